From an optimization exercise on the open Yosys and OpenROAD flow, aimed at small area, a short achievable clock period and few clock cycles per item; shortcuts taken in it are not production practice. At most, simulation tests tie the RTL to the original design; equivalence was not proved. Order is by start time. A run may have started before the one above it ended, and the first run may already hold edits. Not every run is shown, and edits may drop behaviour that the tests do not exercise. Function not checked in runs 2 to 6: the RTL went through the layout flow alone.

[flow/design.v]
module isd_decode (
    input  wire         clk,
    input  wire         rst,
    input  wire         start,
    input  wire [5:0]   n_in,
    input  wire [4:0]   k_in,
    input  wire [5:0]   t_in,
    output wire         ready,
    input  wire         row_valid,
    input  wire [32:0]  row_in,       
    input  wire [7:0]   y_in,         
    output wire         row_ready,
    output reg          done,
    output reg  [2:0]   err,
    output reg  [32:0]  m_out
);
    localparam NMAX = 32;
    localparam KMAX = 16;
    localparam SW   = 13;                      
    localparam [2:0] E_NONE     = 3'd0;
    localparam [2:0] E_PRECOND  = 3'd2;
    localparam [2:0] E_RANGE    = 3'd3;
    localparam [2:0] E_SENTINEL = 3'd5;
    localparam [1:0] S_IDLE = 2'd0;
    localparam [1:0] S_LOAD = 2'd1;
    localparam [1:0] S_RANK = 2'd2;
    reg [1:0] state;
    reg [5:0] n_r;
    reg [4:0] k_r;
    reg [5:0] t_r;
    reg [2:0] code_r;                          
    reg       bad_r;                           
    reg [4:0] cnt;                             
    reg [4:0] col;                             
    reg signed [SW-1:0] score [0:NMAX-1];
    reg [NMAX-1:0] sel;
    assign ready     = (state == S_IDLE);
    assign row_ready = (state == S_LOAD);
    wire [2:0] start_code = (t_in > n_in)                  ? E_PRECOND :
                            (n_in > NMAX || k_in > KMAX)   ? E_RANGE   :
                                                             E_NONE;
    reg row_bad;
    integer b;
    always @(*) begin
        row_bad = 1'b0;
        for (b = 0; b <= NMAX; b = b + 1) begin
            if (b == n_r && !row_in[b])
                row_bad = 1'b1;
            if (b > n_r && row_in[b])
                row_bad = 1'b1;
        end
    end
    wire signed [SW-1:0] y_pos = $signed({{(SW-8){1'b0}}, y_in});
    wire signed [SW-1:0] y_neg = $signed({{(SW-6){1'b0}}, t_r}) - y_pos;
    wire signed [SW-1:0] s_col = score[col];
    reg  [NMAX-1:0] ahead;                     
    reg  [5:0] n_ahead;
    integer ri;
    always @(*) begin
        for (ri = 0; ri < NMAX; ri = ri + 1)
            ahead[ri] = (ri < n_r) &&
                        ((score[ri] > s_col) || (score[ri] == s_col && ri < col));
        n_ahead = 6'd0;
        for (ri = 0; ri < NMAX; ri = ri + 1)
            n_ahead = n_ahead + {5'd0, ahead[ri]};
    end
    wire col_sel = ({1'b0, col} < n_r) && (n_ahead < t_r);
    wire [NMAX-1:0] sel_final = {col_sel, sel[NMAX-2:0]};
    reg  [32:0] res_packed;
    integer pi;
    always @(*) begin
        for (pi = 0; pi < NMAX; pi = pi + 1)
            res_packed[pi] = (pi < n_r) ? sel_final[pi] : (pi == n_r);
        res_packed[NMAX] = (n_r == NMAX);
    end
    integer j;
    always @(posedge clk) begin
        if (rst) begin
            state <= S_IDLE;
            done  <= 1'b0;
            err   <= E_NONE;
            cnt   <= 5'd0;
            col   <= 5'd0;
        end else begin
            done <= 1'b0;
            case (state)
                S_IDLE: begin
                    if (start) begin
                        n_r    <= n_in;
                        k_r    <= k_in;
                        t_r    <= t_in;
                        code_r <= start_code;
                        bad_r  <= 1'b0;
                        cnt    <= 5'd0;
                        col    <= 5'd0;
                        for (j = 0; j < NMAX; j = j + 1)
                            score[j] <= {SW{1'b0}};
                        state  <= (k_in == 5'd0) ? S_RANK : S_LOAD;
                    end
                end
                S_LOAD: begin
                    if (row_valid) begin
                        if (code_r == E_NONE) begin
                            for (j = 0; j < NMAX; j = j + 1)
                                score[j] <= score[j] + (row_in[j] ? y_pos : y_neg);
                            if (row_bad)
                                bad_r <= 1'b1;
                        end
                        cnt <= cnt + 5'd1;
                        if (cnt == k_r - 5'd1)
                            state <= S_RANK;
                    end
                end
                S_RANK: begin
                    if (code_r != E_NONE || bad_r) begin
                        state <= S_IDLE;
                        done  <= 1'b1;
                        err   <= (code_r != E_NONE) ? code_r : E_SENTINEL;
                        m_out <= 33'd0;
                    end else begin
                        sel[col] <= col_sel;
                        col <= col + 5'd1;
                        if (col == NMAX - 1) begin
                            state <= S_IDLE;
                            done  <= 1'b1;
                            err   <= E_NONE;
                            m_out <= res_packed;
                        end
                    end
                end
                default: state <= S_IDLE;
            endcase
        end
    end
endmodule
[flow/run.sh]
#!/bin/bash
# synth_recipe.tcl (not shown) runs the flow's synth.tcl, then flattens the netlist and writes it again
# the make line also repeats each setting of config.mk as NAME=value (left out here)
make -C /OpenROAD-flow-scripts/flow DESIGN_CONFIG=/design/flow/config.mk WORK_HOME=/design/flow/orfs CLKGATE_MAP_FILE= SYNTH_SCRIPT=/design/flow/synth_recipe.tcl finish
[flow/config.mk]
export PLATFORM = sky130hd
export DESIGN_NAME = isd_decode
export DESIGN_NICKNAME = isd_decode
export VERILOG_FILES = /design/flow/design.v
export SDC_FILE = /design/flow/constraint.sdc
export NUM_CORES = 4
export LEC_CHECK = 0
export CAP_MARGIN = 20
export CORE_MARGIN = 2
export CORE_UTILIZATION = 35
export SLEW_MARGIN = 20
[flow/constraint.sdc]
create_clock -name core_clock -period 15.0 [get_ports {clk}]
set_input_delay 3.0000 -clock core_clock [delete_from_list [all_inputs] [get_ports {clk}]]
set_output_delay 3.0000 -clock core_clock [all_outputs]
set_load 0.01 [all_outputs]
==> impl_results.md, run 1 <==
* Setup crit end kind: flip-flop
* Number of synthesized flops with an enable pin at 500
* Die height at approximately 390 um
* Syn-to-layout area delta at 11.5%
* Top FF cell, synth: edfxtp_1
* Crit-path slowest cell: nor3_1
* Final Max Slew Viols at 0
* CP startpoint: col[1]
* Arr. time, crit path at ~13 ns
* Post-layout min period at 12.60 ns
* Cts bufs inserted at 68
* Max FO, Critical Path at 26
* Largest net degree at the start of global routing at 77
* WHS at about 0.48 ns
* Leading cell types in the layout, fill and taps excluded: 844 x nor2_1, 838 x ha_1, 500 x edfxtp_1, 374 x nand2_1, 356 x o21ai_0
* Post-synth design cell area at around 53000 um^2
* Critical Path Source Type: flip-flop
* Largest stage delay on the critical path at about 0.83 ns
* Vias at slightly below 50000
* CTS sink cnt at roughly 520
* Syn. warnings at 2
* Seq/Total Area, Yosys at 0.291
* Clk slew on worst S/H paths at approximately 0.070 ns
* CTS tree: built
* Die ar. at 154000 um^2
* Async SR Flop Fraction at 0
* DR pass1 iterations at 6
* Post-route DRC at 0
* Port bufs at 100
* Worst Skew at between 0.05 and 0.06 ns
* FF+latch area at around 15000 um^2
* Final wirelength at between 200 and 250 mm
* Clk root buf: clkbuf_16
* Clock Latency Late Sink at approximately 0.72 ns
* Final count of hold timing violations at 0
* Gr ovfl total at 0
* Count of cell types in the netlist at 83
* Footprint of the multi-input gates at 36300 um^2
* Hold_sp: err[1]
* Setup TNS at 0 ns
* Final Wtd Congestion at between 1 and 1.5
* Ports at 101
* Setup Crit Path Kind: flip-flop to flip-flop
* R2r endpoint: sel[25]
* Post-DP HPWL at roughly 170 mm
* Hold buffer count at cts at 0
* WHS Endpoint: err[1]
* Synth Net Count at between 6000 and 7000
* Hold crit path type: flip-flop to flip-flop
* Post-DR vias/cell at roughly 6
* Status: no timing/DRC/antenna violations
* Core area at roughly 150000 um^2
* Synthesized instance count at 5862
* Fin crit share at 0.840
* Initial antenna violation count at 11
* Cell Rows at between 100 and 150
* Final setup violating endpoints at 0
* Slew headroom at 0.0782
* DR WL/cell at about 28 um
* Most frequent cell on the critical path: fa_1
* Critical Path RT at approximately 16 ns
* Initial core utilization at 0.352
* Worst-margin pin slew at 1.37 ns
* First-pass GRT wire length at roughly 320 mm
* Proportion of layout cells with a drive suffix above 1 at 0.0622
* RSZ-0062 raised after global routing: false
* Avg Inst Size Synth at 9.00 um^2
* FMAX at around 79 MHz
* Reg2reg setup slack at 2.40 ns
* Post-CTS Resized at 0
* Hold depth at 2
* Worst-case clock buffer depth at 3
* Post-CTS setup buffers at 0
* Max-cap viol count at 0
* Worst reg-to-reg path cell count at 36
* Post-detailed-route count of antenna-violating nets at 0
* Final nets at approximately 6900
* Total GRT Usage at 0.287
* Commonest non-fill, non-tap cell in the layout: nor2_1
* FF-to-FF Start: col[1]
* DRT iter0 DRCs at around 5800
* Die Width at between 300 and 400 um
* H-tree depth at 3
* Filler Cell Count at roughly 15000
* Synth Register Bits at between 500 and 600
* Vias in the first global route at between 40000 and 50000
cells in the mapped netlist, types with 27 or more instances:
master      n  share of area
o31ai_1    27         0.0038
and2_1     76         0.0090
a22o_1     72          0.012
o21a_1    111          0.016
nor4_1     48         0.0057
nor3_1    199          0.019
edfxtp_1  500           0.28
clkbuf_1  221          0.016
and3_1     60         0.0071
nand3_1   127          0.012
o21ai_0   356          0.034
nor2b_1    47         0.0056
a22oi_1    41         0.0058
inv_1     143          0.010
mux2_2     45         0.0096
a221oi_1   62          0.010
nand4_1   100          0.012
a211o_1    55         0.0091
nand2_1   375          0.027
ha_1      838           0.20
a211oi_1  115          0.016
o211ai_1   42         0.0060
a21o_1    107          0.015
nand2b_1   96          0.011
nor2_1    844          0.060
a21oi_1   291          0.028
xnor2_1   171          0.028
xor2_1    225          0.037
fa_1       57          0.022
o41ai_1    57         0.0095
worst max path at each step:
stage | to | slack, ns | depth (start not counted)
2_1_floorplan | bad_r | 1.00 | 5
3_3_place_gp | sel[25] | 2.87 | 34
3_5_place_dp | sel[29] | 2.84 | 36
4_1_cts | sel[25] | 2.81 | 36
5_1_grt | sel[25] | 2.22 | 36
6_report | sel[25] | 2.40 | 36
sequential cells by signal (all words and copies together), names as in the netlist:
signal  count
score     416
m_out      33
sel        31
n_r         6
t_r         6
cnt         5
col         5
k_r         5
err         3
code_r      2
state       2
bad_r       1
done        1
worst max-delay path, delay by kind of cell (launching register included):
kind            cells  cell delay, ns
buf+inv             8            1.72
compound gates      8            2.08
fa+ha+maj          12            5.25
flops               1            0.36
simple gates        8            2.93
stage by stage:
step	util	instances	area, um^2	setup WS, ns
global placement	0.378	7862	56600	2.87
global route	0.393	7983	58800	2.22
CTS	0.393	7982	58800	2.81
floorplan	-	5862	52800	1.00
detailed placement	0.378	7862	56600	2.84
finish	0.393	7987	58800	2.40
cell families (layout without fill, tap and decap cells):
kind of cell,after synthesis,after routing,synth area share
AND/OR/NAND/NOR,2055,2055,0.180
buffers and inverters,389,494,0.0280
multiplexers,57,57,0.0121
flip-flops,516,516,0.291
adder cells (fa/ha/maj),895,895,0.220
AO/OA/AOI/OAI,1554,1554,0.203
other,0,4,0
XOR/XNOR,396,396,0.0657
layer usage:
layer,up-vias,share of wire,track usage
li1,22300,-,-
met1,23800,0.41,0.373
met2,2434,0.42,0.436
met3,696,0.092,0.0598
met4,16,0.076,0.172
met5,-,0.00051,0
final cells by class:
type | count | share of cell area
repair buffers | 228 | 0.0327
flip-flops and latches | 516 | 0.261
well taps | 2016 | 0.0429
diodes | 4 | 0.000170
clock buffers | 84 | 0.0308
multi-input cells | 4957 | 0.617
clock inverters | 36 | 0.00668
inverters | 146 | 0.00933
Testbench counts, summed over its fixed seeds: cycles 39,526, items 960.
Power of run 1 is not shown: the default activity estimate is doubtful for this run.
==> run 2: changes to the inputs <==
==> flow/design.v (replaced) <==
module isd_decode (
    input  wire         clk,
    input  wire         rst,
    input  wire         start,
    input  wire [5:0]   n_in,
    input  wire [4:0]   k_in,
    input  wire [5:0]   t_in,
    output wire         ready,
    input  wire         row_valid,
    input  wire [32:0]  row_in,       
    input  wire [7:0]   y_in,         
    output wire         row_ready,
    output reg          done,
    output reg  [2:0]   err,
    output reg  [32:0]  m_out
);
    localparam NMAX = 32;
    localparam KW   = 13;                      
    localparam PW   = KW + 5;                  
    localparam [2:0] E_NONE     = 3'd0;
    localparam [2:0] E_PRECOND  = 3'd2;
    localparam [2:0] E_RANGE    = 3'd3;
    localparam [2:0] E_SENTINEL = 3'd5;
    localparam [1:0] S_IDLE  = 2'd0;
    localparam [1:0] S_LOAD  = 2'd1;
    localparam [1:0] S_FLUSH = 2'd2;
    localparam [1:0] S_RANK  = 2'd3;
    reg [1:0] state;
    reg [5:0] n_r;
    reg [4:0] k_r;
    reg [5:0] t_r;
    reg [2:0] code_r;                          
    reg       bad_r;                           
    reg [4:0] cnt;                             
    reg          v_r;
    reg [32:0]   row_r;
    reg [7:0]    y_r;
    reg [KW-1:0] key [0:NMAX-1];
    reg [KW-1:0] bound;                        
    reg [NMAX-1:0] act;                        
    reg [5:0]      need;
    reg [PW-1:0]   psel;                       
    assign ready     = (state == S_IDLE);
    assign row_ready = (state == S_LOAD);
    wire [2:0] start_code = (t_in > n_in)                  ? E_PRECOND :
                            (n_in > NMAX || k_in > 5'd16)  ? E_RANGE   :
                                                             E_NONE;
    reg row_bad;
    integer b;
    always @(*) begin
        row_bad = 1'b0;
        for (b = 0; b <= NMAX; b = b + 1) begin
            if (b == n_r && !row_r[b])
                row_bad = 1'b1;
            if (b > n_r && row_r[b])
                row_bad = 1'b1;
        end
    end
    wire [8:0] a_one  = v_r ? {y_r, 1'b0} : 9'd0;
    wire [5:0] a_zero = v_r ? t_r : 6'd0;
    wire [8:0] a_max  = (a_one > {3'd0, a_zero}) ? a_one : {3'd0, a_zero};
    wire [KW-1:0] bound_nx = bound + {4'd0, a_max};
    reg [PW-1:0] psel0;
    integer q;
    always @(*) begin
        psel0 = {{(PW-5){1'b0}}, 5'b10000};
        for (q = 0; q < KW; q = q + 1)
            if (bound_nx[q])
                psel0 = {{(PW-1){1'b0}}, 1'b1} << (q + 5);
    end
    reg [NMAX-1:0] kbit;                       
    integer c, p;
    always @(*) begin
        for (c = 0; c < NMAX; c = c + 1) begin
            kbit[c] = 1'b0;
            for (p = 0; p < KW; p = p + 1)
                kbit[c] = kbit[c] | (psel[p + 5] & key[c][p]);
            for (p = 0; p < 5; p = p + 1)
                kbit[c] = kbit[c] | (psel[p] & ~c[p]);
        end
    end
    wire [NMAX-1:0] ones = act & kbit;
    reg  [5:0] ocnt;
    integer oi;
    always @(*) begin
        ocnt = 6'd0;
        for (oi = 0; oi < NMAX; oi = oi + 1)
            ocnt = ocnt + {5'd0, ones[oi]};
    end
    wire [6:0] diff   = {1'b0, need} - {1'b0, ocnt};
    wire       d_eq   = (diff == 7'd0);
    wire       d_more = diff[6];               
    reg [NMAX-1:0] below_n;
    reg [32:0]     at_n;
    integer mi;
    always @(*) begin
        for (mi = 0; mi < NMAX; mi = mi + 1)
            below_n[mi] = (mi < n_r);
        for (mi = 0; mi <= NMAX; mi = mi + 1)
            at_n[mi] = (mi == n_r);
    end
    integer j;
    always @(posedge clk) begin
        row_r <= row_in;
        y_r   <= y_in;
        v_r   <= !rst && row_valid && (state == S_LOAD);
        for (j = 0; j < NMAX; j = j + 1)
            key[j] <= (state == S_IDLE) ? {KW{1'b0}}
                    : key[j] + (row_r[j] ? {4'd0, a_one} : {7'd0, a_zero});
        bound <= (state == S_IDLE) ? {KW{1'b0}} : bound_nx;
        if (v_r && row_bad)
            bad_r <= 1'b1;
        if (rst) begin
            state <= S_IDLE;
            done  <= 1'b0;
            err   <= E_NONE;
        end else begin
            done <= 1'b0;
            case (state)
                S_IDLE: begin
                    if (start) begin
                        n_r    <= n_in;
                        k_r    <= k_in;
                        t_r    <= t_in;
                        code_r <= start_code;
                        bad_r  <= 1'b0;
                        cnt    <= 5'd0;
                        state  <= (k_in == 5'd0) ? S_FLUSH : S_LOAD;
                    end
                end
                S_LOAD: begin
                    if (row_valid) begin
                        cnt <= cnt + 5'd1;
                        if (cnt == k_r - 5'd1)
                            state <= S_FLUSH;
                    end
                end
                S_FLUSH: begin
                    act  <= below_n;
                    need <= t_r;
                    psel <= psel0;
                    if (code_r != E_NONE || bad_r || (v_r && row_bad)) begin
                        state <= S_IDLE;
                        done  <= 1'b1;
                        err   <= (code_r != E_NONE) ? code_r : E_SENTINEL;
                        m_out <= 33'd0;
                    end else if (t_r == 6'd0 || t_r == n_r) begin
                        state <= S_IDLE;
                        done  <= 1'b1;
                        err   <= E_NONE;
                        m_out <= at_n | ((t_r == 6'd0) ? 33'd0 : {1'b0, below_n});
                    end else begin
                        state <= S_RANK;
                        m_out <= at_n;
                    end
                end
                S_RANK: begin
                    psel <= psel >> 1;
                    if (!d_more)
                        m_out <= m_out | {1'b0, ones};
                    if (d_eq) begin
                        state <= S_IDLE;
                        done  <= 1'b1;
                        err   <= E_NONE;
                    end else if (d_more) begin
                        act <= ones;
                    end else begin
                        act  <= act & ~kbit;
                        need <= diff[5:0];
                    end
                end
            endcase
        end
    end
endmodule
==> run 2 against run 1 <==
  * Maximum frequency grew 38%
  * Critical path depth down 12
  * Sequential cell count increased by 75
  * Design area shrank 28%
  * Setup slack better by 3.5 ns
  * Die area decreased by 28%
  * Wire length fell by 42%
  * Utilization grew 0.34 points
  * Cell count shrank 27%
  * Global-route usage is 5.8 points lower
  * Synthesized area down 29%
  * Count of clock-buffer cells in the layout up 11
==> impl_results.md, run 2 <==
* Status: no timing/DRC/antenna violations
* WP buf/inv at 6 (-2)
* Most frequent cell on the critical path: fa_1
* Fin crit share at 0.610 (-0.230)
* Routed wl met2 at 58.9 mm (-38%)
* Avg Inst Size Synth at 8.62 um^2 (-4.2%)
* Max FO, Critical Path at 34 (+31%)
* CTS sink cnt at 591 (+15%)
* Count of cell types in the netlist at 85 (+2.4%)
* Ports at 101 (unchanged)
* Cell taking the most area after synthesis: dfxtp_1
* Largest stage delay on the critical path at 0.86 ns (+0.03 ns)
* CP cell instances: buf_4 -> a221oi_1 -> nand3_1 -> a2111oi_1 -> nor2b_1 -> fa_1 -> inv_1 -> ha_1 -> ha_1 -> inv_1 -> fa_1 -> fa_1 -> inv_1 -> fa_1 -> fa_1 -> fa_1 -> ha_1 -> a21o_1 -> a21oi_1 -> xnor2_2 -> buf_4 -> nor3_1 -> buf_4 -> nor2_4
* RSZ-0062 raised after global routing: false
* Post-DP HPWL at 82.7 mm (-52%)
* Critical Path Source Type: flip-flop
* Commonest non-fill, non-tap cell in the layout: nor2_1
* Synthesized instance count at 4370 (-25%)
* Post-route DRC at 0 (unchanged)
* Max FFs per register at 416 (unchanged)
* Top layer reached by signal wires: met4
* Top cells by area, synth: dfxtp_1 25%, ha_1 11%, edfxtp_1 9.0%
* Met3 wire len at 10.4 mm (-50%)
* Initial antenna violation count at 4 (-7)
* Setup crit end kind: flip-flop
* Final nets at 4830 (-30%)
* Core area at 107000 um^2 (-29%)
* Seq/Total Area, Yosys at 0.344 (+0.0535)
* Post-synth design cell area at 37700 um^2 (-29%)
* First-pass GRT wire length at 195 mm (-40%)
* Max-cap viol count at 0 (unchanged)
* Final Wtd Congestion at 0.940 (-13%)
* DRT iter0 DRCs at 3162 (-45%)
* Hold crit path type: flip-flop to flip-flop
* Hold buffer count at cts at 0 (unchanged)
* Crit-path slowest cell: edfxtp_1
* FMAX at 109 MHz (+38%)
* Top Registers: key x416, m_out x33, row_r x33
* Worst-margin pin slew at 1.20 ns (-0.173 ns)
* Crit path max-delay family: adder cells
* Post-layout min period at 9.15 ns (-3.45 ns)
* Cts bufs inserted at 70 (+2.9%)
* Setup Crit Path Kind: flip-flop to flip-flop
* Leading cell types in the layout, fill and taps excluded: 557 x nor2_1, 474 x dfxtp_1, 412 x nand2_1, 339 x ha_1, 273 x o21ai_0
* Commonest cells post-synth: 558 x nor2_1, 478 x dfxtp_1, 419 x nand2_1, 339 x ha_1, 273 x o21ai_0
* Clk root buf: clkbuf_16
* Syn. warnings at 2 (unchanged)
* Final setup violating endpoints at 0 (unchanged)
* Most common cell in the netlist: nor2_1
* Initial core utilization at 0.352 (about the same)
* Syn-to-layout area delta at 12.5%
* Cell Rows at 120 (-15%)
* Die height at 332 um (-15%)
* Total GRT Usage at 0.228 (-0.0583)
* Vias at 33200 (-33%)
* Worst-case clock buffer depth at 3 (unchanged)
* Synth Register Bits at 591 (+15%)
* Clk slew on worst S/H paths at 0.06 ns (about the same)
* Slew headroom at 0.202 (+0.124)
* Gr ovfl total at 0 (unchanged)
* Number of synthesized flops with an enable pin at 113 (-77%)
* DR WL/cell at 22.2 um (-21%)
* Top FF cell, synth: dfxtp_1
* Largest net degree at the start of global routing at 103 (+34%)
* Wire length on met1 at 55.1 mm (-40%)
* Post-detailed-route count of antenna-violating nets at 0 (unchanged)
* Async SR Flop Fraction at 0 (unchanged)
* Synth top area share at 0.254 (-0.0305)
* Die Width at 332 um (-15%)
* Post-DR vias/cell at 5.70 (-7.5%)
* Post-CTS Resized at 0 (unchanged)
* Worst Skew at 0.0290 ns (-0.0236 ns)
* Final count of hold timing violations at 0 (unchanged)
* Die ar. at 110000 um^2 (-28%)
* Final Max Slew Viols at 0 (unchanged)
* Synth Net Count at 4834 (-29%)
* Post-CTS setup buffers at 0 (unchanged)
* Setup TNS at 0 ns (unchanged)
* Final wirelength at 129 mm (-42%)
* Top reg by flops: key
* DR pass1 iterations at 10 (+4)
* Arr. time, crit path at 9.40 ns (-3.73 ns)
* Port bufs at 100 (unchanged)
* H-tree depth at 3 (unchanged)
* Vias in the first global route at 31400 (-32%)
* Critical Path RT at 15.25 ns (-0.27 ns)
* Proportion of layout cells with a drive suffix above 1 at 0.0457 (-0.0165)
* Clock Latency Late Sink at 0.64 ns (-0.08 ns)
* CTS tree: built
* Reg2reg setup slack at 5.85 ns (+3.45 ns)
==> run 2: path summary, 6_finish.rpt <==
kind,startpoint,end,cells past startpoint
worst min register to register,key[26][12],key[26][12],2
worst max register to register,psel[9],act[17],24
worst min-delay path,key[26][12],key[26][12],2
worst max-delay path,psel[9],act[17],24
==> run 2: cell families after synthesis <==
kind of cell    synth area share
flops                      0.344
fa+ha+maj                  0.146
mux                      0.00269
xor+xnor                  0.0814
compound gates             0.207
simple gates               0.182
buf+inv                   0.0362
==> run 2: per-layer routing <==
layer | up-vias | GRT usage
li1 | 15600 | -
met2 | 1373 | 0.371
met4 | 0 | 0.0865
met1 | 16000 | 0.306
met3 | 275 | 0.0344
met5 | - | 0
==> run 2: area by class of cell <==
cell class	count	area, um^2
fill	10800	64500
antenna	3	7.51
inverter	112	428
multi-input combinational	3433	23400
timing repair buffer	158	1440
sequential	591	13000
clock inverter	34	322
tap	1403	1760
clock buffer	95	2050
==> run 2: metrics by stage <==
| step | area, um^2 | utilization | cells | worst slack (ns) | hold slack [ns] |
|---|---|---|---|---|---|
| 2_1_floorplan | 37700 | - | 4370 | 6.32 | 0.456 |
| 3_3_place_gp | 40000 | 0.374 | 5697 | 5.78 | 0.469 |
| 3_5_place_dp | 40000 | 0.374 | 5697 | 5.69 | 0.478 |
| 4_1_cts | 42400 | 0.396 | 5826 | 5.69 | 0.487 |
| 5_1_grt | 42400 | 0.396 | 5827 | 5.53 | 0.499 |
| 6_report | 42400 | 0.396 | 5829 | 5.85 | 0.482 |
==> run 2: worst reg2reg max path: stages, from the launching register on <==
cell,delay (ns)
edfxtp_1,0.86
buf_4,0.48
a221oi_1,0.33
nand3_1,0.11
a2111oi_1,0.85
nor2b_1,0.25
fa_1,0.57
inv_1,0.05
ha_1,0.20
ha_1,0.19
inv_1,0.07
fa_1,0.44
fa_1,0.53
inv_1,0.05
fa_1,0.47
fa_1,0.46
fa_1,0.43
ha_1,0.28
a21o_1,0.17
a21oi_1,0.22
xnor2_2,0.13
buf_4,0.50
nor3_1,0.14
buf_4,0.19
nor2_4,0.75
Power of run 2 is not shown: the default activity estimate is doubtful for this run.
==> run 3: changes to the inputs <==
==> flow/design.v (replaced) <==
module isd_decode (
    input  wire         clk,
    input  wire         rst,
    input  wire         start,
    input  wire [5:0]   n_in,
    input  wire [4:0]   k_in,
    input  wire [5:0]   t_in,
    output wire         ready,
    input  wire         row_valid,
    input  wire [32:0]  row_in,       
    input  wire [7:0]   y_in,         
    output wire         row_ready,
    output reg          done,
    output reg  [2:0]   err,
    output reg  [32:0]  m_out
);
    localparam NMAX = 32;
    localparam KW   = 13;                      
    localparam LW   = 6;                       
    localparam HW   = KW - LW;                 
    localparam PW   = KW + 5;                  
    localparam [2:0] E_NONE     = 3'd0;
    localparam [2:0] E_PRECOND  = 3'd2;
    localparam [2:0] E_RANGE    = 3'd3;
    localparam [2:0] E_SENTINEL = 3'd5;
    reg st_idle, st_load, st_flush, st_rank;
    reg [5:0] n_r;
    reg [4:0] k_r;
    reg [5:0] t_r;
    reg [4:0] rem;                             
    reg       rem1;                            
    reg       bad_r;                           
    reg          v_r;
    reg [32:0]   row_r;
    reg [7:0]    y_r;
    reg  [LW-1:0] key_lo [0:NMAX-1];
    reg  [HW-1:0] key_hi [0:NMAX-1];
    reg  [NMAX-1:0] key_cy;                    
    wire [KW-1:0] key_sum [0:NMAX-1];
    wire [NMAX-1:0] lo_cy;
    reg  [KW-1:0] bound;                       
    reg [NMAX-1:0] act;                        
    reg [5:0]      need;
    reg [5:0]      cnt;                        
    reg [PW-1:0]   psel;                       
    reg [NMAX-1:0] kb;                         
    reg [NMAX-1:0] kbn;                        
    assign ready     = st_idle;
    assign row_ready = st_load;
    wire [2:0] code = (t_r > n_r)                   ? E_PRECOND :
                      (n_r > NMAX || k_r > 5'd16)   ? E_RANGE   :
                                                      E_NONE;
    reg row_bad;
    integer b;
    always @(*) begin
        row_bad = 1'b0;
        for (b = 0; b <= NMAX; b = b + 1) begin
            if (b == n_r && !row_r[b])
                row_bad = 1'b1;
            if (b > n_r && row_r[b])
                row_bad = 1'b1;
        end
    end
    wire [8:0] a_one  = v_r ? {y_r, 1'b0} : 9'd0;
    wire [5:0] a_zero = v_r ? t_r : 6'd0;
    genvar gc, gb;
    generate
        for (gc = 0; gc < NMAX; gc = gc + 1) begin : g_acc
            wire [KW-1:0] ad = row_r[gc] ? {4'd0, a_one} : {7'd0, a_zero};
            wire [KW-1:0] kv = {key_hi[gc], key_lo[gc]};
            wire [KW:0]   co;                  
            wire [KW-1:0] ci;                  
            for (gb = 0; gb < KW; gb = gb + 1) begin : g_bit
                if (gb == 0)
                    assign ci[gb] = 1'b0;
                else if (gb == LW)
                    assign ci[gb] = key_cy[gc];
                else
                    assign ci[gb] = co[gb];
                assign key_sum[gc][gb] = kv[gb] ^ ad[gb] ^ ci[gb];
                assign co[gb+1] = (kv[gb] & ad[gb]) | (ci[gb] & (kv[gb] ^ ad[gb]));
            end
            assign co[0] = 1'b0;
            assign lo_cy[gc] = co[LW];
        end
    endgenerate
    wire [8:0] a_max  = (a_one > {3'd0, a_zero}) ? a_one : {3'd0, a_zero};
    wire [KW-1:0] bound_nx = bound + {4'd0, a_max};
    reg [PW-1:0] psel0;
    integer q;
    always @(*) begin
        psel0 = {{(PW-5){1'b0}}, 5'b10000};
        for (q = 0; q < KW; q = q + 1)
            if (bound_nx[q])
                psel0 = {{(PW-1){1'b0}}, 1'b1} << (q + 5);
    end
    reg [NMAX-1:0] kbit_nx;
    integer c, p;
    always @(*) begin
        for (c = 0; c < NMAX; c = c + 1) begin
            kbit_nx[c] = 1'b0;
            for (p = 0; p < KW; p = p + 1)
                kbit_nx[c] = kbit_nx[c] | (psel[p + 5] & key_sum[c][p]);
            for (p = 0; p < 5; p = p + 1)
                kbit_nx[c] = kbit_nx[c] | (psel[p] & ~c[p]);
        end
    end
    wire d_eq   = (cnt == need);
    wire d_more = (cnt > need);
    wire [NMAX-1:0] ones   = act & kb;
    wire [NMAX-1:0] sel_c1 = act & kb & kbn;
    wire [NMAX-1:0] sel_c0 = act & ~kb & kbn;
    wire [5:0] c1, c0;
    wire pc1_w1;
    wire pc1_w2;
    wire pc1_w3;
    wire pc1_w4;
    wire pc1_w5;
    wire pc1_w6;
    wire pc1_w7;
    wire pc1_w8;
    wire pc1_w9;
    wire pc1_w10;
    wire pc1_w11;
    wire pc1_w12;
    wire pc1_w13;
    wire pc1_w14;
    wire pc1_w15;
    wire pc1_w16;
    wire pc1_w17;
    wire pc1_w18;
    wire pc1_w19;
    wire pc1_w20;
    wire pc1_w21;
    wire pc1_w22;
    wire pc1_w23;
    wire pc1_w24;
    wire pc1_w25;
    wire pc1_w26;
    wire pc1_w27;
    wire pc1_w28;
    wire pc1_w29;
    wire pc1_w30;
    wire pc1_w31;
    wire pc1_w32;
    wire pc1_w33;
    wire pc1_w34;
    wire pc1_w35;
    wire pc1_w36;
    wire pc1_w37;
    wire pc1_w38;
    wire pc1_w39;
    wire pc1_w40;
    wire pc1_w41;
    wire pc1_w42;
    wire pc1_w43;
    wire pc1_w44;
    wire pc1_w45;
    wire pc1_w46;
    wire pc1_w47;
    wire pc1_w48;
    wire pc1_w49;
    wire pc1_w50;
    wire pc1_w51;
    wire pc1_w52;
    wire pc1_w53;
    wire pc1_w54;
    wire pc1_w55;
    wire pc1_w56;
    wire pc1_w57;
    wire pc1_w58;
    wire pc1_w59;
    wire pc1_w60;
    wire pc1_w61;
    wire pc1_w62;
    wire pc1_w63;
    wire pc1_w64;
    wire pc1_w65;
    wire pc1_w66;
    wire pc1_w67;
    wire pc1_w68;
    wire pc1_w69;
    wire pc1_w70;
    wire pc1_w71;
    wire pc1_w72;
    wire pc1_w73;
    wire pc1_w74;
    wire pc1_w75;
    wire pc1_w76;
    assign pc1_w1 = sel_c1[0] ^ sel_c1[1] ^ sel_c1[2];
    assign pc1_w2 = (sel_c1[0] & sel_c1[1]) | (sel_c1[2] & (sel_c1[0] ^ sel_c1[1]));
    assign pc1_w3 = sel_c1[3] ^ sel_c1[4] ^ sel_c1[5];
    assign pc1_w4 = (sel_c1[3] & sel_c1[4]) | (sel_c1[5] & (sel_c1[3] ^ sel_c1[4]));
    assign pc1_w5 = sel_c1[6] ^ sel_c1[7] ^ sel_c1[8];
    assign pc1_w6 = (sel_c1[6] & sel_c1[7]) | (sel_c1[8] & (sel_c1[6] ^ sel_c1[7]));
    assign pc1_w7 = sel_c1[9] ^ sel_c1[10] ^ sel_c1[11];
    assign pc1_w8 = (sel_c1[9] & sel_c1[10]) | (sel_c1[11] & (sel_c1[9] ^ sel_c1[10]));
    assign pc1_w9 = sel_c1[12] ^ sel_c1[13] ^ sel_c1[14];
    assign pc1_w10 = (sel_c1[12] & sel_c1[13]) | (sel_c1[14] & (sel_c1[12] ^ sel_c1[13]));
    assign pc1_w11 = sel_c1[15] ^ sel_c1[16] ^ sel_c1[17];
    assign pc1_w12 = (sel_c1[15] & sel_c1[16]) | (sel_c1[17] & (sel_c1[15] ^ sel_c1[16]));
    assign pc1_w13 = sel_c1[18] ^ sel_c1[19] ^ sel_c1[20];
    assign pc1_w14 = (sel_c1[18] & sel_c1[19]) | (sel_c1[20] & (sel_c1[18] ^ sel_c1[19]));
    assign pc1_w15 = sel_c1[21] ^ sel_c1[22] ^ sel_c1[23];
    assign pc1_w16 = (sel_c1[21] & sel_c1[22]) | (sel_c1[23] & (sel_c1[21] ^ sel_c1[22]));
    assign pc1_w17 = sel_c1[24] ^ sel_c1[25] ^ sel_c1[26];
    assign pc1_w18 = (sel_c1[24] & sel_c1[25]) | (sel_c1[26] & (sel_c1[24] ^ sel_c1[25]));
    assign pc1_w19 = sel_c1[27] ^ sel_c1[28] ^ sel_c1[29];
    assign pc1_w20 = (sel_c1[27] & sel_c1[28]) | (sel_c1[29] & (sel_c1[27] ^ sel_c1[28]));
    assign pc1_w21 = pc1_w1 ^ pc1_w3 ^ pc1_w5;
    assign pc1_w22 = (pc1_w1 & pc1_w3) | (pc1_w5 & (pc1_w1 ^ pc1_w3));
    assign pc1_w23 = pc1_w7 ^ pc1_w9 ^ pc1_w11;
    assign pc1_w24 = (pc1_w7 & pc1_w9) | (pc1_w11 & (pc1_w7 ^ pc1_w9));
    assign pc1_w25 = pc1_w13 ^ pc1_w15 ^ pc1_w17;
    assign pc1_w26 = (pc1_w13 & pc1_w15) | (pc1_w17 & (pc1_w13 ^ pc1_w15));
    assign pc1_w27 = pc1_w19 ^ sel_c1[30] ^ sel_c1[31];
    assign pc1_w28 = (pc1_w19 & sel_c1[30]) | (sel_c1[31] & (pc1_w19 ^ sel_c1[30]));
    assign pc1_w29 = pc1_w2 ^ pc1_w4 ^ pc1_w6;
    assign pc1_w30 = (pc1_w2 & pc1_w4) | (pc1_w6 & (pc1_w2 ^ pc1_w4));
    assign pc1_w31 = pc1_w8 ^ pc1_w10 ^ pc1_w12;
    assign pc1_w32 = (pc1_w8 & pc1_w10) | (pc1_w12 & (pc1_w8 ^ pc1_w10));
    assign pc1_w33 = pc1_w14 ^ pc1_w16 ^ pc1_w18;
    assign pc1_w34 = (pc1_w14 & pc1_w16) | (pc1_w18 & (pc1_w14 ^ pc1_w16));
    assign pc1_w35 = pc1_w21 ^ pc1_w23 ^ pc1_w25;
    assign pc1_w36 = (pc1_w21 & pc1_w23) | (pc1_w25 & (pc1_w21 ^ pc1_w23));
    assign pc1_w37 = pc1_w22 ^ pc1_w24 ^ pc1_w26;
    assign pc1_w38 = (pc1_w22 & pc1_w24) | (pc1_w26 & (pc1_w22 ^ pc1_w24));
    assign pc1_w39 = pc1_w28 ^ pc1_w29 ^ pc1_w31;
    assign pc1_w40 = (pc1_w28 & pc1_w29) | (pc1_w31 & (pc1_w28 ^ pc1_w29));
    assign pc1_w41 = pc1_w30 ^ pc1_w32 ^ pc1_w34;
    assign pc1_w42 = (pc1_w30 & pc1_w32) | (pc1_w34 & (pc1_w30 ^ pc1_w32));
    assign pc1_w43 = pc1_w35 ^ pc1_w27;
    assign pc1_w44 = pc1_w35 & pc1_w27;
    assign pc1_w45 = pc1_w36 ^ pc1_w37 ^ pc1_w39;
    assign pc1_w46 = (pc1_w36 & pc1_w37) | (pc1_w39 & (pc1_w36 ^ pc1_w37));
    assign pc1_w47 = pc1_w38 ^ pc1_w40 ^ pc1_w41;
    assign pc1_w48 = (pc1_w38 & pc1_w40) | (pc1_w41 & (pc1_w38 ^ pc1_w40));
    assign pc1_w49 = pc1_w44 ^ pc1_w45 ^ pc1_w33;
    assign pc1_w50 = (pc1_w44 & pc1_w45) | (pc1_w33 & (pc1_w44 ^ pc1_w45));
    assign pc1_w51 = pc1_w46 ^ pc1_w47;
    assign pc1_w52 = pc1_w46 & pc1_w47;
    assign pc1_w53 = pc1_w48 ^ pc1_w42;
    assign pc1_w54 = pc1_w48 & pc1_w42;
    assign pc1_w55 = pc1_w49 ^ pc1_w20;
    assign pc1_w56 = pc1_w49 & pc1_w20;
    assign pc1_w57 = pc1_w50 ^ pc1_w51;
    assign pc1_w58 = pc1_w50 & pc1_w51;
    assign pc1_w59 = pc1_w52 ^ pc1_w53;
    assign pc1_w60 = pc1_w52 & pc1_w53;
    assign pc1_w61 = pc1_w56 ^ pc1_w57;
    assign pc1_w62 = pc1_w56 & pc1_w57;
    assign pc1_w63 = pc1_w58 ^ pc1_w59;
    assign pc1_w64 = pc1_w58 & pc1_w59;
    assign pc1_w65 = pc1_w60 ^ pc1_w54;
    assign pc1_w66 = pc1_w60 & pc1_w54;
    assign pc1_w67 = pc1_w62 ^ pc1_w63;
    assign pc1_w68 = pc1_w62 & pc1_w63;
    assign pc1_w69 = pc1_w64 ^ pc1_w65;
    assign pc1_w70 = pc1_w64 & pc1_w65;
    assign pc1_w71 = pc1_w68 ^ pc1_w69;
    assign pc1_w72 = pc1_w68 & pc1_w69;
    assign pc1_w73 = pc1_w70 ^ pc1_w66;
    assign pc1_w74 = pc1_w70 & pc1_w66;
    assign pc1_w75 = pc1_w72 ^ pc1_w73;
    assign pc1_w76 = pc1_w72 & pc1_w73;
    assign c1 = {pc1_w75, pc1_w71, pc1_w67, pc1_w61, pc1_w55, pc1_w43};
    wire pc0_w1;
    wire pc0_w2;
    wire pc0_w3;
    wire pc0_w4;
    wire pc0_w5;
    wire pc0_w6;
    wire pc0_w7;
    wire pc0_w8;
    wire pc0_w9;
    wire pc0_w10;
    wire pc0_w11;
    wire pc0_w12;
    wire pc0_w13;
    wire pc0_w14;
    wire pc0_w15;
    wire pc0_w16;
    wire pc0_w17;
    wire pc0_w18;
    wire pc0_w19;
    wire pc0_w20;
    wire pc0_w21;
    wire pc0_w22;
    wire pc0_w23;
    wire pc0_w24;
    wire pc0_w25;
    wire pc0_w26;
    wire pc0_w27;
    wire pc0_w28;
    wire pc0_w29;
    wire pc0_w30;
    wire pc0_w31;
    wire pc0_w32;
    wire pc0_w33;
    wire pc0_w34;
    wire pc0_w35;
    wire pc0_w36;
    wire pc0_w37;
    wire pc0_w38;
    wire pc0_w39;
    wire pc0_w40;
    wire pc0_w41;
    wire pc0_w42;
    wire pc0_w43;
    wire pc0_w44;
    wire pc0_w45;
    wire pc0_w46;
    wire pc0_w47;
    wire pc0_w48;
    wire pc0_w49;
    wire pc0_w50;
    wire pc0_w51;
    wire pc0_w52;
    wire pc0_w53;
    wire pc0_w54;
    wire pc0_w55;
    wire pc0_w56;
    wire pc0_w57;
    wire pc0_w58;
    wire pc0_w59;
    wire pc0_w60;
    wire pc0_w61;
    wire pc0_w62;
    wire pc0_w63;
    wire pc0_w64;
    wire pc0_w65;
    wire pc0_w66;
    wire pc0_w67;
    wire pc0_w68;
    wire pc0_w69;
    wire pc0_w70;
    wire pc0_w71;
    wire pc0_w72;
    wire pc0_w73;
    wire pc0_w74;
    wire pc0_w75;
    wire pc0_w76;
    assign pc0_w1 = sel_c0[0] ^ sel_c0[1] ^ sel_c0[2];
    assign pc0_w2 = (sel_c0[0] & sel_c0[1]) | (sel_c0[2] & (sel_c0[0] ^ sel_c0[1]));
    assign pc0_w3 = sel_c0[3] ^ sel_c0[4] ^ sel_c0[5];
    assign pc0_w4 = (sel_c0[3] & sel_c0[4]) | (sel_c0[5] & (sel_c0[3] ^ sel_c0[4]));
    assign pc0_w5 = sel_c0[6] ^ sel_c0[7] ^ sel_c0[8];
    assign pc0_w6 = (sel_c0[6] & sel_c0[7]) | (sel_c0[8] & (sel_c0[6] ^ sel_c0[7]));
    assign pc0_w7 = sel_c0[9] ^ sel_c0[10] ^ sel_c0[11];
    assign pc0_w8 = (sel_c0[9] & sel_c0[10]) | (sel_c0[11] & (sel_c0[9] ^ sel_c0[10]));
    assign pc0_w9 = sel_c0[12] ^ sel_c0[13] ^ sel_c0[14];
    assign pc0_w10 = (sel_c0[12] & sel_c0[13]) | (sel_c0[14] & (sel_c0[12] ^ sel_c0[13]));
    assign pc0_w11 = sel_c0[15] ^ sel_c0[16] ^ sel_c0[17];
    assign pc0_w12 = (sel_c0[15] & sel_c0[16]) | (sel_c0[17] & (sel_c0[15] ^ sel_c0[16]));
    assign pc0_w13 = sel_c0[18] ^ sel_c0[19] ^ sel_c0[20];
    assign pc0_w14 = (sel_c0[18] & sel_c0[19]) | (sel_c0[20] & (sel_c0[18] ^ sel_c0[19]));
    assign pc0_w15 = sel_c0[21] ^ sel_c0[22] ^ sel_c0[23];
    assign pc0_w16 = (sel_c0[21] & sel_c0[22]) | (sel_c0[23] & (sel_c0[21] ^ sel_c0[22]));
    assign pc0_w17 = sel_c0[24] ^ sel_c0[25] ^ sel_c0[26];
    assign pc0_w18 = (sel_c0[24] & sel_c0[25]) | (sel_c0[26] & (sel_c0[24] ^ sel_c0[25]));
    assign pc0_w19 = sel_c0[27] ^ sel_c0[28] ^ sel_c0[29];
    assign pc0_w20 = (sel_c0[27] & sel_c0[28]) | (sel_c0[29] & (sel_c0[27] ^ sel_c0[28]));
    assign pc0_w21 = pc0_w1 ^ pc0_w3 ^ pc0_w5;
    assign pc0_w22 = (pc0_w1 & pc0_w3) | (pc0_w5 & (pc0_w1 ^ pc0_w3));
    assign pc0_w23 = pc0_w7 ^ pc0_w9 ^ pc0_w11;
    assign pc0_w24 = (pc0_w7 & pc0_w9) | (pc0_w11 & (pc0_w7 ^ pc0_w9));
    assign pc0_w25 = pc0_w13 ^ pc0_w15 ^ pc0_w17;
    assign pc0_w26 = (pc0_w13 & pc0_w15) | (pc0_w17 & (pc0_w13 ^ pc0_w15));
    assign pc0_w27 = pc0_w19 ^ sel_c0[30] ^ sel_c0[31];
    assign pc0_w28 = (pc0_w19 & sel_c0[30]) | (sel_c0[31] & (pc0_w19 ^ sel_c0[30]));
    assign pc0_w29 = pc0_w2 ^ pc0_w4 ^ pc0_w6;
    assign pc0_w30 = (pc0_w2 & pc0_w4) | (pc0_w6 & (pc0_w2 ^ pc0_w4));
    assign pc0_w31 = pc0_w8 ^ pc0_w10 ^ pc0_w12;
    assign pc0_w32 = (pc0_w8 & pc0_w10) | (pc0_w12 & (pc0_w8 ^ pc0_w10));
    assign pc0_w33 = pc0_w14 ^ pc0_w16 ^ pc0_w18;
    assign pc0_w34 = (pc0_w14 & pc0_w16) | (pc0_w18 & (pc0_w14 ^ pc0_w16));
    assign pc0_w35 = pc0_w21 ^ pc0_w23 ^ pc0_w25;
    assign pc0_w36 = (pc0_w21 & pc0_w23) | (pc0_w25 & (pc0_w21 ^ pc0_w23));
    assign pc0_w37 = pc0_w22 ^ pc0_w24 ^ pc0_w26;
    assign pc0_w38 = (pc0_w22 & pc0_w24) | (pc0_w26 & (pc0_w22 ^ pc0_w24));
    assign pc0_w39 = pc0_w28 ^ pc0_w29 ^ pc0_w31;
    assign pc0_w40 = (pc0_w28 & pc0_w29) | (pc0_w31 & (pc0_w28 ^ pc0_w29));
    assign pc0_w41 = pc0_w30 ^ pc0_w32 ^ pc0_w34;
    assign pc0_w42 = (pc0_w30 & pc0_w32) | (pc0_w34 & (pc0_w30 ^ pc0_w32));
    assign pc0_w43 = pc0_w35 ^ pc0_w27;
    assign pc0_w44 = pc0_w35 & pc0_w27;
    assign pc0_w45 = pc0_w36 ^ pc0_w37 ^ pc0_w39;
    assign pc0_w46 = (pc0_w36 & pc0_w37) | (pc0_w39 & (pc0_w36 ^ pc0_w37));
    assign pc0_w47 = pc0_w38 ^ pc0_w40 ^ pc0_w41;
    assign pc0_w48 = (pc0_w38 & pc0_w40) | (pc0_w41 & (pc0_w38 ^ pc0_w40));
    assign pc0_w49 = pc0_w44 ^ pc0_w45 ^ pc0_w33;
    assign pc0_w50 = (pc0_w44 & pc0_w45) | (pc0_w33 & (pc0_w44 ^ pc0_w45));
    assign pc0_w51 = pc0_w46 ^ pc0_w47;
    assign pc0_w52 = pc0_w46 & pc0_w47;
    assign pc0_w53 = pc0_w48 ^ pc0_w42;
    assign pc0_w54 = pc0_w48 & pc0_w42;
    assign pc0_w55 = pc0_w49 ^ pc0_w20;
    assign pc0_w56 = pc0_w49 & pc0_w20;
    assign pc0_w57 = pc0_w50 ^ pc0_w51;
    assign pc0_w58 = pc0_w50 & pc0_w51;
    assign pc0_w59 = pc0_w52 ^ pc0_w53;
    assign pc0_w60 = pc0_w52 & pc0_w53;
    assign pc0_w61 = pc0_w56 ^ pc0_w57;
    assign pc0_w62 = pc0_w56 & pc0_w57;
    assign pc0_w63 = pc0_w58 ^ pc0_w59;
    assign pc0_w64 = pc0_w58 & pc0_w59;
    assign pc0_w65 = pc0_w60 ^ pc0_w54;
    assign pc0_w66 = pc0_w60 & pc0_w54;
    assign pc0_w67 = pc0_w62 ^ pc0_w63;
    assign pc0_w68 = pc0_w62 & pc0_w63;
    assign pc0_w69 = pc0_w64 ^ pc0_w65;
    assign pc0_w70 = pc0_w64 & pc0_w65;
    assign pc0_w71 = pc0_w68 ^ pc0_w69;
    assign pc0_w72 = pc0_w68 & pc0_w69;
    assign pc0_w73 = pc0_w70 ^ pc0_w66;
    assign pc0_w74 = pc0_w70 & pc0_w66;
    assign pc0_w75 = pc0_w72 ^ pc0_w73;
    assign pc0_w76 = pc0_w72 & pc0_w73;
    assign c0 = {pc0_w75, pc0_w71, pc0_w67, pc0_w61, pc0_w55, pc0_w43};
    reg [NMAX-1:0] below_n;
    reg [32:0]     at_n;
    integer mi;
    always @(*) begin
        for (mi = 0; mi < NMAX; mi = mi + 1)
            below_n[mi] = (mi < n_r);
        for (mi = 0; mi <= NMAX; mi = mi + 1)
            at_n[mi] = (mi == n_r);
    end
    integer j;
    always @(posedge clk) begin
        row_r <= row_in;
        y_r   <= y_in;
        v_r   <= !rst && row_valid && st_load;
        for (j = 0; j < NMAX; j = j + 1) begin
            key_lo[j] <= st_idle ? {LW{1'b0}} : key_sum[j][LW-1:0];
            key_hi[j] <= st_idle ? {HW{1'b0}} : key_sum[j][KW-1:LW];
        end
        key_cy <= st_idle ? {NMAX{1'b0}} : lo_cy;
        bound  <= st_idle ? {KW{1'b0}} : bound_nx;
        if (v_r && row_bad)
            bad_r <= 1'b1;
        kb   <= kbn;
        kbn  <= kbit_nx;
        psel <= psel >> 1;
        if (rst) begin
            st_idle  <= 1'b1;
            st_load  <= 1'b0;
            st_flush <= 1'b0;
            st_rank  <= 1'b0;
            done     <= 1'b0;
            err      <= E_NONE;
        end else begin
            done <= 1'b0;
            if (st_idle) begin
                if (start) begin
                    n_r      <= n_in;
                    k_r      <= k_in;
                    t_r      <= t_in;
                    rem      <= k_in;
                    rem1     <= (k_in == 5'd1);
                    bad_r    <= 1'b0;
                    st_idle  <= 1'b0;
                    st_load  <= (k_in != 5'd0);
                    st_flush <= (k_in == 5'd0);
                end
            end
            if (st_load) begin
                if (row_valid) begin
                    rem  <= rem - 5'd1;
                    rem1 <= (rem == 5'd2);
                    if (rem1) begin
                        st_load  <= 1'b0;
                        st_flush <= 1'b1;
                    end
                end
            end
            if (st_flush) begin
                st_flush <= 1'b0;
                act  <= below_n;
                need <= t_r;
                cnt  <= 6'd0;
                psel <= psel0;
                kb   <= {NMAX{1'b0}};
                kbn  <= {NMAX{1'b0}};
                if (code != E_NONE || bad_r || (v_r && row_bad)) begin
                    st_idle <= 1'b1;
                    done    <= 1'b1;
                    err     <= (code != E_NONE) ? code : E_SENTINEL;
                    m_out   <= 33'd0;
                end else if (t_r == 6'd0 || t_r == n_r) begin
                    st_idle <= 1'b1;
                    done    <= 1'b1;
                    err     <= E_NONE;
                    m_out   <= at_n | ((t_r == 6'd0) ? 33'd0 : {1'b0, below_n});
                end else begin
                    st_rank <= 1'b1;
                    m_out   <= at_n;
                end
            end
            if (st_rank) begin
                if (!d_more)
                    m_out <= m_out | {1'b0, ones};
                if (d_eq) begin
                    st_rank <= 1'b0;
                    st_idle <= 1'b1;
                    done    <= 1'b1;
                    err     <= E_NONE;
                end else if (d_more) begin
                    act <= ones;
                    cnt <= c1;
                end else begin
                    act  <= act & ~kb;
                    need <= need - cnt;
                    cnt  <= c0;
                end
            end
        end
    end
endmodule
--- a/flow/config.mk
+++ b/flow/config.mk
@@ -7,5 +7,5 @@
 export LEC_CHECK = 0
 export CAP_MARGIN = 20
 export CORE_MARGIN = 2
-export CORE_UTILIZATION = 35
+export CORE_UTILIZATION = 50
 export SLEW_MARGIN = 20
==> run 3 against run 2 <==
  * Clock skew decreased by 0.0067 ns
  * Synthesized cell count shrank 10%
  * Via count decreased by 15%
  * Setup slack better by 3.0 ns
  * First-iteration DRC count fell by 24%
  * Global-route usage grew 7.0 points
  * Utilization rose by 17 points
  * Maximum frequency is 48% higher
  * Design area down 0.83%
  * Cell count shrank 15%
  * Count of clock-buffer cells in the layout increased by 22
  * Highest routed layer unchanged
  * Sequential share of layout area rose by 4.9 points
==> impl_results.md, run 3 <==
* Status: no timing/DRC/antenna violations
* DR WL/cell at 23.2 um (+4.3%)
* Clock Latency Late Sink at 0.64 ns (about the same)
* Final count of hold timing violations at 0 (unchanged)
* Setup WS post-layout at 8.81 ns (+2.96 ns)
* Largest net degree at the start of global routing at 187 (+82%)
* Port bufs at 100 (unchanged)
* Top cells by area, synth: dfxtp_1 32%, fa_1 17%, edfxtp_1 8.0%
* DRT iter0 DRCs at 2402 (-24%)
* First-pass GRT wire length at 174 mm (-10%)
* Leading cell types in the layout, fill and taps excluded: 582 x dfxtp_1, 387 x inv_1, 377 x nor2_1, 343 x nand2_1, 310 x fa_1
* Gr ovfl total at 0 (unchanged)
* Place WS at 8.91 ns (+3.21 ns)
* Post-synth design cell area at 37600 um^2 (-0.23%)
* Synthesized instance count at 3912 (-10%)
* Die Width at 278 um (-16%)
* Worst reg-to-reg path cell count at 22 (-8.3%)
* DR pass1 iterations at 6 (-4)
* Crit path max-delay family: compound AO/OA/AOI/OAI gates
* Top reg by flops: key_hi
* GR Util met3 at 0.0415 (+0.00708)
* Synth top area share at 0.316 (+0.0624)
* Vias in the first global route at 28300 (-9.9%)
* Hold crit path type: flip-flop to flip-flop
* Top Registers: key_hi x224, key_lo x192
* WP buf/inv at 3 (-3)
* FF-to-FF Start: v_r
* Async SR Flop Fraction at 0 (unchanged)
* Post-route DRC at 0 (unchanged)
* Most common cell in the netlist: dfxtp_1
* Seq/Total Area, Yosys at 0.396 (+0.0522)
* Final wirelength at 115 mm (-11%)
* Die ar. at 77400 um^2 (-30%)
* Die height at 278 um (-16%)
* Ports at 101 (unchanged)
* Post-DP HPWL at 74.7 mm (-9.7%)
* GRT Max-Usage Layer: met2
* Crit-path slowest cell: dfxtp_2
* CTS tree: built
* Worst Skew at 0.0223 ns (-0.00668 ns)
* CTS sink cnt at 694 (+17%)
* Setup TNS at 0 ns (unchanged)
* WHS Endpoint: psel[12]
* Cts bufs inserted at 80 (+14%)
* Slew headroom at 0.271 (+0.0686)
* Setup Crit Path Kind: flip-flop to flip-flop
* Top FF cell, synth: dfxtp_1
* Post-detailed-route count of antenna-violating nets at 0 (unchanged)
* Synth Net Count at 4460 (-7.7%)
* Syn. warnings at 3 (+1)
* Final Max Slew Viols at 0 (unchanged)
* Final Wtd Congestion at 0.899 (-4.4%)
* Hold depth at 2 (unchanged)
* Critical Path RT at 15.53 ns (+0.28 ns)
* Largest stage delay on the critical path at 0.66 ns (-0.20 ns)
* Post-CTS setup buffers at 0 (unchanged)
* CP cell instances: buf_4 -> nand2_2 -> buf_4 -> ha_1 -> a21o_1 -> a21o_1 -> a21o_1 -> a21o_1 -> a21oi_1 -> o21ai_1 -> nor2_1 -> ha_1 -> inv_1 -> fa_1 -> nor2b_1 -> o2111ai_1 -> a21oi_1 -> o2111ai_1 -> xor2_1 -> nand2_1 -> or4b_4 -> o41ai_2
* Post-layout min period at 6.19 ns (-2.96 ns)
* Critical Path Source Type: flip-flop
* Initial antenna violation count at 2 (-2)
* Proportion of layout cells with a drive suffix above 1 at 0.0644 (+0.0187)
* Avg Inst Size Synth at 9.61 um^2 (+11%)
* Number of synthesized flops with an enable pin at 100 (-12%)
* H-tree depth at 3 (unchanged)
* Commonest cells post-synth: 594 x dfxtp_1, 390 x inv_1, 380 x nor2_1, 349 x nand2_1, 310 x fa_1
* Post-route insts no fill at 4947 (-15%)
* Core area at 74400 um^2 (-30%)
* Most frequent cell on the critical path: a21o_1
* Vias at 28300 (-15%)
* Count of cell types in the netlist at 81 (-4.7%)
* Syn-to-layout area delta at 11.8%
* Dpl cells at 4804 (-16%)
* Synth Register Bits at 694 (+17%)
* FMAX at 162 MHz (+48%)
* Post-DR vias/cell at 5.72 (+0.35%)
* Max-cap viol count at 0 (unchanged)
* Worst-case clock buffer depth at 3 (unchanged)
* Setup crit end kind: flip-flop
* Final setup violating endpoints at 0 (unchanged)
* Ant diodes at 0 (-3)
* Cell taking the most area after synthesis: dfxtp_1
* Clk root buf: clkbuf_16
* Max FFs per register at 224 (-46%)
* Commonest non-fill, non-tap cell in the layout: dfxtp_1
* Hold buffer count at cts at 0 (unchanged)
* Clk slew on worst S/H paths at 0.06 ns (about the same)
* Reg2reg setup slack at 8.81 ns (+2.96 ns)
* Post-CTS Resized at 0 (unchanged)
* Arr. time, crit path at 6.72 ns (-2.68 ns)
* Met1 usage in global routing at 0.405 (+0.0996)
* Total GRT Usage at 0.298 (+0.0699)
* RSZ-0062 raised after global routing: false
* R2r endpoint: psel[6]
* Max FO, Critical Path at 35 (+2.9%)
* Final nets at 4465 (-7.6%)
* Fin crit share at 0.413 (-0.197)
* Worst-margin pin slew at 1.09 ns (-0.103 ns)
* Grt met2 use at 0.483 (+0.112)
* Hold_sp: psel[13]
* Cell Rows at 100 (-17%)
* Initial core utilization at 0.505 (+0.152)
## run 3: cell count changes in the layout (fill, tap and decap cells not counted), moves of 151 or more
cell / previous run / this run
inv_1: 105 / 387
fa_1: 63 / 310
nor2b_1: 56 / 300
nor2_1: 557 / 377
xnor2_1: 174 / 7
ha_1: 339 / 176
a21o_1: 166 / 15
## run 3: worst max-delay path by stage
stage / startpoint / endpoint / slack, ns / cells past startpoint
floorplan: rst / psel[11] / 9.20 / 7
global placement: v_r / psel[6] / 8.99 / 22
detailed placement: v_r / psel[6] / 8.91 / 22
CTS: v_r / psel[6] / 8.89 / 22
global route: v_r / psel[6] / 8.45 / 22
finish: v_r / psel[6] / 8.81 / 22
## run 3: area by class of cell
type                            count  area, um^2
Fill cell                        6704       32400
Timing Repair Buffer              166        1510
Clock buffer                      117        2350
Inverter                          393        1480
Sequential cell                   694       14900
Tap cell                          969        1210
Clock inverter                     26         273
Multi-Input combinational cell   2582       20300
## run 3: through the flow
stage	hold WS (ns)	util	area (um^2)
2_1_floorplan	0.425	-	37600
3_3_place_gp	0.443	0.529	39400
3_5_place_dp	0.447	0.529	39400
4_1_cts	0.462	0.564	42000
5_1_grt	0.486	0.564	42000
6_report	0.469	0.564	42000
## run 3: logic make-up after synthesis
logic type,after synthesis,share of synthesized area
fa+ha+maj,486,0.224
flops,694,0.396
buf+inv,636,0.0650
mux,17,0.00456
compound gates,752,0.131
xor+xnor,79,0.0184
simple gates,1248,0.161
## run 3: worst register-to-register path: stages (launching register included)
cell       delay [ns]
dfxtp_2          0.66
buf_4            0.55
nand2_2          0.09
buf_4            0.30
ha_1             0.39
a21o_1           0.16
a21o_1           0.16
a21o_1           0.16
a21o_1           0.17
a21oi_1          0.13
o21ai_1          0.24
nor2_1           0.18
ha_1             0.20
inv_1            0.06
fa_1             0.43
nor2b_1          0.16
o2111ai_1        0.16
a21oi_1          0.31
o2111ai_1        0.18
xor2_1           0.33
nand2_1          0.18
or4b_4           0.61
o41ai_2          0.28
## run 3: metal layers
metal  share of wire  up-vias  wire [um]
met5               0        -          0
li1                -    13000          -
met4           0.044        0       5050
met1            0.43    14000      49200
met2            0.46     1075      53000
met3           0.064      249       7350
Power of run 3 is not shown: the default activity estimate is doubtful for this run.
==> run 4: changes to the inputs <==
--- a/flow/design.v
+++ b/flow/design.v
@@ -23,7 +23,8 @@
     localparam [2:0] E_PRECOND  = 3'd2;
     localparam [2:0] E_RANGE    = 3'd3;
     localparam [2:0] E_SENTINEL = 3'd5;
-    reg st_idle, st_load, st_flush, st_rank;
+    reg st_idle, st_load, st_flush, st_rank, st_first;
+    reg rdy_q, rrdy_q;
     reg [5:0] n_r;
     reg [4:0] k_r;
     reg [5:0] t_r;
@@ -32,7 +33,8 @@
     reg       bad_r;                           
     reg          v_r;
     reg [32:0]   row_r;
-    reg [7:0]    y_r;
+    reg [7:0]    y_g;
+    reg [5:0]    t_g;
     reg  [LW-1:0] key_lo [0:NMAX-1];
     reg  [HW-1:0] key_hi [0:NMAX-1];
     reg  [NMAX-1:0] key_cy;                    
@@ -45,8 +47,9 @@
     reg [PW-1:0]   psel;                       
     reg [NMAX-1:0] kb;                         
     reg [NMAX-1:0] kbn;                        
-    assign ready     = st_idle;
-    assign row_ready = st_load;
+    assign ready     = rdy_q;
+    assign row_ready = rrdy_q;
+    wire take = st_load && row_valid;          
     wire [2:0] code = (t_r > n_r)                   ? E_PRECOND :
                       (n_r > NMAX || k_r > 5'd16)   ? E_RANGE   :
                                                       E_NONE;
@@ -61,8 +64,9 @@
                 row_bad = 1'b1;
         end
     end
-    wire [8:0] a_one  = v_r ? {y_r, 1'b0} : 9'd0;
-    wire [5:0] a_zero = v_r ? t_r : 6'd0;
+    wire fault = (code != E_NONE) || bad_r || (v_r && row_bad);
+    wire [8:0] a_one  = {y_g, 1'b0};
+    wire [5:0] a_zero = t_g;
     genvar gc, gb;
     generate
         for (gc = 0; gc < NMAX; gc = gc + 1) begin : g_acc
@@ -84,25 +88,26 @@
             assign lo_cy[gc] = co[LW];
         end
     endgenerate
-    wire [8:0] a_max  = (a_one > {3'd0, a_zero}) ? a_one : {3'd0, a_zero};
+    wire [8:0]    a_max    = (a_one > {3'd0, a_zero}) ? a_one : {3'd0, a_zero};
     wire [KW-1:0] bound_nx = bound + {4'd0, a_max};
     reg [PW-1:0] psel0;
     integer q;
     always @(*) begin
         psel0 = {{(PW-5){1'b0}}, 5'b10000};
         for (q = 0; q < KW; q = q + 1)
-            if (bound_nx[q])
+            if (bound[q])
                 psel0 = {{(PW-1){1'b0}}, 1'b1} << (q + 5);
     end
+    wire [PW-1:0] fsel = st_first ? psel0 : psel;
     reg [NMAX-1:0] kbit_nx;
     integer c, p;
     always @(*) begin
         for (c = 0; c < NMAX; c = c + 1) begin
             kbit_nx[c] = 1'b0;
             for (p = 0; p < KW; p = p + 1)
-                kbit_nx[c] = kbit_nx[c] | (psel[p + 5] & key_sum[c][p]);
+                kbit_nx[c] = kbit_nx[c] | (fsel[p + 5] & key_sum[c][p]);
             for (p = 0; p < 5; p = p + 1)
-                kbit_nx[c] = kbit_nx[c] | (psel[p] & ~c[p]);
+                kbit_nx[c] = kbit_nx[c] | (fsel[p] & ~c[p]);
         end
     end
     wire d_eq   = (cnt == need);
@@ -426,93 +431,86 @@
         for (mi = 0; mi <= NMAX; mi = mi + 1)
             at_n[mi] = (mi == n_r);
     end
+    wire fin_flush = st_flush && (fault || t_r == 6'd0 || t_r == n_r);
+    wire fin_rank  = st_rank && d_eq;
+    wire nx_idle   = (st_idle && !start) || fin_flush || fin_rank;
+    wire nx_load   = (st_idle && start && k_in != 5'd0) || (st_load && !(row_valid && rem1));
+    always @(posedge clk) begin
+        if (rst) begin
+            st_idle  <= 1'b1;
+            rdy_q    <= 1'b1;
+            st_load  <= 1'b0;
+            rrdy_q   <= 1'b0;
+            st_flush <= 1'b0;
+            st_rank  <= 1'b0;
+            st_first <= 1'b0;
+            done     <= 1'b0;
+            v_r      <= 1'b0;
+        end else begin
+            st_idle  <= nx_idle;
+            rdy_q    <= nx_idle;
+            st_load  <= nx_load;
+            rrdy_q   <= nx_load;
+            st_flush <= (st_idle && start && k_in == 5'd0) || (take && rem1);
+            st_rank  <= (st_flush && !fin_flush) || (st_rank && !d_eq);
+            st_first <= st_flush && !fin_flush;
+            done     <= fin_flush || fin_rank;
+            v_r      <= take;
+        end
+    end
     integer j;
     always @(posedge clk) begin
         row_r <= row_in;
-        y_r   <= y_in;
-        v_r   <= !rst && row_valid && st_load;
+        y_g   <= take ? y_in : 8'd0;
+        t_g   <= take ? t_r  : 6'd0;
         for (j = 0; j < NMAX; j = j + 1) begin
             key_lo[j] <= st_idle ? {LW{1'b0}} : key_sum[j][LW-1:0];
             key_hi[j] <= st_idle ? {HW{1'b0}} : key_sum[j][KW-1:LW];
         end
         key_cy <= st_idle ? {NMAX{1'b0}} : lo_cy;
         bound  <= st_idle ? {KW{1'b0}} : bound_nx;
-        if (v_r && row_bad)
-            bad_r <= 1'b1;
-        kb   <= kbn;
-        kbn  <= kbit_nx;
-        psel <= psel >> 1;
-        if (rst) begin
-            st_idle  <= 1'b1;
-            st_load  <= 1'b0;
-            st_flush <= 1'b0;
-            st_rank  <= 1'b0;
-            done     <= 1'b0;
-            err      <= E_NONE;
+        if (st_idle && start) begin
+            n_r   <= n_in;
+            k_r   <= k_in;
+            t_r   <= t_in;
+            rem   <= k_in;
+            rem1  <= (k_in == 5'd1);
+            bad_r <= 1'b0;
         end else begin
-            done <= 1'b0;
-            if (st_idle) begin
-                if (start) begin
-                    n_r      <= n_in;
-                    k_r      <= k_in;
-                    t_r      <= t_in;
-                    rem      <= k_in;
-                    rem1     <= (k_in == 5'd1);
-                    bad_r    <= 1'b0;
-                    st_idle  <= 1'b0;
-                    st_load  <= (k_in != 5'd0);
-                    st_flush <= (k_in == 5'd0);
-                end
+            if (take) begin
+                rem  <= rem - 5'd1;
+                rem1 <= (rem == 5'd2);
             end
-            if (st_load) begin
-                if (row_valid) begin
-                    rem  <= rem - 5'd1;
-                    rem1 <= (rem == 5'd2);
-                    if (rem1) begin
-                        st_load  <= 1'b0;
-                        st_flush <= 1'b1;
-                    end
-                end
-            end
-            if (st_flush) begin
-                st_flush <= 1'b0;
-                act  <= below_n;
-                need <= t_r;
-                cnt  <= 6'd0;
-                psel <= psel0;
-                kb   <= {NMAX{1'b0}};
-                kbn  <= {NMAX{1'b0}};
-                if (code != E_NONE || bad_r || (v_r && row_bad)) begin
-                    st_idle <= 1'b1;
-                    done    <= 1'b1;
-                    err     <= (code != E_NONE) ? code : E_SENTINEL;
-                    m_out   <= 33'd0;
-                end else if (t_r == 6'd0 || t_r == n_r) begin
-                    st_idle <= 1'b1;
-                    done    <= 1'b1;
-                    err     <= E_NONE;
-                    m_out   <= at_n | ((t_r == 6'd0) ? 33'd0 : {1'b0, below_n});
-                end else begin
-                    st_rank <= 1'b1;
-                    m_out   <= at_n;
-                end
+            if (v_r && row_bad)
+                bad_r <= 1'b1;
+        end
+        kb   <= kbn;
+        kbn  <= kbit_nx;
+        psel <= fsel >> 1;
+        if (st_flush) begin
+            act  <= below_n;
+            need <= t_r;
+            cnt  <= 6'd0;
+            kb   <= {NMAX{1'b0}};
+            kbn  <= {NMAX{1'b0}};
+            if (fault) begin
+                err   <= (code != E_NONE) ? code : E_SENTINEL;
+                m_out <= 33'd0;
+            end else begin
+                err   <= E_NONE;
+                m_out <= at_n | ((t_r == n_r) ? {1'b0, below_n} : 33'd0);
             end
-            if (st_rank) begin
-                if (!d_more)
-                    m_out <= m_out | {1'b0, ones};
-                if (d_eq) begin
-                    st_rank <= 1'b0;
-                    st_idle <= 1'b1;
-                    done    <= 1'b1;
-                    err     <= E_NONE;
-                end else if (d_more) begin
-                    act <= ones;
-                    cnt <= c1;
-                end else begin
-                    act  <= act & ~kb;
-                    need <= need - cnt;
-                    cnt  <= c0;
-                end
+        end
+        if (st_rank) begin
+            if (!d_more)
+                m_out <= m_out | {1'b0, ones};
+            if (d_more) begin
+                act <= ones;
+                cnt <= c1;
+            end else begin
+                act  <= act & ~kb;
+                need <= need - cnt;
+                cnt  <= c0;
             end
         end
     end
==> run 4 against run 3 <==
  * Wire length increased by 5.4%
  * Cell count up 0.91%
  * Still clean
  * Clock skew grew 0.0025 ns
  * Sequential share of layout area down 1.2 points
  * Worst hold slack better by 0.0078 ns
  * Register-to-register slack better by 1.3 ns
  * Synthesized cell count increased by 1.2%
  * Critical path type is now flip-flop to primary output
==> impl_results.md, run 4 <==
* DR WL/cell at 24.2 um (+4.5%)
* Total GRT Usage at 0.310 (+0.0122)
* Post-DR vias/cell at 5.73 (about the same)
* Commonest cells post-synth: 635 x dfxtp_1, 428 x nor2_1, 391 x inv_1, 318 x nor2b_1, 310 x fa_1
* Fin crit share at 0.349 (-0.0641)
* Leading cell types in the layout, fill and taps excluded: 622 x dfxtp_1, 428 x nor2_1, 391 x inv_1, 317 x nor2b_1, 310 x fa_1
* Post-CTS Resized at 0 (unchanged)
* Gr ovfl total at 0 (unchanged)
* Vias at 28600 (+0.98%)
* Critical Path RT at 12.00 ns (-3.53 ns)
* Final wirelength at 121 mm (+5.4%)
* WP depth at 1 (-95%)
* FMAX at 191 MHz (+18%)
* Final Max Slew Viols at 0 (unchanged)
* Cts bufs inserted at 80 (unchanged)
* Final Wtd Congestion at 0.989 (+10%)
* Proportion of layout cells with a drive suffix above 1 at 0.0720 (+0.00766)
* Die ar. at 78600 um^2 (+1.6%)
* Clk root buf: clkbuf_16
* Top FF cell, synth: dfxtp_1
* RSZ-0062 raised after global routing: false
* Clk slew on worst S/H paths at 0.07 ns (about the same)
* CP endpoint: ready
* H-tree depth at 3 (unchanged)
* Async SR Flop Fraction at 0 (unchanged)
* Count of cell types in the netlist at 86 (+6.2%)
* CP cell instances: clkdlybuf4s50_1
* Initial antenna violation count at 5 (+3)
* Die height at 280 um (+0.78%)
* Setup crit end kind: primary output
* Setup TNS at 0 ns (unchanged)
* First-pass GRT wire length at 181 mm (+4.1%)
* Max-cap viol count at 0 (unchanged)
* Max FFs per register at 224 (unchanged)
* Post-CTS setup buffers at 0 (unchanged)
* Final nets at 4495 (+0.67%)
* Ports at 101 (unchanged)
* Synth Register Bits at 700 (+0.86%)
* Post-detailed-route count of antenna-violating nets at 0 (unchanged)
* DR pass1 iterations at 6 (unchanged)
* Synthesized instance count at 3957 (+1.2%)
* Setup Crit Path Kind: flip-flop to primary output
* Most common cell in the netlist: dfxtp_1
* Worst-case clock buffer depth at 3 (unchanged)
* Final count of hold timing violations at 0 (unchanged)
* FF-to-FF Start: t_g[1]
* Hold crit path type: flip-flop to flip-flop
* DRT iter0 DRCs at 2603 (+8.4%)
* CTS tree: built
* Max FO, Critical Path at 75 (+110%)
* CP startpoint: rdy_q
* Worst-margin pin slew at 1.20 ns (+0.106 ns)
* Post-synth design cell area at 38200 um^2 (+1.6%)
* Synth Net Count at 4505 (+1.0%)
* Cell taking the most area after synthesis: dfxtp_1
* Vias in the first global route at 28400 (+0.35%)
* Arr. time, crit path at 2.23 ns (-4.49 ns)
* Post-route DRC at 0 (unchanged)
* Critical Path Source Type: flip-flop
* Slew headroom at 0.198 (-0.0729)
* Post-DP HPWL at 79.0 mm (+5.7%)
* Largest stage delay on the critical path at 0.90 ns (+0.24 ns)
* Number of synthesized flops with an enable pin at 65 (-35%)
* Post-layout min period at 5.23 ns (-0.961 ns)
* Syn. warnings at 3 (unchanged)
* Top Registers: key_hi x224, key_lo x192
* Crit path max-delay family: flip-flops
* Top reg by flops: key_hi
* Commonest non-fill, non-tap cell in the layout: dfxtp_1
* Final setup violating endpoints at 0 (unchanged)
* Hold buffer count at cts at 0 (unchanged)
* Worst reg-to-reg path cell count at 15 (-32%)
* Reg2reg setup slack at 10.14 ns (+1.33 ns)
* Filler Cell Count at 6811 (+1.6%)
* R2r endpoint: kbn[0]
* Worst Skew at 0.0247 ns (+0.00245 ns)
* WP buf/inv at 1 (-2)
* Top cells by area, synth: dfxtp_1 33%, fa_1 16%, ha_1 5.8%
* Hold depth at 1 (-1)
* Status: no timing/DRC/antenna violations
* Largest net degree at the start of global routing at 204 (+9.1%)
* Seq/Total Area, Yosys at 0.384 (-0.0123)
* Syn-to-layout area delta at 12.2%
* CTS sink cnt at 700 (+0.86%)
* Die Width at 280 um (+0.78%)
* Clock Latency Late Sink at 0.63 ns (about the same)
* Avg Inst Size Synth at 9.65 um^2 (+0.44%)
* Port bufs at 100 (unchanged)
* Core area at 75800 um^2 (+1.8%)
* Crit-path slowest cell: dfxtp_4
* Initial core utilization at 0.503 (-0.00124)
* Cell Rows at 101 (+1.0%)
* Synth top area share at 0.333 (+0.0165)
## run 4: cell families after synthesis
group	count (synthesis)	share of synthesized area
compound gates	653	0.117
xor+xnor	79	0.0181
fa+ha+maj	486	0.220
buf+inv	654	0.0668
flops	700	0.384
mux	119	0.0321
simple gates	1266	0.162
## run 4: metrics by stage
stage / hold slack (ns) / instances / area, um^2 / setup slack [ns] / util
3_5_place_dp: 0.473 / 4843 / 40000 / 10.18 / 0.527
3_3_place_gp: 0.471 / 4843 / 40000 / 10.16 / 0.527
4_1_cts: 0.480 / 4991 / 42800 / 9.73 / 0.565
5_1_grt: 0.492 / 4991 / 42800 / 9.68 / 0.565
2_1_floorplan: 0.444 / 3957 / 38200 / 10.45 / -
6_report: 0.477 / 4992 / 42800 / 9.77 / 0.565
## run 4: worst min-delay path by stage
stage | to | from | slack [ns]
final | kb[26] | kbn[26] | 0.48
after global routing | kb[29] | kbn[29] | 0.49
after CTS | kb[26] | kbn[26] | 0.48
after detailed placement | kb[26] | kbn[26] | 0.47
after global placement | kb[26] | kbn[26] | 0.47
after floorplan | kb[22] | kbn[22] | 0.44
## run 4: metal layers
metal	routed length [um]	up-vias	GRT usage
met5	26	-	0
met4	4700	4	0.114
met3	9210	272	0.0537
met2	54100	1106	0.487
met1	52800	14100	0.431
li1	-	13100	-
## run 4: worst register-to-register path, cell delays in order (launching register included)
cell	delay, ns
dfxtp_1	0.33
inv_1	0.17
buf_4	0.34
o21ai_0	0.31
fa_1	0.23
inv_1	0.06
fa_1	0.41
fa_1	0.43
fa_1	0.40
inv_1	0.08
fa_1	0.46
a21oi_1	0.15
o2111ai_1	0.12
a211o_1	0.28
nor4_1	0.65
a31oi_1	0.26
## run 4: cell type report
cell class	count	area, um^2	area share
Inverter	397	1490	0.0348
Clock buffer	122	2500	0.0583
Multi-Input combinational cell	2603	21100	0.492
Clock inverter	26	365	0.00853
Tap cell	978	1220	0.0286
Antenna cell	1	2.50	0.0000584
Sequential cell	700	14700	0.343
Timing Repair Buffer	165	1510	0.0353
Power of run 4 is not shown: the default activity estimate is doubtful for this run.
==> run 5: changes to the inputs <==
==> flow/design.v (replaced) <==
module isd_decode (
    input  wire         clk,
    input  wire         rst,
    input  wire         start,
    input  wire [5:0]   n_in,
    input  wire [4:0]   k_in,
    input  wire [5:0]   t_in,
    output wire         ready,
    input  wire         row_valid,
    input  wire [32:0]  row_in,       
    input  wire [7:0]   y_in,         
    output wire         row_ready,
    output reg          done,
    output reg  [2:0]   err,
    output reg  [32:0]  m_out
);
    localparam NMAX = 32;
    localparam KW   = 13;                      
    localparam LW   = 6;                       
    localparam HW   = KW - LW;                 
    localparam PW   = KW + 5;                  
    localparam [2:0] E_NONE     = 3'd0;
    localparam [2:0] E_PRECOND  = 3'd2;
    localparam [2:0] E_RANGE    = 3'd3;
    localparam [2:0] E_SENTINEL = 3'd5;
    reg st_idle, st_load, st_flush, st_rank, st_first;
    reg rdy_q, rrdy_q;
    reg [5:0] n_r;
    reg [4:0] k_r;
    reg [5:0] t_r;
    reg [4:0] rem;                             
    reg       rem1;                            
    reg       bad_r;                           
    reg          v_r;
    reg [32:0]   row_r;
    reg [7:0]    y_g;
    reg [5:0]    t_g;
    reg  [LW-1:0] key_lo [0:NMAX-1];
    reg  [HW-1:0] key_hi [0:NMAX-1];
    reg  [NMAX-1:0] key_cy;                    
    wire [KW-1:0] key_sum [0:NMAX-1];
    wire [NMAX-1:0] lo_cy;
    reg  [KW-1:0] bound;                       
    reg [NMAX-1:0] act;                        
    reg [5:0]      need;
    reg [4:0]      cnt_l, cnt_h;               
    reg [4:0]      pos;                        
    reg [NMAX-1:0] kb;                         
    reg [NMAX-1:0] kbn;                        
    assign ready     = rdy_q;
    assign row_ready = rrdy_q;
    wire take = st_load && row_valid;          
    wire [2:0] code = (t_r > n_r)                   ? E_PRECOND :
                      (n_r > NMAX || k_r > 5'd16)   ? E_RANGE   :
                                                      E_NONE;
    reg row_bad;
    integer b;
    always @(*) begin
        row_bad = 1'b0;
        for (b = 0; b <= NMAX; b = b + 1) begin
            if (b == n_r && !row_r[b])
                row_bad = 1'b1;
            if (b > n_r && row_r[b])
                row_bad = 1'b1;
        end
    end
    wire fault = (code != E_NONE) || bad_r || (v_r && row_bad);
    wire [8:0] a_one  = {y_g, 1'b0};
    wire [5:0] a_zero = t_g;
    genvar gc, gb;
    generate
        for (gc = 0; gc < NMAX; gc = gc + 1) begin : g_acc
            wire [KW-1:0] ad = row_r[gc] ? {4'd0, a_one} : {7'd0, a_zero};
            wire [KW-1:0] kv = {key_hi[gc], key_lo[gc]};
            wire [KW:0]   co;                  
            wire [KW-1:0] ci;                  
            for (gb = 0; gb < KW; gb = gb + 1) begin : g_bit
                if (gb == 0)
                    assign ci[gb] = 1'b0;
                else if (gb == LW)
                    assign ci[gb] = key_cy[gc];
                else
                    assign ci[gb] = co[gb];
                assign key_sum[gc][gb] = kv[gb] ^ ad[gb] ^ ci[gb];
                assign co[gb+1] = (kv[gb] & ad[gb]) | (ci[gb] & (kv[gb] ^ ad[gb]));
            end
            assign co[0] = 1'b0;
            assign lo_cy[gc] = co[LW];
        end
    endgenerate
    wire [8:0]    a_max    = (a_one > {3'd0, a_zero}) ? a_one : {3'd0, a_zero};
    wire [KW-1:0] bound_nx = bound + {4'd0, a_max};
    reg [4:0] pos0;
    integer q;
    always @(*) begin
        pos0 = 5'd4;
        for (q = 0; q < KW; q = q + 1)
            if (bound[q])
                pos0 = q + 5;
    end
    wire [4:0] fpos = st_first ? pos0 : pos;
    reg [NMAX-1:0] kbit_nx;
    integer c, p;
    always @(*) begin
        for (c = 0; c < NMAX; c = c + 1) begin
            kbit_nx[c] = 1'b0;
            for (p = 0; p < KW; p = p + 1)
                if (fpos == p + 5)
                    kbit_nx[c] = key_sum[c][p];
            for (p = 0; p < 5; p = p + 1)
                if (fpos == p)
                    kbit_nx[c] = ~c[p];
        end
    end
    wire [6:0] diff   = {1'b0, need} - {2'b0, cnt_l} - {2'b0, cnt_h};
    wire       d_eq   = (diff == 7'd0);
    wire       d_more = diff[6];               
    wire [NMAX-1:0] ones   = act & kb;
    wire [NMAX-1:0] sel_c1 = act & kb & kbn;
    wire [NMAX-1:0] sel_c0 = act & ~kb & kbn;
    wire [4:0] c1l, c0l, c1h, c0h;
    wire [15:0] c1l_in = sel_c1[15:0];
    wire pc1l_w1;
    wire pc1l_w2;
    wire pc1l_w3;
    wire pc1l_w4;
    wire pc1l_w5;
    wire pc1l_w6;
    wire pc1l_w7;
    wire pc1l_w8;
    wire pc1l_w9;
    wire pc1l_w10;
    wire pc1l_w11;
    wire pc1l_w12;
    wire pc1l_w13;
    wire pc1l_w14;
    wire pc1l_w15;
    wire pc1l_w16;
    wire pc1l_w17;
    wire pc1l_w18;
    wire pc1l_w19;
    wire pc1l_w20;
    wire pc1l_w21;
    wire pc1l_w22;
    wire pc1l_w23;
    wire pc1l_w24;
    wire pc1l_w25;
    wire pc1l_w26;
    wire pc1l_w27;
    wire pc1l_w28;
    wire pc1l_w29;
    wire pc1l_w30;
    wire pc1l_w31;
    wire pc1l_w32;
    wire pc1l_w33;
    wire pc1l_w34;
    wire pc1l_w35;
    wire pc1l_w36;
    assign pc1l_w1 = c1l_in[0] ^ c1l_in[1] ^ c1l_in[2];
    assign pc1l_w2 = (c1l_in[0] & c1l_in[1]) | (c1l_in[2] & (c1l_in[0] ^ c1l_in[1]));
    assign pc1l_w3 = c1l_in[3] ^ c1l_in[4] ^ c1l_in[5];
    assign pc1l_w4 = (c1l_in[3] & c1l_in[4]) | (c1l_in[5] & (c1l_in[3] ^ c1l_in[4]));
    assign pc1l_w5 = c1l_in[6] ^ c1l_in[7] ^ c1l_in[8];
    assign pc1l_w6 = (c1l_in[6] & c1l_in[7]) | (c1l_in[8] & (c1l_in[6] ^ c1l_in[7]));
    assign pc1l_w7 = c1l_in[9] ^ c1l_in[10] ^ c1l_in[11];
    assign pc1l_w8 = (c1l_in[9] & c1l_in[10]) | (c1l_in[11] & (c1l_in[9] ^ c1l_in[10]));
    assign pc1l_w9 = c1l_in[12] ^ c1l_in[13] ^ c1l_in[14];
    assign pc1l_w10 = (c1l_in[12] & c1l_in[13]) | (c1l_in[14] & (c1l_in[12] ^ c1l_in[13]));
    assign pc1l_w11 = pc1l_w1 ^ pc1l_w3 ^ pc1l_w5;
    assign pc1l_w12 = (pc1l_w1 & pc1l_w3) | (pc1l_w5 & (pc1l_w1 ^ pc1l_w3));
    assign pc1l_w13 = pc1l_w7 ^ pc1l_w9 ^ c1l_in[15];
    assign pc1l_w14 = (pc1l_w7 & pc1l_w9) | (c1l_in[15] & (pc1l_w7 ^ pc1l_w9));
    assign pc1l_w15 = pc1l_w2 ^ pc1l_w4 ^ pc1l_w6;
    assign pc1l_w16 = (pc1l_w2 & pc1l_w4) | (pc1l_w6 & (pc1l_w2 ^ pc1l_w4));
    assign pc1l_w17 = pc1l_w11 ^ pc1l_w13;
    assign pc1l_w18 = pc1l_w11 & pc1l_w13;
    assign pc1l_w19 = pc1l_w12 ^ pc1l_w14 ^ pc1l_w15;
    assign pc1l_w20 = (pc1l_w12 & pc1l_w14) | (pc1l_w15 & (pc1l_w12 ^ pc1l_w14));
    assign pc1l_w21 = pc1l_w18 ^ pc1l_w19 ^ pc1l_w8;
    assign pc1l_w22 = (pc1l_w18 & pc1l_w19) | (pc1l_w8 & (pc1l_w18 ^ pc1l_w19));
    assign pc1l_w23 = pc1l_w20 ^ pc1l_w16;
    assign pc1l_w24 = pc1l_w20 & pc1l_w16;
    assign pc1l_w25 = pc1l_w21 ^ pc1l_w10;
    assign pc1l_w26 = pc1l_w21 & pc1l_w10;
    assign pc1l_w27 = pc1l_w22 ^ pc1l_w23;
    assign pc1l_w28 = pc1l_w22 & pc1l_w23;
    assign pc1l_w29 = pc1l_w26 ^ pc1l_w27;
    assign pc1l_w30 = pc1l_w26 & pc1l_w27;
    assign pc1l_w31 = pc1l_w28 ^ pc1l_w24;
    assign pc1l_w32 = pc1l_w28 & pc1l_w24;
    assign pc1l_w33 = pc1l_w30 ^ pc1l_w31;
    assign pc1l_w34 = pc1l_w30 & pc1l_w31;
    assign pc1l_w35 = pc1l_w34 ^ pc1l_w32;
    assign pc1l_w36 = pc1l_w34 & pc1l_w32;
    assign c1l = {pc1l_w35, pc1l_w33, pc1l_w29, pc1l_w25, pc1l_w17};
    wire [15:0] c0l_in = sel_c0[15:0];
    wire pc0l_w1;
    wire pc0l_w2;
    wire pc0l_w3;
    wire pc0l_w4;
    wire pc0l_w5;
    wire pc0l_w6;
    wire pc0l_w7;
    wire pc0l_w8;
    wire pc0l_w9;
    wire pc0l_w10;
    wire pc0l_w11;
    wire pc0l_w12;
    wire pc0l_w13;
    wire pc0l_w14;
    wire pc0l_w15;
    wire pc0l_w16;
    wire pc0l_w17;
    wire pc0l_w18;
    wire pc0l_w19;
    wire pc0l_w20;
    wire pc0l_w21;
    wire pc0l_w22;
    wire pc0l_w23;
    wire pc0l_w24;
    wire pc0l_w25;
    wire pc0l_w26;
    wire pc0l_w27;
    wire pc0l_w28;
    wire pc0l_w29;
    wire pc0l_w30;
    wire pc0l_w31;
    wire pc0l_w32;
    wire pc0l_w33;
    wire pc0l_w34;
    wire pc0l_w35;
    wire pc0l_w36;
    assign pc0l_w1 = c0l_in[0] ^ c0l_in[1] ^ c0l_in[2];
    assign pc0l_w2 = (c0l_in[0] & c0l_in[1]) | (c0l_in[2] & (c0l_in[0] ^ c0l_in[1]));
    assign pc0l_w3 = c0l_in[3] ^ c0l_in[4] ^ c0l_in[5];
    assign pc0l_w4 = (c0l_in[3] & c0l_in[4]) | (c0l_in[5] & (c0l_in[3] ^ c0l_in[4]));
    assign pc0l_w5 = c0l_in[6] ^ c0l_in[7] ^ c0l_in[8];
    assign pc0l_w6 = (c0l_in[6] & c0l_in[7]) | (c0l_in[8] & (c0l_in[6] ^ c0l_in[7]));
    assign pc0l_w7 = c0l_in[9] ^ c0l_in[10] ^ c0l_in[11];
    assign pc0l_w8 = (c0l_in[9] & c0l_in[10]) | (c0l_in[11] & (c0l_in[9] ^ c0l_in[10]));
    assign pc0l_w9 = c0l_in[12] ^ c0l_in[13] ^ c0l_in[14];
    assign pc0l_w10 = (c0l_in[12] & c0l_in[13]) | (c0l_in[14] & (c0l_in[12] ^ c0l_in[13]));
    assign pc0l_w11 = pc0l_w1 ^ pc0l_w3 ^ pc0l_w5;
    assign pc0l_w12 = (pc0l_w1 & pc0l_w3) | (pc0l_w5 & (pc0l_w1 ^ pc0l_w3));
    assign pc0l_w13 = pc0l_w7 ^ pc0l_w9 ^ c0l_in[15];
    assign pc0l_w14 = (pc0l_w7 & pc0l_w9) | (c0l_in[15] & (pc0l_w7 ^ pc0l_w9));
    assign pc0l_w15 = pc0l_w2 ^ pc0l_w4 ^ pc0l_w6;
    assign pc0l_w16 = (pc0l_w2 & pc0l_w4) | (pc0l_w6 & (pc0l_w2 ^ pc0l_w4));
    assign pc0l_w17 = pc0l_w11 ^ pc0l_w13;
    assign pc0l_w18 = pc0l_w11 & pc0l_w13;
    assign pc0l_w19 = pc0l_w12 ^ pc0l_w14 ^ pc0l_w15;
    assign pc0l_w20 = (pc0l_w12 & pc0l_w14) | (pc0l_w15 & (pc0l_w12 ^ pc0l_w14));
    assign pc0l_w21 = pc0l_w18 ^ pc0l_w19 ^ pc0l_w8;
    assign pc0l_w22 = (pc0l_w18 & pc0l_w19) | (pc0l_w8 & (pc0l_w18 ^ pc0l_w19));
    assign pc0l_w23 = pc0l_w20 ^ pc0l_w16;
    assign pc0l_w24 = pc0l_w20 & pc0l_w16;
    assign pc0l_w25 = pc0l_w21 ^ pc0l_w10;
    assign pc0l_w26 = pc0l_w21 & pc0l_w10;
    assign pc0l_w27 = pc0l_w22 ^ pc0l_w23;
    assign pc0l_w28 = pc0l_w22 & pc0l_w23;
    assign pc0l_w29 = pc0l_w26 ^ pc0l_w27;
    assign pc0l_w30 = pc0l_w26 & pc0l_w27;
    assign pc0l_w31 = pc0l_w28 ^ pc0l_w24;
    assign pc0l_w32 = pc0l_w28 & pc0l_w24;
    assign pc0l_w33 = pc0l_w30 ^ pc0l_w31;
    assign pc0l_w34 = pc0l_w30 & pc0l_w31;
    assign pc0l_w35 = pc0l_w34 ^ pc0l_w32;
    assign pc0l_w36 = pc0l_w34 & pc0l_w32;
    assign c0l = {pc0l_w35, pc0l_w33, pc0l_w29, pc0l_w25, pc0l_w17};
    wire [15:0] c1h_in = sel_c1[31:16];
    wire pc1h_w1;
    wire pc1h_w2;
    wire pc1h_w3;
    wire pc1h_w4;
    wire pc1h_w5;
    wire pc1h_w6;
    wire pc1h_w7;
    wire pc1h_w8;
    wire pc1h_w9;
    wire pc1h_w10;
    wire pc1h_w11;
    wire pc1h_w12;
    wire pc1h_w13;
    wire pc1h_w14;
    wire pc1h_w15;
    wire pc1h_w16;
    wire pc1h_w17;
    wire pc1h_w18;
    wire pc1h_w19;
    wire pc1h_w20;
    wire pc1h_w21;
    wire pc1h_w22;
    wire pc1h_w23;
    wire pc1h_w24;
    wire pc1h_w25;
    wire pc1h_w26;
    wire pc1h_w27;
    wire pc1h_w28;
    wire pc1h_w29;
    wire pc1h_w30;
    wire pc1h_w31;
    wire pc1h_w32;
    wire pc1h_w33;
    wire pc1h_w34;
    wire pc1h_w35;
    wire pc1h_w36;
    assign pc1h_w1 = c1h_in[0] ^ c1h_in[1] ^ c1h_in[2];
    assign pc1h_w2 = (c1h_in[0] & c1h_in[1]) | (c1h_in[2] & (c1h_in[0] ^ c1h_in[1]));
    assign pc1h_w3 = c1h_in[3] ^ c1h_in[4] ^ c1h_in[5];
    assign pc1h_w4 = (c1h_in[3] & c1h_in[4]) | (c1h_in[5] & (c1h_in[3] ^ c1h_in[4]));
    assign pc1h_w5 = c1h_in[6] ^ c1h_in[7] ^ c1h_in[8];
    assign pc1h_w6 = (c1h_in[6] & c1h_in[7]) | (c1h_in[8] & (c1h_in[6] ^ c1h_in[7]));
    assign pc1h_w7 = c1h_in[9] ^ c1h_in[10] ^ c1h_in[11];
    assign pc1h_w8 = (c1h_in[9] & c1h_in[10]) | (c1h_in[11] & (c1h_in[9] ^ c1h_in[10]));
    assign pc1h_w9 = c1h_in[12] ^ c1h_in[13] ^ c1h_in[14];
    assign pc1h_w10 = (c1h_in[12] & c1h_in[13]) | (c1h_in[14] & (c1h_in[12] ^ c1h_in[13]));
    assign pc1h_w11 = pc1h_w1 ^ pc1h_w3 ^ pc1h_w5;
    assign pc1h_w12 = (pc1h_w1 & pc1h_w3) | (pc1h_w5 & (pc1h_w1 ^ pc1h_w3));
    assign pc1h_w13 = pc1h_w7 ^ pc1h_w9 ^ c1h_in[15];
    assign pc1h_w14 = (pc1h_w7 & pc1h_w9) | (c1h_in[15] & (pc1h_w7 ^ pc1h_w9));
    assign pc1h_w15 = pc1h_w2 ^ pc1h_w4 ^ pc1h_w6;
    assign pc1h_w16 = (pc1h_w2 & pc1h_w4) | (pc1h_w6 & (pc1h_w2 ^ pc1h_w4));
    assign pc1h_w17 = pc1h_w11 ^ pc1h_w13;
    assign pc1h_w18 = pc1h_w11 & pc1h_w13;
    assign pc1h_w19 = pc1h_w12 ^ pc1h_w14 ^ pc1h_w15;
    assign pc1h_w20 = (pc1h_w12 & pc1h_w14) | (pc1h_w15 & (pc1h_w12 ^ pc1h_w14));
    assign pc1h_w21 = pc1h_w18 ^ pc1h_w19 ^ pc1h_w8;
    assign pc1h_w22 = (pc1h_w18 & pc1h_w19) | (pc1h_w8 & (pc1h_w18 ^ pc1h_w19));
    assign pc1h_w23 = pc1h_w20 ^ pc1h_w16;
    assign pc1h_w24 = pc1h_w20 & pc1h_w16;
    assign pc1h_w25 = pc1h_w21 ^ pc1h_w10;
    assign pc1h_w26 = pc1h_w21 & pc1h_w10;
    assign pc1h_w27 = pc1h_w22 ^ pc1h_w23;
    assign pc1h_w28 = pc1h_w22 & pc1h_w23;
    assign pc1h_w29 = pc1h_w26 ^ pc1h_w27;
    assign pc1h_w30 = pc1h_w26 & pc1h_w27;
    assign pc1h_w31 = pc1h_w28 ^ pc1h_w24;
    assign pc1h_w32 = pc1h_w28 & pc1h_w24;
    assign pc1h_w33 = pc1h_w30 ^ pc1h_w31;
    assign pc1h_w34 = pc1h_w30 & pc1h_w31;
    assign pc1h_w35 = pc1h_w34 ^ pc1h_w32;
    assign pc1h_w36 = pc1h_w34 & pc1h_w32;
    assign c1h = {pc1h_w35, pc1h_w33, pc1h_w29, pc1h_w25, pc1h_w17};
    wire [15:0] c0h_in = sel_c0[31:16];
    wire pc0h_w1;
    wire pc0h_w2;
    wire pc0h_w3;
    wire pc0h_w4;
    wire pc0h_w5;
    wire pc0h_w6;
    wire pc0h_w7;
    wire pc0h_w8;
    wire pc0h_w9;
    wire pc0h_w10;
    wire pc0h_w11;
    wire pc0h_w12;
    wire pc0h_w13;
    wire pc0h_w14;
    wire pc0h_w15;
    wire pc0h_w16;
    wire pc0h_w17;
    wire pc0h_w18;
    wire pc0h_w19;
    wire pc0h_w20;
    wire pc0h_w21;
    wire pc0h_w22;
    wire pc0h_w23;
    wire pc0h_w24;
    wire pc0h_w25;
    wire pc0h_w26;
    wire pc0h_w27;
    wire pc0h_w28;
    wire pc0h_w29;
    wire pc0h_w30;
    wire pc0h_w31;
    wire pc0h_w32;
    wire pc0h_w33;
    wire pc0h_w34;
    wire pc0h_w35;
    wire pc0h_w36;
    assign pc0h_w1 = c0h_in[0] ^ c0h_in[1] ^ c0h_in[2];
    assign pc0h_w2 = (c0h_in[0] & c0h_in[1]) | (c0h_in[2] & (c0h_in[0] ^ c0h_in[1]));
    assign pc0h_w3 = c0h_in[3] ^ c0h_in[4] ^ c0h_in[5];
    assign pc0h_w4 = (c0h_in[3] & c0h_in[4]) | (c0h_in[5] & (c0h_in[3] ^ c0h_in[4]));
    assign pc0h_w5 = c0h_in[6] ^ c0h_in[7] ^ c0h_in[8];
    assign pc0h_w6 = (c0h_in[6] & c0h_in[7]) | (c0h_in[8] & (c0h_in[6] ^ c0h_in[7]));
    assign pc0h_w7 = c0h_in[9] ^ c0h_in[10] ^ c0h_in[11];
    assign pc0h_w8 = (c0h_in[9] & c0h_in[10]) | (c0h_in[11] & (c0h_in[9] ^ c0h_in[10]));
    assign pc0h_w9 = c0h_in[12] ^ c0h_in[13] ^ c0h_in[14];
    assign pc0h_w10 = (c0h_in[12] & c0h_in[13]) | (c0h_in[14] & (c0h_in[12] ^ c0h_in[13]));
    assign pc0h_w11 = pc0h_w1 ^ pc0h_w3 ^ pc0h_w5;
    assign pc0h_w12 = (pc0h_w1 & pc0h_w3) | (pc0h_w5 & (pc0h_w1 ^ pc0h_w3));
    assign pc0h_w13 = pc0h_w7 ^ pc0h_w9 ^ c0h_in[15];
    assign pc0h_w14 = (pc0h_w7 & pc0h_w9) | (c0h_in[15] & (pc0h_w7 ^ pc0h_w9));
    assign pc0h_w15 = pc0h_w2 ^ pc0h_w4 ^ pc0h_w6;
    assign pc0h_w16 = (pc0h_w2 & pc0h_w4) | (pc0h_w6 & (pc0h_w2 ^ pc0h_w4));
    assign pc0h_w17 = pc0h_w11 ^ pc0h_w13;
    assign pc0h_w18 = pc0h_w11 & pc0h_w13;
    assign pc0h_w19 = pc0h_w12 ^ pc0h_w14 ^ pc0h_w15;
    assign pc0h_w20 = (pc0h_w12 & pc0h_w14) | (pc0h_w15 & (pc0h_w12 ^ pc0h_w14));
    assign pc0h_w21 = pc0h_w18 ^ pc0h_w19 ^ pc0h_w8;
    assign pc0h_w22 = (pc0h_w18 & pc0h_w19) | (pc0h_w8 & (pc0h_w18 ^ pc0h_w19));
    assign pc0h_w23 = pc0h_w20 ^ pc0h_w16;
    assign pc0h_w24 = pc0h_w20 & pc0h_w16;
    assign pc0h_w25 = pc0h_w21 ^ pc0h_w10;
    assign pc0h_w26 = pc0h_w21 & pc0h_w10;
    assign pc0h_w27 = pc0h_w22 ^ pc0h_w23;
    assign pc0h_w28 = pc0h_w22 & pc0h_w23;
    assign pc0h_w29 = pc0h_w26 ^ pc0h_w27;
    assign pc0h_w30 = pc0h_w26 & pc0h_w27;
    assign pc0h_w31 = pc0h_w28 ^ pc0h_w24;
    assign pc0h_w32 = pc0h_w28 & pc0h_w24;
    assign pc0h_w33 = pc0h_w30 ^ pc0h_w31;
    assign pc0h_w34 = pc0h_w30 & pc0h_w31;
    assign pc0h_w35 = pc0h_w34 ^ pc0h_w32;
    assign pc0h_w36 = pc0h_w34 & pc0h_w32;
    assign c0h = {pc0h_w35, pc0h_w33, pc0h_w29, pc0h_w25, pc0h_w17};
    reg [NMAX-1:0] below_n;
    reg [32:0]     at_n;
    integer mi;
    always @(*) begin
        for (mi = 0; mi < NMAX; mi = mi + 1)
            below_n[mi] = (mi < n_r);
        for (mi = 0; mi <= NMAX; mi = mi + 1)
            at_n[mi] = (mi == n_r);
    end
    wire fin_flush = st_flush && (fault || t_r == 6'd0 || t_r == n_r);
    wire fin_rank  = st_rank && d_eq;
    wire nx_idle   = (st_idle && !start) || fin_flush || fin_rank;
    wire nx_load   = (st_idle && start && k_in != 5'd0) || (st_load && !(row_valid && rem1));
    always @(posedge clk) begin
        if (rst) begin
            st_idle  <= 1'b1;
            rdy_q    <= 1'b1;
            st_load  <= 1'b0;
            rrdy_q   <= 1'b0;
            st_flush <= 1'b0;
            st_rank  <= 1'b0;
            st_first <= 1'b0;
            done     <= 1'b0;
            v_r      <= 1'b0;
        end else begin
            st_idle  <= nx_idle;
            rdy_q    <= nx_idle;
            st_load  <= nx_load;
            rrdy_q   <= nx_load;
            st_flush <= (st_idle && start && k_in == 5'd0) || (take && rem1);
            st_rank  <= (st_flush && !fin_flush) || (st_rank && !d_eq);
            st_first <= st_flush && !fin_flush;
            done     <= fin_flush || fin_rank;
            v_r      <= take;
        end
    end
    integer j;
    always @(posedge clk) begin
        row_r <= row_in;
        y_g   <= take ? y_in : 8'd0;
        t_g   <= take ? t_r  : 6'd0;
        for (j = 0; j < NMAX; j = j + 1) begin
            key_lo[j] <= st_idle ? {LW{1'b0}} : key_sum[j][LW-1:0];
            key_hi[j] <= st_idle ? {HW{1'b0}} : key_sum[j][KW-1:LW];
        end
        key_cy <= st_idle ? {NMAX{1'b0}} : lo_cy;
        bound  <= st_idle ? {KW{1'b0}} : bound_nx;
        if (st_idle && start) begin
            n_r   <= n_in;
            k_r   <= k_in;
            t_r   <= t_in;
            rem   <= k_in;
            rem1  <= (k_in == 5'd1);
            bad_r <= 1'b0;
        end else begin
            if (take) begin
                rem  <= rem - 5'd1;
                rem1 <= (rem == 5'd2);
            end
            if (v_r && row_bad)
                bad_r <= 1'b1;
        end
        kb   <= kbn;
        kbn  <= kbit_nx;
        pos  <= (fpos == 5'd0) ? 5'd31 : fpos - 5'd1;
        if (st_flush) begin
            act  <= below_n;
            need <= t_r;
            cnt_l <= 5'd0;
            cnt_h <= 5'd0;
            kb   <= {NMAX{1'b0}};
            kbn  <= {NMAX{1'b0}};
            if (fault) begin
                err   <= (code != E_NONE) ? code : E_SENTINEL;
                m_out <= 33'd0;
            end else begin
                err   <= E_NONE;
                m_out <= at_n | ((t_r == n_r) ? {1'b0, below_n} : 33'd0);
            end
        end
        if (st_rank) begin
            if (!d_more)
                m_out <= m_out | {1'b0, ones};
            if (d_more) begin
                act   <= ones;
                cnt_l <= c1l;
                cnt_h <= c1h;
            end else begin
                act   <= act & ~kb;
                need  <= diff[5:0];
                cnt_l <= c0l;
                cnt_h <= c0h;
            end
        end
    end
endmodule
--- a/flow/config.mk
+++ b/flow/config.mk
@@ -7,5 +7,7 @@
 export LEC_CHECK = 0
 export CAP_MARGIN = 20
 export CORE_MARGIN = 2
-export CORE_UTILIZATION = 50
+export CORE_UTILIZATION = 60
+export CTS_CLUSTER_DIAMETER = 100
+export CTS_CLUSTER_SIZE = 30
 export SLEW_MARGIN = 20
==> run 5 against run 4 <==
  * Worst hold slack gained 0.022 ns
  * Clock skew grew 0.015 ns
  * Die area shrank 16%
  * Count of clock-buffer cells in the layout shrank 83
  * Register-to-register slack lost 0.90 ns
  * Global-route usage grew 8.7 points
  * Synthesized cell count grew 0.76%
  * Setup slack lost 0.53 ns
  * Maximum frequency shrank 9.3%
  * Synthesized area grew 0.93%
  * Wire length grew 8.8%
  * Non-clock buffer count grew 14
==> impl_results.md, run 5 <==
* Status: no timing/DRC/antenna violations
* Worst Skew at 0.0399 ns (+0.0152 ns)
* Synth Register Bits at 692 (-1.1%)
* Clock Latency Late Sink at 0.62 ns (about the same)
* Clk slew on worst S/H paths at 0.12 ns (+0.05 ns)
* CP cell instances: clkinv_1 -> ha_1 -> a21oi_1 -> nor2b_1 -> o21ai_0 -> nand2b_1 -> a21oi_1 -> o21ai_0 -> o21ai_0 -> fa_1 -> a21o_1 -> a21oi_1 -> o21bai_1 -> a2111oi_0 -> or3_1 -> o21ai_0 -> xnor2_1 -> nor2_1
* Initial core utilization at 0.609 (+0.105)
* First-pass GRT wire length at 196 mm (+7.8%)
* Core area at 63300 um^2 (-17%)
* H-tree depth at 2 (-1)
* Crit-path slowest cell: clkinv_1
* Final Max Slew Viols at 0 (unchanged)
* Post-detailed-route count of antenna-violating nets at 0 (unchanged)
* Slew headroom at 0.183 (-0.0145)
* Vias at 30200 (+5.6%)
* Setup TNS at 0 ns (unchanged)
* Post-DP HPWL at 93.7 mm (+19%)
* DR pass1 iterations at 6 (unchanged)
* Max FFs per register at 224 (unchanged)
* Proportion of layout cells with a drive suffix above 1 at 0.0507 (-0.0213)
* DR WL/cell at 27.3 um (+13%)
* Top Registers: key_hi x224, key_lo x192
* Final count of hold timing violations at 0 (unchanged)
* Setup Crit Path Kind: flip-flop to flip-flop
* DRT iter0 DRCs at 3370 (+29%)
* Arr. time, crit path at 6.23 ns (+4.00 ns)
* Synthesized instance count at 3987 (+0.76%)
* Synth top area share at 0.324 (-0.00929)
* Top FF cell, synth: dfxtp_1
* Cts bufs inserted at 35 (-56%)
* FF+latch area at 14600 um^2 (-0.91%)
* Commonest cells post-synth: 623 x dfxtp_1, 419 x nor2_1, 331 x inv_1, 310 x fa_1, 302 x nor2b_1
* Count of cell types in the netlist at 95 (+10%)
* Fin crit share at 0.384 (+0.0356)
* Final setup violating endpoints at 0 (unchanged)
* Syn. warnings at 3 (unchanged)
* Initial antenna violation count at 6 (+1)
* FMAX at 174 MHz (-9.3%)
* Filler Cell Count at 5194 (-24%)
* Final nets at 4493 (-0.044%)
* Hold buffer count at cts at 0 (unchanged)
* Vias in the first global route at 30300 (+6.9%)
* Syn-to-layout area delta at 7.17%
* Final Wtd Congestion at 0.936 (-5.3%)
* Top cells by area, synth: dfxtp_1 32%, fa_1 16%, ha_1 5.9%
* RSZ-0062 raised after global routing: false
* Total GRT Usage at 0.397 (+0.0868)
* Avg Inst Size Synth at 9.66 um^2 (+0.17%)
* Most common cell in the netlist: dfxtp_1
* Seq/Total Area, Yosys at 0.377 (-0.00665)
* Post-CTS Resized at 0 (unchanged)
* Ports at 101 (unchanged)
* Post-route DRC at 0 (unchanged)
* Die height at 257 um (-8.2%)
* Largest net degree at the start of global routing at 199 (-2.5%)
* Cell Rows at 92 (-8.9%)
* Die ar. at 66300 um^2 (-16%)
* Number of synthesized flops with an enable pin at 69 (+6.2%)
* Post-CTS setup buffers at 0 (unchanged)
* Port bufs at 100 (unchanged)
* Hold crit path type: flip-flop to flip-flop
* Cell taking the most area after synthesis: dfxtp_1
* Top reg by flops: key_hi
* Synth Net Count at 4542 (+0.82%)
* Most frequent cell on the critical path: o21ai_0
* Async SR Flop Fraction at 0 (unchanged)
* Footprint of the multi-input gates at 21600 um^2 (+2.5%)
* Worst-case clock buffer depth at 3 (unchanged)
* Critical Path Source Type: flip-flop
* Max-cap viol count at 0 (unchanged)
* Largest stage delay on the critical path at 0.80 ns (-0.10 ns)
* Max FO, Critical Path at 19 (-75%)
* Setup crit end kind: flip-flop
* Final wirelength at 131 mm (+8.8%)
* Commonest non-fill, non-tap cell in the layout: dfxtp_1
* CTS sink cnt at 692 (-1.1%)
* Worst-margin pin slew at 1.22 ns (+0.0169 ns)
* Post-layout min period at 5.76 ns (+0.533 ns)
* Die Width at 257 um (-8.2%)
* Clk root buf: clkbuf_16
* CTS tree: built
* Gr ovfl total at 0 (unchanged)
* Critical Path RT at 15.47 ns (+3.47 ns)
* Post-DR vias/cell at 6.28 (+9.6%)
* Post-synth design cell area at 38500 um^2 (+0.93%)
* Leading cell types in the layout, fill and taps excluded: 619 x dfxtp_1, 413 x nor2_1, 331 x inv_1, 310 x fa_1, 302 x nor2b_1
run 5: cell types whose count changed after synthesis, sizes merged, moves of 18 or more:
cell	delta
nand3	+18
and2	+48
nand4	-18
a221oi	+20
a22oi	-44
nand2	-32
a21oi	+23
nor3	+20
o21ai	+67
a32oi	+26
xnor2	+19
inv	-63
run 5: final cells by class:
| class | count | area share |
|---|---|---|
| Antenna cell | 3 | 0.000182 |
| Inverter | 335 | 0.0305 |
| Clock buffer | 39 | 0.0226 |
| Sequential cell | 692 | 0.352 |
| Timing Repair Buffer | 179 | 0.0389 |
| Tap cell | 846 | 0.0256 |
| Clock inverter | 21 | 0.00676 |
| Multi-Input combinational cell | 2695 | 0.523 |
run 5: routing by layer:
metal,routed length (um),GRT usage,up-vias,part of all wire
met5,55,0,-,0.00042
met2,56400,0.592,1610,0.43
met3,14700,0.109,369,0.11
met1,52000,0.528,15000,0.40
li1,-,-,13200,-
met4,8320,0.213,8,0.063
run 5: cells by family after synthesis:
group | after synthesis | synth area share
AO/OA/AOI/OAI | 724 | 0.125
XOR/XNOR | 85 | 0.0193
adder cells (fa/ha/maj) | 493 | 0.220
buffers and inverters | 600 | 0.0633
flip-flops | 692 | 0.377
multiplexers | 121 | 0.0314
AND/OR/NAND/NOR | 1272 | 0.164
run 5: per-stage QoR:
stage | utilization | cell area (um^2) | instances | hold WS [ns] | setup WS (ns)
after CTS | 0.652 | 41300 | 4807 | 0.498 | 9.32
after global placement | 0.633 | 40100 | 4747 | 0.467 | 9.48
after global routing | 0.652 | 41300 | 4807 | 0.521 | 8.61
after detailed placement | 0.633 | 40100 | 4747 | 0.472 | 9.33
after floorplan | - | 38500 | 3987 | 0.452 | 10.96
final | 0.652 | 41300 | 4810 | 0.499 | 9.24
run 5: final timing paths:
kind                from        end  slack [ns]  cells past startpoint
setup / recovery  t_g[2]  bound[10]        9.24                     18
hold / removal    kbn[2]      kb[2]        0.50                      1
setup reg to reg  t_g[2]  bound[10]        9.24                     18
hold reg to reg   kbn[2]      kb[2]        0.50                      1
run 5: critical path, delay by kind of cell, from the launching register on:
kind / cells / cell delay, ns
compound gates: 10 / 2.30
xor+xnor: 1 / 0.16
fa+ha+maj: 2 / 1.08
buf+inv: 1 / 0.80
flops: 1 / 0.79
simple gates: 4 / 0.46
Power of run 5 is not shown: the default activity estimate is doubtful for this run.
==> run 6: changes to the inputs <==
--- a/flow/design.v
+++ b/flow/design.v
@@ -23,7 +23,8 @@
     localparam [2:0] E_PRECOND  = 3'd2;
     localparam [2:0] E_RANGE    = 3'd3;
     localparam [2:0] E_SENTINEL = 3'd5;
-    reg st_idle, st_load, st_flush, st_rank, st_first;
+    reg st_idle, st_load, st_flush, st_rank;
+    reg st_clr;                                
     reg rdy_q, rrdy_q;
     reg [5:0] n_r;
     reg [4:0] k_r;
@@ -35,6 +36,7 @@
     reg [32:0]   row_r;
     reg [7:0]    y_g;
     reg [5:0]    t_g;
+    reg [8:0]    mx_g;                         
     reg  [LW-1:0] key_lo [0:NMAX-1];
     reg  [HW-1:0] key_hi [0:NMAX-1];
     reg  [NMAX-1:0] key_cy;                    
@@ -88,27 +90,25 @@
             assign lo_cy[gc] = co[LW];
         end
     endgenerate
-    wire [8:0]    a_max    = (a_one > {3'd0, a_zero}) ? a_one : {3'd0, a_zero};
-    wire [KW-1:0] bound_nx = bound + {4'd0, a_max};
+    wire [KW-1:0] bound_nx = bound + {4'd0, mx_g};
     reg [4:0] pos0;
     integer q;
     always @(*) begin
         pos0 = 5'd4;
         for (q = 0; q < KW; q = q + 1)
-            if (bound[q])
+            if (bound_nx[q])
                 pos0 = q + 5;
     end
-    wire [4:0] fpos = st_first ? pos0 : pos;
     reg [NMAX-1:0] kbit_nx;
     integer c, p;
     always @(*) begin
         for (c = 0; c < NMAX; c = c + 1) begin
             kbit_nx[c] = 1'b0;
             for (p = 0; p < KW; p = p + 1)
-                if (fpos == p + 5)
+                if (pos == p + 5)
                     kbit_nx[c] = key_sum[c][p];
             for (p = 0; p < 5; p = p + 1)
-                if (fpos == p)
+                if (pos == p)
                     kbit_nx[c] = ~c[p];
         end
     end
@@ -436,7 +436,7 @@
             rrdy_q   <= 1'b0;
             st_flush <= 1'b0;
             st_rank  <= 1'b0;
-            st_first <= 1'b0;
+            st_clr   <= 1'b0;
             done     <= 1'b0;
             v_r      <= 1'b0;
         end else begin
@@ -446,7 +446,7 @@
             rrdy_q   <= nx_load;
             st_flush <= (st_idle && start && k_in == 5'd0) || (take && rem1);
             st_rank  <= (st_flush && !fin_flush) || (st_rank && !d_eq);
-            st_first <= st_flush && !fin_flush;
+            st_clr   <= st_idle && start;
             done     <= fin_flush || fin_rank;
             v_r      <= take;
         end
@@ -456,12 +456,13 @@
         row_r <= row_in;
         y_g   <= take ? y_in : 8'd0;
         t_g   <= take ? t_r  : 6'd0;
+        mx_g  <= !take ? 9'd0 : ({y_in, 1'b0} > {3'd0, t_r}) ? {y_in, 1'b0} : {3'd0, t_r};
         for (j = 0; j < NMAX; j = j + 1) begin
-            key_lo[j] <= st_idle ? {LW{1'b0}} : key_sum[j][LW-1:0];
-            key_hi[j] <= st_idle ? {HW{1'b0}} : key_sum[j][KW-1:LW];
+            key_lo[j] <= st_clr ? {LW{1'b0}} : key_sum[j][LW-1:0];
+            key_hi[j] <= st_clr ? {HW{1'b0}} : key_sum[j][KW-1:LW];
         end
-        key_cy <= st_idle ? {NMAX{1'b0}} : lo_cy;
-        bound  <= st_idle ? {KW{1'b0}} : bound_nx;
+        key_cy <= st_clr ? {NMAX{1'b0}} : lo_cy;
+        bound  <= st_clr ? {KW{1'b0}} : bound_nx;
         if (st_idle && start) begin
             n_r   <= n_in;
             k_r   <= k_in;
@@ -479,7 +480,7 @@
         end
         kb   <= kbn;
         kbn  <= kbit_nx;
-        pos  <= (fpos == 5'd0) ? 5'd31 : fpos - 5'd1;
+        pos  <= (pos == 5'd0) ? 5'd31 : pos - 5'd1;
         if (st_flush) begin
             act  <= below_n;
             need <= t_r;
@@ -487,6 +488,7 @@
             cnt_h <= 5'd0;
             kb   <= {NMAX{1'b0}};
             kbn  <= {NMAX{1'b0}};
+            pos  <= pos0;
             if (fault) begin
                 err   <= (code != E_NONE) ? code : E_SENTINEL;
                 m_out <= 33'd0;
==> flow/flow/run.sh (new file) <==
#!/bin/bash
# Layout flow: the standard flow (standard.sh, unchanged), with the port
# buffers that buffer_ports inserts made of sky130_fd_sc_hd__buf_2 cells
# instead of the cell it picks by default. The whole output of the flow goes
# to flow_stdout.log; each ORFS step keeps its own log under orfs/logs/.
set -euo pipefail
export BUFFER_PORTS_ARGS="-buffer_cell sky130_fd_sc_hd__buf_2"
bash standard.sh > flow_stdout.log 2>&1
==> flow/standard.sh (new file) <==
#!/bin/bash
# synth_recipe.tcl (not shown) runs the flow's synth.tcl, then flattens the netlist and writes it again
# the make line also repeats each setting of config.mk as NAME=value (left out here)
make -C /OpenROAD-flow-scripts/flow DESIGN_CONFIG=/design/flow/config.mk WORK_HOME=/design/flow/orfs CLKGATE_MAP_FILE= SYNTH_SCRIPT=/design/flow/synth_recipe.tcl "${@:-finish}"
--- a/flow/config.mk
+++ b/flow/config.mk
@@ -9,5 +9,5 @@
 export CORE_MARGIN = 2
 export CORE_UTILIZATION = 60
 export CTS_CLUSTER_DIAMETER = 100
-export CTS_CLUSTER_SIZE = 30
+export CTS_CLUSTER_SIZE = 20
 export SLEW_MARGIN = 20
removed: flow/run.sh
==> run 6 against run 5 <==
  * Synthesized area is essentially flat
  * Non-clock buffer count grew 8
  * Maximum frequency grew 24%
  * Worst hold slack lost 0.013 ns
  * Utilization shrank 0.47 points
  * Sequential cell count grew 9
  * Highest routed layer unchanged
  * Register-to-register slack gained 1.1 ns
==> impl_results.md, run 6 <==
* Syn. warnings at 3 (unchanged)
* Hold depth at 1 (unchanged)
* H-tree depth at 2 (unchanged)
* Worst-margin pin slew at 1.18 ns (-0.0394 ns)
* Top Registers: key_hi x224, key_lo x192
* DR WL/cell at 26.1 um (-4.7%)
* Cell taking the most area after synthesis: dfxtp_1
* Filler Cell Count at 5166 (-0.54%)
* CTS sink cnt at 701 (+1.3%)
* FMAX at 215 MHz (+24%)
* Die Width at 257 um (about the same)
* CP cell instances: buf_4 -> nor2b_1 -> ha_1 -> inv_1 -> fa_1 -> fa_1 -> fa_1 -> fa_1 -> fa_1 -> o21ai_0 -> o22ai_1 -> a21oi_1 -> a211oi_1 -> o31ai_1
* Top cells by area, synth: dfxtp_1 33%, fa_1 16%, ha_1 5.9%
* Syn-to-layout area delta at 6.45%
* Slew headroom at 0.208 (+0.0250)
* Number of synthesized flops with an enable pin at 69 (unchanged)
* WHS at 0.486 ns (-0.0127 ns)
* Synth top area share at 0.329 (+0.00481)
* Crit-path slowest cell: o31ai_1
* First-pass GRT wire length at 188 mm (-4.0%)
* Initial antenna violation count at 5 (-1)
* Synth Net Count at 4473 (-1.5%)
* Max-cap viol count at 0 (unchanged)
* Post-CTS Resized at 0 (unchanged)
* Post-layout min period at 4.66 ns (-1.10 ns)
* Most frequent cell on the critical path: fa_1
* Final nets at 4447 (-1.0%)
* Setup WS post-layout at 10.34 ns (+1.10 ns)
* Top FF cell, synth: dfxtp_1
* Final Wtd Congestion at 0.949 (+1.4%)
* Port bufs at 100 (unchanged)
* DRT iter0 DRCs at 2814 (-16%)
* Final setup violating endpoints at 0 (unchanged)
* Status: no timing/DRC/antenna violations
* Commonest cells post-synth: 632 x dfxtp_1, 375 x nor2_1, 335 x inv_1, 334 x nor2b_1, 310 x fa_1
* Clk root buf: clkbuf_16
* CP startpoint: t_g[0]
* Synth Register Bits at 701 (+1.3%)
* Final Max Slew Viols at 0 (unchanged)
* Setup crit end kind: flip-flop
* Dpl cells at 4695 (-1.1%)
* Post-DR vias/cell at 6.19 (-1.4%)
* Die height at 257 um (about the same)
* Largest stage delay on the critical path at 0.47 ns (-0.33 ns)
* Setup Crit Path Kind: flip-flop to flip-flop
* Fin crit share at 0.311 (-0.0734)
* Reg2reg setup slack at 10.34 ns (+1.10 ns)
* FF-to-FF Start: t_g[0]
* R2r endpoint: kbn[25]
* DR pass1 iterations at 6 (unchanged)
* Critical Path RT at 15.46 ns (about the same)
* Crit path max-delay family: adder cells
* Footprint of the multi-input gates at 21600 um^2 (about the same)
* Post-route insts no fill at 4756 (-1.1%)
* Arr. time, crit path at 5.12 ns (-1.11 ns)
* Vias in the first global route at 30000 (-1.0%)
* Proportion of layout cells with a drive suffix above 1 at 0.0824 (+0.0317)
* WP buf/inv at 2 (+1)
* Largest net degree at the start of global routing at 226 (+14%)
* Worst Skew at 0.0180 ns (-0.0219 ns)
* Hold crit path type: flip-flop to flip-flop
* Count of cell types in the netlist at 75 (-21%)
* Most common cell in the netlist: dfxtp_1
* RSZ-0062 raised after global routing: false
* Commonest non-fill, non-tap cell in the layout: dfxtp_1
* Total GRT Usage at 0.377 (-0.0203)
* Vias at 29400 (-2.5%)
* Async SR Flop Fraction at 0 (unchanged)
* Worst-case clock buffer depth at 3 (unchanged)
* Place WS at 10.10 ns (+0.767 ns)
* Gr ovfl total at 0 (unchanged)
* CTS tree: built
* Critical Path Source Type: flip-flop
* Final wirelength at 124 mm (-5.8%)
* Die ar. at 66200 um^2 (about the same)
* WHS Endpoint: kb[22]
* Final count of hold timing violations at 0 (unchanged)
* Ports at 101 (unchanged)
* Cts bufs inserted at 41 (+17%)
* Initial core utilization at 0.608 (about the same)
* Core area at 63300 um^2 (unchanged)
* Avg Inst Size Synth at 9.83 um^2 (+1.7%)
* Leading cell types in the layout, fill and taps excluded: 629 x dfxtp_1, 371 x nor2_1, 334 x inv_1, 334 x nor2b_1, 310 x fa_1
* Post-detailed-route count of antenna-violating nets at 0 (unchanged)
* WP depth at 14 (-4)
* Post-DP HPWL at 86.2 mm (-8.0%)
* Clk slew on worst S/H paths at 0.09 ns (-0.03 ns)
* Post-synth design cell area at 38500 um^2 (about the same)
* Max FO, Critical Path at 32 (+13)
* Worst reg-to-reg path cell count at 14 (-4)
* Setup TNS at 0 ns (unchanged)
* Cell Rows at 92 (unchanged)
* Post-route DRC at 0 (unchanged)
* Hold buffer count at cts at 0 (unchanged)
* Post-CTS setup buffers at 0 (unchanged)
* Max FFs per register at 224 (unchanged)
* Hold_sp: kbn[22]
* FF+latch area at 14700 um^2 (+1.2%)
* Clock Latency Late Sink at 0.61 ns (about the same)
* Synthesized instance count at 3918 (-1.7%)
* Top reg by flops: key_hi
* Seq/Total Area, Yosys at 0.382 (+0.00484)
run 6: cell count changes after synthesis, sizes merged, moves of 19 or more:
cell    before  now
a21oi      157  218
a221oi      51   22
buf         66   39
mux2         0   58
nand2      254  177
nand3       45   26
nor2       425  375
nor2b      302  334
o21ai      226  153
run 6: layer usage:
metal / wire length (um) / part of all wire / GRT usage
met1: 50400 / 0.41 / 0.513
met2: 52800 / 0.43 / 0.553
met3: 14200 / 0.11 / 0.117
met4: 6440 / 0.052 / 0.170
met5: 13 / 0.00010 / 0
run 6: layout make-up:
| cell class | instances | share of cell area |
|---|---|---|
| Multi-Input combinational cell | 2624 | 0.527 |
| Sequential cell | 701 | 0.359 |
| Inverter | 337 | 0.0309 |
| Timing Repair Buffer | 187 | 0.0284 |
| Clock buffer | 55 | 0.0279 |
| Tap cell | 846 | 0.0258 |
| Clock inverter | 3 | 0.000641 |
| Antenna cell | 3 | 0.000183 |
run 6: how the worst max path moves through the flow:
stage,end,slack (ns)
floorplan,mx_g[1],10.42
global placement,mx_g[5],10.07
detailed placement,mx_g[2],10.10
CTS,kbn[25],10.46
global route,kbn[7],10.10
finish,kbn[25],10.34
run 6: per-stage QoR:
stage / utilization / area (um^2)
2_1_floorplan: - / 38500
3_3_place_gp: 0.629 / 39800
3_5_place_dp: 0.629 / 39800
4_1_cts: 0.647 / 41000
5_1_grt: 0.647 / 41000
6_report: 0.648 / 41000
run 6: cells by family after synthesis:
family                   count (synthesis)  synth area share
AND/OR/NAND/NOR                       1183             0.158
AO/OA/AOI/OAI                          690             0.114
adder cells (fa/ha/maj)                493             0.221
multiplexers                           174            0.0471
buffers and inverters                  593            0.0593
flip-flops                             701             0.382
XOR/XNOR                                84            0.0191
Power of run 6 is not shown: the default activity estimate is doubtful for this run.
==> run 7: changes to the inputs <==
--- a/flow/design.v
+++ b/flow/design.v
@@ -27,7 +27,7 @@
     reg st_clr;                                
     reg rdy_q, rrdy_q;
     reg [5:0] n_r;
-    reg [4:0] k_r;
+    reg       k_big;                           
     reg [5:0] t_r;
     reg [4:0] rem;                             
     reg       rem1;                            
@@ -53,7 +53,7 @@
     assign row_ready = rrdy_q;
     wire take = st_load && row_valid;          
     wire [2:0] code = (t_r > n_r)                   ? E_PRECOND :
-                      (n_r > NMAX || k_r > 5'd16)   ? E_RANGE   :
+                      (n_r > NMAX || k_big)   ? E_RANGE   :
                                                       E_NONE;
     reg row_bad;
     integer b;
@@ -104,7 +104,10 @@
     always @(*) begin
         for (c = 0; c < NMAX; c = c + 1) begin
             kbit_nx[c] = 1'b0;
-            for (p = 0; p < KW; p = p + 1)
+            for (p = 0; p < LW; p = p + 1)
+                if (pos == p + 5)
+                    kbit_nx[c] = key_lo[c][p];
+            for (p = LW; p < KW; p = p + 1)
                 if (pos == p + 5)
                     kbit_nx[c] = key_sum[c][p];
             for (p = 0; p < 5; p = p + 1)
@@ -428,6 +431,8 @@
     wire fin_rank  = st_rank && d_eq;
     wire nx_idle   = (st_idle && !start) || fin_flush || fin_rank;
     wire nx_load   = (st_idle && start && k_in != 5'd0) || (st_load && !(row_valid && rem1));
+    wire nx_flush  = (st_idle && start && k_in == 5'd0) || (take && rem1);
+    wire nx_rank   = (st_flush && !fin_flush) || (st_rank && !d_eq);
     always @(posedge clk) begin
         if (rst) begin
             st_idle  <= 1'b1;
@@ -441,11 +446,11 @@
             v_r      <= 1'b0;
         end else begin
             st_idle  <= nx_idle;
-            rdy_q    <= nx_idle;
+            rdy_q    <= nx_idle || nx_rank;
             st_load  <= nx_load;
-            rrdy_q   <= nx_load;
-            st_flush <= (st_idle && start && k_in == 5'd0) || (take && rem1);
-            st_rank  <= (st_flush && !fin_flush) || (st_rank && !d_eq);
+            rrdy_q   <= nx_load || nx_flush;
+            st_flush <= nx_flush;
+            st_rank  <= nx_rank;
             st_clr   <= st_idle && start;
             done     <= fin_flush || fin_rank;
             v_r      <= take;
@@ -465,7 +470,7 @@
         bound  <= st_clr ? {KW{1'b0}} : bound_nx;
         if (st_idle && start) begin
             n_r   <= n_in;
-            k_r   <= k_in;
+            k_big <= (k_in > 5'd16);
             t_r   <= t_in;
             rem   <= k_in;
             rem1  <= (k_in == 5'd1);
==> run 7 against run 6 <==
  * Still clean on timing, DRC and antenna
  * Register-to-register slack improved by 0.21 ns
  * Count of clock-buffer cells in the layout down 2
  * Wire length decreased by 0.79%
  * Worst hold slack lost 0.0060 ns
  * Die area up 0.30%
  * Clock skew is 0.013 ns higher
  * Synthesized area up 0.31%
==> impl_results.md, run 7 <==
* CTS tree: built
* Final wirelength at 123 mm (-0.79%)
* Die height at 258 um (+0.15%)
* Post-DP Area at 39900 um^2 (+0.17%)
* WP depth at 10 (-4)
* Hold_sp: kbn[11]
* Post-CTS Resized at 0 (unchanged)
* Max FFs per register at 224 (unchanged)
* Die Width at 258 um (+0.15%)
* Top cells by area, synth: dfxtp_1 33%, fa_1 16%, nor2b_1 6.3%
* Port bufs at 100 (unchanged)
* Setup crit end kind: flip-flop
* Setup Crit Path Kind: flip-flop to flip-flop
* Hold depth at 1 (unchanged)
* Post-detailed-route count of antenna-violating nets at 0 (unchanged)
* Total GRT Usage at 0.372 (-0.00474)
* Post-synth design cell area at 38600 um^2 (+0.31%)
* CP cell instances: ha_1 -> buf_4 -> nor2b_1 -> nand3b_1 -> buf_4 -> o211a_1 -> a2111oi_0 -> o21ai_0 -> a2111oi_0 -> nor3_1
* Top Registers: key_hi x224, key_lo x192
* Status: no timing/DRC/antenna violations
* Post-layout min period at 4.45 ns (-0.211 ns)
* Initial core utilization at 0.604 (-0.00470)
* Critical Path RT at 15.47 ns (about the same)
* Fin crit share at 0.297 (-0.0141)
* DRT iter0 DRCs at 3104 (+10%)
* Final count of hold timing violations at 0 (unchanged)
* Post-route insts no fill at 4706 (-1.1%)
* Worst Skew at 0.0307 ns (+0.0127 ns)
* Post-DP HPWL at 87.3 mm (+1.3%)
* CTS sink cnt at 699 (-0.29%)
* WP buf/inv at 2 (unchanged)
* Post-DR vias/cell at 6.16 (-0.44%)
* Final Wtd Congestion at 0.955 (+0.59%)
* Setup TNS at 0 ns (unchanged)
* Number of synthesized flops with an enable pin at 65 (-5.8%)
* Ports at 101 (unchanged)
* Gr ovfl total at 0 (unchanged)
* Core area at 64000 um^2 (+1.1%)
* Clk slew on worst S/H paths at 0.09 ns (about the same)
* Max FO, Critical Path at 42 (+31%)
* Cts bufs inserted at 41 (unchanged)
* Final nets at 4392 (-1.2%)
* H-tree depth at 2 (unchanged)
* Crit path max-delay family: compound AO/OA/AOI/OAI gates
* Synth Net Count at 4435 (-0.85%)
* Worst reg-to-reg path cell count at 10 (-4)
* Clock Latency Late Sink at 0.62 ns (about the same)
* Clk root buf: clkbuf_16
* Commonest non-fill, non-tap cell in the layout: dfxtp_1
* DR pass1 iterations at 6 (unchanged)
* Top reg by flops: key_hi
* Syn. warnings at 3 (unchanged)
* Synth top area share at 0.329 (about the same)
* Die ar. at 66400 um^2 (+0.30%)
* Cell Rows at 93 (+1.1%)
* Filler Cell Count at 5244 (+1.5%)
* Seq/Total Area, Yosys at 0.379 (-0.00324)
* Dpl cells at 4649 (-0.98%)
* RSZ-0062 raised after global routing: false
* Final setup violating endpoints at 0 (unchanged)
* Synth Register Bits at 699 (-0.29%)
* Worst-margin pin slew at 1.16 ns (-0.0158 ns)
* Final instance area at 41000 um^2 (about the same)
* Place WS at 10.01 ns (-0.0860 ns)
* Critical Path Source Type: flip-flop
* Worst-case clock buffer depth at 3 (unchanged)
* Arr. time, crit path at 4.92 ns (-0.20 ns)
* Most common cell in the netlist: dfxtp_1
* DR WL/cell at 26.1 um (+0.26%)
* Vias in the first global route at 29600 (-1.5%)
* Syn-to-layout area delta at 6.17%
* FMAX at 225 MHz (+4.7%)
* Proportion of layout cells with a drive suffix above 1 at 0.101 (+0.0181)
* Hold crit path type: flip-flop to flip-flop
* CP startpoint: pos[0]
* Largest net degree at the start of global routing at 207 (-8.4%)
* Top FF cell, synth: dfxtp_1
* Post-CTS setup buffers at 0 (unchanged)
* Leading cell types in the layout, fill and taps excluded: 626 x dfxtp_1, 389 x nor2b_1, 316 x inv_1, 310 x fa_1, 309 x nor2_1
* Vias at 29000 (-1.5%)
* Initial antenna violation count at 3 (-2)
* Count of cell types in the netlist at 81 (+8.0%)
* Final Max Slew Viols at 0 (unchanged)
* FF-to-FF Start: pos[0]
* Cell taking the most area after synthesis: dfxtp_1
* Post-route DRC at 0 (unchanged)
* Hold buffer count at cts at 0 (unchanged)
* Crit-path slowest cell: a2111oi_0
* Setup WS post-layout at 10.55 ns (+0.211 ns)
* Max-cap viol count at 0 (unchanged)
* Slew headroom at 0.224 (+0.0162)
* Avg Inst Size Synth at 9.96 um^2 (+1.3%)
* First-pass GRT wire length at 186 mm (-0.98%)
* Largest stage delay on the critical path at 0.93 ns (+0.46 ns)
* Synthesized instance count at 3880 (-0.97%)
* Async SR Flop Fraction at 0 (unchanged)
* Commonest cells post-synth: 634 x dfxtp_1, 389 x nor2b_1, 316 x inv_1, 315 x nor2_1, 310 x fa_1
[run 7: worst paths after layout]
check	to	slack, ns
worst max-delay path	kbn[12]	10.55
worst max register to register	kbn[12]	10.55
worst min-delay path	kb[11]	0.48
worst min register to register	kb[11]	0.48
[run 7: logic make-up (layout without fill, tap and decap cells)]
family	Yosys count	after routing	synth area share
multiplexers	171	171	0.0476
flip-flops	699	699	0.379
adder cells (fa/ha/maj)	494	494	0.220
AND/OR/NAND/NOR	1207	1207	0.162
other	0	1	0
buffers and inverters	576	546	0.0575
XOR/XNOR	80	80	0.0181
AO/OA/AOI/OAI	653	653	0.115
[run 7: area by class of cell]
type | count | area [um^2] | share of cell area
Multi-Input combinational cell | 2605 | 21900 | 0.534
Sequential cell | 699 | 14700 | 0.357
Inverter | 318 | 1190 | 0.0291
Clock buffer | 53 | 1100 | 0.0269
Tap cell | 855 | 1070 | 0.0261
Timing Repair Buffer | 172 | 1070 | 0.0260
Clock inverter | 3 | 33.8 | 0.000824
Antenna cell | 1 | 2.50 | 0.0000610
[run 7: per-layer routing]
layer	routed length, um	track usage	share of wire
met1	51900	0.523	0.42
met2	53700	0.556	0.44
met3	12700	0.103	0.10
met4	4620	0.127	0.038
met5	25	0	0.00020
[run 7: worst register-to-register path, stage by stage, from the launching register on]
cell and delay, ns:
dfxtp_1 0.43, ha_1 0.18, buf_4 0.31, nor2b_1 0.67, nand3b_1 0.16, buf_4 0.34
o211a_1 0.40, a2111oi_0 0.93, o21ai_0 0.27, a2111oi_0 0.50, nor3_1 0.12
[run 7: stage by stage]
| step | utilization | hold WS (ns) |
|---|---|---|
| after floorplan | - | 0.452 |
| after global placement | 0.623 | 0.476 |
| after detailed placement | 0.623 | 0.471 |
| after CTS | 0.641 | 0.486 |
| after global routing | 0.641 | 0.499 |
| final | 0.641 | 0.480 |
Testbench counts for the RTL of run 7, summed over its fixed seeds: cycles 17,340, items 960.
Power of run 7 is not shown: the default activity estimate is doubtful for this run.
==> run 8: changes to the inputs <==
--- a/flow/design.v
+++ b/flow/design.v
@@ -36,19 +36,21 @@
     reg [32:0]   row_r;
     reg [7:0]    y_g;
     reg [5:0]    t_g;
-    reg [8:0]    mx_g;                         
+    reg          gt_g;                         
     reg  [LW-1:0] key_lo [0:NMAX-1];
     reg  [HW-1:0] key_hi [0:NMAX-1];
     reg  [NMAX-1:0] key_cy;                    
     wire [KW-1:0] key_sum [0:NMAX-1];
     wire [NMAX-1:0] lo_cy;
     reg  [KW-1:0] bound;                       
+    reg  [KW-1:0] lbound;                      
     reg [NMAX-1:0] act;                        
     reg [5:0]      need;
     reg [4:0]      cnt_l, cnt_h;               
     reg [4:0]      pos;                        
     reg [NMAX-1:0] kb;                         
     reg [NMAX-1:0] kbn;                        
+    reg            kb_ix, kbn_ix;              
     assign ready     = rdy_q;
     assign row_ready = rrdy_q;
     wire take = st_load && row_valid;          
@@ -90,13 +92,17 @@
             assign lo_cy[gc] = co[LW];
         end
     endgenerate
-    wire [KW-1:0] bound_nx = bound + {4'd0, mx_g};
+    wire [8:0]    mx_g      = gt_g ? a_one : {3'd0, a_zero};    
+    wire [8:0]    mn_g      = gt_g ? {3'd0, a_zero} : a_one;    
+    wire [KW-1:0] bound_nx  = bound + {4'd0, mx_g};
+    wire [KW-1:0] lbound_nx = lbound + {4'd0, mn_g};
+    wire [KW-1:0] bdiff     = bound_nx ^ lbound_nx;
     reg [4:0] pos0;
     integer q;
     always @(*) begin
         pos0 = 5'd4;
         for (q = 0; q < KW; q = q + 1)
-            if (bound_nx[q])
+            if (bdiff[q])
                 pos0 = q + 5;
     end
     reg [NMAX-1:0] kbit_nx;
@@ -119,6 +125,17 @@
     wire       d_eq   = (diff == 7'd0);
     wire       d_more = diff[6];               
     wire [NMAX-1:0] ones   = act & kb;
+    reg  [NMAX-1:0] act_lo;
+    reg             seen;
+    integer li;
+    always @(*) begin
+        seen = 1'b0;
+        for (li = 0; li < NMAX; li = li + 1) begin
+            act_lo[li] = act[li] && !seen;
+            seen = seen || act[li];
+        end
+    end
+    wire pick_lo = kb_ix && (need == 6'd1);
     wire [NMAX-1:0] sel_c1 = act & kb & kbn;
     wire [NMAX-1:0] sel_c0 = act & ~kb & kbn;
     wire [4:0] c1l, c0l, c1h, c0h;
@@ -428,11 +445,11 @@
             at_n[mi] = (mi == n_r);
     end
     wire fin_flush = st_flush && (fault || t_r == 6'd0 || t_r == n_r);
-    wire fin_rank  = st_rank && d_eq;
+    wire fin_rank  = st_rank && (d_eq || pick_lo);
     wire nx_idle   = (st_idle && !start) || fin_flush || fin_rank;
     wire nx_load   = (st_idle && start && k_in != 5'd0) || (st_load && !(row_valid && rem1));
     wire nx_flush  = (st_idle && start && k_in == 5'd0) || (take && rem1);
-    wire nx_rank   = (st_flush && !fin_flush) || (st_rank && !d_eq);
+    wire nx_rank   = (st_flush && !fin_flush) || (st_rank && !fin_rank);
     always @(posedge clk) begin
         if (rst) begin
             st_idle  <= 1'b1;
@@ -461,13 +478,14 @@
         row_r <= row_in;
         y_g   <= take ? y_in : 8'd0;
         t_g   <= take ? t_r  : 6'd0;
-        mx_g  <= !take ? 9'd0 : ({y_in, 1'b0} > {3'd0, t_r}) ? {y_in, 1'b0} : {3'd0, t_r};
+        gt_g  <= ({y_in, 1'b0} > {3'd0, t_r});
         for (j = 0; j < NMAX; j = j + 1) begin
             key_lo[j] <= st_clr ? {LW{1'b0}} : key_sum[j][LW-1:0];
             key_hi[j] <= st_clr ? {HW{1'b0}} : key_sum[j][KW-1:LW];
         end
         key_cy <= st_clr ? {NMAX{1'b0}} : lo_cy;
         bound  <= st_clr ? {KW{1'b0}} : bound_nx;
+        lbound <= st_clr ? {KW{1'b0}} : lbound_nx;
         if (st_idle && start) begin
             n_r   <= n_in;
             k_big <= (k_in > 5'd16);
@@ -483,8 +501,10 @@
             if (v_r && row_bad)
                 bad_r <= 1'b1;
         end
-        kb   <= kbn;
-        kbn  <= kbit_nx;
+        kb     <= kbn;
+        kbn    <= kbit_nx;
+        kb_ix  <= kbn_ix;
+        kbn_ix <= (pos <= 5'd4);
         pos  <= (pos == 5'd0) ? 5'd31 : pos - 5'd1;
         if (st_flush) begin
             act  <= below_n;
@@ -493,6 +513,8 @@
             cnt_h <= 5'd0;
             kb   <= {NMAX{1'b0}};
             kbn  <= {NMAX{1'b0}};
+            kb_ix  <= 1'b0;
+            kbn_ix <= 1'b0;
             pos  <= pos0;
             if (fault) begin
                 err   <= (code != E_NONE) ? code : E_SENTINEL;
@@ -503,7 +525,9 @@
             end
         end
         if (st_rank) begin
-            if (!d_more)
+            if (pick_lo)
+                m_out <= m_out | {1'b0, act_lo};
+            else if (!d_more)
                 m_out <= m_out | {1'b0, ones};
             if (d_more) begin
                 act   <= ones;
==> run 8 against run 7 <==
  * Critical path depth grew 2
  * Global-route usage grew 0.71 points
  * Non-clock buffer count grew 8
  * Via count grew 8.3%
  * Synthesized area grew 4.2%
  * First-iteration DRC count grew 13%
  * Synthesized cell count grew 6.5%
  * Critical endpoint is now cnt_h[3]
  * Wire length grew 7.4%
==> impl_results.md, run 8 <==
* Status: no timing/DRC/antenna violations
* Commonest non-fill, non-tap cell in the layout: dfxtp_1
* RSZ-0062 raised after global routing: false
* Hold crit path type: flip-flop to flip-flop
* Top cells by area, synth: dfxtp_1 32%, fa_1 15%, nor2b_1 6.4%
* Gr ovfl total at 0 (unchanged)
* Cts bufs inserted at 41 (unchanged)
* Cell taking the most area after synthesis: dfxtp_1
* Core area at 66100 um^2 (+3.3%)
* DR WL/cell at 26.6 um (+1.9%)
* Max FO, Critical Path at 9 (-79%)
* Final count of hold timing violations at 0 (unchanged)
* FF+latch area at 14800 um^2 (+0.92%)
* Critical Path RT at 15.36 ns (-0.11 ns)
* Die ar. at 69200 um^2 (+4.1%)
* Post-detailed-route count of antenna-violating nets at 0 (unchanged)
* Syn-to-layout area delta at 6.01%
* Footprint of the multi-input gates at 23300 um^2 (+6.5%)
* Final setup violating endpoints at 0 (unchanged)
* Post-synth design cell area at 40200 um^2 (+4.2%)
* Port bufs at 100 (unchanged)
* DR pass1 iterations at 8 (+2)
* Top reg by flops: key_hi
* Clk root buf: clkbuf_16
* Post-DP HPWL at 93.4 mm (+7.0%)
* Proportion of layout cells with a drive suffix above 1 at 0.0916 (-0.00890)
* Synth Register Bits at 706 (+1.0%)
* Async SR Flop Fraction at 0 (unchanged)
* Largest net degree at the start of global routing at 237 (+14%)
* Avg Inst Size Synth at 9.74 um^2 (-2.2%)
* Setup TNS at 0 ns (unchanged)
* Final nets at 4644 (+5.7%)
* Worst-case clock buffer depth at 3 (unchanged)
* Worst-margin pin slew at 1.38 ns (+0.218 ns)
* Setup crit end kind: flip-flop
* Fin crit share at 0.299 (+0.00192)
* Critical Path Source Type: flip-flop
* CTS tree: built
* Max-cap viol count at 0 (unchanged)
* Top FF cell, synth: dfxtp_1
* Slew headroom at 0.0802 (-0.144)
* Post-CTS Resized at 0 (unchanged)
* FF-to-FF Start: act[16]
* Post-layout min period at 4.48 ns (+0.0288 ns)
* Count of cell types in the netlist at 84 (+3.7%)
* Cell Rows at 94 (+1.1%)
* Max FFs per register at 224 (unchanged)
* H-tree depth at 2 (unchanged)
* Ports at 101 (unchanged)
* Top Registers: key_hi x224, key_lo x192
* Initial core utilization at 0.609 (+0.00530)
* Post-DR vias/cell at 6.33 (+2.7%)
* Hold buffer count at cts at 0 (unchanged)
* FMAX at 223 MHz (-0.64%)
* CTS sink cnt at 706 (+1.0%)
* Final wirelength at 132 mm (+7.4%)
* Clk slew on worst S/H paths at 0.09 ns (about the same)
* Total GRT Usage at 0.379 (+0.00714)
* DRT iter0 DRCs at 3497 (+13%)
* Syn. warnings at 3 (unchanged)
* Vias in the first global route at 31800 (+7.3%)
* Hold_sp: m_out[1]
* Commonest cells post-synth: 641 x dfxtp_1, 413 x nor2b_1, 343 x nor2_1, 311 x fa_1, 311 x inv_1
* Synthesized instance count at 4132 (+6.5%)
* Arr. time, crit path at 4.83 ns (-0.09 ns)
* Die Width at 263 um (+2.0%)
* Vias at 31400 (+8.3%)
* Clock Latency Late Sink at 0.63 ns (about the same)
* Filler Cell Count at 5412 (+3.2%)
* Synth top area share at 0.319 (-0.00972)
* Die height at 263 um (+2.0%)
* Synth Net Count at 4697 (+5.9%)
* Setup Crit Path Kind: flip-flop to flip-flop
* Post-CTS setup buffers at 0 (unchanged)
* Leading cell types in the layout, fill and taps excluded: 637 x dfxtp_1, 413 x nor2b_1, 343 x nor2_1, 311 x inv_1, 311 x fa_1
* Post-route DRC at 0 (unchanged)
* Final Wtd Congestion at 0.970 (+1.6%)
* First-pass GRT wire length at 199 mm (+7.1%)
* Initial antenna violation count at 11 (+8)
* Final Max Slew Viols at 0 (unchanged)
* Most common cell in the netlist: dfxtp_1
* Number of synthesized flops with an enable pin at 65 (unchanged)
* CP startpoint: act[16]
* Worst Skew at 0.0258 ns (-0.00490 ns)
* Seq/Total Area, Yosys at 0.367 (-0.0118)
[run 8: stage by stage]
step / setup slack (ns) / cell area [um^2] / util / instances / hold slack (ns)
2_1_floorplan: 10.79 / 40200 / - / 4132 / 0.414
3_3_place_gp: 10.57 / 41500 / 0.628 / 4899 / 0.457
3_5_place_dp: 10.52 / 41500 / 0.628 / 4899 / 0.462
4_1_cts: 10.51 / 42600 / 0.645 / 4956 / 0.478
5_1_grt: 10.35 / 42700 / 0.645 / 4959 / 0.490
6_report: 10.52 / 42700 / 0.646 / 4962 / 0.475
[run 8: cell type report]
type,count,share of cell area
multi-input cells,2836,0.547
inverters,314,0.0276
well taps,864,0.0253
clock buffers,54,0.0267
diodes,5,0.000293
flip-flops and latches,706,0.347
clock inverters,3,0.000528
repair buffers,180,0.0263
[run 8: per-layer routing]
metal	share of wire	global-route usage
met1	0.42	0.539
met2	0.43	0.563
met3	0.11	0.0834
met4	0.044	0.155
met5	0.00020	0
[run 8: critical path, stage by stage (launching register included)]
cell and delay, ns:
edfxtp_1 0.53, and3_1 0.25, fa_1 0.57, inv_1 0.08
fa_1 0.45, fa_1 0.51, fa_1 0.40, inv_1 0.12
fa_1 0.41, ha_1 0.22, fa_1 0.48, mux2i_1 0.14
nor2_1 0.06
[run 8: worst paths after layout]
| path | endpoint | slack, ns | cells past startpoint |
|---|---|---|---|
| worst min register to register | m_out[1] | 0.48 | 2 |
| worst max register to register | cnt_h[3] | 10.52 | 12 |
| worst min-delay path | m_out[1] | 0.48 | 2 |
| worst max-delay path | cnt_h[3] | 10.52 | 12 |
[run 8: cells by family (layout without fill, tap and decap cells)]
| family | Yosys count | after routing | share of synthesized area |
|---|---|---|---|
| flip-flops | 706 | 706 | 0.367 |
| other | 0 | 5 | 0 |
| multiplexers | 190 | 190 | 0.0506 |
| AO/OA/AOI/OAI | 740 | 740 | 0.120 |
| buffers and inverters | 590 | 551 | 0.0558 |
| XOR/XNOR | 107 | 107 | 0.0240 |
| adder cells (fa/ha/maj) | 503 | 503 | 0.214 |
| AND/OR/NAND/NOR | 1296 | 1296 | 0.168 |
Testbench counts for the RTL of run 8, summed over its fixed seeds: cycles 16,324, items 960.
Power of run 8 is not shown: the default activity estimate is doubtful for this run.
==> run 9: changes to the inputs <==
==> flow/flow/run.sh (replaced) <==
#!/bin/bash
# Layout flow: the standard flow (standard.sh, unchanged), with
# - the port buffers that buffer_ports inserts made of sky130_fd_sc_hd__buf_2
#   cells instead of the cell it picks by default;
# - clock tree synthesis with the standard arguments and config.mk's cluster
#   settings, but without dummy loads.
# The whole output of the flow goes to flow_stdout.log; each ORFS step keeps
# its own log under orfs/logs/.
set -euo pipefail
export BUFFER_PORTS_ARGS="-buffer_cell sky130_fd_sc_hd__buf_2"
export CTS_ARGS="-sink_clustering_enable -repair_clock_nets -sink_clustering_size 20 -sink_clustering_max_diameter 100 -dont_use_dummy_load"
bash standard.sh > flow_stdout.log 2>&1
==> run 9 against run 8 <==
  * Synthesized area unchanged
  * Cell count shrank 0.38%
  * Highest routed layer unchanged
  * Via count shrank 0.42%
  * Sequential cell count unchanged
  * Critical path depth is the same
==> impl_results.md, run 9 <==
* Commonest non-fill, non-tap cell in the layout: dfxtp_1
* Number of synthesized flops with an enable pin at 65 (unchanged)
* Hold crit path type: flip-flop to flip-flop
* Final count of hold timing violations at 0 (unchanged)
* Leading cell types in the layout, fill and taps excluded: 636 x dfxtp_1, 413 x nor2b_1, 343 x nor2_1, 311 x inv_1, 311 x fa_1
* RSZ-0062 raised after global routing: false
* Status: no timing/DRC/antenna violations
* Max-cap viol count at 0 (unchanged)
* Simple-gate share of the synthesized area at 0.168 (unchanged)
* Adder-Cell Fraction of Synth Area at 0.214 (unchanged)
* Syn-to-layout area delta at 5.62%
* FF+latch area at 14800 um^2 (about the same)
* Compound-Gate Fraction of Synth Area at 0.120 (unchanged)
* CP startpoint: act[16]
* Ports at 101 (unchanged)
* Cell Rows at 94 (unchanged)
* Die height at 263 um (unchanged)
* Post-DP HPWL at 93.4 mm (unchanged)
* CTS sink cnt at 706 (unchanged)
* Worst-case clock buffer depth at 3 (unchanged)
* Gr ovfl total at 0 (unchanged)
* Post-route DRC at 0 (unchanged)
* Post-CTS setup buffers at 0 (unchanged)
* Synth top area share at 0.319 (unchanged)
* Top FF cell, synth: dfxtp_1
* Commonest cells post-synth: 641 x dfxtp_1, 413 x nor2b_1, 343 x nor2_1, 311 x fa_1, 311 x inv_1
* Footprint of the multi-input gates at 23300 um^2 (unchanged)
* CTS tree: built
* Async SR Flop Fraction at 0 (unchanged)
* Arr. time, crit path at 4.80 ns (-0.03 ns)
* Critical Path Source Type: flip-flop
* Post-layout min period at 4.48 ns (-0.00150 ns)
* Post-detailed-route count of antenna-violating nets at 0 (unchanged)
* Final nets at 4643 (-0.022%)
* Final setup violating endpoints at 0 (unchanged)
* Reg2reg setup slack at 10.52 ns (about the same)
* WHS Endpoint: m_out[1]
* Setup TNS at 0 ns (unchanged)
* Synth Register Bits at 706 (unchanged)
* Initial antenna violation count at 11 (unchanged)
* Main combinational cell family by area after synthesis: adder cells
* Worst-margin pin slew at 1.34 ns (-0.0438 ns)
* FF-to-FF Start: act[16]
* Max FFs per register at 224 (unchanged)
* Fin crit share at 0.298 (about the same)
* Top reg by flops: key_hi
* Post-CTS Resized at 0 (unchanged)
* Synth Net Count at 4697 (unchanged)
* First-pass GRT wire length at 199 mm (about the same)
* Die ar. at 69200 um^2 (unchanged)
* Top Registers: key_hi x224, key_lo x192
* Filler Cell Count at 5432 (+0.37%)
* Port bufs at 100 (unchanged)
* Final Max Slew Viols at 0 (unchanged)
* DR pass1 iterations at 6 (-2)
* Setup crit end kind: flip-flop
* Vias at 31300 (-0.42%)
* Clk root buf: clkbuf_16
* DRT iter0 DRCs at 3396 (-2.9%)
* Cell taking the most area after synthesis: dfxtp_1
* Largest net degree at the start of global routing at 237 (unchanged)
* Xor and xnor area share after synthesis at 0.0240 (unchanged)
* H-tree depth at 2 (unchanged)
* Dpl cells at 4899 (unchanged)
* Final Wtd Congestion at 0.970 (unchanged)
* DR WL/cell at 26.7 um (+0.20%)
* Post-route insts no fill at 4943 (-0.38%)
* Most common cell in the netlist: dfxtp_1
* R2r endpoint: cnt_h[3]
* Final wirelength at 132 mm (-0.18%)
* Core area at 66100 um^2 (unchanged)
* Mux cell area share after synthesis at 0.0506 (unchanged)
* Slew headroom at 0.109 (+0.0292)
* Top cells by area, synth: dfxtp_1 32%, fa_1 15%, nor2b_1 6.4%
* Total GRT Usage at 0.379 (about the same)
* FMAX at 223 MHz (about the same)
* Cts bufs inserted at 41 (unchanged)
* Initial core utilization at 0.609 (unchanged)
* Clock Latency Late Sink at 0.62 ns (about the same)
* Max FO, Critical Path at 9 (unchanged)
* Proportion of layout cells with a drive suffix above 1 at 0.0905 (-0.00109)
* Post-synth design cell area at 40200 um^2 (unchanged)
* Vias in the first global route at 31700 (-0.13%)
* Clk slew on worst S/H paths at 0.09 ns (about the same)
* Die Width at 263 um (unchanged)
* Setup Crit Path Kind: flip-flop to flip-flop
* Avg Inst Size Synth at 9.74 um^2 (unchanged)
* Hold buffer count at cts at 0 (unchanged)
* Post-DR vias/cell at 6.33 (about the same)
* Worst reg-to-reg path cell count at 12 (unchanged)
* Synthesized instance count at 4132 (unchanged)
* Seq/Total Area, Yosys at 0.367 (unchanged)
* Worst Skew at 0.0439 ns (+0.0181 ns)
* Critical Path RT at 15.32 ns (-0.04 ns)
* Count of cell types in the netlist at 84 (unchanged)
* Hold_sp: m_out[1]
* Hold depth at 2 (unchanged)
* Syn. warnings at 3 (unchanged)
## run 9: worst max path at each step
stage / slack, ns / endpoint / cells after the start
after detailed placement: 10.52 / cnt_h[3] / 12
after floorplan: 10.79 / cnt_h[3] / 13
after CTS: 10.50 / cnt_h[3] / 12
after global placement: 10.57 / cnt_h[3] / 12
after global routing: 10.35 / cnt_h[3] / 12
final: 10.52 / cnt_h[3] / 12
## run 9: logic make-up (layout without fill, tap and decap cells)
group | count (synthesis) | count (layout)
compound gates | 740 | 740
buf+inv | 590 | 534
other cells | 0 | 3
flops | 706 | 706
xor+xnor | 107 | 107
mux | 190 | 190
fa+ha+maj | 503 | 503
simple gates | 1296 | 1296
## run 9: final cells by class
class | instances | share of cell area
well taps | 864 | 0.0254
multi-input cells | 2836 | 0.549
inverters | 314 | 0.0277
flip-flops and latches | 706 | 0.348
diodes | 3 | 0.000177
repair buffers | 179 | 0.0260
clock buffers | 41 | 0.0241
## run 9: per-stage QoR
step | instance area, um^2 | hold WS (ns) | utilization | setup slack (ns)
after floorplan | 40200 | 0.414 | - | 10.79
after global routing | 42500 | 0.492 | 0.643 | 10.35
after CTS | 42500 | 0.477 | 0.643 | 10.50
final | 42500 | 0.477 | 0.643 | 10.52
after global placement | 41500 | 0.457 | 0.628 | 10.57
after detailed placement | 41500 | 0.462 | 0.628 | 10.52
## run 9: metal layers
layer,up-vias,wire length (um),track usage,share of wire
met4,12,6140,0.154,0.047
met3,301,13900,0.0880,0.11
met2,1669,56600,0.562,0.43
met1,15600,55000,0.536,0.42
met5,-,84,0,0.00064
li1,13700,-,-,-
## run 9: critical path: stages, from the launching register on
cell	delay, ns
edfxtp_1	0.53
and3_1	0.25
fa_1	0.57
inv_1	0.08
fa_1	0.45
fa_1	0.51
fa_1	0.40
inv_1	0.11
fa_1	0.41
ha_1	0.22
fa_1	0.48
mux2i_1	0.14
nor2_1	0.06
Power of run 9 is not shown: the default activity estimate is doubtful for this run.
==> run 10: changes to the inputs <==
==> flow/config.mk (replaced) <==
export PLATFORM = sky130hd
export DESIGN_NAME = isd_decode
export DESIGN_NICKNAME = isd_decode
export VERILOG_FILES = /design/flow/design.v
export SDC_FILE = /design/flow/constraint.sdc
export NUM_CORES = 4
export LEC_CHECK = 0
export CAP_MARGIN = 10
export CORE_MARGIN = 2
export CORE_UTILIZATION = 65
export CTS_CLUSTER_DIAMETER = 100
export CTS_CLUSTER_SIZE = 20
export SLEW_MARGIN = 10
==> run 10 against run 9 <==
  * Critical path depth down 3
  * Worst hold slack worse by 0.0065 ns
  * Critical endpoint is now m_out[21]
  * Design area down 0.25%
  * Still clean
==> impl_results.md, run 10 <==
* RSZ-0062 raised after global routing: false
* FMAX at 210 MHz (-6.2%)
* DRT iter0 DRCs at 3515 (+3.5%)
* Fin util at 0.690 (+0.0465)
* Ports at 101 (unchanged)
* Synth top area share at 0.319 (unchanged)
* Clk root buf: clkbuf_16
* Most common cell in the netlist: dfxtp_1
* Setup Crit Path Kind: flip-flop to flip-flop
* Max FFs per register at 224 (unchanged)
* Die height at 253 um (-3.9%)
* Hold depth at 1 (-1)
* Clock Latency Late Sink at 0.62 ns (about the same)
* Proportion of layout cells with a drive suffix above 1 at 0.0900 (-0.000491)
* H-tree depth at 2 (unchanged)
* CP cell instances: clkinv_1 -> ha_1 -> nand3_1 -> or2_2 -> o31a_1 -> nand2b_1 -> nor4_4 -> nand2_1 -> o211ai_1
* DR WL/cell at 26.5 um (-0.70%)
* Die ar. at 63900 um^2 (-7.6%)
* Post-detailed-route count of antenna-violating nets at 0 (unchanged)
* Synth Net Count at 4697 (unchanged)
* Seq/Total Area, Yosys at 0.367 (unchanged)
* Core area at 61500 um^2 (-7.0%)
* Initial core utilization at 0.655 (+0.0457)
* Largest net degree at the start of global routing at 97 (-59%)
* Largest stage delay on the critical path at 1.05 ns (+0.48 ns)
* Crit path max-delay family: simple AND/OR/NAND/NOR gates
* Max FO, Critical Path at 30 (+21)
* Gr ovfl total at 0 (unchanged)
* Leading cell types in the layout, fill and taps excluded: 638 x dfxtp_1, 413 x nor2b_1, 343 x nor2_1, 311 x inv_1, 311 x fa_1
* Die Width at 253 um (-3.9%)
* Cell Rows at 91 (-3.2%)
* Total GRT Usage at 0.407 (+0.0276)
* R2r endpoint: m_out[21]
* Count of cell types in the netlist at 84 (unchanged)
* CTS sink cnt at 706 (unchanged)
* Post-layout min period at 4.77 ns (+0.295 ns)
* Final setup violating endpoints at 0 (unchanged)
* Critical Path RT at 15.50 ns (+0.18 ns)
* Final nets at 4643 (unchanged)
* Reg2reg setup slack at 10.23 ns (-0.30 ns)
* Final count of hold timing violations at 0 (unchanged)
* Max-cap viol count at 0 (unchanged)
* Post-CTS setup buffers at 0 (unchanged)
* Commonest cells post-synth: 641 x dfxtp_1, 413 x nor2b_1, 343 x nor2_1, 311 x fa_1, 311 x inv_1
* Post-synth design cell area at 40200 um^2 (unchanged)
* FF-to-FF Start: n_r[5]
* Worst-case clock buffer depth at 3 (unchanged)
* Final Wtd Congestion at 1.01 (+3.8%)
* Post-DR vias/cell at 6.50 (+2.6%)
* Initial antenna violation count at 4 (-7)
* Syn. warnings at 3 (unchanged)
* Hold crit path type: flip-flop to flip-flop
* Post-route DRC at 0 (unchanged)
* Fin crit share at 0.318 (+0.0197)
* Footprint of the multi-input gates at 23300 um^2 (about the same)
* Syn-to-layout area delta at 5.36%
* WHS Endpoint: kb_ix
* Cts bufs inserted at 41 (unchanged)
* Synthesized instance count at 4132 (unchanged)
* Synth Register Bits at 706 (unchanged)
* Worst reg-to-reg path cell count at 9 (-3)
* FF+latch area at 14800 um^2 (about the same)
* Post-DP HPWL at 91.8 mm (-1.8%)
* WP buf/inv at 1 (-1)
* Commonest non-fill, non-tap cell in the layout: dfxtp_1
* Status: no timing/DRC/antenna violations
* Post-CTS Resized at 0 (unchanged)
* DR pass1 iterations at 6 (unchanged)
* Ant diodes at 0 (-3)
* CTS tree: built
* Vias at 31600 (+1.0%)
* Hold buffer count at cts at 0 (unchanged)
* Clk slew on worst S/H paths at 0.09 ns (about the same)
* Async SR Flop Fraction at 0 (unchanged)
* First-pass GRT wire length at 195 mm (-2.1%)
* Slew headroom at 0.191 (+0.0817)
* Port bufs at 100 (unchanged)
* Filler Cell Count at 4719 (-13%)
* Critical Path Source Type: flip-flop
* Setup TNS at 0 ns (unchanged)
* Setup crit end kind: flip-flop
* Hold_sp: kbn_ix
* Worst-margin pin slew at 1.21 ns (-0.124 ns)
* Top Registers: key_hi x224, key_lo x192
* Top reg by flops: key_hi
* Final wirelength at 129 mm (-2.3%)
* Worst Skew at 0.0718 ns (+0.0279 ns)
* Cell taking the most area after synthesis: dfxtp_1
* Top cells by area, synth: dfxtp_1 32%, fa_1 15%, nor2b_1 6.4%
* Number of synthesized flops with an enable pin at 65 (unchanged)
* Final Max Slew Viols at 0 (unchanged)
* Avg Inst Size Synth at 9.74 um^2 (unchanged)
* Arr. time, crit path at 5.27 ns (+0.47 ns)
* Vias in the first global route at 31800 (+0.16%)
* WHS at 0.470 ns (-0.00646 ns)
* Crit-path slowest cell: edfxtp_1
* Top FF cell, synth: dfxtp_1
==> run 10: kinds of logic (layout without fill, tap and decap cells) <==
kind of cell             Yosys count  after routing  share of synthesized area
XOR/XNOR                         107            107                     0.0240
adder cells (fa/ha/maj)          503            503                      0.214
AND/OR/NAND/NOR                 1296           1296                      0.168
multiplexers                     190            190                     0.0506
AO/OA/AOI/OAI                    740            740                      0.120
flip-flops                       706            706                      0.367
buffers and inverters            590            534                     0.0558
==> run 10: metrics by stage <==
stage,instances,setup WS [ns],instance area [um^2]
after floorplan,4132,10.79,40200
after global placement,4825,10.57,41400
after detailed placement,4825,10.48,41400
after CTS,4866,10.45,42400
after global routing,4866,10.14,42400
final,4866,10.23,42400
==> run 10: worst max-delay path by stage <==
stage / slack, ns / cells after the start / to / from
3_3_place_gp: 10.57 / 9 / m_out[21] / n_r[5]
4_1_cts: 10.45 / 9 / m_out[21] / n_r[5]
2_1_floorplan: 10.79 / 13 / cnt_h[3] / act[16]
3_5_place_dp: 10.48 / 9 / m_out[21] / n_r[5]
6_report: 10.23 / 9 / m_out[21] / n_r[5]
5_1_grt: 10.14 / 9 / m_out[21] / n_r[5]
==> run 10: area by class of cell <==
class,instances,area share
multi-input cells,2836,0.550
inverters,314,0.0278
flip-flops and latches,706,0.349
clock buffers,41,0.0242
well taps,790,0.0233
repair buffers,179,0.0258
==> run 10: per-layer routing <==
metal / share of wire / vias up / global-route usage
met4: 0.052 / 8 / 0.185
met3: 0.11 / 363 / 0.101
met5: 0.00036 / - / 0
met1: 0.41 / 15700 / 0.570
li1: - / 13700 / -
met2: 0.43 / 1832 / 0.596
==> run 10: worst reg2reg max path: cells and delay by family, from the launching register on <==
kind                       cells  cell delay [ns]
DFF                            1             1.05
buffers and inverters          1             0.60
AOI/OAI and AO/OA              2             0.46
adders and majority gates      1             0.47
and+or+nand+nor                5             2.09
Power of run 10 is not shown: the default activity estimate is doubtful for this run.
==> run 11: changes to the inputs <==
--- a/flow/design.v
+++ b/flow/design.v
@@ -32,8 +32,7 @@
     reg [4:0] rem;                             
     reg       rem1;                            
     reg       bad_r;                           
-    reg          v_r;
-    reg [32:0]   row_r;
+    reg [31:0]   row_r;
     reg [7:0]    y_g;
     reg [5:0]    t_g;
     reg          gt_g;                         
@@ -62,13 +61,13 @@
     always @(*) begin
         row_bad = 1'b0;
         for (b = 0; b <= NMAX; b = b + 1) begin
-            if (b == n_r && !row_r[b])
+            if (b == n_r && !row_in[b])
                 row_bad = 1'b1;
-            if (b > n_r && row_r[b])
+            if (b > n_r && row_in[b])
                 row_bad = 1'b1;
         end
     end
-    wire fault = (code != E_NONE) || bad_r || (v_r && row_bad);
+    wire fault = (code != E_NONE) || bad_r;
     wire [8:0] a_one  = {y_g, 1'b0};
     wire [5:0] a_zero = t_g;
     genvar gc, gb;
@@ -162,20 +161,6 @@
     wire pc1l_w20;
     wire pc1l_w21;
     wire pc1l_w22;
-    wire pc1l_w23;
-    wire pc1l_w24;
-    wire pc1l_w25;
-    wire pc1l_w26;
-    wire pc1l_w27;
-    wire pc1l_w28;
-    wire pc1l_w29;
-    wire pc1l_w30;
-    wire pc1l_w31;
-    wire pc1l_w32;
-    wire pc1l_w33;
-    wire pc1l_w34;
-    wire pc1l_w35;
-    wire pc1l_w36;
     assign pc1l_w1 = c1l_in[0] ^ c1l_in[1] ^ c1l_in[2];
     assign pc1l_w2 = (c1l_in[0] & c1l_in[1]) | (c1l_in[2] & (c1l_in[0] ^ c1l_in[1]));
     assign pc1l_w3 = c1l_in[3] ^ c1l_in[4] ^ c1l_in[5];
@@ -192,27 +177,13 @@
     assign pc1l_w14 = (pc1l_w7 & pc1l_w9) | (c1l_in[15] & (pc1l_w7 ^ pc1l_w9));
     assign pc1l_w15 = pc1l_w2 ^ pc1l_w4 ^ pc1l_w6;
     assign pc1l_w16 = (pc1l_w2 & pc1l_w4) | (pc1l_w6 & (pc1l_w2 ^ pc1l_w4));
-    assign pc1l_w17 = pc1l_w11 ^ pc1l_w13;
-    assign pc1l_w18 = pc1l_w11 & pc1l_w13;
-    assign pc1l_w19 = pc1l_w12 ^ pc1l_w14 ^ pc1l_w15;
-    assign pc1l_w20 = (pc1l_w12 & pc1l_w14) | (pc1l_w15 & (pc1l_w12 ^ pc1l_w14));
-    assign pc1l_w21 = pc1l_w18 ^ pc1l_w19 ^ pc1l_w8;
-    assign pc1l_w22 = (pc1l_w18 & pc1l_w19) | (pc1l_w8 & (pc1l_w18 ^ pc1l_w19));
-    assign pc1l_w23 = pc1l_w20 ^ pc1l_w16;
-    assign pc1l_w24 = pc1l_w20 & pc1l_w16;
-    assign pc1l_w25 = pc1l_w21 ^ pc1l_w10;
-    assign pc1l_w26 = pc1l_w21 & pc1l_w10;
-    assign pc1l_w27 = pc1l_w22 ^ pc1l_w23;
-    assign pc1l_w28 = pc1l_w22 & pc1l_w23;
-    assign pc1l_w29 = pc1l_w26 ^ pc1l_w27;
-    assign pc1l_w30 = pc1l_w26 & pc1l_w27;
-    assign pc1l_w31 = pc1l_w28 ^ pc1l_w24;
-    assign pc1l_w32 = pc1l_w28 & pc1l_w24;
-    assign pc1l_w33 = pc1l_w30 ^ pc1l_w31;
-    assign pc1l_w34 = pc1l_w30 & pc1l_w31;
-    assign pc1l_w35 = pc1l_w34 ^ pc1l_w32;
-    assign pc1l_w36 = pc1l_w34 & pc1l_w32;
-    assign c1l = {pc1l_w35, pc1l_w33, pc1l_w29, pc1l_w25, pc1l_w17};
+    assign pc1l_w17 = pc1l_w12 ^ pc1l_w14 ^ pc1l_w15;
+    assign pc1l_w18 = (pc1l_w12 & pc1l_w14) | (pc1l_w15 & (pc1l_w12 ^ pc1l_w14));
+    assign pc1l_w19 = pc1l_w17 ^ pc1l_w8 ^ pc1l_w10;
+    assign pc1l_w20 = (pc1l_w17 & pc1l_w8) | (pc1l_w10 & (pc1l_w17 ^ pc1l_w8));
+    assign pc1l_w21 = pc1l_w20 ^ pc1l_w18 ^ pc1l_w16;
+    assign pc1l_w22 = (pc1l_w20 & pc1l_w18) | (pc1l_w16 & (pc1l_w20 ^ pc1l_w18));
+    assign c1l = {1'b0, pc1l_w22, pc1l_w21, pc1l_w19, pc1l_w11} + {1'b0, 1'b0, 1'b0, 1'b0, pc1l_w13};
     wire [15:0] c0l_in = sel_c0[15:0];
     wire pc0l_w1;
     wire pc0l_w2;
@@ -236,20 +207,6 @@
     wire pc0l_w20;
     wire pc0l_w21;
     wire pc0l_w22;
-    wire pc0l_w23;
-    wire pc0l_w24;
-    wire pc0l_w25;
-    wire pc0l_w26;
-    wire pc0l_w27;
-    wire pc0l_w28;
-    wire pc0l_w29;
-    wire pc0l_w30;
-    wire pc0l_w31;
-    wire pc0l_w32;
-    wire pc0l_w33;
-    wire pc0l_w34;
-    wire pc0l_w35;
-    wire pc0l_w36;
     assign pc0l_w1 = c0l_in[0] ^ c0l_in[1] ^ c0l_in[2];
     assign pc0l_w2 = (c0l_in[0] & c0l_in[1]) | (c0l_in[2] & (c0l_in[0] ^ c0l_in[1]));
     assign pc0l_w3 = c0l_in[3] ^ c0l_in[4] ^ c0l_in[5];
@@ -266,27 +223,13 @@
     assign pc0l_w14 = (pc0l_w7 & pc0l_w9) | (c0l_in[15] & (pc0l_w7 ^ pc0l_w9));
     assign pc0l_w15 = pc0l_w2 ^ pc0l_w4 ^ pc0l_w6;
     assign pc0l_w16 = (pc0l_w2 & pc0l_w4) | (pc0l_w6 & (pc0l_w2 ^ pc0l_w4));
-    assign pc0l_w17 = pc0l_w11 ^ pc0l_w13;
-    assign pc0l_w18 = pc0l_w11 & pc0l_w13;
-    assign pc0l_w19 = pc0l_w12 ^ pc0l_w14 ^ pc0l_w15;
-    assign pc0l_w20 = (pc0l_w12 & pc0l_w14) | (pc0l_w15 & (pc0l_w12 ^ pc0l_w14));
-    assign pc0l_w21 = pc0l_w18 ^ pc0l_w19 ^ pc0l_w8;
-    assign pc0l_w22 = (pc0l_w18 & pc0l_w19) | (pc0l_w8 & (pc0l_w18 ^ pc0l_w19));
-    assign pc0l_w23 = pc0l_w20 ^ pc0l_w16;
-    assign pc0l_w24 = pc0l_w20 & pc0l_w16;
-    assign pc0l_w25 = pc0l_w21 ^ pc0l_w10;
-    assign pc0l_w26 = pc0l_w21 & pc0l_w10;
-    assign pc0l_w27 = pc0l_w22 ^ pc0l_w23;
-    assign pc0l_w28 = pc0l_w22 & pc0l_w23;
-    assign pc0l_w29 = pc0l_w26 ^ pc0l_w27;
-    assign pc0l_w30 = pc0l_w26 & pc0l_w27;
-    assign pc0l_w31 = pc0l_w28 ^ pc0l_w24;
-    assign pc0l_w32 = pc0l_w28 & pc0l_w24;
-    assign pc0l_w33 = pc0l_w30 ^ pc0l_w31;
-    assign pc0l_w34 = pc0l_w30 & pc0l_w31;
-    assign pc0l_w35 = pc0l_w34 ^ pc0l_w32;
-    assign pc0l_w36 = pc0l_w34 & pc0l_w32;
-    assign c0l = {pc0l_w35, pc0l_w33, pc0l_w29, pc0l_w25, pc0l_w17};
+    assign pc0l_w17 = pc0l_w12 ^ pc0l_w14 ^ pc0l_w15;
+    assign pc0l_w18 = (pc0l_w12 & pc0l_w14) | (pc0l_w15 & (pc0l_w12 ^ pc0l_w14));
+    assign pc0l_w19 = pc0l_w17 ^ pc0l_w8 ^ pc0l_w10;
+    assign pc0l_w20 = (pc0l_w17 & pc0l_w8) | (pc0l_w10 & (pc0l_w17 ^ pc0l_w8));
+    assign pc0l_w21 = pc0l_w20 ^ pc0l_w18 ^ pc0l_w16;
+    assign pc0l_w22 = (pc0l_w20 & pc0l_w18) | (pc0l_w16 & (pc0l_w20 ^ pc0l_w18));
+    assign c0l = {1'b0, pc0l_w22, pc0l_w21, pc0l_w19, pc0l_w11} + {1'b0, 1'b0, 1'b0, 1'b0, pc0l_w13};
     wire [15:0] c1h_in = sel_c1[31:16];
     wire pc1h_w1;
     wire pc1h_w2;
@@ -310,20 +253,6 @@
     wire pc1h_w20;
     wire pc1h_w21;
     wire pc1h_w22;
-    wire pc1h_w23;
-    wire pc1h_w24;
-    wire pc1h_w25;
-    wire pc1h_w26;
-    wire pc1h_w27;
-    wire pc1h_w28;
-    wire pc1h_w29;
-    wire pc1h_w30;
-    wire pc1h_w31;
-    wire pc1h_w32;
-    wire pc1h_w33;
-    wire pc1h_w34;
-    wire pc1h_w35;
-    wire pc1h_w36;
     assign pc1h_w1 = c1h_in[0] ^ c1h_in[1] ^ c1h_in[2];
     assign pc1h_w2 = (c1h_in[0] & c1h_in[1]) | (c1h_in[2] & (c1h_in[0] ^ c1h_in[1]));
     assign pc1h_w3 = c1h_in[3] ^ c1h_in[4] ^ c1h_in[5];
@@ -340,27 +269,13 @@
     assign pc1h_w14 = (pc1h_w7 & pc1h_w9) | (c1h_in[15] & (pc1h_w7 ^ pc1h_w9));
     assign pc1h_w15 = pc1h_w2 ^ pc1h_w4 ^ pc1h_w6;
     assign pc1h_w16 = (pc1h_w2 & pc1h_w4) | (pc1h_w6 & (pc1h_w2 ^ pc1h_w4));
-    assign pc1h_w17 = pc1h_w11 ^ pc1h_w13;
-    assign pc1h_w18 = pc1h_w11 & pc1h_w13;
-    assign pc1h_w19 = pc1h_w12 ^ pc1h_w14 ^ pc1h_w15;
-    assign pc1h_w20 = (pc1h_w12 & pc1h_w14) | (pc1h_w15 & (pc1h_w12 ^ pc1h_w14));
-    assign pc1h_w21 = pc1h_w18 ^ pc1h_w19 ^ pc1h_w8;
-    assign pc1h_w22 = (pc1h_w18 & pc1h_w19) | (pc1h_w8 & (pc1h_w18 ^ pc1h_w19));
-    assign pc1h_w23 = pc1h_w20 ^ pc1h_w16;
-    assign pc1h_w24 = pc1h_w20 & pc1h_w16;
-    assign pc1h_w25 = pc1h_w21 ^ pc1h_w10;
-    assign pc1h_w26 = pc1h_w21 & pc1h_w10;
-    assign pc1h_w27 = pc1h_w22 ^ pc1h_w23;
-    assign pc1h_w28 = pc1h_w22 & pc1h_w23;
-    assign pc1h_w29 = pc1h_w26 ^ pc1h_w27;
-    assign pc1h_w30 = pc1h_w26 & pc1h_w27;
-    assign pc1h_w31 = pc1h_w28 ^ pc1h_w24;
-    assign pc1h_w32 = pc1h_w28 & pc1h_w24;
-    assign pc1h_w33 = pc1h_w30 ^ pc1h_w31;
-    assign pc1h_w34 = pc1h_w30 & pc1h_w31;
-    assign pc1h_w35 = pc1h_w34 ^ pc1h_w32;
-    assign pc1h_w36 = pc1h_w34 & pc1h_w32;
-    assign c1h = {pc1h_w35, pc1h_w33, pc1h_w29, pc1h_w25, pc1h_w17};
+    assign pc1h_w17 = pc1h_w12 ^ pc1h_w14 ^ pc1h_w15;
+    assign pc1h_w18 = (pc1h_w12 & pc1h_w14) | (pc1h_w15 & (pc1h_w12 ^ pc1h_w14));
+    assign pc1h_w19 = pc1h_w17 ^ pc1h_w8 ^ pc1h_w10;
+    assign pc1h_w20 = (pc1h_w17 & pc1h_w8) | (pc1h_w10 & (pc1h_w17 ^ pc1h_w8));
+    assign pc1h_w21 = pc1h_w20 ^ pc1h_w18 ^ pc1h_w16;
+    assign pc1h_w22 = (pc1h_w20 & pc1h_w18) | (pc1h_w16 & (pc1h_w20 ^ pc1h_w18));
+    assign c1h = {1'b0, pc1h_w22, pc1h_w21, pc1h_w19, pc1h_w11} + {1'b0, 1'b0, 1'b0, 1'b0, pc1h_w13};
     wire [15:0] c0h_in = sel_c0[31:16];
     wire pc0h_w1;
     wire pc0h_w2;
@@ -384,20 +299,6 @@
     wire pc0h_w20;
     wire pc0h_w21;
     wire pc0h_w22;
-    wire pc0h_w23;
-    wire pc0h_w24;
-    wire pc0h_w25;
-    wire pc0h_w26;
-    wire pc0h_w27;
-    wire pc0h_w28;
-    wire pc0h_w29;
-    wire pc0h_w30;
-    wire pc0h_w31;
-    wire pc0h_w32;
-    wire pc0h_w33;
-    wire pc0h_w34;
-    wire pc0h_w35;
-    wire pc0h_w36;
     assign pc0h_w1 = c0h_in[0] ^ c0h_in[1] ^ c0h_in[2];
     assign pc0h_w2 = (c0h_in[0] & c0h_in[1]) | (c0h_in[2] & (c0h_in[0] ^ c0h_in[1]));
     assign pc0h_w3 = c0h_in[3] ^ c0h_in[4] ^ c0h_in[5];
@@ -414,27 +315,13 @@
     assign pc0h_w14 = (pc0h_w7 & pc0h_w9) | (c0h_in[15] & (pc0h_w7 ^ pc0h_w9));
     assign pc0h_w15 = pc0h_w2 ^ pc0h_w4 ^ pc0h_w6;
     assign pc0h_w16 = (pc0h_w2 & pc0h_w4) | (pc0h_w6 & (pc0h_w2 ^ pc0h_w4));
-    assign pc0h_w17 = pc0h_w11 ^ pc0h_w13;
-    assign pc0h_w18 = pc0h_w11 & pc0h_w13;
-    assign pc0h_w19 = pc0h_w12 ^ pc0h_w14 ^ pc0h_w15;
-    assign pc0h_w20 = (pc0h_w12 & pc0h_w14) | (pc0h_w15 & (pc0h_w12 ^ pc0h_w14));
-    assign pc0h_w21 = pc0h_w18 ^ pc0h_w19 ^ pc0h_w8;
-    assign pc0h_w22 = (pc0h_w18 & pc0h_w19) | (pc0h_w8 & (pc0h_w18 ^ pc0h_w19));
-    assign pc0h_w23 = pc0h_w20 ^ pc0h_w16;
-    assign pc0h_w24 = pc0h_w20 & pc0h_w16;
-    assign pc0h_w25 = pc0h_w21 ^ pc0h_w10;
-    assign pc0h_w26 = pc0h_w21 & pc0h_w10;
-    assign pc0h_w27 = pc0h_w22 ^ pc0h_w23;
-    assign pc0h_w28 = pc0h_w22 & pc0h_w23;
-    assign pc0h_w29 = pc0h_w26 ^ pc0h_w27;
-    assign pc0h_w30 = pc0h_w26 & pc0h_w27;
-    assign pc0h_w31 = pc0h_w28 ^ pc0h_w24;
-    assign pc0h_w32 = pc0h_w28 & pc0h_w24;
-    assign pc0h_w33 = pc0h_w30 ^ pc0h_w31;
-    assign pc0h_w34 = pc0h_w30 & pc0h_w31;
-    assign pc0h_w35 = pc0h_w34 ^ pc0h_w32;
-    assign pc0h_w36 = pc0h_w34 & pc0h_w32;
-    assign c0h = {pc0h_w35, pc0h_w33, pc0h_w29, pc0h_w25, pc0h_w17};
+    assign pc0h_w17 = pc0h_w12 ^ pc0h_w14 ^ pc0h_w15;
+    assign pc0h_w18 = (pc0h_w12 & pc0h_w14) | (pc0h_w15 & (pc0h_w12 ^ pc0h_w14));
+    assign pc0h_w19 = pc0h_w17 ^ pc0h_w8 ^ pc0h_w10;
+    assign pc0h_w20 = (pc0h_w17 & pc0h_w8) | (pc0h_w10 & (pc0h_w17 ^ pc0h_w8));
+    assign pc0h_w21 = pc0h_w20 ^ pc0h_w18 ^ pc0h_w16;
+    assign pc0h_w22 = (pc0h_w20 & pc0h_w18) | (pc0h_w16 & (pc0h_w20 ^ pc0h_w18));
+    assign c0h = {1'b0, pc0h_w22, pc0h_w21, pc0h_w19, pc0h_w11} + {1'b0, 1'b0, 1'b0, 1'b0, pc0h_w13};
     reg [NMAX-1:0] below_n;
     reg [32:0]     at_n;
     integer mi;
@@ -460,7 +347,6 @@
             st_rank  <= 1'b0;
             st_clr   <= 1'b0;
             done     <= 1'b0;
-            v_r      <= 1'b0;
         end else begin
             st_idle  <= nx_idle;
             rdy_q    <= nx_idle || nx_rank;
@@ -470,12 +356,11 @@
             st_rank  <= nx_rank;
             st_clr   <= st_idle && start;
             done     <= fin_flush || fin_rank;
-            v_r      <= take;
         end
     end
     integer j;
     always @(posedge clk) begin
-        row_r <= row_in;
+        row_r <= row_in[31:0];
         y_g   <= take ? y_in : 8'd0;
         t_g   <= take ? t_r  : 6'd0;
         gt_g  <= ({y_in, 1'b0} > {3'd0, t_r});
@@ -498,7 +383,7 @@
                 rem  <= rem - 5'd1;
                 rem1 <= (rem == 5'd2);
             end
-            if (v_r && row_bad)
+            if (take && row_bad)
                 bad_r <= 1'b1;
         end
         kb     <= kbn;
==> flow/config.mk (replaced) <==
export PLATFORM = sky130hd
export DESIGN_NAME = isd_decode
export DESIGN_NICKNAME = isd_decode
export VERILOG_FILES = /design/flow/design.v
export SDC_FILE = /design/flow/constraint.sdc
export NUM_CORES = 4
export LEC_CHECK = 0
export CAP_MARGIN = 20
export CORE_MARGIN = 2
export CORE_UTILIZATION = 60
export CTS_CLUSTER_DIAMETER = 100
export CTS_CLUSTER_SIZE = 20
export SLEW_MARGIN = 20
==> run 11 against run 10 <==
  * Still clean
  * Count of clock-buffer cells in the layout is 1 higher
  * Synthesized area is 0.35% lower
  * Global-route usage is 3.2 points lower
  * Non-clock buffer count is 10 lower
  * Die area is 7.8% higher
  * Maximum frequency is 11% higher
  * Sequential share of layout area hardly changed
  * Via count is 0.95% lower
  * Worst hold slack better by 0.019 ns
  * Critical endpoint is now m_out[4]
==> impl_results.md, run 11 <==
* DR pass1 iterations at 5 (-1)
* Synth Register Bits at 704 (-0.28%)
* Worst-margin pin slew at 1.32 ns (+0.105 ns)
* Ports at 101 (unchanged)
* Seq/Total Area, Yosys at 0.368 (about the same)
* Die height at 263 um (+3.8%)
* Most common cell in the netlist: dfxtp_1
* Cell taking the most area after synthesis: dfxtp_1
* Top FF cell, synth: dfxtp_1
* CP cell instances: buf_2
* Final nets at 4637 (-0.13%)
* Footprint of the multi-input gates at 23200 um^2 (-0.42%)
* Max FFs per register at 224 (unchanged)
* Fin util at 0.641 (-0.0492)
* Die Width at 263 um (+3.8%)
* Post-CTS setup buffers at 0 (unchanged)
* Setup Crit Path Kind: flip-flop to primary output
* Crit-path slowest cell: dfxtp_1
* Synth top area share at 0.319 (about the same)
* Post-detailed-route count of antenna-violating nets at 0 (unchanged)
* Synth Net Count at 4696 (-0.021%)
* Count of cell types in the netlist at 89 (+6.0%)
* Leading cell types in the layout, fill and taps excluded: 637 x dfxtp_1, 406 x nor2b_1, 333 x nor2_1, 307 x fa_1, 297 x inv_1
* First-pass GRT wire length at 198 mm (+1.3%)
* Initial antenna violation count at 6 (+2)
* Cell Rows at 94 (+3.3%)
* Total GRT Usage at 0.374 (-0.0324)
* Post-CTS Resized at 0 (unchanged)
* H-tree depth at 2 (unchanged)
* Vias at 31300 (-0.95%)
* RSZ-0062 raised after global routing: false
* Largest stage delay on the critical path at 0.49 ns (-0.56 ns)
* Top cells by area, synth: dfxtp_1 32%, fa_1 15%, nor2b_1 6.3%
* Final count of hold timing violations at 0 (unchanged)
* Setup TNS at 0 ns (unchanged)
* Syn. warnings at 3 (unchanged)
* Critical Path RT at 12.00 ns (-3.50 ns)
* Crit path max-delay family: flip-flops
* Final Max Slew Viols at 0 (unchanged)
* Final Wtd Congestion at 0.997 (-0.92%)
* Post-layout min period at 4.30 ns (-0.471 ns)
* Clk root buf: clkbuf_16
* Avg Inst Size Synth at 9.67 um^2 (-0.71%)
* Final setup violating endpoints at 0 (unchanged)
* Met1 usage in global routing at 0.507 (-0.0624)
* Cts bufs inserted at 42 (+2.4%)
* Number of synthesized flops with an enable pin at 65 (unchanged)
* Syn-to-layout area delta at 5.37% (about the same)
* FMAX at 232 MHz (+11%)
* Hold crit path type: flip-flop to flip-flop
* DR WL/cell at 25.9 um (-2.1%)
* Slew headroom at 0.122 (-0.0688)
* Commonest non-fill, non-tap cell in the layout: dfxtp_1
* Post-synth design cell area at 40100 um^2 (-0.35%)
* Synthesized instance count at 4147 (+0.36%)
* Critical Path Source Type: flip-flop
* Post-DP HPWL at 92.2 mm (+0.50%)
* Max-cap viol count at 0 (unchanged)
* Fin crit share at 0.287 (-0.0314)
* Vias in the first global route at 32700 (+3.0%)
* GRT Max-Usage Layer: met2
* Setup crit end kind: primary output
* WP buf/inv at 1 (unchanged)
* FF+latch area at 14700 um^2 (-0.28%)
* DRT iter0 DRCs at 3097 (-12%)
* Hold buffer count at cts at 0 (unchanged)
* Worst Skew at 0.0578 ns (-0.0140 ns)
* Clk slew on worst S/H paths at 0.08 ns (about the same)
* Top Registers: key_hi x224, key_lo x192, m_out x33
* Core area at 66000 um^2 (+7.3%)
* Grt met2 use at 0.601 (+0.00470)
* Die ar. at 68900 um^2 (+7.8%)
* Status: no timing/DRC/antenna violations
* Worst-case clock buffer depth at 3 (unchanged)
* Commonest cells post-synth: 639 x dfxtp_1, 406 x nor2b_1, 335 x nor2_1, 307 x fa_1, 297 x inv_1
* Max FO, Critical Path at 4 (-87%)
* Proportion of layout cells with a drive suffix above 1 at 0.0879 (-0.00218)
* Post-DR vias/cell at 6.33 (-2.6%)
* Arr. time, crit path at 1.30 ns (-3.97 ns)
* Filler Cell Count at 5423 (+15%)
* GR Util met3 at 0.0569 (-0.0446)
* CTS sink cnt at 704 (-0.28%)
* Initial core utilization at 0.608 (-0.0467)
* Post-route DRC at 0 (unchanged)
* Async SR Flop Fraction at 0 (unchanged)
* Top reg by flops: key_hi
* CTS tree: built
* Final wirelength at 128 mm (-0.43%)
* Clock Latency Late Sink at 0.62 ns (about the same)
* Largest net degree at the start of global routing at 230 (+140%)
* Port bufs at 100 (unchanged)
* Gr ovfl total at 0 (unchanged)
[run 11: kinds of logic (layout without fill, tap and decap cells)]
family,count (synthesis),count (layout),share of synthesized area
other,0,1,0
adder cells (fa/ha/maj),487,487,0.209
AND/OR/NAND/NOR,1318,1318,0.172
AO/OA/AOI/OAI,779,779,0.124
multiplexers,181,181,0.0486
buffers and inverters,570,509,0.0546
XOR/XNOR,108,108,0.0236
flip-flops,704,704,0.368
[run 11: per-stage QoR]
step / hold slack (ns) / setup slack [ns] / area, um^2 / std cells
after CTS: 0.486 / 10.68 / 42300 / 4950
after global placement: 0.473 / 10.10 / 41200 / 4908
after global routing: 0.500 / 10.68 / 42300 / 4950
final: 0.489 / 10.70 / 42300 / 4951
after floorplan: 0.414 / 10.69 / 40100 / 4147
after detailed placement: 0.469 / 10.17 / 41200 / 4908
[run 11: path summary, 6_finish.rpt]
path,start,end,slack [ns],cells after the start
min reg2reg,kbn[3],kb[3],0.49,1
max reg2reg,pos[0],kbn[17],10.89,10
min,kbn[3],kb[3],0.49,1
max,m_out[4],m_out[4],10.70,1
[run 11: cell type report]
class                   count  area share
well taps                 864      0.0256
diodes                      1   0.0000592
clock buffers              42      0.0249
multi-input cells        2873       0.550
inverters                 298      0.0265
repair buffers            169      0.0244
flip-flops and latches    704       0.349
[run 11: routing by layer]
metal	part of all wire	up-vias	wire length (um)
met1	0.42	15700	53400
met3	0.078	343	9950
met4	0.049	6	6240
li1	-	13800	-
met5	0.00027	-	34
met2	0.46	1422	58700
Testbench counts for the RTL of run 11, summed over its fixed seeds: cycles 16,324, items 960.
Power of run 11 is not shown: the default activity estimate is doubtful for this run.
==> run 12: changes to the inputs <==
--- a/flow/flow/run.sh
+++ b/flow/flow/run.sh
@@ -8,5 +8,5 @@
 # its own log under orfs/logs/.
 set -euo pipefail
 export BUFFER_PORTS_ARGS="-buffer_cell sky130_fd_sc_hd__buf_2"
-export CTS_ARGS="-sink_clustering_enable -repair_clock_nets -sink_clustering_size 20 -sink_clustering_max_diameter 100 -dont_use_dummy_load"
+export CTS_ARGS="-sink_clustering_enable -repair_clock_nets -sink_clustering_size 24 -sink_clustering_max_diameter 100 -dont_use_dummy_load"
 bash standard.sh > flow_stdout.log 2>&1
--- a/flow/config.mk
+++ b/flow/config.mk
@@ -9,5 +9,5 @@
 export CORE_MARGIN = 2
 export CORE_UTILIZATION = 60
 export CTS_CLUSTER_DIAMETER = 100
-export CTS_CLUSTER_SIZE = 20
+export CTS_CLUSTER_SIZE = 24
 export SLEW_MARGIN = 20
==> run 12 against run 11 <==
  * Critical path depth is the same
  * Largest cell class unchanged
  * Synthesized cell count is the same
  * Clock skew is 0.0080 ns higher
  * Synthesized area is the same
  * Maximum frequency up 0.60%
  * Sequential share of layout area is 0.083 points higher
==> impl_results.md, run 12 <==
* Status: no timing/DRC/antenna violations
* Initial core utilization at 0.608 (unchanged)
* Fin crit share at 0.285 (-0.00171)
* Number of synthesized flops with an enable pin at 65 (unchanged)
* Clk slew on worst S/H paths at 0.10 ns (+0.02 ns)
* Max FO, Critical Path at 4 (unchanged)
* Crit path max-delay family: flip-flops
* Count of cell types in the netlist at 89 (unchanged)
* Final Max Slew Viols at 0 (unchanged)
* Synth Register Bits at 704 (unchanged)
* Top cells by area, synth: dfxtp_1 32%, fa_1 15%, nor2b_1 6.3%
* Post-layout min period at 4.28 ns (-0.0257 ns)
* Async SR Flop Fraction at 0 (unchanged)
* Top FF cell, synth: dfxtp_1
* FMAX at 234 MHz (+0.60%)
* DRT iter0 DRCs at 3121 (+0.77%)
* Final count of hold timing violations at 0 (unchanged)
* Post-detailed-route count of antenna-violating nets at 0 (unchanged)
* Fin util at 0.639 (-0.00152)
* Syn. warnings at 3 (unchanged)
* WHS at 0.494 ns (+0.00513 ns)
* Final wirelength at 128 mm (about the same)
* Gr ovfl total at 0 (unchanged)
* Total GRT Usage at 0.373 (-0.000813)
* Post-DP HPWL at 92.2 mm (unchanged)
* Crit-path slowest cell: dfxtp_1
* DR WL/cell at 25.9 um (about the same)
* Ports at 101 (unchanged)
* Final nets at 4633 (-0.086%)
* Worst-margin pin slew at 1.32 ns (+0.00159 ns)
* Hold buffer count at cts at 0 (unchanged)
* Final Wtd Congestion at 0.997 (unchanged)
* Largest net degree at the start of global routing at 230 (unchanged)
* DR pass1 iterations at 6 (+1)
* Worst-case clock buffer depth at 3 (unchanged)
* H-tree depth at 2 (unchanged)
* Top layer reached by signal wires: met5
* Top Registers: key_hi x224, key_lo x192, m_out x33
* Die height at 263 um (unchanged)
* Syn-to-layout area delta at 5.12%
* CTS sink cnt at 704 (unchanged)
* Vias in the first global route at 32700 (+0.024%)
* Initial antenna violation count at 5 (-1)
* Cell taking the most area after synthesis: dfxtp_1
* Post-route DRC at 0 (unchanged)
* Setup TNS at 0 ns (unchanged)
* Avg Inst Size Synth at 9.67 um^2 (unchanged)
* Clock Latency Late Sink at 0.60 ns (-0.02 ns)
* Clk root buf: clkbuf_16
* Setup Crit Path Kind: flip-flop to primary output
* Synthesized instance count at 4147 (unchanged)
* Hold crit path type: flip-flop to flip-flop
* CP cell instances: buf_2
* Max-cap viol count at 0 (unchanged)
* Leading cell types in the layout, fill and taps excluded: 637 x dfxtp_1, 406 x nor2b_1, 333 x nor2_1, 307 x fa_1, 297 x inv_1
* Setup crit end kind: primary output
* Critical Path RT at 12.00 ns (about the same)
* Post-route insts no fill at 4947 (-0.081%)
* Top reg by flops: key_hi
* Die ar. at 68900 um^2 (unchanged)
* RSZ-0062 raised after global routing: false
* Commonest cells post-synth: 639 x dfxtp_1, 406 x nor2b_1, 335 x nor2_1, 307 x fa_1, 297 x inv_1
* Slew headroom at 0.121 (-0.00106)
* Port bufs at 100 (unchanged)
* Post-synth design cell area at 40100 um^2 (unchanged)
* Post-CTS Resized at 0 (unchanged)
* CTS tree: built
* Met3 wire len at 9.61 mm (-3.4%)
* First-pass GRT wire length at 197 mm (-0.12%)
* Arr. time, crit path at 1.28 ns (-0.02 ns)
* Synth top area share at 0.319 (unchanged)
* Proportion of layout cells with a drive suffix above 1 at 0.0870 (-0.000894)
* Post-CTS setup buffers at 0 (unchanged)
* Core area at 66000 um^2 (unchanged)
* Max FFs per register at 224 (unchanged)
* Critical Path Source Type: flip-flop
* Cts bufs inserted at 38 (-9.5%)
* Die Width at 263 um (unchanged)
* WP buf/inv at 1 (unchanged)
* Commonest non-fill, non-tap cell in the layout: dfxtp_1
* Seq/Total Area, Yosys at 0.368 (unchanged)
* Vias at 31300 (-0.077%)
* Dpl cells at 4908 (unchanged)
* Cell Rows at 94 (unchanged)
* Most common cell in the netlist: dfxtp_1
* Routed wl met2 at 58.9 mm (+0.39%)
* Worst Skew at 0.0658 ns (+0.00800 ns)
* Post-DR vias/cell at 6.33 (about the same)
* Largest stage delay on the critical path at 0.49 ns (about the same)
* Wire length on met1 at 53.7 mm (+0.68%)
* Filler Cell Count at 5436 (+0.24%)
* Synth Net Count at 4696 (unchanged)
* Final setup violating endpoints at 0 (unchanged)
run 12: cell counts after synthesis:
No cell type changed its count.
run 12: metal layers:
metal / GRT usage / vias to the layer above
li1: - / 13800
met5: 0 / -
met4: 0.155 / 4
met3: 0.0561 / 334
met1: 0.505 / 15800
met2: 0.602 / 1331
run 12: worst paths after layout:
path              end  startpoint  slack, ns  cells after the start
min            kb[10]     kbn[10]       0.49                      1
max          m_out[4]    m_out[4]      10.72                      1
max reg2reg   kbn[17]      pos[1]      10.92                     11
min reg2reg    kb[10]     kbn[10]       0.49                      1
run 12: per-stage QoR:
stage,setup slack (ns),instance area [um^2]
2_1_floorplan,10.69,40100
3_3_place_gp,10.10,41200
3_5_place_dp,10.17,41200
4_1_cts,10.70,42200
5_1_grt,10.68,42200
6_report,10.72,42200
run 12: final cells by class:
| class | instances | area, um^2 | share of cell area |
|---|---|---|---|
| Sequential cell | 704 | 14700 | 0.350 |
| Timing Repair Buffer | 169 | 1030 | 0.0245 |
| Clock buffer | 38 | 951 | 0.0226 |
| Antenna cell | 1 | 2.50 | 0.0000593 |
| Tap cell | 864 | 1080 | 0.0256 |
| Inverter | 298 | 1120 | 0.0265 |
| Multi-Input combinational cell | 2873 | 23200 | 0.551 |
run 12: cells by family (layout without fill, tap and decap cells):
group,Yosys count,in the layout,share of synthesized area
DFF,704,704,0.368
and+or+nand+nor,1318,1318,0.172
AOI/OAI and AO/OA,779,779,0.124
other,0,1,0
muxes,181,181,0.0486
adders and majority gates,487,487,0.209
buffers and inverters,570,505,0.0546
xor gates and xnor gates,108,108,0.0236
Power of run 12 is not shown: the default activity estimate is doubtful for this run.
==> run 13: changes to the inputs <==
--- a/flow/flow/run.sh
+++ b/flow/flow/run.sh
@@ -8,5 +8,5 @@
 # its own log under orfs/logs/.
 set -euo pipefail
 export BUFFER_PORTS_ARGS="-buffer_cell sky130_fd_sc_hd__buf_2"
-export CTS_ARGS="-sink_clustering_enable -repair_clock_nets -sink_clustering_size 24 -sink_clustering_max_diameter 100 -dont_use_dummy_load"
+export CTS_ARGS="-sink_clustering_enable -repair_clock_nets -sink_clustering_size 20 -sink_clustering_max_diameter 100 -dont_use_dummy_load -buf_list {sky130_fd_sc_hd__clkbuf_8 sky130_fd_sc_hd__clkbuf_16}"
 bash standard.sh > flow_stdout.log 2>&1
--- a/flow/config.mk
+++ b/flow/config.mk
@@ -8,6 +8,7 @@
 export CAP_MARGIN = 20
 export CORE_MARGIN = 2
 export CORE_UTILIZATION = 60
+export CTS_BUF_LIST = sky130_fd_sc_hd__clkbuf_8 sky130_fd_sc_hd__clkbuf_16
 export CTS_CLUSTER_DIAMETER = 100
-export CTS_CLUSTER_SIZE = 24
+export CTS_CLUSTER_SIZE = 20
 export SLEW_MARGIN = 20
==> run 13 against run 12 <==
  * Critical path depth unchanged
  * Wire length is essentially flat
  * Design area rose by 0.24%
  * Cell count about the same
==> impl_results.md, run 13 <==
* Proportion of layout cells with a drive suffix above 1 at 0.0879 (+0.000894)
* Post-DP HPWL at 92.2 mm (unchanged)
* Initial core utilization at 0.608 (unchanged)
* Worst-margin pin slew at 1.32 ns (-0.00159 ns)
* Post-detailed-route count of antenna-violating nets at 0 (unchanged)
* Hold crit path type: flip-flop to flip-flop
* Most common cell in the netlist: dfxtp_1
* Critical Path RT at 12.00 ns (about the same)
* First-pass GRT wire length at 198 mm (+0.12%)
* DR WL/cell at 25.9 um (about the same)
* Clk slew on worst S/H paths at 0.08 ns (-0.02 ns)
* Avg Inst Size Synth at 9.67 um^2 (unchanged)
* Die Width at 263 um (unchanged)
* Post-DP Area at 41200 um^2 (unchanged)
* Number of synthesized flops with an enable pin at 65 (unchanged)
* Top cells by area, synth: dfxtp_1 32%, fa_1 15%, nor2b_1 6.3%
* Setup TNS at 0 ns (unchanged)
* Crit-path slowest cell: dfxtp_1
* Synth top area share at 0.319 (unchanged)
* Final Max Slew Viols at 0 (unchanged)
* Worst-case clock buffer depth at 3 (unchanged)
* Post-DR vias/cell at 6.33 (about the same)
* Critical Path Source Type: flip-flop
* Final instance area at 42300 um^2 (+0.24%)
* Worst Skew at 0.0578 ns (-0.00800 ns)
* Port bufs at 100 (unchanged)
* Reg2reg setup slack at 10.89 ns (-0.03 ns)
* DRT iter0 DRCs at 3097 (-0.77%)
* Commonest non-fill, non-tap cell in the layout: dfxtp_1
* Synthesized instance count at 4147 (unchanged)
* FMAX at 232 MHz (-0.60%)
* Synth Net Count at 4696 (unchanged)
* Syn-to-layout area delta at 5.37%
* Status: no timing/DRC/antenna violations
* Slew headroom at 0.122 (+0.00106)
* Leading cell types in the layout, fill and taps excluded: 637 x dfxtp_1, 406 x nor2b_1, 333 x nor2_1, 307 x fa_1, 297 x inv_1
* Max FO, Critical Path at 4 (unchanged)
* Post-synth design cell area at 40100 um^2 (unchanged)
* Cts bufs inserted at 42 (+11%)
* Post-route DRC at 0 (unchanged)
* Clock Latency Late Sink at 0.62 ns (+0.02 ns)
* Total GRT Usage at 0.374 (+0.000813)
* Filler Cell Count at 5423 (-0.24%)
* Max-cap viol count at 0 (unchanged)
* Commonest cells post-synth: 639 x dfxtp_1, 406 x nor2b_1, 335 x nor2_1, 307 x fa_1, 297 x inv_1
* Final Wtd Congestion at 0.997 (unchanged)
* Post-CTS Resized at 0 (unchanged)
* CTS sink cnt at 704 (unchanged)
* Max FFs per register at 224 (unchanged)
* Initial antenna violation count at 6 (+1)
* Fin crit share at 0.287 (+0.00171)
* Post-layout min period at 4.30 ns (+0.0257 ns)
* Largest net degree at the start of global routing at 230 (unchanged)
* Synth Register Bits at 704 (unchanged)
* H-tree depth at 2 (unchanged)
* Die ar. at 68900 um^2 (unchanged)
* Fin util at 0.641 (+0.00152)
* Final nets at 4637 (+0.086%)
* Largest stage delay on the critical path at 0.49 ns (about the same)
* Arr. time, crit path at 1.30 ns (+0.02 ns)
* Hold buffer count at cts at 0 (unchanged)
* Core area at 66000 um^2 (unchanged)
* WP buf/inv at 1 (unchanged)
* Post-route insts no fill at 4951 (+0.081%)
* Final wirelength at 128 mm (about the same)
* CP cell instances: buf_2
* Ports at 101 (unchanged)
* CTS tree: built
* Cell taking the most area after synthesis: dfxtp_1
* Top FF cell, synth: dfxtp_1
* Syn. warnings at 3 (unchanged)
* Die height at 263 um (unchanged)
* Vias at 31300 (+0.077%)
* Post-CTS setup buffers at 0 (unchanged)
* Top Registers: key_hi x224, key_lo x192, m_out x33
* DR pass1 iterations at 5 (-1)
* Setup crit end kind: primary output
* Setup Crit Path Kind: flip-flop to primary output
* Async SR Flop Fraction at 0 (unchanged)
* Crit path max-delay family: flip-flops
* Gr ovfl total at 0 (unchanged)
* Final count of hold timing violations at 0 (unchanged)
* RSZ-0062 raised after global routing: false
* Dpl cells at 4908 (unchanged)
* Clk root buf: clkbuf_16
* Vias in the first global route at 32700 (-0.024%)
* Top reg by flops: key_hi
* Final setup violating endpoints at 0 (unchanged)
* Cell Rows at 94 (unchanged)
* Seq/Total Area, Yosys at 0.368 (unchanged)
* Count of cell types in the netlist at 89 (unchanged)
-- run 13: changes by cell type in the layout (fill, tap and decap cells not counted), sizes merged --
cell,previous run,this run
clkbuf,38,42
-- run 13: area by class of cell --
type	count	area (um^2)	share of cell area
inverters	298	1120	0.0265
diodes	1	2.50	0.0000592
multi-input cells	2873	23200	0.550
well taps	864	1080	0.0256
clock buffers	42	1050	0.0249
repair buffers	169	1030	0.0244
flip-flops and latches	704	14700	0.349
-- run 13: logic make-up (layout without fill, tap and decap cells) --
group	after synthesis	count (layout)	share of synthesized area
DFF	704	704	0.368
and+or+nand+nor	1318	1318	0.172
AOI/OAI and AO/OA	779	779	0.124
other	0	1	0
xor gates and xnor gates	108	108	0.0236
muxes	181	181	0.0486
buffers and inverters	570	509	0.0546
adders and majority gates	487	487	0.209
-- run 13: path summary, 6_finish.rpt --
check,startpoint,endpoint,cells after the start
max reg2reg,pos[0],kbn[17],10
min reg2reg,kbn[3],kb[3],1
max,m_out[4],m_out[4],1
min,kbn[3],kb[3],1
-- run 13: stage by stage --
step | hold WS (ns) | setup slack [ns]
after detailed placement | 0.469 | 10.17
final | 0.489 | 10.70
after CTS | 0.486 | 10.68
after global placement | 0.473 | 10.10
after floorplan | 0.414 | 10.69
after global routing | 0.500 | 10.68
-- run 13: per-layer routing --
layer,GRT usage,wire (um),up-vias
met3,0.0569,9950,343
met2,0.601,58700,1422
met4,0.158,6240,6
met5,0,34,-
met1,0.507,53400,15700
li1,-,-,13800
Power of run 13 is not shown: the default activity estimate is doubtful for this run.

re-timing with driven ports:
How much do the figures lean on ideal ports? The routed layouts below were timed once more, with nothing changed but the port constraints.
Step 1 sets driving cells, clkbuf_16 on the clock port and buf_2 on the other inputs (assumed; they add their load-dependent delay and slew).
Step 2, shift: input delay + t, output delay - t, t = (earliest + latest rising clock arrival at the registers) / 2. This alone moves slack from input paths to output paths.
Three values: no drivers, after step 1, after step 2; two values: the first two.
run	t, ns	slack for setup (ns)	worst setup path at the end	cell pins on the clock port's net
run 1	0.774	2.399 / 2.399 / 2.399	register to register	1
run 2	0.692	5.853 / 5.853 / 5.853	register to register	1
run 3	0.690	8.811 / 8.811 / 8.811	register to register	1
run 4	0.686	9.772 / 9.708 / 10.140	register to register	1
run 5	0.669	9.239 / 9.239 / 9.239	register to register	1
run 6	0.672	10.339 / 10.339 / 10.058	input to register	1
run 7	0.673	10.550 / 10.550 / 9.984	input to register	1
run 8	0.680	10.522 / 10.522 / 10.522	register to register	1
run 9	0.663	10.523 / 10.523 / 10.523	register to register	1
run 10	0.656	10.228 / 10.228 / 10.228	register to register	1
run 11	0.659	10.699 / 10.630 / 10.137	input to register	1
run 12	0.637	10.724 / 10.656 / 10.140	input to register	1
run 13	0.659	10.699 / 10.630 / 10.137	input to register	1
After both steps setup and hold are still met in every run listed. For run 12, which loses most, drivers alone change the setup slack by -0.068 ns; drivers and shift together by -0.584 ns.
